From an optimization exercise on the open Yosys and OpenROAD flow, aimed at small area, a short achievable clock period and few clock cycles per item; shortcuts taken in it are not production practice. Where RTL was checked, it was by simulation tests only, not by an equivalence proof against the original. Order is by start time. A run may have started before the one above it ended, and the first run may already hold edits. Some runs may be left out. An edit can pass the tests and still lose a function that they never use. The RTL of runs 2 and 3 was laid out without a check of its function.

==> flow/design.v <==
module mul8_pm (
    input  wire [7:0]  a,
    input  wire [7:0]  b,
    output wire signed [16:0] p
);
    wire [8:0] ua = a[7] ? (9'd0 - {a[7], a}) : {1'b0, a};
    wire [7:0] sb = a[7] ? (8'd0 - b) : ((a == 8'd0) ? 8'd0 : b);
    assign p = $signed({1'b0, ua}) * $signed(sb);
endmodule
module mul8_lane (
    input  wire [15:0] acc,
    input  wire [7:0]  a0,
    input  wire [7:0]  b0,
    input  wire [7:0]  a1,
    input  wire [7:0]  b1,
    output wire [15:0] acc_next
);
    wire signed [16:0] p0, p1;
    mul8_pm u_p0 (.a(a0), .b(b0), .p(p0));
    mul8_pm u_p1 (.a(a1), .b(b1), .p(p1));
    wire signed [17:0] pair = p0 + p1;                   
    wire signed [18:0] sum  = $signed(acc) + pair;
    assign acc_next = (sum > 19'sd32767)  ? 16'h7FFF :
                      (sum < -19'sd32768) ? 16'h8000 : sum[15:0];
endmodule
module intgemm_mul8_tile (
    input  wire          clk,
    input  wire          rst,          
    input  wire          in_valid,
    output wire          in_ready,
    input  wire          in_last,
    input  wire [127:0]  in_a,         
    input  wire [1023:0] in_b,         
    output reg           out_valid,
    input  wire          out_ready,
    output reg  [255:0]  out_t         
);
    reg          s1_valid;
    reg          s1_last;
    reg [127:0]  s1_a;
    reg [1023:0] s1_b;
    wire s1_go = s1_valid && (!s1_last || !out_valid || out_ready);
    assign in_ready = !s1_valid || s1_go;
    always @(posedge clk) begin
        if (rst)
            s1_valid <= 1'b0;
        else if (in_ready)
            s1_valid <= in_valid;
        if (in_ready && in_valid) begin
            s1_last <= in_last;
            s1_a    <= in_a;
            s1_b    <= in_b;
        end
    end
    reg  [127:0] acc [0:7];
    wire [127:0] acc_next [0:7];
    wire [31:0]  total [0:7];
    genvar j, m;
    generate
        for (j = 0; j < 8; j = j + 1) begin : col
            for (m = 0; m < 8; m = m + 1) begin : lane
                mul8_lane u_lane (
                    .acc      (acc[j][16*m +: 16]),
                    .a0       (s1_a[16*m +: 8]),
                    .b0       (s1_b[128*j + 16*m +: 8]),
                    .a1       (s1_a[16*m + 8 +: 8]),
                    .b1       (s1_b[128*j + 16*m + 8 +: 8]),
                    .acc_next (acc_next[j][16*m +: 16])
                );
            end
            integer k;
            reg signed [31:0] s;
            always @* begin
                s = 32'sd0;
                for (k = 0; k < 8; k = k + 1)
                    s = s + {{16{acc_next[j][16*k+15]}}, acc_next[j][16*k +: 16]};
            end
            assign total[j] = s;
            always @(posedge clk) begin
                if (rst)
                    acc[j] <= 128'd0;
                else if (s1_go)
                    acc[j] <= s1_last ? 128'd0 : acc_next[j];
            end
        end
    endgenerate
    integer t;
    always @(posedge clk) begin
        if (rst)
            out_valid <= 1'b0;
        else if (s1_go && s1_last)
            out_valid <= 1'b1;
        else if (out_ready)
            out_valid <= 1'b0;
        if (s1_go && s1_last)
            for (t = 0; t < 8; t = t + 1)
                out_t[32*t +: 32] <= total[t];
    end
endmodule
==> flow/run.sh <==
#!/bin/bash
# synth_recipe.tcl (not shown) runs the flow's synth.tcl, then flattens the netlist and writes it again
# the make line also repeats each setting of config.mk as NAME=value (left out here)
make -C /OpenROAD-flow-scripts/flow DESIGN_CONFIG=/design/flow/config.mk WORK_HOME=/design/flow/orfs CLKGATE_MAP_FILE= SYNTH_SCRIPT=/design/flow/synth_recipe.tcl finish
==> flow/config.mk <==
export PLATFORM = sky130hd
export DESIGN_NAME = intgemm_mul8_tile
export DESIGN_NICKNAME = intgemm_mul8_tile
export VERILOG_FILES = /design/flow/design.v
export SDC_FILE = /design/flow/constraint.sdc
export NUM_CORES = 8
export LEC_CHECK = 0
export CAP_MARGIN = 20
export CORE_MARGIN = 2
export CORE_UTILIZATION = 30
export PLACE_DENSITY = 0.4
export SLEW_MARGIN = 20
==> flow/constraint.sdc <==
create_clock -name core_clock -period 30.0 [get_ports {clk}]
set_input_delay 6.0000 -clock core_clock [delete_from_list [all_inputs] [get_ports {clk}]]
set_output_delay 6.0000 -clock core_clock [all_outputs]
set_load 0.01 [all_outputs]
==> results of run 1 <==
cells in the final DEF (no fill, tap or decap), drive strengths merged, types with 555 or more instances in the layout:
master | synthesis | final
inv | 11400 | 11430
fa | 7456 | 7456
ha | 6776 | 6776
nor2 | 6762 | 6762
nand2 | 5046 | 5046
xnor2 | 2572 | 2572
a21oi | 2180 | 2180
o21ai | 1832 | 1832
clkdlybuf4s50 | 0 | 1412
xor2 | 1405 | 1405
edfxtp | 1337 | 1337
buf | 206 | 1055
dfxtp | 1026 | 1026
conb | 2 | 896
nor3 | 827 | 827
a21o | 685 | 685
o21bai | 684 | 684
diode | 0 | 673
and2 | 555 | 555
cells by family after synthesis:
family          after synthesis  synth area share, %
simple gates              15790                13.61
fa+ha+maj                 14230                46.67
buf+inv                   13200                9.940
compound gates             7975                10.45
xor+xnor                   3977                6.946
flops                      2363                12.10
mux                         132               0.2720
other cells                   2             0.001498
state kept, by name, summed over array words and instances (netlist names):
name / flops
s1_b: 1024
out_valid: 1
acc: 1024
out_t: 184
s1_last: 1
s1_valid: 1
s1_a: 128
final timing paths:
kind | start | end | slack, ns | cells past startpoint
max reg2reg | s1_a[40] | out_t[114] | 13.40 | 56
min | acc[6][44] | acc[6][44] | 0.45 | 2
max | s1_a[40] | out_t[114] | 13.40 | 56
min reg2reg | acc[6][44] | acc[6][44] | 0.45 | 2
layout make-up:
cell class	instances	area [sq um]	area share (%)
multi-input combinational	43000	398200	70.32
sequential	2363	60690	10.72
tap	22180	27750	4.901
clock buffer	447	9941	1.756
inverter	11440	42930	7.582
antenna	673	1684	0.2974
clock inverter	227	2649	0.4678
timing repair buffer	2468	22440	3.963
worst max-delay path: cells and delay by family (launching register included):
family / cells / cell delay (ns)
AOI/OAI and AO/OA: 17 / 3.92
and+or+nand+nor: 12 / 2.54
adders and majority gates: 14 / 6.21
DFF: 1 / 0.51
buffers and inverters: 10 / 1.42
xor gates and xnor gates: 3 / 1.73
through the flow:
step	util, %	instances	area (sq um)
after floorplan	-	58560	504800
after global placement	33.01	81430	551100
after detailed placement	33.05	81450	551800
after CTS	33.81	82120	564400
after global routing	33.90	82690	566000
final	33.92	82800	566300
per-layer routing:
| metal | global-route usage, % | up-vias | wire length, um |
|---|---|---|---|
| met5 | 0 | - | 526 |
| li1 | - | 186500 | - |
| met1 | 38.65 | 204700 | 1068000 |
| met3 | 3.986 | 1836 | 141100 |
| met2 | 39.85 | 11300 | 957300 |
| met4 | 11.84 | 78 | 123400 |
==> results.json, run 1 <==
{
  "status": "complete, no violations",
  "fmax_mhz": 60.22,
  "yosys.area.top_type": "fa_1",
  "synth_edf_count": 1337,
  "netlist_instances": 57670,
  "rsz0062_at_grt": "false",
  "fin_crit_ns": 16.61,
  "drv_cap": 0,
  "hold_slack_ns": 0.4526,
  "hold_path.class": "flop to flop",
  "grt_first_pass_wirelength_um": 3184000,
  "cp_slowest_cell": "xor2_1",
  "htree_levels": 5,
  "vias": 404500,
  "pre_cts_slack_ns": 13.48,
  "start_kind": "flop",
  "crit_type": "flop to flop",
  "hold_buffers": 0,
  "fin_tns_setup_ns": 0,
  "synth.most_common_cell": "inv_1",
  "tightestPinTransition_ns": 1.360,
  "grt_max_degree": 171,
  "required_ns": 31.03,
  "clkLatencyLatePin_ns": 1.32,
  "syn_area_per_cell_sq_um": 8.696,
  "endpoint_kind": "flop",
  "cts_buffer_depth": 5,
  "cts_setup_buffers": 0,
  "synthTopCellsByCount": "11400 x inv_1, 7456 x fa_1, 6776 x ha_1",
  "wl_per_cell_um": 27.66,
  "cts_resized": 0,
  "die_w_um": 1297,
  "grt-ovfl-total": 0,
  "grtUsageTotal_pct": 26.88,
  "area_growth_pct": 12.92,
  "ys_ff_latch": 2363,
  "drcViolationCount": 0,
  "clock-sinks": 2363,
  "ys_async_sr_fraction_pct": 0,
  "gp_congestion": 0.9766,
  "io_pins": 1415,
  "drive_gt1_share_pct": 4.699,
  "vias_per_cell": 4.885,
  "finalHoldViolCount": 0,
  "crit_path_frequent_cell": "fa_1",
  "nFillCells": 176300,
  "firstDrtPassIters": 8,
  "antenna_found_initial": 338,
  "nets": 75030,
  "maxSlewViolCount": 0,
  "portBuffers": 1414,
  "max_slew_margin_pct": 8.916,
  "layout_setup_ws_ns": 13.40,
  "synth.cell_area_sq_um": 501500,
  "grt_pass1_vias": 405500,
  "hpwl_um": 1944000,
  "cts_tree": "built",
  "drt-initial-drc-count": 33570,
  "postRouteAntennaNets": 0,
  "clock-root-buffer": "clkbuf_16",
  "finalClockSkew_ns": 0.1414,
  "crit_fanout": 33,
  "netlist_top_cells_area": "fa_1 30%, ha_1 17%, inv_1 8.5%, edfxtp_1 8.0%, nor2_1 5.1%",
  "yosys_most_used_dff": "edfxtp_1",
  "setup_viol": 0,
  "die_h_um": 1297,
  "arrival_ns": 17.64,
  "num_rows": 475,
  "period_share_pct": 55.35,
  "clk_pin_slew_ns": 0.07,
  "slowest_delay_ns": 0.89,
  "synth_top_area_share_pct": 29.76,
  "initial_utilization_pct": 30.04,
  "yosysWarnings": 3,
  "cts_buffers": 371,
  "synth_cell_types": 102,
  "core_sq_um": 1669000,
  "postRouteWirelength_um": 2290000,
  "ys_seq_area_share_pct": 12.10,
  "die_area_sq_um": 1682000
}
Testbench counts, summed over its fixed seeds: cycles 9,336, items 9,320.
Power of run 1 is left out: the tool's default activity adds up to more than one toggle a clock period on the data nets, which glitch-free logic cannot reach.
==> inputs of run 2 (changes only) <==
==> flow/design.v (replaced) <==
module mul8_pm (
    input  wire [7:0]  b,
    input  wire [3:0]  one,    
    input  wire [3:0]  two,    
    input  wire [3:0]  neg,    
    input  wire        s,      
    output wire [35:0] v,      
    output wire [3:0]  n       
);
    wire wrap = s & (b == 8'h80);
    assign n = neg ^ {4{wrap}};
    wire [8:0] b1 = {b[7], b};
    wire [8:0] b2 = {b, 1'b0};
    genvar k;
    generate
        for (k = 0; k < 4; k = k + 1) begin : row
            assign v[9*k +: 9] = (({9{one[k]}} & b1) | ({9{two[k]}} & b2)) ^ {9{n[k]}};
        end
    endgenerate
endmodule
module mul8_lane (
    input  wire [15:0] acc,
    input  wire        zero_acc,    
    input  wire [7:0]  b0,
    input  wire [7:0]  b1,
    input  wire [11:0] e0,          
    input  wire [11:0] e1,          
    input  wire        s0,          
    input  wire        s1,          
    output wire [15:0] acc_next
);
    wire [35:0] v0, v1;
    wire [3:0]  n0, n1;
    mul8_pm u_p0 (.b(b0), .one(e0[3:0]), .two(e0[7:4]), .neg(e0[11:8]), .s(s0), .v(v0), .n(n0));
    mul8_pm u_p1 (.b(b1), .one(e1[3:0]), .two(e1[7:4]), .neg(e1[11:8]), .s(s1), .v(v1), .n(n1));
    wire [15:0] as = acc & {16{~zero_acc}};
    wire t1 = as[6] ^ v0[6] ^ v0[13];
    wire t2 = (as[6] & v0[6]) | (as[6] & v0[13]) | (v0[6] & v0[13]);
    wire t3 = as[7] ^ v0[7];
    wire t4 = as[7] & v0[7];
    wire t5 = as[8] ^ ~v0[8];
    wire t6 = as[8] & ~v0[8];
    wire t7 = as[2] ^ v0[2];
    wire t8 = as[2] & v0[2];
    wire t9 = as[4] ^ v0[4] ^ v0[11];
    wire t10 = (as[4] & v0[4]) | (as[4] & v0[11]) | (v0[4] & v0[11]);
    wire t11 = v0[18] ^ v1[4];
    wire t12 = v0[18] & v1[4];
    wire t13 = as[5] ^ v0[5] ^ v0[12];
    wire t14 = (as[5] & v0[5]) | (as[5] & v0[12]) | (v0[5] & v0[12]);
    wire t15 = v0[19] ^ v1[5];
    wire t16 = v0[19] & v1[5];
    wire t17 = v0[20] ^ v0[27] ^ v1[6];
    wire t18 = (v0[20] & v0[27]) | (v0[20] & v1[6]) | (v0[27] & v1[6]);
    wire t19 = v1[13] ^ v1[20] ^ v1[27];
    wire t20 = (v1[13] & v1[20]) | (v1[13] & v1[27]) | (v1[20] & v1[27]);
    wire t21 = n0[3] ^ n1[3];
    wire t22 = n0[3] & n1[3];
    wire t23 = v0[14] ^ v0[21] ^ v0[28];
    wire t24 = (v0[14] & v0[21]) | (v0[14] & v0[28]) | (v0[21] & v0[28]);
    wire t25 = v1[7] ^ v1[14] ^ v1[21];
    wire t26 = (v1[7] & v1[14]) | (v1[7] & v1[21]) | (v1[14] & v1[21]);
    wire t27 = v1[28] ^ t3 ^ t2;
    wire t28 = (v1[28] & t3) | (v1[28] & t2) | (t3 & t2);
    wire t29 = v0[15] ^ v0[22] ^ v0[29];
    wire t30 = (v0[15] & v0[22]) | (v0[15] & v0[29]) | (v0[22] & v0[29]);
    wire t31 = ~v1[8] ^ v1[15] ^ v1[22];
    wire t32 = (~v1[8] & v1[15]) | (~v1[8] & v1[22]) | (v1[15] & v1[22]);
    wire t33 = v1[29] ^ t4 ^ t5;
    wire t34 = (v1[29] & t4) | (v1[29] & t5) | (t4 & t5);
    wire t35 = ~(as[9] ^ v0[16]);
    wire t36 = as[9] | v0[16];
    wire t37 = v0[23] ^ v0[30] ^ v1[16];
    wire t38 = (v0[23] & v0[30]) | (v0[23] & v1[16]) | (v0[30] & v1[16]);
    wire t39 = v1[23] ^ v1[30] ^ t6;
    wire t40 = (v1[23] & v1[30]) | (v1[23] & t6) | (v1[30] & t6);
    wire t41 = ~(as[10] ^ ~v0[17]);
    wire t42 = as[10] | ~v0[17];
    wire t43 = v0[24] ^ v0[31] ^ ~v1[17];
    wire t44 = (v0[24] & v0[31]) | (v0[24] & ~v1[17]) | (v0[31] & ~v1[17]);
    wire t45 = v1[24] ^ v1[31];
    wire t46 = v1[24] & v1[31];
    wire t47 = as[11] ^ v0[25] ^ v0[32];
    wire t48 = (as[11] & v0[25]) | (as[11] & v0[32]) | (v0[25] & v0[32]);
    wire t49 = ~as[12];
    wire t50 = as[12];
    wire t51 = as[0] ^ v0[0];
    wire t52 = as[0] & v0[0];
    wire t53 = v0[9] ^ v1[2] ^ v1[9];
    wire t54 = (v0[9] & v1[2]) | (v0[9] & v1[9]) | (v1[2] & v1[9]);
    wire t55 = as[3] ^ v0[3] ^ v0[10];
    wire t56 = (as[3] & v0[3]) | (as[3] & v0[10]) | (v0[3] & v0[10]);
    wire t57 = v1[3] ^ v1[10];
    wire t58 = v1[3] & v1[10];
    wire t59 = v1[11] ^ v1[18] ^ n0[2];
    wire t60 = (v1[11] & v1[18]) | (v1[11] & n0[2]) | (v1[18] & n0[2]);
    wire t61 = n1[2] ^ t11 ^ t9;
    wire t62 = (n1[2] & t11) | (n1[2] & t9) | (t11 & t9);
    wire t63 = v1[12] ^ v1[19] ^ t12;
    wire t64 = (v1[12] & v1[19]) | (v1[12] & t12) | (v1[19] & t12);
    wire t65 = t15 ^ t10 ^ t13;
    wire t66 = (t15 & t10) | (t15 & t13) | (t10 & t13);
    wire t67 = t16 ^ t14 ^ t17;
    wire t68 = (t16 & t14) | (t16 & t17) | (t14 & t17);
    wire t69 = t19 ^ t1 ^ t21;
    wire t70 = (t19 & t1) | (t19 & t21) | (t1 & t21);
    wire t71 = t18 ^ t20 ^ t22;
    wire t72 = (t18 & t20) | (t18 & t22) | (t20 & t22);
    wire t73 = t23 ^ t25 ^ t27;
    wire t74 = (t23 & t25) | (t23 & t27) | (t25 & t27);
    wire t75 = t24 ^ t26 ^ t29;
    wire t76 = (t24 & t26) | (t24 & t29) | (t26 & t29);
    wire t77 = t31 ^ t33 ^ t28;
    wire t78 = (t31 & t33) | (t31 & t28) | (t33 & t28);
    wire t79 = t30 ^ t32 ^ t35;
    wire t80 = (t30 & t32) | (t30 & t35) | (t32 & t35);
    wire t81 = t37 ^ t34 ^ t39;
    wire t82 = (t37 & t34) | (t37 & t39) | (t34 & t39);
    wire t83 = t45 ^ t36 ^ t38;
    wire t84 = (t45 & t36) | (t45 & t38) | (t36 & t38);
    wire t85 = t41 ^ t43 ^ t40;
    wire t86 = (t41 & t43) | (t41 & t40) | (t43 & t40);
    wire t87 = v1[25] ^ v1[32] ^ t46;
    wire t88 = (v1[25] & v1[32]) | (v1[25] & t46) | (v1[32] & t46);
    wire t89 = t42 ^ t44 ^ t47;
    wire t90 = (t42 & t44) | (t42 & t47) | (t44 & t47);
    wire t91 = t49 ^ ~v0[26] ^ v0[33];
    wire t92 = (t49 & ~v0[26]) | (t49 & v0[33]) | (~v0[26] & v0[33]);
    wire t93 = ~v1[26] ^ v1[33] ^ t48;
    wire t94 = (~v1[26] & v1[33]) | (~v1[26] & t48) | (v1[33] & t48);
    wire t95 = as[13] ^ t50 ^ v0[34];
    wire t96 = (as[13] & t50) | (as[13] & v0[34]) | (t50 & v0[34]);
    wire t97 = ~as[14];
    wire t98 = as[14];
    wire t99 = v1[0] ^ n0[0];
    wire t100 = v1[0] & n0[0];
    wire t101 = as[1] ^ v0[1] ^ v1[1];
    wire t102 = (as[1] & v0[1]) | (as[1] & v1[1]) | (v0[1] & v1[1]);
    wire t103 = n0[1] ^ n1[1] ^ t7;
    wire t104 = (n0[1] & n1[1]) | (n0[1] & t7) | (n1[1] & t7);
    wire t105 = t8 ^ t57 ^ t54;
    wire t106 = (t8 & t57) | (t8 & t54) | (t57 & t54);
    wire t107 = t58 ^ t56 ^ t59;
    wire t108 = (t58 & t56) | (t58 & t59) | (t56 & t59);
    wire t109 = t60 ^ t63 ^ t62;
    wire t110 = (t60 & t63) | (t60 & t62) | (t63 & t62);
    wire t111 = t64 ^ t66 ^ t67;
    wire t112 = (t64 & t66) | (t64 & t67) | (t66 & t67);
    wire t113 = t68 ^ t70 ^ t71;
    wire t114 = (t68 & t70) | (t68 & t71) | (t70 & t71);
    wire t115 = t72 ^ t75 ^ t74;
    wire t116 = (t72 & t75) | (t72 & t74) | (t75 & t74);
    wire t117 = t76 ^ t79 ^ t81;
    wire t118 = (t76 & t79) | (t76 & t81) | (t79 & t81);
    wire t119 = t83 ^ t80 ^ t82;
    wire t120 = (t83 & t80) | (t83 & t82) | (t80 & t82);
    wire t121 = t87 ^ t84 ^ t89;
    wire t122 = (t87 & t84) | (t87 & t89) | (t84 & t89);
    wire t123 = t91 ^ t88 ^ t93;
    wire t124 = (t91 & t88) | (t91 & t93) | (t88 & t93);
    wire t125 = v1[34] ^ t92 ^ t95;
    wire t126 = (v1[34] & t92) | (v1[34] & t95) | (t92 & t95);
    wire t127 = t97 ^ ~v0[35] ^ ~v1[35];
    wire t128 = (t97 & ~v0[35]) | (t97 & ~v1[35]) | (~v0[35] & ~v1[35]);
    wire t129 = ~~as[15];
    wire t130 = ~as[15];
    wire t131 = n1[0] ^ t51;
    wire t132 = n1[0] & t51;
    wire t133 = t52 ^ t100 ^ t101;
    wire t134 = (t52 & t100) | (t52 & t101) | (t100 & t101);
    wire t135 = t102 ^ t53 ^ t103;
    wire t136 = (t102 & t53) | (t102 & t103) | (t53 & t103);
    wire t137 = t55 ^ t104 ^ t105;
    wire t138 = (t55 & t104) | (t55 & t105) | (t104 & t105);
    wire t139 = t106 ^ t61 ^ t107;
    wire t140 = (t106 & t61) | (t106 & t107) | (t61 & t107);
    wire t141 = t65 ^ t108 ^ t109;
    wire t142 = (t65 & t108) | (t65 & t109) | (t108 & t109);
    wire t143 = t69 ^ t110 ^ t111;
    wire t144 = (t69 & t110) | (t69 & t111) | (t110 & t111);
    wire t145 = t112 ^ t73 ^ t113;
    wire t146 = (t112 & t73) | (t112 & t113) | (t73 & t113);
    wire t147 = t77 ^ t114 ^ t115;
    wire t148 = (t77 & t114) | (t77 & t115) | (t114 & t115);
    wire t149 = t78 ^ t117 ^ t116;
    wire t150 = (t78 & t117) | (t78 & t116) | (t117 & t116);
    wire t151 = t85 ^ t118 ^ t119;
    wire t152 = (t85 & t118) | (t85 & t119) | (t118 & t119);
    wire t153 = t86 ^ t121 ^ t120;
    wire t154 = (t86 & t121) | (t86 & t120) | (t121 & t120);
    wire t155 = t90 ^ t122 ^ t123;
    wire t156 = (t90 & t122) | (t90 & t123) | (t122 & t123);
    wire t157 = t94 ^ t125 ^ t124;
    wire t158 = (t94 & t125) | (t94 & t124) | (t125 & t124);
    wire t159 = t96 ^ t127 ^ t126;
    wire t160 = (t96 & t127) | (t96 & t126) | (t127 & t126);
    wire t161 = t98 ^ t129 ^ t128;
    wire t162 = (t98 & t129) | (t98 & t128) | (t129 & t128);
    wire [17:0] x = {1'b1, t162, t160, t158, t156, t154, t152, t150, t148, t146, t144, t142, t140, t138, t136, t134, t132, t131};
    wire [17:0] y = {1'b0, t130, t161, t159, t157, t155, t153, t151, t149, t147, t145, t143, t141, t139, t137, t135, t133, t99};
    wire qg0 = t131 & t99;
    wire qp0 = t131 ^ t99;
    wire qg1 = t132 & t133;
    wire qp1 = t132 ^ t133;
    wire qg2 = t134 & t135;
    wire qp2 = t134 ^ t135;
    wire qg3 = t136 & t137;
    wire qp3 = t136 ^ t137;
    wire qg4 = t138 & t139;
    wire qp4 = t138 ^ t139;
    wire qg5 = t140 & t141;
    wire qp5 = t140 ^ t141;
    wire qg6 = t142 & t143;
    wire qp6 = t142 ^ t143;
    wire qg7 = t144 & t145;
    wire qp7 = t144 ^ t145;
    wire qg8 = t146 & t147;
    wire qp8 = t146 ^ t147;
    wire qg9 = t148 & t149;
    wire qp9 = t148 ^ t149;
    wire qg10 = t150 & t151;
    wire qp10 = t150 ^ t151;
    wire qg11 = t152 & t153;
    wire qp11 = t152 ^ t153;
    wire qg12 = t154 & t155;
    wire qp12 = t154 ^ t155;
    wire qg13 = t156 & t157;
    wire qp13 = t156 ^ t157;
    wire qg14 = t158 & t159;
    wire qp14 = t158 ^ t159;
    wire qg15 = t160 & t161;
    wire qp15 = t160 ^ t161;
    wire qg16 = t162 & t130;
    wire qp16 = t162 ^ t130;
    wire qc1_g = qg1 | (qp1 & qg0);
    wire qc1_p = qp1 & qp0;
    wire qc2_g = qg3 | (qp3 & qg2);
    wire qc2_p = qp3 & qp2;
    wire qc3_g = qg5 | (qp5 & qg4);
    wire qc3_p = qp5 & qp4;
    wire qc4_g = qg7 | (qp7 & qg6);
    wire qc4_p = qp7 & qp6;
    wire qc5_g = qg9 | (qp9 & qg8);
    wire qc5_p = qp9 & qp8;
    wire qc6_g = qg11 | (qp11 & qg10);
    wire qc6_p = qp11 & qp10;
    wire qc7_g = qg13 | (qp13 & qg12);
    wire qc7_p = qp13 & qp12;
    wire qc8_g = qg15 | (qp15 & qg14);
    wire qc8_p = qp15 & qp14;
    wire qc9_g = 1'b1 & qg16;
    wire qc9_p = 1'b1 & qp16;
    wire qc10_g = qg2 | (qp2 & qc1_g);
    wire qc10_p = qp2 & qc1_p;
    wire qc11_g = qc2_g | (qc2_p & qc1_g);
    wire qc11_p = qc2_p & qc1_p;
    wire qc12_g = qg6 | (qp6 & qc3_g);
    wire qc12_p = qp6 & qc3_p;
    wire qc13_g = qc4_g | (qc4_p & qc3_g);
    wire qc13_p = qc4_p & qc3_p;
    wire qc14_g = qg10 | (qp10 & qc5_g);
    wire qc14_p = qp10 & qc5_p;
    wire qc15_g = qc6_g | (qc6_p & qc5_g);
    wire qc15_p = qc6_p & qc5_p;
    wire qc16_g = qg14 | (qp14 & qc7_g);
    wire qc16_p = qp14 & qc7_p;
    wire qc17_g = qc8_g | (qc8_p & qc7_g);
    wire qc17_p = qc8_p & qc7_p;
    wire qc18_g = qg4 | (qp4 & qc11_g);
    wire qc18_p = qp4 & qc11_p;
    wire qc19_g = qc3_g | (qc3_p & qc11_g);
    wire qc19_p = qc3_p & qc11_p;
    wire qc20_g = qc12_g | (qc12_p & qc11_g);
    wire qc20_p = qc12_p & qc11_p;
    wire qc21_g = qc13_g | (qc13_p & qc11_g);
    wire qc21_p = qc13_p & qc11_p;
    wire qc22_g = qg12 | (qp12 & qc15_g);
    wire qc22_p = qp12 & qc15_p;
    wire qc23_g = qc7_g | (qc7_p & qc15_g);
    wire qc23_p = qc7_p & qc15_p;
    wire qc24_g = qc16_g | (qc16_p & qc15_g);
    wire qc24_p = qc16_p & qc15_p;
    wire qc25_g = qc17_g | (qc17_p & qc15_g);
    wire qc25_p = qc17_p & qc15_p;
    wire qc26_g = qg8 | (qp8 & qc21_g);
    wire qc26_p = qp8 & qc21_p;
    wire qc27_g = qc5_g | (qc5_p & qc21_g);
    wire qc27_p = qc5_p & qc21_p;
    wire qc28_g = qc14_g | (qc14_p & qc21_g);
    wire qc28_p = qc14_p & qc21_p;
    wire qc29_g = qc15_g | (qc15_p & qc21_g);
    wire qc29_p = qc15_p & qc21_p;
    wire qc30_g = qc22_g | (qc22_p & qc21_g);
    wire qc30_p = qc22_p & qc21_p;
    wire qc31_g = qc23_g | (qc23_p & qc21_g);
    wire qc31_p = qc23_p & qc21_p;
    wire qc32_g = qc24_g | (qc24_p & qc21_g);
    wire qc32_p = qc24_p & qc21_p;
    wire qc33_g = qc25_g | (qc25_p & qc21_g);
    wire qc33_p = qc25_p & qc21_p;
    wire qc34_g = qg16 | (qp16 & qc33_g);
    wire qc34_p = qp16 & qc33_p;
    wire qc35_g = qc9_g | (qc9_p & qc33_g);
    wire qc35_p = qc9_p & qc33_p;
    wire qs1 = qp1 ^ qg0;
    wire qs2 = qp2 ^ qc1_g;
    wire qs3 = qp3 ^ qc10_g;
    wire qs4 = qp4 ^ qc11_g;
    wire qs5 = qp5 ^ qc18_g;
    wire qs6 = qp6 ^ qc19_g;
    wire qs7 = qp7 ^ qc20_g;
    wire qs8 = qp8 ^ qc21_g;
    wire qs9 = qp9 ^ qc26_g;
    wire qs10 = qp10 ^ qc27_g;
    wire qs11 = qp11 ^ qc28_g;
    wire qs12 = qp12 ^ qc29_g;
    wire qs13 = qp13 ^ qc30_g;
    wire qs14 = qp14 ^ qc31_g;
    wire qs15 = qp15 ^ qc32_g;
    wire qs16 = qp16 ^ qc33_g;
    wire qs17 = 1'b1 ^ qc34_g;
    wire [17:0] sum = {qs17, qs16, qs15, qs14, qs13, qs12, qs11, qs10, qs9, qs8, qs7, qs6, qs5, qs4, qs3, qs2, qs1, qp0};
    wire ovf = (sum[17] != sum[16]) || (sum[17] != sum[15]);
    assign acc_next = ovf ? {sum[17], {15{~sum[17]}}} : sum[15:0];
endmodule
module red8 (
    input  wire [127:0] l,
    output wire [18:0]  s
);
    wire r1 = l[0] ^ l[16] ^ l[32];
    wire r2 = (l[0] & l[16]) | (l[0] & l[32]) | (l[16] & l[32]);
    wire r3 = l[1] ^ l[17] ^ l[33];
    wire r4 = (l[1] & l[17]) | (l[1] & l[33]) | (l[17] & l[33]);
    wire r5 = l[49] ^ l[65];
    wire r6 = l[49] & l[65];
    wire r7 = l[2] ^ l[18] ^ l[34];
    wire r8 = (l[2] & l[18]) | (l[2] & l[34]) | (l[18] & l[34]);
    wire r9 = l[50] ^ l[66] ^ l[82];
    wire r10 = (l[50] & l[66]) | (l[50] & l[82]) | (l[66] & l[82]);
    wire r11 = l[3] ^ l[19] ^ l[35];
    wire r12 = (l[3] & l[19]) | (l[3] & l[35]) | (l[19] & l[35]);
    wire r13 = l[51] ^ l[67] ^ l[83];
    wire r14 = (l[51] & l[67]) | (l[51] & l[83]) | (l[67] & l[83]);
    wire r15 = l[4] ^ l[20] ^ l[36];
    wire r16 = (l[4] & l[20]) | (l[4] & l[36]) | (l[20] & l[36]);
    wire r17 = l[52] ^ l[68] ^ l[84];
    wire r18 = (l[52] & l[68]) | (l[52] & l[84]) | (l[68] & l[84]);
    wire r19 = l[5] ^ l[21] ^ l[37];
    wire r20 = (l[5] & l[21]) | (l[5] & l[37]) | (l[21] & l[37]);
    wire r21 = l[53] ^ l[69] ^ l[85];
    wire r22 = (l[53] & l[69]) | (l[53] & l[85]) | (l[69] & l[85]);
    wire r23 = l[6] ^ l[22] ^ l[38];
    wire r24 = (l[6] & l[22]) | (l[6] & l[38]) | (l[22] & l[38]);
    wire r25 = l[54] ^ l[70] ^ l[86];
    wire r26 = (l[54] & l[70]) | (l[54] & l[86]) | (l[70] & l[86]);
    wire r27 = l[7] ^ l[23] ^ l[39];
    wire r28 = (l[7] & l[23]) | (l[7] & l[39]) | (l[23] & l[39]);
    wire r29 = l[55] ^ l[71] ^ l[87];
    wire r30 = (l[55] & l[71]) | (l[55] & l[87]) | (l[71] & l[87]);
    wire r31 = l[8] ^ l[24] ^ l[40];
    wire r32 = (l[8] & l[24]) | (l[8] & l[40]) | (l[24] & l[40]);
    wire r33 = l[56] ^ l[72] ^ l[88];
    wire r34 = (l[56] & l[72]) | (l[56] & l[88]) | (l[72] & l[88]);
    wire r35 = l[9] ^ l[25] ^ l[41];
    wire r36 = (l[9] & l[25]) | (l[9] & l[41]) | (l[25] & l[41]);
    wire r37 = l[57] ^ l[73] ^ l[89];
    wire r38 = (l[57] & l[73]) | (l[57] & l[89]) | (l[73] & l[89]);
    wire r39 = l[10] ^ l[26] ^ l[42];
    wire r40 = (l[10] & l[26]) | (l[10] & l[42]) | (l[26] & l[42]);
    wire r41 = l[58] ^ l[74] ^ l[90];
    wire r42 = (l[58] & l[74]) | (l[58] & l[90]) | (l[74] & l[90]);
    wire r43 = l[11] ^ l[27] ^ l[43];
    wire r44 = (l[11] & l[27]) | (l[11] & l[43]) | (l[27] & l[43]);
    wire r45 = l[59] ^ l[75] ^ l[91];
    wire r46 = (l[59] & l[75]) | (l[59] & l[91]) | (l[75] & l[91]);
    wire r47 = l[12] ^ l[28] ^ l[44];
    wire r48 = (l[12] & l[28]) | (l[12] & l[44]) | (l[28] & l[44]);
    wire r49 = l[60] ^ l[76] ^ l[92];
    wire r50 = (l[60] & l[76]) | (l[60] & l[92]) | (l[76] & l[92]);
    wire r51 = l[13] ^ l[29] ^ l[45];
    wire r52 = (l[13] & l[29]) | (l[13] & l[45]) | (l[29] & l[45]);
    wire r53 = l[61] ^ l[77] ^ l[93];
    wire r54 = (l[61] & l[77]) | (l[61] & l[93]) | (l[77] & l[93]);
    wire r55 = l[14] ^ l[30] ^ l[46];
    wire r56 = (l[14] & l[30]) | (l[14] & l[46]) | (l[30] & l[46]);
    wire r57 = l[62] ^ l[78] ^ l[94];
    wire r58 = (l[62] & l[78]) | (l[62] & l[94]) | (l[78] & l[94]);
    wire r59 = ~l[15] ^ ~l[31] ^ ~l[47];
    wire r60 = (~l[15] & ~l[31]) | (~l[15] & ~l[47]) | (~l[31] & ~l[47]);
    wire r61 = ~l[63] ^ ~l[79] ^ ~l[95];
    wire r62 = (~l[63] & ~l[79]) | (~l[63] & ~l[95]) | (~l[79] & ~l[95]);
    wire r63 = l[48] ^ l[64] ^ l[80];
    wire r64 = (l[48] & l[64]) | (l[48] & l[80]) | (l[64] & l[80]);
    wire r65 = l[81] ^ l[97] ^ l[113];
    wire r66 = (l[81] & l[97]) | (l[81] & l[113]) | (l[97] & l[113]);
    wire r67 = r5 ^ r2;
    wire r68 = r5 & r2;
    wire r69 = l[98] ^ l[114] ^ r6;
    wire r70 = (l[98] & l[114]) | (l[98] & r6) | (l[114] & r6);
    wire r71 = r4 ^ r7 ^ r9;
    wire r72 = (r4 & r7) | (r4 & r9) | (r7 & r9);
    wire r73 = l[99] ^ l[115] ^ r8;
    wire r74 = (l[99] & l[115]) | (l[99] & r8) | (l[115] & r8);
    wire r75 = r10 ^ r11 ^ r13;
    wire r76 = (r10 & r11) | (r10 & r13) | (r11 & r13);
    wire r77 = l[100] ^ l[116] ^ r12;
    wire r78 = (l[100] & l[116]) | (l[100] & r12) | (l[116] & r12);
    wire r79 = r14 ^ r15 ^ r17;
    wire r80 = (r14 & r15) | (r14 & r17) | (r15 & r17);
    wire r81 = l[101] ^ l[117] ^ r16;
    wire r82 = (l[101] & l[117]) | (l[101] & r16) | (l[117] & r16);
    wire r83 = r18 ^ r19 ^ r21;
    wire r84 = (r18 & r19) | (r18 & r21) | (r19 & r21);
    wire r85 = l[102] ^ l[118] ^ r20;
    wire r86 = (l[102] & l[118]) | (l[102] & r20) | (l[118] & r20);
    wire r87 = r22 ^ r23 ^ r25;
    wire r88 = (r22 & r23) | (r22 & r25) | (r23 & r25);
    wire r89 = l[103] ^ l[119] ^ r24;
    wire r90 = (l[103] & l[119]) | (l[103] & r24) | (l[119] & r24);
    wire r91 = r26 ^ r27 ^ r29;
    wire r92 = (r26 & r27) | (r26 & r29) | (r27 & r29);
    wire r93 = l[104] ^ l[120] ^ r28;
    wire r94 = (l[104] & l[120]) | (l[104] & r28) | (l[120] & r28);
    wire r95 = r30 ^ r31 ^ r33;
    wire r96 = (r30 & r31) | (r30 & r33) | (r31 & r33);
    wire r97 = l[105] ^ l[121] ^ r32;
    wire r98 = (l[105] & l[121]) | (l[105] & r32) | (l[121] & r32);
    wire r99 = r34 ^ r35 ^ r37;
    wire r100 = (r34 & r35) | (r34 & r37) | (r35 & r37);
    wire r101 = l[106] ^ l[122] ^ r36;
    wire r102 = (l[106] & l[122]) | (l[106] & r36) | (l[122] & r36);
    wire r103 = r38 ^ r39 ^ r41;
    wire r104 = (r38 & r39) | (r38 & r41) | (r39 & r41);
    wire r105 = l[107] ^ l[123] ^ r40;
    wire r106 = (l[107] & l[123]) | (l[107] & r40) | (l[123] & r40);
    wire r107 = r42 ^ r43 ^ r45;
    wire r108 = (r42 & r43) | (r42 & r45) | (r43 & r45);
    wire r109 = l[108] ^ l[124] ^ r44;
    wire r110 = (l[108] & l[124]) | (l[108] & r44) | (l[124] & r44);
    wire r111 = r46 ^ r47 ^ r49;
    wire r112 = (r46 & r47) | (r46 & r49) | (r47 & r49);
    wire r113 = l[109] ^ l[125] ^ r48;
    wire r114 = (l[109] & l[125]) | (l[109] & r48) | (l[125] & r48);
    wire r115 = r50 ^ r51 ^ r53;
    wire r116 = (r50 & r51) | (r50 & r53) | (r51 & r53);
    wire r117 = l[110] ^ l[126] ^ r52;
    wire r118 = (l[110] & l[126]) | (l[110] & r52) | (l[126] & r52);
    wire r119 = r54 ^ r55 ^ r57;
    wire r120 = (r54 & r55) | (r54 & r57) | (r55 & r57);
    wire r121 = ~l[111] ^ ~l[127] ^ r56;
    wire r122 = (~l[111] & ~l[127]) | (~l[111] & r56) | (~l[127] & r56);
    wire r123 = r58 ^ r59 ^ r61;
    wire r124 = (r58 & r59) | (r58 & r61) | (r59 & r61);
    wire r125 = l[96] ^ l[112];
    wire r126 = l[96] & l[112];
    wire r127 = r64 ^ r65 ^ r3;
    wire r128 = (r64 & r65) | (r64 & r3) | (r65 & r3);
    wire r129 = r66 ^ r68 ^ r69;
    wire r130 = (r66 & r68) | (r66 & r69) | (r68 & r69);
    wire r131 = r70 ^ r72 ^ r73;
    wire r132 = (r70 & r72) | (r70 & r73) | (r72 & r73);
    wire r133 = r74 ^ r76 ^ r77;
    wire r134 = (r74 & r76) | (r74 & r77) | (r76 & r77);
    wire r135 = r78 ^ r80 ^ r81;
    wire r136 = (r78 & r80) | (r78 & r81) | (r80 & r81);
    wire r137 = r82 ^ r84 ^ r85;
    wire r138 = (r82 & r84) | (r82 & r85) | (r84 & r85);
    wire r139 = r86 ^ r88 ^ r89;
    wire r140 = (r86 & r88) | (r86 & r89) | (r88 & r89);
    wire r141 = r90 ^ r92 ^ r93;
    wire r142 = (r90 & r92) | (r90 & r93) | (r92 & r93);
    wire r143 = r94 ^ r96 ^ r97;
    wire r144 = (r94 & r96) | (r94 & r97) | (r96 & r97);
    wire r145 = r98 ^ r100 ^ r101;
    wire r146 = (r98 & r100) | (r98 & r101) | (r100 & r101);
    wire r147 = r102 ^ r104 ^ r105;
    wire r148 = (r102 & r104) | (r102 & r105) | (r104 & r105);
    wire r149 = r106 ^ r108 ^ r109;
    wire r150 = (r106 & r108) | (r106 & r109) | (r108 & r109);
    wire r151 = r110 ^ r112 ^ r113;
    wire r152 = (r110 & r112) | (r110 & r113) | (r112 & r113);
    wire r153 = r114 ^ r116 ^ r117;
    wire r154 = (r114 & r116) | (r114 & r117) | (r116 & r117);
    wire r155 = r118 ^ r120 ^ r121;
    wire r156 = (r118 & r120) | (r118 & r121) | (r120 & r121);
    wire r157 = r60 ^ r62 ^ r122;
    wire r158 = (r60 & r62) | (r60 & r122) | (r62 & r122);
    wire r159 = r125 ^ r63;
    wire r160 = r125 & r63;
    wire r161 = r126 ^ r67 ^ r127;
    wire r162 = (r126 & r67) | (r126 & r127) | (r67 & r127);
    wire r163 = r128 ^ r71 ^ r129;
    wire r164 = (r128 & r71) | (r128 & r129) | (r71 & r129);
    wire r165 = r75 ^ r130 ^ r131;
    wire r166 = (r75 & r130) | (r75 & r131) | (r130 & r131);
    wire r167 = r79 ^ r132 ^ r133;
    wire r168 = (r79 & r132) | (r79 & r133) | (r132 & r133);
    wire r169 = r83 ^ r134 ^ r135;
    wire r170 = (r83 & r134) | (r83 & r135) | (r134 & r135);
    wire r171 = r87 ^ r136 ^ r137;
    wire r172 = (r87 & r136) | (r87 & r137) | (r136 & r137);
    wire r173 = r91 ^ r138 ^ r139;
    wire r174 = (r91 & r138) | (r91 & r139) | (r138 & r139);
    wire r175 = r95 ^ r140 ^ r141;
    wire r176 = (r95 & r140) | (r95 & r141) | (r140 & r141);
    wire r177 = r99 ^ r142 ^ r143;
    wire r178 = (r99 & r142) | (r99 & r143) | (r142 & r143);
    wire r179 = r103 ^ r144 ^ r145;
    wire r180 = (r103 & r144) | (r103 & r145) | (r144 & r145);
    wire r181 = r107 ^ r146 ^ r147;
    wire r182 = (r107 & r146) | (r107 & r147) | (r146 & r147);
    wire r183 = r111 ^ r148 ^ r149;
    wire r184 = (r111 & r148) | (r111 & r149) | (r148 & r149);
    wire r185 = r115 ^ r150 ^ r151;
    wire r186 = (r115 & r150) | (r115 & r151) | (r150 & r151);
    wire r187 = r119 ^ r152 ^ r153;
    wire r188 = (r119 & r152) | (r119 & r153) | (r152 & r153);
    wire r189 = r123 ^ r154 ^ r155;
    wire r190 = (r123 & r154) | (r123 & r155) | (r154 & r155);
    wire r191 = r124 ^ r156 ^ r157;
    wire r192 = (r124 & r156) | (r124 & r157) | (r156 & r157);
    wire [18:0] x = {1'b1, r192, r190, r188, r186, r184, r182, r180, r178, r176, r174, r172, r170, r168, r166, r164, r162, r160, r159};
    wire [18:0] y = {1'b0, r158, r191, r189, r187, r185, r183, r181, r179, r177, r175, r173, r171, r169, r167, r165, r163, r161, r1};
    wire qg0 = r159 & r1;
    wire qp0 = r159 ^ r1;
    wire qg1 = r160 & r161;
    wire qp1 = r160 ^ r161;
    wire qg2 = r162 & r163;
    wire qp2 = r162 ^ r163;
    wire qg3 = r164 & r165;
    wire qp3 = r164 ^ r165;
    wire qg4 = r166 & r167;
    wire qp4 = r166 ^ r167;
    wire qg5 = r168 & r169;
    wire qp5 = r168 ^ r169;
    wire qg6 = r170 & r171;
    wire qp6 = r170 ^ r171;
    wire qg7 = r172 & r173;
    wire qp7 = r172 ^ r173;
    wire qg8 = r174 & r175;
    wire qp8 = r174 ^ r175;
    wire qg9 = r176 & r177;
    wire qp9 = r176 ^ r177;
    wire qg10 = r178 & r179;
    wire qp10 = r178 ^ r179;
    wire qg11 = r180 & r181;
    wire qp11 = r180 ^ r181;
    wire qg12 = r182 & r183;
    wire qp12 = r182 ^ r183;
    wire qg13 = r184 & r185;
    wire qp13 = r184 ^ r185;
    wire qg14 = r186 & r187;
    wire qp14 = r186 ^ r187;
    wire qg15 = r188 & r189;
    wire qp15 = r188 ^ r189;
    wire qg16 = r190 & r191;
    wire qp16 = r190 ^ r191;
    wire qg17 = r192 & r158;
    wire qp17 = r192 ^ r158;
    wire qc1_g = qg1 | (qp1 & qg0);
    wire qc1_p = qp1 & qp0;
    wire qc2_g = qg3 | (qp3 & qg2);
    wire qc2_p = qp3 & qp2;
    wire qc3_g = qg5 | (qp5 & qg4);
    wire qc3_p = qp5 & qp4;
    wire qc4_g = qg7 | (qp7 & qg6);
    wire qc4_p = qp7 & qp6;
    wire qc5_g = qg9 | (qp9 & qg8);
    wire qc5_p = qp9 & qp8;
    wire qc6_g = qg11 | (qp11 & qg10);
    wire qc6_p = qp11 & qp10;
    wire qc7_g = qg13 | (qp13 & qg12);
    wire qc7_p = qp13 & qp12;
    wire qc8_g = qg15 | (qp15 & qg14);
    wire qc8_p = qp15 & qp14;
    wire qc9_g = qg17 | (qp17 & qg16);
    wire qc9_p = qp17 & qp16;
    wire qc10_g = qg2 | (qp2 & qc1_g);
    wire qc10_p = qp2 & qc1_p;
    wire qc11_g = qc2_g | (qc2_p & qc1_g);
    wire qc11_p = qc2_p & qc1_p;
    wire qc12_g = qg6 | (qp6 & qc3_g);
    wire qc12_p = qp6 & qc3_p;
    wire qc13_g = qc4_g | (qc4_p & qc3_g);
    wire qc13_p = qc4_p & qc3_p;
    wire qc14_g = qg10 | (qp10 & qc5_g);
    wire qc14_p = qp10 & qc5_p;
    wire qc15_g = qc6_g | (qc6_p & qc5_g);
    wire qc15_p = qc6_p & qc5_p;
    wire qc16_g = qg14 | (qp14 & qc7_g);
    wire qc16_p = qp14 & qc7_p;
    wire qc17_g = qc8_g | (qc8_p & qc7_g);
    wire qc17_p = qc8_p & qc7_p;
    wire qc18_g = 1'b1 & qc9_g;
    wire qc18_p = 1'b1 & qc9_p;
    wire qc19_g = qg4 | (qp4 & qc11_g);
    wire qc19_p = qp4 & qc11_p;
    wire qc20_g = qc3_g | (qc3_p & qc11_g);
    wire qc20_p = qc3_p & qc11_p;
    wire qc21_g = qc12_g | (qc12_p & qc11_g);
    wire qc21_p = qc12_p & qc11_p;
    wire qc22_g = qc13_g | (qc13_p & qc11_g);
    wire qc22_p = qc13_p & qc11_p;
    wire qc23_g = qg12 | (qp12 & qc15_g);
    wire qc23_p = qp12 & qc15_p;
    wire qc24_g = qc7_g | (qc7_p & qc15_g);
    wire qc24_p = qc7_p & qc15_p;
    wire qc25_g = qc16_g | (qc16_p & qc15_g);
    wire qc25_p = qc16_p & qc15_p;
    wire qc26_g = qc17_g | (qc17_p & qc15_g);
    wire qc26_p = qc17_p & qc15_p;
    wire qc27_g = qg8 | (qp8 & qc22_g);
    wire qc27_p = qp8 & qc22_p;
    wire qc28_g = qc5_g | (qc5_p & qc22_g);
    wire qc28_p = qc5_p & qc22_p;
    wire qc29_g = qc14_g | (qc14_p & qc22_g);
    wire qc29_p = qc14_p & qc22_p;
    wire qc30_g = qc15_g | (qc15_p & qc22_g);
    wire qc30_p = qc15_p & qc22_p;
    wire qc31_g = qc23_g | (qc23_p & qc22_g);
    wire qc31_p = qc23_p & qc22_p;
    wire qc32_g = qc24_g | (qc24_p & qc22_g);
    wire qc32_p = qc24_p & qc22_p;
    wire qc33_g = qc25_g | (qc25_p & qc22_g);
    wire qc33_p = qc25_p & qc22_p;
    wire qc34_g = qc26_g | (qc26_p & qc22_g);
    wire qc34_p = qc26_p & qc22_p;
    wire qc35_g = qg16 | (qp16 & qc34_g);
    wire qc35_p = qp16 & qc34_p;
    wire qc36_g = qc9_g | (qc9_p & qc34_g);
    wire qc36_p = qc9_p & qc34_p;
    wire qc37_g = qc18_g | (qc18_p & qc34_g);
    wire qc37_p = qc18_p & qc34_p;
    wire qs1 = qp1 ^ qg0;
    wire qs2 = qp2 ^ qc1_g;
    wire qs3 = qp3 ^ qc10_g;
    wire qs4 = qp4 ^ qc11_g;
    wire qs5 = qp5 ^ qc19_g;
    wire qs6 = qp6 ^ qc20_g;
    wire qs7 = qp7 ^ qc21_g;
    wire qs8 = qp8 ^ qc22_g;
    wire qs9 = qp9 ^ qc27_g;
    wire qs10 = qp10 ^ qc28_g;
    wire qs11 = qp11 ^ qc29_g;
    wire qs12 = qp12 ^ qc30_g;
    wire qs13 = qp13 ^ qc31_g;
    wire qs14 = qp14 ^ qc32_g;
    wire qs15 = qp15 ^ qc33_g;
    wire qs16 = qp16 ^ qc34_g;
    wire qs17 = qp17 ^ qc35_g;
    wire qs18 = 1'b1 ^ qc36_g;
    assign s = {qs18, qs17, qs16, qs15, qs14, qs13, qs12, qs11, qs10, qs9, qs8, qs7, qs6, qs5, qs4, qs3, qs2, qs1, qp0};
endmodule
module intgemm_mul8_tile (
    input  wire          clk,
    input  wire          rst,          
    input  wire          in_valid,
    output reg           in_ready,
    input  wire          in_last,
    input  wire [127:0]  in_a,         
    input  wire [1023:0] in_b,         
    output reg           out_valid,
    input  wire          out_ready,
    output wire [255:0]  out_t         
);
    wire take = in_valid && in_ready && !rst;
    reg          s1_valid;
    reg          s1_last;
    reg [127:0]  s1_a;
    reg [1023:0] s1_b;
    reg          fresh;        
    reg          pend;         
    wire res = pend && (!out_valid || out_ready);    
    wire s1_valid_n  = take;
    wire pend_n      = !rst && ((s1_valid && s1_last) || (pend && !res));
    wire out_valid_n = !rst && (res || (out_valid && !out_ready));
    always @(posedge clk) begin
        s1_valid  <= s1_valid_n;
        s1_last   <= in_last;
        s1_a      <= take ? in_a : 128'd0;
        s1_b      <= in_b;
        pend      <= pend_n;
        out_valid <= out_valid_n;
        if (rst)
            fresh <= 1'b1;
        else if (s1_valid)
            fresh <= s1_last;
        in_ready  <= rst || !(((s1_valid_n && in_last) || (pend_n && out_valid_n)) &&
                              (pend_n || out_valid_n));
    end
    wire [11:0] enc [0:15];
    genvar n, j, m;
    generate
        for (n = 0; n < 16; n = n + 1) begin : benc
            wire [8:0] x = {s1_a[8*n +: 8], 1'b0};
            genvar k;
            for (k = 0; k < 4; k = k + 1) begin : dig
                wire b2 = x[2*k+2], b1 = x[2*k+1], b0 = x[2*k];
                assign enc[n][k]     = b1 ^ b0;                        
                assign enc[n][4 + k] = (b2 & ~b1 & ~b0) | (~b2 & b1 & b0);  
                assign enc[n][8 + k] = b2 & ~(b1 & b0);                
            end
        end
    endgenerate
    wire zero_acc = fresh && s1_valid;
    reg  [127:0] acc [0:7];
    wire [127:0] acc_next [0:7];
    wire [18:0]  total [0:7];
    reg  [18:0]  out_r [0:7];
    generate
        for (j = 0; j < 8; j = j + 1) begin : col
            for (m = 0; m < 8; m = m + 1) begin : lane
                mul8_lane u_lane (
                    .acc      (acc[j][16*m +: 16]),
                    .zero_acc (zero_acc),
                    .b0       (s1_b[128*j + 16*m +: 8]),
                    .b1       (s1_b[128*j + 16*m + 8 +: 8]),
                    .e0       (enc[2*m]),
                    .e1       (enc[2*m+1]),
                    .s0       (s1_a[16*m + 7]),
                    .s1       (s1_a[16*m + 15]),
                    .acc_next (acc_next[j][16*m +: 16])
                );
            end
            red8 u_red (.l(acc[j]), .s(total[j]));
            always @(posedge clk) begin
                acc[j] <= acc_next[j];
                if (res)
                    out_r[j] <= total[j];
            end
            assign out_t[32*j +: 32] = {{13{out_r[j][18]}}, out_r[j]};
        end
    endgenerate
endmodule
==> results.json, run 2 <==
{
  "ys_async_sr_fraction_pct": 0,
  "vias": 275600,
  "hold_buffers": 0,
  "clk_pin_slew_ns": 0.07,
  "yosysWarnings": 5,
  "stdcell_area_sq_um": 382400,
  "drv_cap": 0,
  "layout_setup_ws_ns": 20.59,
  "crit_type": "flop to flop",
  "yosys_most_used_dff": "dfxtp_1",
  "drcViolationCount": 0,
  "r2r_cells": 24,
  "met3_usage_pct": 6.638,
  "synth_cell_types": 106,
  "finalHoldViolCount": 0,
  "slowest_delay_ns": 1.01,
  "synth_xor_area_share_pct": 15.50,
  "grt_max_degree": 107,
  "fin_crit_ns": 9.415,
  "synth_comb_area_leader": "adder cells",
  "start_kind": "flop",
  "period_share_pct": 31.38,
  "crit_cells": 24,
  "postPlaceCellArea_sq_um": 367900,
  "synth_top_area_share_pct": 29.85,
  "min_delay_worst_endpoint": "fresh",
  "finalClockSkew_ns": 0.08019,
  "wl_per_cell_um": 33.32,
  "synth_mux_area_share_pct": 1.397,
  "ys_ff_latch": 2334,
  "netlist_instances": 36990,
  "required_ns": 31.03,
  "gp_congestion": 0.9812,
  "grt_util_met1_pct": 38.26,
  "arrival_ns": 10.44,
  "vias_per_cell": 5.212,
  "synth_compound_area_share_pct": 14.31,
  "area_growth_pct": 12.59,
  "die_area_sq_um": 1141000,
  "tightestPinTransition_ns": 1.352,
  "top_regs": "acc (1024), s1_b (1024), out_r (152)",
  "setup_viol": 0,
  "htree_levels": 5,
  "hpwl_um": 1458000,
  "synthAdderAreaFrac_pct": 37.25,
  "whs_path_depth": 1,
  "cts_buffer_depth": 5,
  "path_delay_family": "adder cells",
  "crit_buf_inv": 7,
  "stdcell_count": 52870,
  "crit_fanout": 77,
  "clkLatencyLatePin_ns": 1.15,
  "postRouteAntennaNets": 0,
  "clock-root-buffer": "clkbuf_16",
  "synthTopCellsByCount": "5064 x fa_1, 4650 x inv_1, 3160 x xor2_1",
  "drt-initial-drc-count": 26300,
  "rsz0062_at_grt": "false",
  "synthSimpleGateAreaFrac_pct": 8.598,
  "placedCellCount": 51290,
  "syn_area_per_cell_sq_um": 9.181,
  "die_h_um": 1068,
  "io_pins": 1415,
  "die_w_um": 1068,
  "pre_cts_slack_ns": 20.54,
  "clock-sinks": 2334,
  "cts_tree": "built",
  "firstDrtPassIters": 7,
  "hold_path.class": "flop to flop",
  "min_from": "s1_last",
  "reg2reg_from": "fresh",
  "crit_path_frequent_cell": "fa_1",
  "final_cell_mix": "5056 x fa_1, 4650 x inv_1, 3147 x xor2_1",
  "final_common_cell": "fa_1",
  "r2r_slack_ns": 20.59,
  "cts_buffers": 342,
  "grtUsageTotal_pct": 30.20,
  "cts_resized": 0,
  "endpoint_kind": "flop",
  "max_slew_margin_pct": 9.534,
  "initial_utilization_pct": 30.10,
  "antenna_found_initial": 358,
  "crit_chain": "nand2_4 > buf_4 > buf_4 > buf_12 > buf_4 > and2_1 > ha_1 > inv_1 > fa_1 > inv_1 > fa_1 > fa_1 > fa_1 > ha_1 > a21o_1 > a21o_1 > nor4_2 > nor3_1 > o31a_1 > or2_2 > fa_1 > inv_1 > o31a_1 > a31oi_1",
  "drive_gt1_share_pct": 5.556,
  "nets": 44770,
  "fin_tns_setup_ns": 0,
  "synth_edf_count": 152,
  "synth.cell_area_sq_um": 339600,
  "num_rows": 390,
  "postRouteWirelength_um": 1762000,
  "status": "complete, no violations",
  "grt_pass1_vias": 280100,
  "maxSlewViolCount": 0,
  "grt_first_pass_wirelength_um": 2384000,
  "nFillCells": 117400,
  "grt-ovfl-total": 0,
  "met2_usage_pct": 45.80,
  "netlist_top_cells_area": "fa_1 30%, dfxtp_1 13%, xor2_1 8.1%, ha_1 7.4%, xnor2_1 7.1%",
  "cts_setup_buffers": 0,
  "top_usage_layer": "met2",
  "cp_slowest_cell": "fa_1",
  "core_sq_um": 1128000,
  "portBuffers": 1414,
  "synth.most_common_cell": "fa_1",
  "rr_endpoint": "acc[3][101]",
  "yosys.area.top_type": "fa_1",
  "fmax_mhz": 106.2,
  "ys_seq_area_share_pct": 14.21
}
-- run 2: cell count changes in the layout (fill, tap and decap cells not counted), sizes merged, moves of 1784 or more --
cell   change
a22oi   +2603
fa      -2392
ha      -4768
inv     -6731
nand2   -2627
nor2    -5822
xor2    +1784
-- run 2: how the worst max path moves through the flow --
stage               startpoint     endpoint  slack [ns]
floorplan            out_ready  out_r[0][0]       16.54
global placement           rst      s1_a[0]       20.56
detailed placement         rst      s1_a[5]       20.54
CTS                      fresh  acc[3][101]       20.59
global route             fresh  acc[3][101]       20.15
finish                   fresh  acc[3][101]       20.59
-- run 2: per-layer routing --
layer / wire length (um) / part of all wire (%) / vias up
li1: - / - / 120000
met1: 717300 / 41 / 142100
met2: 773200 / 44 / 11110
met3: 132800 / 7.5 / 2261
met4: 138000 / 7.8 / 60
met5: 633 / 0.036 / -
-- run 2: area by class of cell --
| type | count | area, sq um | share of cell area (%) |
|---|---|---|---|
| multi-input cells | 26970 | 262800 | 68.74 |
| flip-flops and latches | 2334 | 48370 | 12.65 |
| repair buffers | 2230 | 20390 | 5.332 |
| well taps | 15090 | 18880 | 4.938 |
| inverters | 4660 | 17490 | 4.574 |
| clock buffers | 431 | 9569 | 2.503 |
| clock inverters | 197 | 2444 | 0.6390 |
| diodes | 955 | 2390 | 0.6250 |
-- run 2: cells by family after synthesis --
family	Yosys count
multiplexers	453
XOR/XNOR	5960
flip-flops	2334
AND/OR/NAND/NOR	5954
AO/OA/AOI/OAI	7532
buffers and inverters	7689
adder cells (fa/ha/maj)	7072
-- run 2: through the flow --
stage	utilization, %	hold WS (ns)
5_1_grt	33.87	0.5540
4_1_cts	33.68	0.5291
3_5_place_dp	32.61	0.5259
2_1_floorplan	-	0.4358
3_3_place_gp	32.60	0.5162
6_report	33.89	0.5151
Power of run 2 is left out for the same reason.
==> inputs of run 3 (changes only) <==
--- a/flow/design.v
+++ b/flow/design.v
@@ -3,12 +3,11 @@
     input  wire [3:0]  one,    
     input  wire [3:0]  two,    
     input  wire [3:0]  neg,    
-    input  wire        s,      
+    input  wire        w,      
     output wire [35:0] v,      
     output wire [3:0]  n       
 );
-    wire wrap = s & (b == 8'h80);
-    assign n = neg ^ {4{wrap}};
+    assign n = neg ^ {4{w}};
     wire [8:0] b1 = {b[7], b};
     wire [8:0] b2 = {b, 1'b0};
     genvar k;
@@ -25,181 +24,181 @@
     input  wire [7:0]  b1,
     input  wire [11:0] e0,          
     input  wire [11:0] e1,          
-    input  wire        s0,          
-    input  wire        s1,          
+    input  wire        w0,          
+    input  wire        w1,          
     output wire [15:0] acc_next
 );
     wire [35:0] v0, v1;
     wire [3:0]  n0, n1;
-    mul8_pm u_p0 (.b(b0), .one(e0[3:0]), .two(e0[7:4]), .neg(e0[11:8]), .s(s0), .v(v0), .n(n0));
-    mul8_pm u_p1 (.b(b1), .one(e1[3:0]), .two(e1[7:4]), .neg(e1[11:8]), .s(s1), .v(v1), .n(n1));
+    mul8_pm u_p0 (.b(b0), .one(e0[3:0]), .two(e0[7:4]), .neg(e0[11:8]), .w(w0), .v(v0), .n(n0));
+    mul8_pm u_p1 (.b(b1), .one(e1[3:0]), .two(e1[7:4]), .neg(e1[11:8]), .w(w1), .v(v1), .n(n1));
     wire [15:0] as = acc & {16{~zero_acc}};
-    wire t1 = as[6] ^ v0[6] ^ v0[13];
-    wire t2 = (as[6] & v0[6]) | (as[6] & v0[13]) | (v0[6] & v0[13]);
-    wire t3 = as[7] ^ v0[7];
-    wire t4 = as[7] & v0[7];
-    wire t5 = as[8] ^ ~v0[8];
-    wire t6 = as[8] & ~v0[8];
-    wire t7 = as[2] ^ v0[2];
-    wire t8 = as[2] & v0[2];
-    wire t9 = as[4] ^ v0[4] ^ v0[11];
-    wire t10 = (as[4] & v0[4]) | (as[4] & v0[11]) | (v0[4] & v0[11]);
-    wire t11 = v0[18] ^ v1[4];
-    wire t12 = v0[18] & v1[4];
-    wire t13 = as[5] ^ v0[5] ^ v0[12];
-    wire t14 = (as[5] & v0[5]) | (as[5] & v0[12]) | (v0[5] & v0[12]);
-    wire t15 = v0[19] ^ v1[5];
-    wire t16 = v0[19] & v1[5];
-    wire t17 = v0[20] ^ v0[27] ^ v1[6];
-    wire t18 = (v0[20] & v0[27]) | (v0[20] & v1[6]) | (v0[27] & v1[6]);
-    wire t19 = v1[13] ^ v1[20] ^ v1[27];
-    wire t20 = (v1[13] & v1[20]) | (v1[13] & v1[27]) | (v1[20] & v1[27]);
-    wire t21 = n0[3] ^ n1[3];
-    wire t22 = n0[3] & n1[3];
-    wire t23 = v0[14] ^ v0[21] ^ v0[28];
-    wire t24 = (v0[14] & v0[21]) | (v0[14] & v0[28]) | (v0[21] & v0[28]);
-    wire t25 = v1[7] ^ v1[14] ^ v1[21];
-    wire t26 = (v1[7] & v1[14]) | (v1[7] & v1[21]) | (v1[14] & v1[21]);
-    wire t27 = v1[28] ^ t3 ^ t2;
-    wire t28 = (v1[28] & t3) | (v1[28] & t2) | (t3 & t2);
-    wire t29 = v0[15] ^ v0[22] ^ v0[29];
-    wire t30 = (v0[15] & v0[22]) | (v0[15] & v0[29]) | (v0[22] & v0[29]);
-    wire t31 = ~v1[8] ^ v1[15] ^ v1[22];
-    wire t32 = (~v1[8] & v1[15]) | (~v1[8] & v1[22]) | (v1[15] & v1[22]);
-    wire t33 = v1[29] ^ t4 ^ t5;
-    wire t34 = (v1[29] & t4) | (v1[29] & t5) | (t4 & t5);
-    wire t35 = ~(as[9] ^ v0[16]);
-    wire t36 = as[9] | v0[16];
-    wire t37 = v0[23] ^ v0[30] ^ v1[16];
-    wire t38 = (v0[23] & v0[30]) | (v0[23] & v1[16]) | (v0[30] & v1[16]);
-    wire t39 = v1[23] ^ v1[30] ^ t6;
-    wire t40 = (v1[23] & v1[30]) | (v1[23] & t6) | (v1[30] & t6);
-    wire t41 = ~(as[10] ^ ~v0[17]);
-    wire t42 = as[10] | ~v0[17];
-    wire t43 = v0[24] ^ v0[31] ^ ~v1[17];
-    wire t44 = (v0[24] & v0[31]) | (v0[24] & ~v1[17]) | (v0[31] & ~v1[17]);
-    wire t45 = v1[24] ^ v1[31];
-    wire t46 = v1[24] & v1[31];
-    wire t47 = as[11] ^ v0[25] ^ v0[32];
-    wire t48 = (as[11] & v0[25]) | (as[11] & v0[32]) | (v0[25] & v0[32]);
-    wire t49 = ~as[12];
-    wire t50 = as[12];
-    wire t51 = as[0] ^ v0[0];
-    wire t52 = as[0] & v0[0];
-    wire t53 = v0[9] ^ v1[2] ^ v1[9];
-    wire t54 = (v0[9] & v1[2]) | (v0[9] & v1[9]) | (v1[2] & v1[9]);
-    wire t55 = as[3] ^ v0[3] ^ v0[10];
-    wire t56 = (as[3] & v0[3]) | (as[3] & v0[10]) | (v0[3] & v0[10]);
+    wire t1 = n0[3] ^ n1[3] ^ v0[6];
+    wire t2 = (n0[3] & n1[3]) | (n0[3] & v0[6]) | (n1[3] & v0[6]);
+    wire t3 = v0[7] ^ v0[14];
+    wire t4 = v0[7] & v0[14];
+    wire t5 = ~v0[8] ^ v0[15];
+    wire t6 = ~v0[8] & v0[15];
+    wire t7 = n0[1] ^ n1[1];
+    wire t8 = n0[1] & n1[1];
+    wire t9 = n0[2] ^ n1[2] ^ v0[4];
+    wire t10 = (n0[2] & n1[2]) | (n0[2] & v0[4]) | (n1[2] & v0[4]);
+    wire t11 = v0[11] ^ v0[18];
+    wire t12 = v0[11] & v0[18];
+    wire t13 = v0[5] ^ v0[12] ^ v0[19];
+    wire t14 = (v0[5] & v0[12]) | (v0[5] & v0[19]) | (v0[12] & v0[19]);
+    wire t15 = v1[5] ^ v1[12];
+    wire t16 = v1[5] & v1[12];
+    wire t17 = v0[13] ^ v0[20] ^ v0[27];
+    wire t18 = (v0[13] & v0[20]) | (v0[13] & v0[27]) | (v0[20] & v0[27]);
+    wire t19 = v1[6] ^ v1[13] ^ v1[20];
+    wire t20 = (v1[6] & v1[13]) | (v1[6] & v1[20]) | (v1[13] & v1[20]);
+    wire t21 = v1[27] ^ t1;
+    wire t22 = v1[27] & t1;
+    wire t23 = v0[21] ^ v0[28] ^ v1[7];
+    wire t24 = (v0[21] & v0[28]) | (v0[21] & v1[7]) | (v0[28] & v1[7]);
+    wire t25 = v1[14] ^ v1[21] ^ v1[28];
+    wire t26 = (v1[14] & v1[21]) | (v1[14] & v1[28]) | (v1[21] & v1[28]);
+    wire t27 = t3 ^ t2 ^ as[7];
+    wire t28 = (t3 & t2) | (t3 & as[7]) | (t2 & as[7]);
+    wire t29 = v0[22] ^ v0[29] ^ ~v1[8];
+    wire t30 = (v0[22] & v0[29]) | (v0[22] & ~v1[8]) | (v0[29] & ~v1[8]);
+    wire t31 = v1[15] ^ v1[22] ^ v1[29];
+    wire t32 = (v1[15] & v1[22]) | (v1[15] & v1[29]) | (v1[22] & v1[29]);
+    wire t33 = t4 ^ t5 ^ as[8];
+    wire t34 = (t4 & t5) | (t4 & as[8]) | (t5 & as[8]);
+    wire t35 = ~(v0[16] ^ v0[23]);
+    wire t36 = v0[16] | v0[23];
+    wire t37 = v0[30] ^ v1[16] ^ v1[23];
+    wire t38 = (v0[30] & v1[16]) | (v0[30] & v1[23]) | (v1[16] & v1[23]);
+    wire t39 = v1[30] ^ t6 ^ as[9];
+    wire t40 = (v1[30] & t6) | (v1[30] & as[9]) | (t6 & as[9]);
+    wire t41 = ~(~v0[17] ^ v0[24]);
+    wire t42 = ~v0[17] | v0[24];
+    wire t43 = v0[31] ^ ~v1[17] ^ v1[24];
+    wire t44 = (v0[31] & ~v1[17]) | (v0[31] & v1[24]) | (~v1[17] & v1[24]);
+    wire t45 = v1[31] ^ as[10];
+    wire t46 = v1[31] & as[10];
+    wire t47 = v0[25] ^ v0[32] ^ v1[25];
+    wire t48 = (v0[25] & v0[32]) | (v0[25] & v1[25]) | (v0[32] & v1[25]);
+    wire t49 = ~~v0[26];
+    wire t50 = ~v0[26];
+    wire t51 = n0[0] ^ n1[0];
+    wire t52 = n0[0] & n1[0];
+    wire t53 = v0[2] ^ v0[9] ^ v1[2];
+    wire t54 = (v0[2] & v0[9]) | (v0[2] & v1[2]) | (v0[9] & v1[2]);
+    wire t55 = t8 ^ v0[3] ^ v0[10];
+    wire t56 = (t8 & v0[3]) | (t8 & v0[10]) | (v0[3] & v0[10]);
     wire t57 = v1[3] ^ v1[10];
     wire t58 = v1[3] & v1[10];
-    wire t59 = v1[11] ^ v1[18] ^ n0[2];
-    wire t60 = (v1[11] & v1[18]) | (v1[11] & n0[2]) | (v1[18] & n0[2]);
-    wire t61 = n1[2] ^ t11 ^ t9;
-    wire t62 = (n1[2] & t11) | (n1[2] & t9) | (t11 & t9);
-    wire t63 = v1[12] ^ v1[19] ^ t12;
-    wire t64 = (v1[12] & v1[19]) | (v1[12] & t12) | (v1[19] & t12);
-    wire t65 = t15 ^ t10 ^ t13;
-    wire t66 = (t15 & t10) | (t15 & t13) | (t10 & t13);
+    wire t59 = v1[4] ^ v1[11] ^ v1[18];
+    wire t60 = (v1[4] & v1[11]) | (v1[4] & v1[18]) | (v1[11] & v1[18]);
+    wire t61 = t11 ^ t9 ^ as[4];
+    wire t62 = (t11 & t9) | (t11 & as[4]) | (t9 & as[4]);
+    wire t63 = v1[19] ^ t12 ^ t15;
+    wire t64 = (v1[19] & t12) | (v1[19] & t15) | (t12 & t15);
+    wire t65 = t10 ^ t13 ^ as[5];
+    wire t66 = (t10 & t13) | (t10 & as[5]) | (t13 & as[5]);
     wire t67 = t16 ^ t14 ^ t17;
     wire t68 = (t16 & t14) | (t16 & t17) | (t14 & t17);
-    wire t69 = t19 ^ t1 ^ t21;
-    wire t70 = (t19 & t1) | (t19 & t21) | (t1 & t21);
-    wire t71 = t18 ^ t20 ^ t22;
-    wire t72 = (t18 & t20) | (t18 & t22) | (t20 & t22);
-    wire t73 = t23 ^ t25 ^ t27;
-    wire t74 = (t23 & t25) | (t23 & t27) | (t25 & t27);
+    wire t69 = t19 ^ as[6] ^ t21;
+    wire t70 = (t19 & as[6]) | (t19 & t21) | (as[6] & t21);
+    wire t71 = t18 ^ t20 ^ t23;
+    wire t72 = (t18 & t20) | (t18 & t23) | (t20 & t23);
+    wire t73 = t25 ^ t22 ^ t27;
+    wire t74 = (t25 & t22) | (t25 & t27) | (t22 & t27);
     wire t75 = t24 ^ t26 ^ t29;
     wire t76 = (t24 & t26) | (t24 & t29) | (t26 & t29);
-    wire t77 = t31 ^ t33 ^ t28;
-    wire t78 = (t31 & t33) | (t31 & t28) | (t33 & t28);
+    wire t77 = t31 ^ t28 ^ t33;
+    wire t78 = (t31 & t28) | (t31 & t33) | (t28 & t33);
     wire t79 = t30 ^ t32 ^ t35;
     wire t80 = (t30 & t32) | (t30 & t35) | (t32 & t35);
     wire t81 = t37 ^ t34 ^ t39;
     wire t82 = (t37 & t34) | (t37 & t39) | (t34 & t39);
-    wire t83 = t45 ^ t36 ^ t38;
-    wire t84 = (t45 & t36) | (t45 & t38) | (t36 & t38);
-    wire t85 = t41 ^ t43 ^ t40;
-    wire t86 = (t41 & t43) | (t41 & t40) | (t43 & t40);
-    wire t87 = v1[25] ^ v1[32] ^ t46;
-    wire t88 = (v1[25] & v1[32]) | (v1[25] & t46) | (v1[32] & t46);
-    wire t89 = t42 ^ t44 ^ t47;
-    wire t90 = (t42 & t44) | (t42 & t47) | (t44 & t47);
-    wire t91 = t49 ^ ~v0[26] ^ v0[33];
-    wire t92 = (t49 & ~v0[26]) | (t49 & v0[33]) | (~v0[26] & v0[33]);
-    wire t93 = ~v1[26] ^ v1[33] ^ t48;
-    wire t94 = (~v1[26] & v1[33]) | (~v1[26] & t48) | (v1[33] & t48);
-    wire t95 = as[13] ^ t50 ^ v0[34];
-    wire t96 = (as[13] & t50) | (as[13] & v0[34]) | (t50 & v0[34]);
-    wire t97 = ~as[14];
-    wire t98 = as[14];
-    wire t99 = v1[0] ^ n0[0];
-    wire t100 = v1[0] & n0[0];
-    wire t101 = as[1] ^ v0[1] ^ v1[1];
-    wire t102 = (as[1] & v0[1]) | (as[1] & v1[1]) | (v0[1] & v1[1]);
-    wire t103 = n0[1] ^ n1[1] ^ t7;
-    wire t104 = (n0[1] & n1[1]) | (n0[1] & t7) | (n1[1] & t7);
-    wire t105 = t8 ^ t57 ^ t54;
-    wire t106 = (t8 & t57) | (t8 & t54) | (t57 & t54);
+    wire t83 = t36 ^ t38 ^ t41;
+    wire t84 = (t36 & t38) | (t36 & t41) | (t38 & t41);
+    wire t85 = t43 ^ t45 ^ t40;
+    wire t86 = (t43 & t45) | (t43 & t40) | (t45 & t40);
+    wire t87 = v1[32] ^ t42 ^ t44;
+    wire t88 = (v1[32] & t42) | (v1[32] & t44) | (t42 & t44);
+    wire t89 = t47 ^ as[11] ^ t46;
+    wire t90 = (t47 & as[11]) | (t47 & t46) | (as[11] & t46);
+    wire t91 = v0[33] ^ ~v1[26] ^ v1[33];
+    wire t92 = (v0[33] & ~v1[26]) | (v0[33] & v1[33]) | (~v1[26] & v1[33]);
+    wire t93 = t49 ^ t48 ^ as[12];
+    wire t94 = (t49 & t48) | (t49 & as[12]) | (t48 & as[12]);
+    wire t95 = v0[34] ^ v1[34] ^ t50;
+    wire t96 = (v0[34] & v1[34]) | (v0[34] & t50) | (v1[34] & t50);
+    wire t97 = ~~v0[35];
+    wire t98 = ~v0[35];
+    wire t99 = v0[0] ^ v1[0];
+    wire t100 = v0[0] & v1[0];
+    wire t101 = t52 ^ v0[1] ^ v1[1];
+    wire t102 = (t52 & v0[1]) | (t52 & v1[1]) | (v0[1] & v1[1]);
+    wire t103 = v1[9] ^ t7 ^ t53;
+    wire t104 = (v1[9] & t7) | (v1[9] & t53) | (t7 & t53);
+    wire t105 = t57 ^ t54 ^ t55;
+    wire t106 = (t57 & t54) | (t57 & t55) | (t54 & t55);
     wire t107 = t58 ^ t56 ^ t59;
     wire t108 = (t58 & t56) | (t58 & t59) | (t56 & t59);
     wire t109 = t60 ^ t63 ^ t62;
     wire t110 = (t60 & t63) | (t60 & t62) | (t63 & t62);
     wire t111 = t64 ^ t66 ^ t67;
     wire t112 = (t64 & t66) | (t64 & t67) | (t66 & t67);
-    wire t113 = t68 ^ t70 ^ t71;
-    wire t114 = (t68 & t70) | (t68 & t71) | (t70 & t71);
+    wire t113 = t68 ^ t71 ^ t70;
+    wire t114 = (t68 & t71) | (t68 & t70) | (t71 & t70);
     wire t115 = t72 ^ t75 ^ t74;
     wire t116 = (t72 & t75) | (t72 & t74) | (t75 & t74);
-    wire t117 = t76 ^ t79 ^ t81;
-    wire t118 = (t76 & t79) | (t76 & t81) | (t79 & t81);
-    wire t119 = t83 ^ t80 ^ t82;
-    wire t120 = (t83 & t80) | (t83 & t82) | (t80 & t82);
-    wire t121 = t87 ^ t84 ^ t89;
-    wire t122 = (t87 & t84) | (t87 & t89) | (t84 & t89);
+    wire t117 = t76 ^ t79 ^ t78;
+    wire t118 = (t76 & t79) | (t76 & t78) | (t79 & t78);
+    wire t119 = t80 ^ t83 ^ t82;
+    wire t120 = (t80 & t83) | (t80 & t82) | (t83 & t82);
+    wire t121 = t84 ^ t87 ^ t89;
+    wire t122 = (t84 & t87) | (t84 & t89) | (t87 & t89);
     wire t123 = t91 ^ t88 ^ t93;
     wire t124 = (t91 & t88) | (t91 & t93) | (t88 & t93);
-    wire t125 = v1[34] ^ t92 ^ t95;
-    wire t126 = (v1[34] & t92) | (v1[34] & t95) | (t92 & t95);
-    wire t127 = t97 ^ ~v0[35] ^ ~v1[35];
-    wire t128 = (t97 & ~v0[35]) | (t97 & ~v1[35]) | (~v0[35] & ~v1[35]);
-    wire t129 = ~~as[15];
-    wire t130 = ~as[15];
-    wire t131 = n1[0] ^ t51;
-    wire t132 = n1[0] & t51;
-    wire t133 = t52 ^ t100 ^ t101;
-    wire t134 = (t52 & t100) | (t52 & t101) | (t100 & t101);
-    wire t135 = t102 ^ t53 ^ t103;
-    wire t136 = (t102 & t53) | (t102 & t103) | (t53 & t103);
-    wire t137 = t55 ^ t104 ^ t105;
-    wire t138 = (t55 & t104) | (t55 & t105) | (t104 & t105);
-    wire t139 = t106 ^ t61 ^ t107;
-    wire t140 = (t106 & t61) | (t106 & t107) | (t61 & t107);
-    wire t141 = t65 ^ t108 ^ t109;
-    wire t142 = (t65 & t108) | (t65 & t109) | (t108 & t109);
+    wire t125 = t92 ^ as[13] ^ t95;
+    wire t126 = (t92 & as[13]) | (t92 & t95) | (as[13] & t95);
+    wire t127 = ~v1[35] ^ t97 ^ as[14];
+    wire t128 = (~v1[35] & t97) | (~v1[35] & as[14]) | (t97 & as[14]);
+    wire t129 = ~t98;
+    wire t130 = t98;
+    wire t131 = t51 ^ t99;
+    wire t132 = t51 & t99;
+    wire t133 = t100 ^ t101 ^ as[1];
+    wire t134 = (t100 & t101) | (t100 & as[1]) | (t101 & as[1]);
+    wire t135 = t102 ^ as[2] ^ t103;
+    wire t136 = (t102 & as[2]) | (t102 & t103) | (as[2] & t103);
+    wire t137 = as[3] ^ t104 ^ t105;
+    wire t138 = (as[3] & t104) | (as[3] & t105) | (t104 & t105);
+    wire t139 = t106 ^ t107 ^ t61;
+    wire t140 = (t106 & t107) | (t106 & t61) | (t107 & t61);
+    wire t141 = t108 ^ t65 ^ t109;
+    wire t142 = (t108 & t65) | (t108 & t109) | (t65 & t109);
     wire t143 = t69 ^ t110 ^ t111;
     wire t144 = (t69 & t110) | (t69 & t111) | (t110 & t111);
     wire t145 = t112 ^ t73 ^ t113;
     wire t146 = (t112 & t73) | (t112 & t113) | (t73 & t113);
     wire t147 = t77 ^ t114 ^ t115;
     wire t148 = (t77 & t114) | (t77 & t115) | (t114 & t115);
-    wire t149 = t78 ^ t117 ^ t116;
-    wire t150 = (t78 & t117) | (t78 & t116) | (t117 & t116);
+    wire t149 = t81 ^ t116 ^ t117;
+    wire t150 = (t81 & t116) | (t81 & t117) | (t116 & t117);
     wire t151 = t85 ^ t118 ^ t119;
     wire t152 = (t85 & t118) | (t85 & t119) | (t118 & t119);
     wire t153 = t86 ^ t121 ^ t120;
     wire t154 = (t86 & t121) | (t86 & t120) | (t121 & t120);
-    wire t155 = t90 ^ t122 ^ t123;
-    wire t156 = (t90 & t122) | (t90 & t123) | (t122 & t123);
+    wire t155 = t90 ^ t123 ^ t122;
+    wire t156 = (t90 & t123) | (t90 & t122) | (t123 & t122);
     wire t157 = t94 ^ t125 ^ t124;
     wire t158 = (t94 & t125) | (t94 & t124) | (t125 & t124);
     wire t159 = t96 ^ t127 ^ t126;
     wire t160 = (t96 & t127) | (t96 & t126) | (t127 & t126);
-    wire t161 = t98 ^ t129 ^ t128;
-    wire t162 = (t98 & t129) | (t98 & t128) | (t129 & t128);
+    wire t161 = ~as[15] ^ t129 ^ t128;
+    wire t162 = (~as[15] & t129) | (~as[15] & t128) | (t129 & t128);
     wire [17:0] x = {1'b1, t162, t160, t158, t156, t154, t152, t150, t148, t146, t144, t142, t140, t138, t136, t134, t132, t131};
-    wire [17:0] y = {1'b0, t130, t161, t159, t157, t155, t153, t151, t149, t147, t145, t143, t141, t139, t137, t135, t133, t99};
-    wire qg0 = t131 & t99;
-    wire qp0 = t131 ^ t99;
+    wire [17:0] y = {1'b0, t130, t161, t159, t157, t155, t153, t151, t149, t147, t145, t143, t141, t139, t137, t135, t133, as[0]};
+    wire qg0 = t131 & as[0];
+    wire qp0 = t131 ^ as[0];
     wire qg1 = t132 & t133;
     wire qp1 = t132 ^ t133;
     wire qg2 = t134 & t135;
@@ -668,25 +667,45 @@
     reg          s1_last;
     reg [127:0]  s1_a;
     reg [1023:0] s1_b;
+    reg [127:0]  s1_w;         
     reg          fresh;        
     reg          pend;         
-    wire res = pend && (!out_valid || out_ready);    
+    reg          sk_valid;     
+    reg          zero_acc;     
+    wire drain    = out_valid && out_ready;
+    wire res      = pend && (!sk_valid || drain);       
+    wire out_load = (!out_valid || drain) && (sk_valid || pend);
+    wire out_from_sk = sk_valid;
+    wire sk_load  = res && ((out_valid && !drain) || (sk_valid && drain));
     wire s1_valid_n  = take;
-    wire pend_n      = !rst && ((s1_valid && s1_last) || (pend && !res));
-    wire out_valid_n = !rst && (res || (out_valid && !out_ready));
+    wire s1_vl       = s1_valid && s1_last;
+    wire fresh_n     = rst || (s1_valid ? s1_last : fresh);
+    wire pend_n      = !rst && (s1_vl || (pend && !res));
+    wire out_valid_n = !rst && ((out_valid && !drain) || sk_valid || pend);
+    wire sk_valid_n  = !rst && ((!drain && (sk_valid || (pend && out_valid))) ||
+                                (drain && sk_valid && pend));
+    wire s1_vl_n     = s1_valid_n && in_last;
+    wire in_ready_n  = !((s1_vl_n || (pend_n && sk_valid_n)) &&
+                         (sk_valid_n || (pend_n && out_valid_n)));
+    wire [127:0] wrap_n;
+    genvar q;
+    generate
+        for (q = 0; q < 128; q = q + 1) begin : wr
+            assign wrap_n[q] = in_a[8*(q%16) + 7] && (in_b[8*q +: 8] == 8'h80);
+        end
+    endgenerate
     always @(posedge clk) begin
         s1_valid  <= s1_valid_n;
         s1_last   <= in_last;
         s1_a      <= take ? in_a : 128'd0;
         s1_b      <= in_b;
+        s1_w      <= wrap_n;
         pend      <= pend_n;
         out_valid <= out_valid_n;
-        if (rst)
-            fresh <= 1'b1;
-        else if (s1_valid)
-            fresh <= s1_last;
-        in_ready  <= rst || !(((s1_valid_n && in_last) || (pend_n && out_valid_n)) &&
-                              (pend_n || out_valid_n));
+        sk_valid  <= sk_valid_n;
+        fresh     <= fresh_n;
+        zero_acc  <= fresh_n && s1_valid_n;
+        in_ready  <= rst || in_ready_n;
     end
     wire [11:0] enc [0:15];
     genvar n, j, m;
@@ -702,11 +721,11 @@
             end
         end
     endgenerate
-    wire zero_acc = fresh && s1_valid;
     reg  [127:0] acc [0:7];
     wire [127:0] acc_next [0:7];
     wire [18:0]  total [0:7];
     reg  [18:0]  out_r [0:7];
+    reg  [18:0]  sk_r  [0:7];
     generate
         for (j = 0; j < 8; j = j + 1) begin : col
             for (m = 0; m < 8; m = m + 1) begin : lane
@@ -717,16 +736,18 @@
                     .b1       (s1_b[128*j + 16*m + 8 +: 8]),
                     .e0       (enc[2*m]),
                     .e1       (enc[2*m+1]),
-                    .s0       (s1_a[16*m + 7]),
-                    .s1       (s1_a[16*m + 15]),
+                    .w0       (s1_w[16*j + 2*m]),
+                    .w1       (s1_w[16*j + 2*m + 1]),
                     .acc_next (acc_next[j][16*m +: 16])
                 );
             end
             red8 u_red (.l(acc[j]), .s(total[j]));
             always @(posedge clk) begin
                 acc[j] <= acc_next[j];
-                if (res)
-                    out_r[j] <= total[j];
+                if (out_load)
+                    out_r[j] <= out_from_sk ? sk_r[j] : total[j];
+                if (sk_load)
+                    sk_r[j] <= total[j];
             end
             assign out_t[32*j +: 32] = {{13{out_r[j][18]}}, out_r[j]};
         end
==> results.json, run 3 <==
{
  "met2_usage_pct": 43.86,
  "top_usage_layer": "met2",
  "grt-ovfl-total": 0,
  "arrival_ns": 10.14,
  "cts_tree": "built",
  "drcViolationCount": 0,
  "fin_tns_setup_ns": 0,
  "syn_area_per_cell_sq_um": 9.492,
  "drt-initial-drc-count": 24930,
  "period_share_pct": 30.60,
  "firstDrtPassIters": 6,
  "die_w_um": 1093,
  "portBuffers": 1414,
  "crit_fanout": 130,
  "synth_cell_types": 100,
  "drive_gt1_share_pct": 5.071,
  "nFillCells": 122100,
  "synth.cell_area_sq_um": 356000,
  "top_regs": "acc (1024), s1_b (1024)",
  "grtUsageTotal_pct": 28.46,
  "drv_cap": 0,
  "synth_top_area_share_pct": 29.19,
  "finalHoldViolCount": 0,
  "crit_buf_inv": 4,
  "status": "complete, no violations",
  "yosysWarnings": 7,
  "tightestPinTransition_ns": 1.293,
  "netlist_instances": 37510,
  "max_slew_margin_pct": 13.79,
  "clk_pin_slew_ns": 0.06,
  "ys_seq_area_share_pct": 15.56,
  "wl_per_cell_um": 32.55,
  "postRouteAntennaNets": 0,
  "final_cell_mix": "5192 x fa_1, 5087 x inv_1, 4885 x xnor2_1",
  "area_growth_pct": 11.68,
  "hpwl_um": 1457000,
  "antenna_found_initial": 252,
  "die_h_um": 1093,
  "grt_first_pass_wirelength_um": 2371000,
  "yosys_most_used_dff": "dfxtp_1",
  "clkLatencyLatePin_ns": 1.16,
  "htree_levels": 5,
  "hold_path.class": "flop to flop",
  "start_kind": "flop",
  "grt_util_met1_pct": 35.78,
  "endpoint_kind": "flop",
  "slowest_delay_ns": 0.88,
  "grt_pass1_vias": 283400,
  "hold_buffers": 0,
  "yosys.area.top_type": "fa_1",
  "ys_async_sr_fraction_pct": 0,
  "gp_congestion": 0.9696,
  "clock-root-buffer": "clkbuf_16",
  "cp_slowest_cell": "ha_2",
  "met3_usage_pct": 5.451,
  "maxSlewViolCount": 0,
  "nets": 45340,
  "crit_path_frequent_cell": "fa_1",
  "utilization_pct": 33.56,
  "cts_buffer_depth": 5,
  "die_area_sq_um": 1195000,
  "crit_chain": "buf_12 > ha_2 > buf_4 > a22oi_1 > xnor2_1 > fa_1 > fa_1 > fa_1 > inv_1 > fa_1 > ha_1 > or4_1 > o21a_1 > a221o_1 > a31o_2 > a21oi_2 > inv_1 > a21oi_1 > fa_1 > o311ai_0 > a311oi_1 > a221oi_1",
  "fmax_mhz": 108.9,
  "setup_viol": 0,
  "vias": 273600,
  "core_sq_um": 1185000,
  "final_common_cell": "fa_1",
  "cts_resized": 0,
  "postRouteWirelength_um": 1738000,
  "crit_type": "flop to flop",
  "synth.most_common_cell": "fa_1",
  "finalClockSkew_ns": 0.09808,
  "synth_edf_count": 304,
  "path_delay_family": "adder cells",
  "num_rows": 400,
  "initial_utilization_pct": 30.05,
  "synthTopCellsByCount": "5192 x fa_1, 5087 x inv_1, 4906 x xnor2_1",
  "cts_buffers": 369,
  "required_ns": 30.96,
  "rsz0062_at_grt": "false",
  "fin_crit_ns": 9.179,
  "cts_setup_buffers": 0,
  "clock-sinks": 2616,
  "grt_max_degree": 131,
  "vias_per_cell": 5.125,
  "ys_ff_latch": 2616,
  "io_pins": 1415,
  "netlist_top_cells_area": "fa_1 29%, dfxtp_1 13%, xnor2_1 12%, ha_1 7.3%, a22oi_1 5.7%"
}
[run 3: cell types whose count changed after synthesis, moves of 368 or more]
| cell | delta |
|---|---|
| nor3b_1 | +525 |
| buf_1 | +544 |
| o21ai_0 | -714 |
| inv_1 | +437 |
| xor2_1 | -1294 |
| nand2_1 | -777 |
| clkbuf_1 | -368 |
| nor2_1 | -592 |
| nor2b_1 | +452 |
| xnor2_1 | +2160 |
[run 3: worst paths after layout]
check	from	endpoint	slack (ns)	cells after the start
worst max-delay path	s1_a[17]	acc[1][21]	20.82	22
worst min-delay path	s1_last	fresh	0.51	1
worst max register to register	s1_a[17]	acc[1][21]	20.82	22
worst min register to register	s1_last	fresh	0.51	1
[run 3: metrics by stage]
step | hold slack [ns] | instance area, sq um | std cells | setup WS [ns]
2_1_floorplan | 0.4495 | 356000 | 37510 | 16.95
3_3_place_gp | 0.4786 | 383400 | 52220 | 20.23
5_1_grt | 0.5421 | 397400 | 53310 | 20.41
3_5_place_dp | 0.4954 | 383500 | 52220 | 20.20
4_1_cts | 0.4997 | 396200 | 52900 | 20.89
6_report | 0.5072 | 397600 | 53380 | 20.82
[run 3: layout make-up]
class | count | area [sq um] | share of cell area [%]
repair buffers | 1939 | 18140 | 4.562
diodes | 476 | 1191 | 0.2996
multi-input cells | 26580 | 270100 | 67.93
clock inverters | 206 | 2474 | 0.6221
clock buffers | 475 | 10250 | 2.579
well taps | 15680 | 19620 | 4.934
inverters | 5410 | 20310 | 5.107
flip-flops and latches | 2616 | 55540 | 13.97
[run 3: routing by layer]
metal / part of all wire, % / vias up
met5: 0.019 / -
met4: 8.6 / 52
met3: 6.7 / 2151
met2: 44 / 9800
met1: 41 / 141200
li1: - / 120400
[run 3: cells by family (layout without fill, tap and decap cells)]
logic type	Yosys count	in the layout	share of synthesized area [%]
buffers and inverters	8311	8030	8.893
adder cells (fa/ha/maj)	7264	7264	36.48
XOR/XNOR	6772	6772	16.66
AO/OA/AOI/OAI	6668	6668	12.68
AND/OR/NAND/NOR	5536	5536	8.714
flip-flops	2616	2616	15.56
multiplexers	342	342	1.016
other	0	476	0
[run 3: worst register-to-register path: stages, from the launching register on]
cell and delay (ns):
dfxtp_4 0.35, buf_12 0.45, ha_2 0.93, buf_4 0.67, a22oi_1 0.24, xnor2_1 0.21, fa_1 0.48, fa_1 0.54
fa_1 0.56, inv_1 0.06, fa_1 0.47, ha_1 0.25, or4_1 0.47, o21a_1 0.26, a221o_1 0.40, a31o_2 0.32
a21oi_2 0.28, inv_1 0.07, a21oi_1 0.21, fa_1 0.82, o311ai_0 0.28, a311oi_1 0.54, a221oi_1 0.12
Power of run 3 is left out for the same reason.
==> inputs of run 4 (changes only) <==
--- a/flow/design.v
+++ b/flow/design.v
@@ -81,7 +81,7 @@
     wire t46 = v1[31] & as[10];
     wire t47 = v0[25] ^ v0[32] ^ v1[25];
     wire t48 = (v0[25] & v0[32]) | (v0[25] & v1[25]) | (v0[32] & v1[25]);
-    wire t49 = ~~v0[26];
+    wire t49 = ~(~v0[26]);
     wire t50 = ~v0[26];
     wire t51 = n0[0] ^ n1[0];
     wire t52 = n0[0] & n1[0];
@@ -129,7 +129,7 @@
     wire t94 = (t49 & t48) | (t49 & as[12]) | (t48 & as[12]);
     wire t95 = v0[34] ^ v1[34] ^ t50;
     wire t96 = (v0[34] & v1[34]) | (v0[34] & t50) | (v1[34] & t50);
-    wire t97 = ~~v0[35];
+    wire t97 = ~(~v0[35]);
     wire t98 = ~v0[35];
     wire t99 = v0[0] ^ v1[0];
     wire t100 = v0[0] & v1[0];
@@ -161,7 +161,7 @@
     wire t126 = (t92 & as[13]) | (t92 & t95) | (as[13] & t95);
     wire t127 = ~v1[35] ^ t97 ^ as[14];
     wire t128 = (~v1[35] & t97) | (~v1[35] & as[14]) | (t97 & as[14]);
-    wire t129 = ~t98;
+    wire t129 = ~(t98);
     wire t130 = t98;
     wire t131 = t51 ^ t99;
     wire t132 = t51 & t99;
@@ -227,10 +227,6 @@
     wire qp13 = t156 ^ t157;
     wire qg14 = t158 & t159;
     wire qp14 = t158 ^ t159;
-    wire qg15 = t160 & t161;
-    wire qp15 = t160 ^ t161;
-    wire qg16 = t162 & t130;
-    wire qp16 = t162 ^ t130;
     wire qc1_g = qg1 | (qp1 & qg0);
     wire qc1_p = qp1 & qp0;
     wire qc2_g = qg3 | (qp3 & qg2);
@@ -245,82 +241,87 @@
     wire qc6_p = qp11 & qp10;
     wire qc7_g = qg13 | (qp13 & qg12);
     wire qc7_p = qp13 & qp12;
-    wire qc8_g = qg15 | (qp15 & qg14);
-    wire qc8_p = qp15 & qp14;
-    wire qc9_g = 1'b1 & qg16;
-    wire qc9_p = 1'b1 & qp16;
-    wire qc10_g = qg2 | (qp2 & qc1_g);
-    wire qc10_p = qp2 & qc1_p;
-    wire qc11_g = qc2_g | (qc2_p & qc1_g);
-    wire qc11_p = qc2_p & qc1_p;
-    wire qc12_g = qg6 | (qp6 & qc3_g);
-    wire qc12_p = qp6 & qc3_p;
-    wire qc13_g = qc4_g | (qc4_p & qc3_g);
-    wire qc13_p = qc4_p & qc3_p;
-    wire qc14_g = qg10 | (qp10 & qc5_g);
-    wire qc14_p = qp10 & qc5_p;
-    wire qc15_g = qc6_g | (qc6_p & qc5_g);
-    wire qc15_p = qc6_p & qc5_p;
-    wire qc16_g = qg14 | (qp14 & qc7_g);
-    wire qc16_p = qp14 & qc7_p;
-    wire qc17_g = qc8_g | (qc8_p & qc7_g);
-    wire qc17_p = qc8_p & qc7_p;
-    wire qc18_g = qg4 | (qp4 & qc11_g);
-    wire qc18_p = qp4 & qc11_p;
-    wire qc19_g = qc3_g | (qc3_p & qc11_g);
-    wire qc19_p = qc3_p & qc11_p;
-    wire qc20_g = qc12_g | (qc12_p & qc11_g);
-    wire qc20_p = qc12_p & qc11_p;
-    wire qc21_g = qc13_g | (qc13_p & qc11_g);
-    wire qc21_p = qc13_p & qc11_p;
-    wire qc22_g = qg12 | (qp12 & qc15_g);
-    wire qc22_p = qp12 & qc15_p;
-    wire qc23_g = qc7_g | (qc7_p & qc15_g);
-    wire qc23_p = qc7_p & qc15_p;
-    wire qc24_g = qc16_g | (qc16_p & qc15_g);
-    wire qc24_p = qc16_p & qc15_p;
-    wire qc25_g = qc17_g | (qc17_p & qc15_g);
-    wire qc25_p = qc17_p & qc15_p;
-    wire qc26_g = qg8 | (qp8 & qc21_g);
-    wire qc26_p = qp8 & qc21_p;
-    wire qc27_g = qc5_g | (qc5_p & qc21_g);
-    wire qc27_p = qc5_p & qc21_p;
-    wire qc28_g = qc14_g | (qc14_p & qc21_g);
-    wire qc28_p = qc14_p & qc21_p;
-    wire qc29_g = qc15_g | (qc15_p & qc21_g);
-    wire qc29_p = qc15_p & qc21_p;
-    wire qc30_g = qc22_g | (qc22_p & qc21_g);
-    wire qc30_p = qc22_p & qc21_p;
-    wire qc31_g = qc23_g | (qc23_p & qc21_g);
-    wire qc31_p = qc23_p & qc21_p;
-    wire qc32_g = qc24_g | (qc24_p & qc21_g);
-    wire qc32_p = qc24_p & qc21_p;
-    wire qc33_g = qc25_g | (qc25_p & qc21_g);
-    wire qc33_p = qc25_p & qc21_p;
-    wire qc34_g = qg16 | (qp16 & qc33_g);
-    wire qc34_p = qp16 & qc33_p;
-    wire qc35_g = qc9_g | (qc9_p & qc33_g);
-    wire qc35_p = qc9_p & qc33_p;
+    wire qc8_g = qg2 | (qp2 & qc1_g);
+    wire qc8_p = qp2 & qc1_p;
+    wire qc9_g = qc2_g | (qc2_p & qc1_g);
+    wire qc9_p = qc2_p & qc1_p;
+    wire qc10_g = qg6 | (qp6 & qc3_g);
+    wire qc10_p = qp6 & qc3_p;
+    wire qc11_g = qc4_g | (qc4_p & qc3_g);
+    wire qc11_p = qc4_p & qc3_p;
+    wire qc12_g = qg10 | (qp10 & qc5_g);
+    wire qc12_p = qp10 & qc5_p;
+    wire qc13_g = qc6_g | (qc6_p & qc5_g);
+    wire qc13_p = qc6_p & qc5_p;
+    wire qc14_g = qg14 | (qp14 & qc7_g);
+    wire qc14_p = qp14 & qc7_p;
+    wire qc15_g = qg4 | (qp4 & qc9_g);
+    wire qc15_p = qp4 & qc9_p;
+    wire qc16_g = qc3_g | (qc3_p & qc9_g);
+    wire qc16_p = qc3_p & qc9_p;
+    wire qc17_g = qc10_g | (qc10_p & qc9_g);
+    wire qc17_p = qc10_p & qc9_p;
+    wire qc18_g = qc11_g | (qc11_p & qc9_g);
+    wire qc18_p = qc11_p & qc9_p;
+    wire qc19_g = qg12 | (qp12 & qc13_g);
+    wire qc19_p = qp12 & qc13_p;
+    wire qc20_g = qc7_g | (qc7_p & qc13_g);
+    wire qc20_p = qc7_p & qc13_p;
+    wire qc21_g = qc14_g | (qc14_p & qc13_g);
+    wire qc21_p = qc14_p & qc13_p;
+    wire qc22_g = qg8 | (qp8 & qc18_g);
+    wire qc22_p = qp8 & qc18_p;
+    wire qc23_g = qc5_g | (qc5_p & qc18_g);
+    wire qc23_p = qc5_p & qc18_p;
+    wire qc24_g = qc12_g | (qc12_p & qc18_g);
+    wire qc24_p = qc12_p & qc18_p;
+    wire qc25_g = qc13_g | (qc13_p & qc18_g);
+    wire qc25_p = qc13_p & qc18_p;
+    wire qc26_g = qc19_g | (qc19_p & qc18_g);
+    wire qc26_p = qc19_p & qc18_p;
+    wire qc27_g = qc20_g | (qc20_p & qc18_g);
+    wire qc27_p = qc20_p & qc18_p;
+    wire qc28_g = qc21_g | (qc21_p & qc18_g);
+    wire qc28_p = qc21_p & qc18_p;
     wire qs1 = qp1 ^ qg0;
     wire qs2 = qp2 ^ qc1_g;
-    wire qs3 = qp3 ^ qc10_g;
-    wire qs4 = qp4 ^ qc11_g;
-    wire qs5 = qp5 ^ qc18_g;
-    wire qs6 = qp6 ^ qc19_g;
-    wire qs7 = qp7 ^ qc20_g;
-    wire qs8 = qp8 ^ qc21_g;
-    wire qs9 = qp9 ^ qc26_g;
-    wire qs10 = qp10 ^ qc27_g;
-    wire qs11 = qp11 ^ qc28_g;
-    wire qs12 = qp12 ^ qc29_g;
-    wire qs13 = qp13 ^ qc30_g;
-    wire qs14 = qp14 ^ qc31_g;
-    wire qs15 = qp15 ^ qc32_g;
-    wire qs16 = qp16 ^ qc33_g;
-    wire qs17 = 1'b1 ^ qc34_g;
-    wire [17:0] sum = {qs17, qs16, qs15, qs14, qs13, qs12, qs11, qs10, qs9, qs8, qs7, qs6, qs5, qs4, qs3, qs2, qs1, qp0};
-    wire ovf = (sum[17] != sum[16]) || (sum[17] != sum[15]);
-    assign acc_next = ovf ? {sum[17], {15{~sum[17]}}} : sum[15:0];
+    wire qs3 = qp3 ^ qc8_g;
+    wire qs4 = qp4 ^ qc9_g;
+    wire qs5 = qp5 ^ qc15_g;
+    wire qs6 = qp6 ^ qc16_g;
+    wire qs7 = qp7 ^ qc17_g;
+    wire qs8 = qp8 ^ qc18_g;
+    wire qs9 = qp9 ^ qc22_g;
+    wire qs10 = qp10 ^ qc23_g;
+    wire qs11 = qp11 ^ qc24_g;
+    wire qs12 = qp12 ^ qc25_g;
+    wire qs13 = qp13 ^ qc26_g;
+    wire qs14 = qp14 ^ qc27_g;
+    wire xg15 = t160 & t161;
+    wire xp15 = t160 ^ t161;
+    wire xg16 = t162 & t130;
+    wire xp16 = t162 ^ t130;
+    wire xg17 = 1'b0;
+    wire xp17 = 1'b1;
+    wire s15_0 = xp15 ^ 1'b0;
+    wire c16_0 = xg15 | (xp15 & 1'b0);
+    wire s16_0 = xp16 ^ c16_0;
+    wire c17_0 = xg16 | (xp16 & c16_0);
+    wire s17_0 = xp17 ^ c17_0;
+    wire hi_0 = ~s17_0 & (s16_0 | s15_0);    
+    wire lo_0 = s17_0 & ~(s16_0 & s15_0);    
+    wire s15_1 = xp15 ^ 1'b1;
+    wire c16_1 = xg15 | (xp15 & 1'b1);
+    wire s16_1 = xp16 ^ c16_1;
+    wire c17_1 = xg16 | (xp16 & c16_1);
+    wire s17_1 = xp17 ^ c17_1;
+    wire hi_1 = ~s17_1 & (s16_1 | s15_1);    
+    wire lo_1 = s17_1 & ~(s16_1 & s15_1);    
+    wire hi = qc28_g ? hi_1 : hi_0;
+    wire lo = qc28_g ? lo_1 : lo_0;
+    wire sg = qc28_g ? s17_1 : s17_0;
+    assign acc_next[15] = sg;
+    assign acc_next[14:0] = ({qs14, qs13, qs12, qs11, qs10, qs9, qs8, qs7, qs6, qs5, qs4, qs3, qs2, qs1, qp0} | {15{hi}}) & ~{15{lo}};
 endmodule
 module red8 (
     input  wire [127:0] l,
@@ -665,7 +666,7 @@
     wire take = in_valid && in_ready && !rst;
     reg          s1_valid;
     reg          s1_last;
-    reg [127:0]  s1_a;
+    reg [191:0]  s1_e;         
     reg [1023:0] s1_b;
     reg [127:0]  s1_w;         
     reg          fresh;        
@@ -674,9 +675,9 @@
     reg          zero_acc;     
     wire drain    = out_valid && out_ready;
     wire res      = pend && (!sk_valid || drain);       
-    wire out_load = (!out_valid || drain) && (sk_valid || pend);
+    wire out_load = !out_valid || out_ready;
     wire out_from_sk = sk_valid;
-    wire sk_load  = res && ((out_valid && !drain) || (sk_valid && drain));
+    wire sk_load  = !sk_valid || out_ready;
     wire s1_valid_n  = take;
     wire s1_vl       = s1_valid && s1_last;
     wire fresh_n     = rst || (s1_valid ? s1_last : fresh);
@@ -697,7 +698,7 @@
     always @(posedge clk) begin
         s1_valid  <= s1_valid_n;
         s1_last   <= in_last;
-        s1_a      <= take ? in_a : 128'd0;
+        s1_e      <= take ? enc_n : 192'd0;
         s1_b      <= in_b;
         s1_w      <= wrap_n;
         pend      <= pend_n;
@@ -707,17 +708,17 @@
         zero_acc  <= fresh_n && s1_valid_n;
         in_ready  <= rst || in_ready_n;
     end
-    wire [11:0] enc [0:15];
+    wire [191:0] enc_n;
     genvar n, j, m;
     generate
         for (n = 0; n < 16; n = n + 1) begin : benc
-            wire [8:0] x = {s1_a[8*n +: 8], 1'b0};
+            wire [8:0] x = {in_a[8*n +: 8], 1'b0};
             genvar k;
             for (k = 0; k < 4; k = k + 1) begin : dig
                 wire b2 = x[2*k+2], b1 = x[2*k+1], b0 = x[2*k];
-                assign enc[n][k]     = b1 ^ b0;                        
-                assign enc[n][4 + k] = (b2 & ~b1 & ~b0) | (~b2 & b1 & b0);  
-                assign enc[n][8 + k] = b2 & ~(b1 & b0);                
+                assign enc_n[12*n + k]     = b1 ^ b0;                           
+                assign enc_n[12*n + 4 + k] = (b2 & ~b1 & ~b0) | (~b2 & b1 & b0);  
+                assign enc_n[12*n + 8 + k] = b2 & ~(b1 & b0);                   
             end
         end
     endgenerate
@@ -734,8 +735,8 @@
                     .zero_acc (zero_acc),
                     .b0       (s1_b[128*j + 16*m +: 8]),
                     .b1       (s1_b[128*j + 16*m + 8 +: 8]),
-                    .e0       (enc[2*m]),
-                    .e1       (enc[2*m+1]),
+                    .e0       (s1_e[24*m +: 12]),
+                    .e1       (s1_e[24*m + 12 +: 12]),
                     .w0       (s1_w[16*j + 2*m]),
                     .w1       (s1_w[16*j + 2*m + 1]),
                     .acc_next (acc_next[j][16*m +: 16])
==> flow/flow/run.sh (new file) <==
#!/bin/bash
# Layout flow: the standard ORFS flow (standard.sh, all steps unchanged)
# with three make variables set:
#  - SYNTH_ARGS=-noabc: Yosys's synth skips its early generic ABC pass, so
#    extract_fa finds the RTL's full adders as written (same registers);
#  - BUFFER_PORTS_ARGS: port buffers are buf_4 cells;
#  - SETUP_SLACK_MARGIN: repair_timing works towards a shorter period than
#    the 30 ns clock (constraints unchanged).
# make's full output goes to flow.log here; each ORFS step logs under orfs/logs.
set -uo pipefail
cd "$(dirname "$0")/.."
bash standard.sh SYNTH_ARGS=-noabc \
  "BUFFER_PORTS_ARGS=-buffer_cell sky130_fd_sc_hd__buf_4" \
  SETUP_SLACK_MARGIN=21.5 finish > flow.log 2>&1
status=$?
tail -20 flow.log
exit $status
==> flow/standard.sh (new file) <==
#!/bin/bash
# synth_recipe.tcl (not shown) runs the flow's synth.tcl, then flattens the netlist and writes it again
# the make line also repeats each setting of config.mk as NAME=value (left out here)
make -C /OpenROAD-flow-scripts/flow DESIGN_CONFIG=/design/flow/config.mk WORK_HOME=/design/flow/orfs CLKGATE_MAP_FILE= SYNTH_SCRIPT=/design/flow/synth_recipe.tcl "${@:-finish}"
--- a/flow/config.mk
+++ b/flow/config.mk
@@ -7,6 +7,6 @@
 export LEC_CHECK = 0
 export CAP_MARGIN = 20
 export CORE_MARGIN = 2
-export CORE_UTILIZATION = 30
-export PLACE_DENSITY = 0.4
+export CORE_UTILIZATION = 50
+export PLACE_DENSITY = 0.6
 export SLEW_MARGIN = 20
removed: flow/run.sh
==> results.json, run 4 <==
{
  "synthSimpleGateAreaFrac_pct": 6.317,
  "clock-sinks": 2680,
  "netlist_instances": 30380,
  "period_share_pct": 27.82,
  "wl_per_cell_um": 34.72,
  "start_kind": "flop",
  "nets": 38880,
  "crit_chain": "buf_4",
  "setup_viol": 0,
  "cts_resized": 0,
  "yosys.area.top_type": "fa_1",
  "die_area_sq_um": 653000,
  "yosys_most_used_dff": "dfxtp_1",
  "clk_pin_slew_ns": 0.07,
  "multi_input_area_sq_um": 250500,
  "grt-ovfl-total": 0,
  "final_common_cell": "fa_1",
  "netlist_top_cells_area": "fa_1 33%, dfxtp_1 15%, xnor2_1 12%, a22oi_1 8.4%, ha_1 8.0%",
  "r2r_slack_ns": 22.47,
  "max_slew_margin_pct": 10.74,
  "synth_edf_count": 304,
  "yosysWarnings": 7,
  "utilization_pct": 54.70,
  "drcViolationCount": 0,
  "clkLatencyLatePin_ns": 1.09,
  "drv_cap": 0,
  "synth_comb_area_leader": "adder cells",
  "hpwl_um": 1100000,
  "crit_fanout": 14,
  "finalHoldViolCount": 0,
  "pre_cts_slack_ns": 20.94,
  "synth_compound_area_share_pct": 13.18,
  "crit_buf_inv": 1,
  "ys_ff_latch": 2680,
  "grt_max_degree": 126,
  "required_ns": 24.00,
  "hold_path.class": "flop to flop",
  "htree_levels": 5,
  "die_w_um": 808.1,
  "top_regs": "acc (1024), s1_b (1024), s1_e (192)",
  "vias": 243700,
  "path_delay_family": "flip-flops",
  "final-seq-area_sq_um": 56970,
  "synth.cell_area_sq_um": 323300,
  "ys_seq_area_share_pct": 17.54,
  "endpoint_kind": "output port",
  "num_rows": 295,
  "area_growth_pct": 9.117,
  "tightestPinTransition_ns": 1.337,
  "drive_gt1_share_pct": 10.98,
  "cts_setup_buffers": 0,
  "die_h_um": 808.1,
  "postPlaceCellArea_sq_um": 340500,
  "fin_tns_setup_ns": 0,
  "cts_tree": "built",
  "synth.most_common_cell": "fa_1",
  "hold_buffers": 0,
  "postRouteAntennaNets": 0,
  "io_pins": 1415,
  "synth_top_area_share_pct": 32.95,
  "firstDrtPassIters": 8,
  "maxSlewViolCount": 0,
  "drt-initial-drc-count": 27540,
  "grtUsageTotal_pct": 41.25,
  "layout_setup_ws_ns": 21.65,
  "grt_pass1_vias": 252600,
  "crit_type": "flop to output port",
  "grt_first_pass_wirelength_um": 1915000,
  "syn_area_per_cell_sq_um": 10.64,
  "slowest_delay_ns": 0.99,
  "ys_async_sr_fraction_pct": 0,
  "finalClockSkew_ns": 0.07559,
  "synthAdderAreaFrac_pct": 40.97,
  "cp_slowest_cell": "edfxtp_1",
  "rsz0062_at_grt": "false",
  "portBuffers": 1414,
  "vias_per_cell": 6.199,
  "cts_buffers": 335,
  "synth_cell_types": 76,
  "arrival_ns": 2.35,
  "synthTopCellsByCount": "5320 x fa_1, 4258 x xnor2_1, 3635 x a22oi_1",
  "postRouteWirelength_um": 1365000,
  "antenna_found_initial": 136,
  "stdcell_area_sq_um": 352700,
  "final_cell_mix": "5320 x fa_1, 4258 x xnor2_1, 3635 x a22oi_1",
  "core_sq_um": 644800,
  "synth_xor_area_share_pct": 15.83,
  "clock-root-buffer": "clkbuf_16",
  "fin_crit_ns": 8.346,
  "nFillCells": 56910,
  "synth_mux_area_share_pct": 1.079,
  "status": "complete, no violations",
  "cts_buffer_depth": 4,
  "gp_congestion": 1.057,
  "fmax_mhz": 119.8,
  "initial_utilization_pct": 50.13
}
==> run 4: cell count changes in the layout (fill, tap and decap cells not counted), moves of 330 or more <==
cell and change:
o21ai_0 -403, xor2_1 -400, a311oi_1 -330, nand2_1 -396, diode_2 -385, xnor2_1 -627, a22oi_1 +932, nand2b_1 -621
nor3b_1 -764, clkdlybuf4s50_1 -1407, inv_1 -3392, buf_4 +1612
==> run 4: per-stage QoR <==
stage	std cells	hold slack [ns]
finish	39320	0.5383
global route	39270	0.5619
CTS	39230	0.5430
detailed placement	38610	0.5323
global placement	38610	0.5235
floorplan	30380	0.4539
==> run 4: layer usage <==
metal | global-route usage [%] | share of wire [%] | wire length, um
met3 | 14.70 | 12 | 164900
met2 | 58.31 | 41 | 557600
met4 | 35.74 | 11 | 150000
met5 | 0 | 0.031 | 420
met1 | 49.79 | 36 | 492500
==> run 4: layout make-up <==
type,instances,share of cell area (%)
clock inverter,195,0.7073
timing repair buffer,2132,4.548
clock buffer,427,2.655
tap,8613,3.055
sequential,2680,16.15
antenna,91,0.06456
multi-input combinational,23490,71.01
inverter,1696,1.805
==> run 4: worst register-to-register path, cell delays in order (launching register included) <==
cell and delay, ns:
dfxtp_4 0.66, buf_4 0.62, buf_4 0.68, buf_4 0.59, buf_4 0.66, nor2b_1 0.21
fa_1 0.49, fa_1 0.46, fa_1 0.49, fa_1 0.50, ha_1 0.39, a21o_1 0.19
a21o_1 0.19, a21o_1 0.19, a22oi_1 0.33, a21oi_1 0.22, mux2i_1 0.19, buf_4 0.25
a21oi_1 0.11
==> run 4: path summary, 6_finish.rpt <==
check | depth (start not counted) | start | endpoint
setup / recovery | 1 | out_r[2][18] | out_t[86]
hold / removal | 1 | sk_r[4][4] | out_r[4][4]
setup reg to reg | 18 | zero_acc | acc[3][89]
hold reg to reg | 1 | sk_r[4][4] | out_r[4][4]
==> run 4: kinds of logic (layout without fill, tap and decap cells) <==
logic type	Yosys count	in the layout
AND/OR/NAND/NOR	3806	3806
adder cells (fa/ha/maj)	7392	7392
AO/OA/AOI/OAI	6178	6178
buffers and inverters	4212	4450
XOR/XNOR	5788	5788
flip-flops	2680	2680
multiplexers	323	323
other	0	91
Testbench counts for the RTL of run 4, summed over its fixed seeds: cycles 9,357, items 9,320.
Power of run 4 is left out for the same reason.
==> inputs of run 5 (changes only) <==
--- a/flow/design.v
+++ b/flow/design.v
@@ -13,7 +13,9 @@
     genvar k;
     generate
         for (k = 0; k < 4; k = k + 1) begin : row
-            assign v[9*k +: 9] = (({9{one[k]}} & b1) | ({9{two[k]}} & b2)) ^ {9{n[k]}};
+            wire [8:0] m = ({9{one[k]}} & b1) | ({9{two[k]}} & b2);
+            assign v[9*k +: 8] = m[7:0] ^ {8{n[k]}};
+            assign v[9*k + 8]  = m[8] ~^ n[k];    
         end
     endgenerate
 endmodule
@@ -33,12 +35,13 @@
     mul8_pm u_p0 (.b(b0), .one(e0[3:0]), .two(e0[7:4]), .neg(e0[11:8]), .w(w0), .v(v0), .n(n0));
     mul8_pm u_p1 (.b(b1), .one(e1[3:0]), .two(e1[7:4]), .neg(e1[11:8]), .w(w1), .v(v1), .n(n1));
     wire [15:0] as = acc & {16{~zero_acc}};
+    wire [15:0] asn = ~as;                  
     wire t1 = n0[3] ^ n1[3] ^ v0[6];
     wire t2 = (n0[3] & n1[3]) | (n0[3] & v0[6]) | (n1[3] & v0[6]);
     wire t3 = v0[7] ^ v0[14];
     wire t4 = v0[7] & v0[14];
-    wire t5 = ~v0[8] ^ v0[15];
-    wire t6 = ~v0[8] & v0[15];
+    wire t5 = v0[8] ^ v0[15];
+    wire t6 = v0[8] & v0[15];
     wire t7 = n0[1] ^ n1[1];
     wire t8 = n0[1] & n1[1];
     wire t9 = n0[2] ^ n1[2] ^ v0[4];
@@ -61,8 +64,8 @@
     wire t26 = (v1[14] & v1[21]) | (v1[14] & v1[28]) | (v1[21] & v1[28]);
     wire t27 = t3 ^ t2 ^ as[7];
     wire t28 = (t3 & t2) | (t3 & as[7]) | (t2 & as[7]);
-    wire t29 = v0[22] ^ v0[29] ^ ~v1[8];
-    wire t30 = (v0[22] & v0[29]) | (v0[22] & ~v1[8]) | (v0[29] & ~v1[8]);
+    wire t29 = v0[22] ^ v0[29] ^ v1[8];
+    wire t30 = (v0[22] & v0[29]) | (v0[22] & v1[8]) | (v0[29] & v1[8]);
     wire t31 = v1[15] ^ v1[22] ^ v1[29];
     wire t32 = (v1[15] & v1[22]) | (v1[15] & v1[29]) | (v1[22] & v1[29]);
     wire t33 = t4 ^ t5 ^ as[8];
@@ -73,16 +76,16 @@
     wire t38 = (v0[30] & v1[16]) | (v0[30] & v1[23]) | (v1[16] & v1[23]);
     wire t39 = v1[30] ^ t6 ^ as[9];
     wire t40 = (v1[30] & t6) | (v1[30] & as[9]) | (t6 & as[9]);
-    wire t41 = ~(~v0[17] ^ v0[24]);
-    wire t42 = ~v0[17] | v0[24];
-    wire t43 = v0[31] ^ ~v1[17] ^ v1[24];
-    wire t44 = (v0[31] & ~v1[17]) | (v0[31] & v1[24]) | (~v1[17] & v1[24]);
+    wire t41 = ~(v0[17] ^ v0[24]);
+    wire t42 = v0[17] | v0[24];
+    wire t43 = v0[31] ^ v1[17] ^ v1[24];
+    wire t44 = (v0[31] & v1[17]) | (v0[31] & v1[24]) | (v1[17] & v1[24]);
     wire t45 = v1[31] ^ as[10];
     wire t46 = v1[31] & as[10];
     wire t47 = v0[25] ^ v0[32] ^ v1[25];
     wire t48 = (v0[25] & v0[32]) | (v0[25] & v1[25]) | (v0[32] & v1[25]);
-    wire t49 = ~(~v0[26]);
-    wire t50 = ~v0[26];
+    wire t49 = ~(v0[26]);
+    wire t50 = v0[26];
     wire t51 = n0[0] ^ n1[0];
     wire t52 = n0[0] & n1[0];
     wire t53 = v0[2] ^ v0[9] ^ v1[2];
@@ -123,14 +126,14 @@
     wire t88 = (v1[32] & t42) | (v1[32] & t44) | (t42 & t44);
     wire t89 = t47 ^ as[11] ^ t46;
     wire t90 = (t47 & as[11]) | (t47 & t46) | (as[11] & t46);
-    wire t91 = v0[33] ^ ~v1[26] ^ v1[33];
-    wire t92 = (v0[33] & ~v1[26]) | (v0[33] & v1[33]) | (~v1[26] & v1[33]);
+    wire t91 = v0[33] ^ v1[26] ^ v1[33];
+    wire t92 = (v0[33] & v1[26]) | (v0[33] & v1[33]) | (v1[26] & v1[33]);
     wire t93 = t49 ^ t48 ^ as[12];
     wire t94 = (t49 & t48) | (t49 & as[12]) | (t48 & as[12]);
     wire t95 = v0[34] ^ v1[34] ^ t50;
     wire t96 = (v0[34] & v1[34]) | (v0[34] & t50) | (v1[34] & t50);
-    wire t97 = ~(~v0[35]);
-    wire t98 = ~v0[35];
+    wire t97 = ~(v0[35]);
+    wire t98 = v0[35];
     wire t99 = v0[0] ^ v1[0];
     wire t100 = v0[0] & v1[0];
     wire t101 = t52 ^ v0[1] ^ v1[1];
@@ -159,8 +162,8 @@
     wire t124 = (t91 & t88) | (t91 & t93) | (t88 & t93);
     wire t125 = t92 ^ as[13] ^ t95;
     wire t126 = (t92 & as[13]) | (t92 & t95) | (as[13] & t95);
-    wire t127 = ~v1[35] ^ t97 ^ as[14];
-    wire t128 = (~v1[35] & t97) | (~v1[35] & as[14]) | (t97 & as[14]);
+    wire t127 = v1[35] ^ t97 ^ as[14];
+    wire t128 = (v1[35] & t97) | (v1[35] & as[14]) | (t97 & as[14]);
     wire t129 = ~(t98);
     wire t130 = t98;
     wire t131 = t51 ^ t99;
@@ -193,8 +196,8 @@
     wire t158 = (t94 & t125) | (t94 & t124) | (t125 & t124);
     wire t159 = t96 ^ t127 ^ t126;
     wire t160 = (t96 & t127) | (t96 & t126) | (t127 & t126);
-    wire t161 = ~as[15] ^ t129 ^ t128;
-    wire t162 = (~as[15] & t129) | (~as[15] & t128) | (t129 & t128);
+    wire t161 = asn[15] ^ t129 ^ t128;
+    wire t162 = (asn[15] & t129) | (asn[15] & t128) | (t129 & t128);
     wire [17:0] x = {1'b1, t162, t160, t158, t156, t154, t152, t150, t148, t146, t144, t142, t140, t138, t136, t134, t132, t131};
     wire [17:0] y = {1'b0, t130, t161, t159, t157, t155, t153, t151, t149, t147, t145, t143, t141, t139, t137, t135, t133, as[0]};
     wire qg0 = t131 & as[0];
@@ -698,7 +701,7 @@
     always @(posedge clk) begin
         s1_valid  <= s1_valid_n;
         s1_last   <= in_last;
-        s1_e      <= take ? enc_n : 192'd0;
+        s1_e      <= enc_n & {{64{1'b1}}, {128{take}}};
         s1_b      <= in_b;
         s1_w      <= wrap_n;
         pend      <= pend_n;
@@ -716,9 +719,9 @@
             genvar k;
             for (k = 0; k < 4; k = k + 1) begin : dig
                 wire b2 = x[2*k+2], b1 = x[2*k+1], b0 = x[2*k];
-                assign enc_n[12*n + k]     = b1 ^ b0;                           
-                assign enc_n[12*n + 4 + k] = (b2 & ~b1 & ~b0) | (~b2 & b1 & b0);  
-                assign enc_n[12*n + 8 + k] = b2 & ~(b1 & b0);                   
+                assign enc_n[8*n + k]       = b1 ^ b0;                           
+                assign enc_n[8*n + 4 + k]   = (b2 & ~b1 & ~b0) | (~b2 & b1 & b0);  
+                assign enc_n[128 + 4*n + k] = b2 & ~(b1 & b0);                   
             end
         end
     endgenerate
@@ -735,8 +738,8 @@
                     .zero_acc (zero_acc),
                     .b0       (s1_b[128*j + 16*m +: 8]),
                     .b1       (s1_b[128*j + 16*m + 8 +: 8]),
-                    .e0       (s1_e[24*m +: 12]),
-                    .e1       (s1_e[24*m + 12 +: 12]),
+                    .e0       ({s1_e[128 + 8*m +: 4], s1_e[16*m +: 8]}),
+                    .e1       ({s1_e[128 + 8*m + 4 +: 4], s1_e[16*m + 8 +: 8]}),
                     .w0       (s1_w[16*j + 2*m]),
                     .w1       (s1_w[16*j + 2*m + 1]),
                     .acc_next (acc_next[j][16*m +: 16])
==> flow/flow/run.sh (replaced) <==
#!/bin/bash
# Layout flow: the standard ORFS flow (standard.sh, all steps unchanged)
# with these make variables set:
#  - SYNTH_ARGS=-noabc: Yosys's synth skips its early generic ABC pass, so
#    extract_fa finds the RTL's full adders as written (same registers);
#  - BUFFER_PORTS_ARGS: port buffers are buf_4 cells;
#  - REMOVE_ABC_BUFFERS=1: the floorplan step drops ABC's buffers and lets
#    the placement-aware repair buffer the nets;
#  - SETUP_SLACK_MARGIN: repair_timing works towards a shorter period than
#    the 30 ns clock (the constraints are unchanged);
#  - PRE_DETAIL_PLACE_TCL: flow/move_obufs.tcl puts each output-port buffer
#    next to the register that drives it before detailed placement.
# make's full output goes to flow.log here; each ORFS step logs under orfs/logs.
set -uo pipefail
cd "$(dirname "$0")/.."
bash standard.sh SYNTH_ARGS=-noabc \
  "BUFFER_PORTS_ARGS=-buffer_cell sky130_fd_sc_hd__buf_4" \
  REMOVE_ABC_BUFFERS=1 \
  SETUP_SLACK_MARGIN=22.3 \
  "PRE_DETAIL_PLACE_TCL=$PWD/flow/move_obufs.tcl" finish > flow.log 2>&1
status=$?
tail -20 flow.log
exit $status
==> flow/flow/move_obufs.tcl (new file) <==
# Before detailed placement: put each output-port buffer on top of the cell
# that drives it (detailed placement then legalizes), so that the register
# behind an output drives a short wire and the buffer drives the long wire
# to the pin. Nothing else moves; the netlist is unchanged.
set block [ord::get_db_block]
set moved 0
foreach inst [$block getInsts] {
  set oterm [$inst findITerm X]
  if {$oterm == "NULL"} { continue }
  set onet [$oterm getNet]
  if {$onet == "NULL"} { continue }
  set isport 0
  foreach bt [$onet getBTerms] {
    if {[$bt getIoType] == "OUTPUT"} { set isport 1 }
  }
  if {!$isport} { continue }
  set aterm [$inst findITerm A]
  if {$aterm == "NULL"} { continue }
  set inet [$aterm getNet]
  if {$inet == "NULL"} { continue }
  set drv ""
  foreach it [$inet getITerms] {
    if {[$it isOutputSignal]} { set drv [$it getInst] }
  }
  if {$drv == ""} { continue }
  set loc [$drv getLocation]
  $inst setLocation [lindex $loc 0] [lindex $loc 1]
  incr moved
}
puts "move_obufs: moved $moved output buffers next to their drivers"
--- a/flow/config.mk
+++ b/flow/config.mk
@@ -6,7 +6,9 @@
 export NUM_CORES = 8
 export LEC_CHECK = 0
 export CAP_MARGIN = 20
-export CORE_MARGIN = 2
-export CORE_UTILIZATION = 50
-export PLACE_DENSITY = 0.6
+export CORE_MARGIN = 6
+export CORE_UTILIZATION = 55
+export CTS_CLUSTER_DIAMETER = 55
+export CTS_CLUSTER_SIZE = 36
+export PLACE_DENSITY = 0.65
 export SLEW_MARGIN = 20
==> results.json, run 5 <==
{
  "status": "complete, no violations",
  "met3_usage_pct": 18.51,
  "cts_tree": "built",
  "utilization_pct": 60.31,
  "grtUsageTotal_pct": 42.91,
  "synth.cell_area_sq_um": 322300,
  "stdcell_count": 38340,
  "crit_fanout": 14,
  "cts_buffers": 325,
  "postPlaceCellArea_sq_um": 338200,
  "finalClockSkew_ns": 0.07885,
  "synth_cell_types": 78,
  "synthTopCellsByCount": "5320 x fa_1, 4437 x xnor2_1, 3637 x a22oi_1",
  "vias": 246900,
  "synth.most_common_cell": "fa_1",
  "fin_tns_setup_ns": 0,
  "io_pins": 1415,
  "cts_buffer_depth": 4,
  "portBuffers": 1414,
  "stdcell_area_sq_um": 351400,
  "die_h_um": 777.5,
  "grt_pass1_vias": 252500,
  "initial_utilization_pct": 55.32,
  "drive_gt1_share_pct": 10.99,
  "grt_first_pass_wirelength_um": 1855000,
  "htree_levels": 5,
  "postRouteWirelength_um": 1323000,
  "netlist_top_cells_area": "fa_1 33%, dfxtp_1 15%, xnor2_1 12%, a22oi_1 8.5%, ha_1 8.0%",
  "drcViolationCount": 0,
  "endpoint_kind": "output port",
  "clkLatencyLatePin_ns": 1.08,
  "fmax_mhz": 127.0,
  "wl_per_cell_um": 34.50,
  "drt-initial-drc-count": 30370,
  "gp_congestion": 1.217,
  "arrival_ns": 1.87,
  "maxSlewViolCount": 0,
  "syn_area_per_cell_sq_um": 10.65,
  "finalHoldViolCount": 0,
  "setup_viol": 0,
  "rsz0062_at_grt": "true",
  "synth_top_area_share_pct": 33.05,
  "max_slew_margin_pct": 11.36,
  "antenna_found_initial": 143,
  "clk_pin_slew_ns": 0.06,
  "ys_ff_latch": 2680,
  "tightestPinTransition_ns": 1.309,
  "area_growth_pct": 9.021,
  "yosysWarnings": 7,
  "die_w_um": 777.5,
  "die_area_sq_um": 604500,
  "required_ns": 24.00,
  "final_common_cell": "fa_1",
  "yosys.area.top_type": "fa_1",
  "fin_crit_ns": 7.873,
  "crit_type": "flop to output port",
  "grt-ovfl-total": 0,
  "period_share_pct": 26.24,
  "yosys_most_used_dff": "dfxtp_1",
  "ys_seq_area_share_pct": 17.59,
  "hpwl_um": 1055000,
  "grt_max_degree": 130,
  "nets": 38760,
  "top_regs": "acc (1024), s1_b (1024), s1_e (192)",
  "netlist_instances": 30270,
  "clock-sinks": 2680,
  "core_sq_um": 582600,
  "vias_per_cell": 6.439,
  "hold_path.class": "flop to flop",
  "postRouteAntennaNets": 0,
  "firstDrtPassIters": 10,
  "placedCellCount": 37620,
  "ys_async_sr_fraction_pct": 0,
  "synth_edf_count": 304,
  "num_rows": 280,
  "final_cell_mix": "5320 x fa_1, 4437 x xnor2_1, 3637 x a22oi_1",
  "drv_cap": 0,
  "start_kind": "flop",
  "top_usage_layer": "met2",
  "clock-root-buffer": "clkbuf_16",
  "grt_util_met1_pct": 51.00,
  "met2_usage_pct": 58.63
}
run 5: layout make-up:
type                    count  area (sq um)
diodes                     97         242.7
clock buffers             347          8446
flip-flops and latches   2680         56950
well taps                7755          9703
repair buffers           2126         16480
clock inverters           259          3856
multi-input cells       23590        250100
inverters                1483          5574
fillers                 48600        231200
run 5: metrics by stage:
step                setup WS, ns  hold WS [ns]
floorplan                  9.015        0.4534
global placement           21.10        0.5029
detailed placement         21.14        0.5031
CTS                        22.11        0.5169
global route               22.11        0.5346
finish                     22.13        0.5170
run 5: critical path, cell delays in order (launching register included):
cell	delay (ns)
edfxtp_1	0.37
buf_12	0.21
buf_12	0.23
run 5: logic make-up (layout without fill, tap and decap cells):
| family | after synthesis | after routing | share of synthesized area [%] |
|---|---|---|---|
| and+or+nand+nor | 3957 | 3957 | 6.477 |
| AOI/OAI and AO/OA | 6160 | 6160 | 13.25 |
| DFF | 2680 | 2680 | 17.59 |
| xor gates and xnor gates | 5779 | 5779 | 15.70 |
| adders and majority gates | 7392 | 7392 | 41.09 |
| muxes | 304 | 304 | 1.037 |
| buffers and inverters | 3993 | 4215 | 4.849 |
| other | 0 | 97 | 0 |
run 5: timing repair:
item	CTS	global route
endpoints found under the hold margin	0	0
gates resized for setup	89	21
hold buffers	0	0
gates cloned	1	0
setup endpoints to repair	226	275
setup buffers	10	2
run 5: routing by layer:
metal | up-vias | part of all wire [%]
met2 | 16540 | 40
met3 | 4030 | 14
met5 | - | 0.11
li1 | 101700 | -
met1 | 124500 | 35
met4 | 106 | 11
run 5: path summary, 6_finish.rpt:
kind                      from     endpoint  slack [ns]  cells past startpoint
hold / removal      sk_r[5][6]  out_r[5][6]        0.52                      2
hold reg to reg     sk_r[5][6]  out_r[5][6]        0.52                      2
setup reg to reg      zero_acc    acc[4][1]       22.53                     18
setup / recovery  out_r[4][18]   out_t[150]       22.13                      2
Testbench counts for the RTL of run 5, summed over its fixed seeds: cycles 9,357, items 9,320.
Power of run 5 is left out for the same reason.
==> inputs of run 6 (changes only) <==
==> flow/flow/run.sh (replaced) <==
#!/bin/bash
# Layout flow: the standard ORFS flow (standard.sh, all steps unchanged)
# with these make variables set:
#  - SYNTH_ARGS=-noabc: Yosys's synth skips its early generic ABC pass, so
#    extract_fa finds the RTL's full adders as written (same registers);
#  - BUFFER_PORTS_ARGS: port buffers are buf_1 cells (outputs become buf_4, see below);
#  - REMOVE_ABC_BUFFERS=1: the floorplan step drops ABC's buffers and lets
#    the placement-aware repair buffer the nets;
#  - SETUP_SLACK_MARGIN: repair_timing works towards a shorter period than
#    the 30 ns clock (the constraints are unchanged);
#  - PRE_DETAIL_PLACE_TCL: flow/move_obufs.tcl makes each output-port buffer a buf_4 and puts it
#    next to the register that drives it before detailed placement.
# make's full output goes to flow.log here; each ORFS step logs under orfs/logs.
set -uo pipefail
cd "$(dirname "$0")/.."
bash standard.sh SYNTH_ARGS=-noabc \
  "BUFFER_PORTS_ARGS=-buffer_cell sky130_fd_sc_hd__buf_1" \
  REMOVE_ABC_BUFFERS=1 \
  SETUP_SLACK_MARGIN=22.3 \
  "PRE_DETAIL_PLACE_TCL=$PWD/flow/move_obufs.tcl" finish > flow.log 2>&1
status=$?
tail -20 flow.log
exit $status
--- a/flow/flow/move_obufs.tcl
+++ b/flow/flow/move_obufs.tcl
@@ -1,8 +1,12 @@
-# Before detailed placement: put each output-port buffer on top of the cell
-# that drives it (detailed placement then legalizes), so that the register
-# behind an output drives a short wire and the buffer drives the long wire
-# to the pin. Nothing else moves; the netlist is unchanged.
+# Before detailed placement (detailed placement then legalizes):
+#  - each output-port buffer becomes a buf_4 and is put on top of the cell
+#    that drives it, so the register behind an output drives a short wire
+#    and the buffer drives the long wire to the pin;
+#  - input-port buffers stay as placed (buf_1, from BUFFER_PORTS_ARGS); the
+#    later repair steps size them up where timing needs it.
 set block [ord::get_db_block]
+set db [ord::get_db]
+set obuf [$db findMaster sky130_fd_sc_hd__buf_4]
 set moved 0
 foreach inst [$block getInsts] {
   set oterm [$inst findITerm X]
@@ -23,6 +27,9 @@
     if {[$it isOutputSignal]} { set drv [$it getInst] }
   }
   if {$drv == ""} { continue }
+  if {[[$inst getMaster] getName] == "sky130_fd_sc_hd__buf_1"} {
+    $inst swapMaster $obuf
+  }
   set loc [$drv getLocation]
   $inst setLocation [lindex $loc 0] [lindex $loc 1]
   incr moved
==> results.json, run 6 <==
{
  "status": "complete, no violations",
  "r2r_slack_ns": 22.73,
  "wl_per_cell_um": 34.40,
  "portBuffers": 1414,
  "syn_area_per_cell_sq_um": 10.65,
  "io_pins": 1415,
  "finalClockSkew_ns": 0.09200,
  "ys_seq_area_share_pct": 17.59,
  "die_w_um": 777.5,
  "fmax_mhz": 127.2,
  "start_kind": "flop",
  "crit_fanout": 14,
  "fin_crit_ns": 7.863,
  "clkLatencyLatePin_ns": 1.09,
  "vias_per_cell": 6.433,
  "final_common_cell": "fa_1",
  "fin_tns_setup_ns": 0,
  "nets": 38750,
  "nFillCells": 49150,
  "grt_util_met1_pct": 50.94,
  "rr_endpoint": "acc[7][25]",
  "reg2reg_from": "zero_acc",
  "yosysWarnings": 7,
  "netlist_instances": 30270,
  "clock-root-buffer": "clkbuf_16",
  "die_area_sq_um": 604500,
  "multi_input_area_sq_um": 250100,
  "synth.most_common_cell": "fa_1",
  "grtUsageTotal_pct": 42.89,
  "synth_top_area_share_pct": 33.05,
  "ys_ff_latch": 2680,
  "hpwl_um": 1049000,
  "utilization_pct": 59.53,
  "hold_path.class": "flop to flop",
  "max_slew_margin_pct": 13.72,
  "whs_path_depth": 2,
  "synth_edf_count": 304,
  "setup_viol": 0,
  "initial_utilization_pct": 55.32,
  "postRouteAntennaNets": 0,
  "cts_tree": "built",
  "postRouteWirelength_um": 1318000,
  "yosys.area.top_type": "fa_1",
  "grt_pass1_vias": 253900,
  "top_usage_layer": "met2",
  "synth.cell_area_sq_um": 322300,
  "maxSlewViolCount": 0,
  "rsz0062_at_grt": "true",
  "met2_usage_pct": 58.97,
  "period_share_pct": 26.21,
  "grt-ovfl-total": 0,
  "grt_first_pass_wirelength_um": 1854000,
  "min_from": "sk_r[4][6]",
  "tightestPinTransition_ns": 1.292,
  "htree_levels": 5,
  "top_regs": "acc (1024), s1_b (1024), s1_e (192)",
  "num_rows": 280,
  "crit_type": "flop to output port",
  "drcViolationCount": 0,
  "min_delay_worst_endpoint": "out_r[4][6]",
  "drv_cap": 0,
  "final_cell_mix": "5320 x fa_1, 4437 x xnor2_1, 3637 x a22oi_1",
  "netlist_top_cells_area": "fa_1 33%, dfxtp_1 15%, xnor2_1 12%, a22oi_1 8.5%, ha_1 8.0%",
  "drive_gt1_share_pct": 7.170,
  "clk_pin_slew_ns": 0.06,
  "grt_max_degree": 128,
  "drt-initial-drc-count": 29820,
  "final-seq-area_sq_um": 56940,
  "synth_cell_types": 78,
  "r2r_cells": 17,
  "cts_buffers": 325,
  "ys_async_sr_fraction_pct": 0,
  "met3_usage_pct": 18.30,
  "die_h_um": 777.5,
  "finalHoldViolCount": 0,
  "clock-sinks": 2680,
  "cts_buffer_depth": 4,
  "yosys_most_used_dff": "dfxtp_1",
  "synthTopCellsByCount": "5320 x fa_1, 4437 x xnor2_1, 3637 x a22oi_1",
  "endpoint_kind": "output port",
  "firstDrtPassIters": 11,
  "gp_congestion": 1.126,
  "area_growth_pct": 7.614,
  "required_ns": 24.00,
  "vias": 246500,
  "arrival_ns": 1.86,
  "antenna_found_initial": 130,
  "core_sq_um": 582600
}
run 6: cell types whose count changed in the layout (fill, tap and decap cells not counted), moves of 7 or more:
cell and change:
buf_1 +1154, dfxtp_2 +9, buf_4 -1160, diode_2 -13
inv_16 +17, clkinv_8 -11, bufinv_16 -7
run 6: layout make-up:
class / count / area share, %
timing repair buffer: 2116 / 3.460
sequential: 2680 / 16.42
clock inverter: 251 / 1.097
inverter: 1483 / 1.608
clock buffer: 351 / 2.443
antenna: 84 / 0.06061
tap: 7755 / 2.798
multi-input combinational: 23590 / 72.12
run 6: cells by family (layout without fill, tap and decap cells):
kind of cell | Yosys count | count (layout) | synth area share, %
buffers and inverters | 3993 | 4201 | 4.849
flip-flops | 2680 | 2680 | 17.59
other | 0 | 84 | 0
AND/OR/NAND/NOR | 3957 | 3957 | 6.477
XOR/XNOR | 5779 | 5779 | 15.70
adder cells (fa/ha/maj) | 7392 | 7392 | 41.09
AO/OA/AOI/OAI | 6160 | 6160 | 13.25
multiplexers | 304 | 304 | 1.037
run 6: critical path: stages (launching register included):
cell	delay (ns)
edfxtp_1	0.38
buf_12	0.20
buf_12	0.22
run 6: worst max path at each step:
stage	start	end	cells after the start
final	out_r[4][18]	out_t[149]	2
after global routing	out_r[2][18]	out_t[95]	2
after CTS	out_r[1][18]	out_t[59]	2
after detailed placement	out_ready	sk_r[2][3]	4
after global placement	out_ready	sk_r[3][6]	4
after floorplan	zero_acc	acc[0][112]	12
run 6: metal layers:
metal  vias up  share of wire [%]
li1     101700                  -
met1    124000                 35
met2     16630                 40
met3      4047                 14
met4        64                 11
met5         -              0.061
run 6: timing repair:
| item | in CTS | in global routing |
|---|---|---|
| setup buffers | 10 | 0 |
| setup endpoints to repair | 225 | 133 |
| hold buffers | 0 | 0 |
| gates resized for setup | 81 | 18 |
run 6: stage by stage:
| step | hold WS, ns | worst slack [ns] | cell area (sq um) | instances |
|---|---|---|---|---|
| global route | 0.5555 | 22.12 | 346700 | 38250 |
| finish | 0.5220 | 22.14 | 346800 | 38310 |
| floorplan | 0.4534 | 9.015 | 312200 | 27760 |
| detailed placement | 0.5088 | 20.82 | 333800 | 37620 |
| CTS | 0.5226 | 22.12 | 346500 | 38230 |
| global placement | 0.5046 | 20.85 | 332800 | 37610 |
Power of run 6 is left out for the same reason.
==> inputs of run 7 (changes only) <==
--- a/flow/flow/run.sh
+++ b/flow/flow/run.sh
@@ -8,6 +8,8 @@
 #    the placement-aware repair buffer the nets;
 #  - SETUP_SLACK_MARGIN: repair_timing works towards a shorter period than
 #    the 30 ns clock (the constraints are unchanged);
+#  - CTS_ARGS: ORFS's clock-tree options (sink clustering as config.mk
+#    sets it) without dummy loads for level balancing;
 #  - PRE_DETAIL_PLACE_TCL: flow/move_obufs.tcl makes each output-port buffer a buf_4 and puts it
 #    next to the register that drives it before detailed placement.
 # make's full output goes to flow.log here; each ORFS step logs under orfs/logs.
@@ -17,6 +19,7 @@
   "BUFFER_PORTS_ARGS=-buffer_cell sky130_fd_sc_hd__buf_1" \
   REMOVE_ABC_BUFFERS=1 \
   SETUP_SLACK_MARGIN=22.3 \
+  "CTS_ARGS=-sink_clustering_enable -repair_clock_nets -sink_clustering_size 36 -sink_clustering_max_diameter 55 -dont_use_dummy_load" \
   "PRE_DETAIL_PLACE_TCL=$PWD/flow/move_obufs.tcl" finish > flow.log 2>&1
 status=$?
 tail -20 flow.log
==> results.json, run 7 <==
{
  "clock-sinks": 2680,
  "rr_endpoint": "acc[7][25]",
  "cts_tree": "built",
  "grt_pass1_vias": 253000,
  "yosys.area.top_type": "fa_1",
  "min_from": "sk_r[4][6]",
  "reg2reg_from": "zero_acc",
  "fin_tns_setup_ns": 0,
  "vias_per_cell": 6.443,
  "portBuffers": 1414,
  "nets": 38750,
  "yosysWarnings": 7,
  "arrival_ns": 1.85,
  "setup_viol": 0,
  "crit_chain": "buf_12 > buf_4",
  "io_pins": 1415,
  "ys_seq_area_share_pct": 17.59,
  "grt-ovfl-total": 0,
  "synth.most_common_cell": "fa_1",
  "crit_type": "flop to output port",
  "die_h_um": 777.5,
  "ys_async_sr_fraction_pct": 0,
  "syn_area_per_cell_sq_um": 10.65,
  "grt_max_degree": 128,
  "hold_path.class": "flop to flop",
  "drt-initial-drc-count": 29020,
  "netlist_instances": 30270,
  "synth_cell_types": 78,
  "tightestPinTransition_ns": 1.295,
  "crit_fanout": 14,
  "antenna_found_initial": 141,
  "synthTopCellsByCount": "5320 x fa_1, 4437 x xnor2_1, 3637 x a22oi_1",
  "fin_crit_ns": 7.850,
  "synth.cell_area_sq_um": 322300,
  "wl_per_cell_um": 34.60,
  "clock-root-buffer": "clkbuf_16",
  "grtUsageTotal_pct": 42.82,
  "drcViolationCount": 0,
  "num_rows": 280,
  "drive_gt1_share_pct": 6.355,
  "status": "complete, no violations",
  "clk_pin_slew_ns": 0.07,
  "max_slew_margin_pct": 13.57,
  "vias": 245000,
  "postRouteAntennaNets": 0,
  "netlist_top_cells_area": "fa_1 33%, dfxtp_1 15%, xnor2_1 12%, a22oi_1 8.5%, ha_1 8.0%",
  "die_w_um": 777.5,
  "final_common_cell": "fa_1",
  "finalHoldViolCount": 0,
  "cts_buffers": 325,
  "start_kind": "flop",
  "whs_path_depth": 2,
  "period_share_pct": 26.17,
  "required_ns": 24.00,
  "rsz0062_at_grt": "true",
  "cp_slowest_cell": "edfxtp_1",
  "finalClockSkew_ns": 0.1106,
  "slowest_delay_ns": 0.42,
  "fmax_mhz": 127.4,
  "crit_buf_inv": 2,
  "die_area_sq_um": 604500,
  "yosys_most_used_dff": "dfxtp_1",
  "synth_top_area_share_pct": 33.05,
  "htree_levels": 5,
  "top_regs": "acc (1024), s1_b (1024), s1_e (192)",
  "firstDrtPassIters": 13,
  "worstSetupStartpoint": "out_r[7][18]",
  "maxSlewViolCount": 0,
  "path_delay_family": "flip-flops",
  "endpoint_kind": "output port",
  "postRouteWirelength_um": 1316000,
  "area_growth_pct": 6.322,
  "gp_congestion": 1.126,
  "initial_utilization_pct": 55.32,
  "hpwl_um": 1049000,
  "r2r_slack_ns": 22.69,
  "hold_buffers": 0,
  "final_cell_mix": "5320 x fa_1, 4437 x xnor2_1, 3637 x a22oi_1",
  "r2r_cells": 17,
  "cts_buffer_depth": 4,
  "min_delay_worst_endpoint": "out_r[4][6]",
  "synth_edf_count": 304,
  "core_sq_um": 582600,
  "clkLatencyLatePin_ns": 1.08,
  "grt_first_pass_wirelength_um": 1850000,
  "drv_cap": 0,
  "ys_ff_latch": 2680
}
-- run 7: cell counts after synthesis --
No cell type changed its count.
-- run 7: stage by stage --
stage / instance area, sq um / cells / util (%) / setup slack (ns) / hold slack (ns)
detailed placement: 333800 / 37620 / 57.29 / 20.82 / 0.5088
CTS: 342200 / 37950 / 58.74 / 22.13 / 0.5119
global placement: 332800 / 37610 / 57.12 / 20.85 / 0.5046
floorplan: 312200 / 27760 / - / 9.015 / 0.4534
global route: 342500 / 37970 / 58.79 / 22.13 / 0.5373
finish: 342700 / 38030 / 58.82 / 22.15 / 0.5173
-- run 7: repair_timing --
| item | 4_1_cts | 5_1_grt |
|---|---|---|
| resized for setup | 51 | 47 |
| gates cloned | 1 | 0 |
| endpoints found under the setup margin | 218 | 148 |
| pin swaps | 0 | 0 |
| setup buffers | 10 | 0 |
-- run 7: logic make-up after synthesis --
kind of cell / Yosys count / share of synthesized area, %
adder cells (fa/ha/maj): 7392 / 41.09
AO/OA/AOI/OAI: 6160 / 13.25
XOR/XNOR: 5779 / 15.70
buffers and inverters: 3993 / 4.849
AND/OR/NAND/NOR: 3957 / 6.477
flip-flops: 2680 / 17.59
multiplexers: 304 / 1.037
-- run 7: worst max-delay path by stage --
stage | end | slack, ns | depth (start not counted)
2_1_floorplan | acc[0][112] | 9.02 | 12
3_3_place_gp | sk_r[3][6] | 20.85 | 4
3_5_place_dp | sk_r[2][3] | 20.82 | 4
4_1_cts | out_t[124] | 22.13 | 2
5_1_grt | out_t[116] | 22.13 | 2
6_report | out_t[250] | 22.15 | 2
-- run 7: worst register-to-register path, delay by kind of cell (launching register included) --
kind                     cells  cell delay, ns
flip-flops                   1            0.61
AO/OA/AOI/OAI                6            1.21
buffers and inverters        4            2.32
AND/OR/NAND/NOR              1            0.17
multiplexers                 1            0.45
adder cells (fa/ha/maj)      5            2.34
-- run 7: cell type report --
class,instances,area (sq um)
diodes,79,197.7
clock buffers,325,8133
fillers,49530,239900
inverters,1483,5577
multi-input cells,23590,250100
flip-flops and latches,2680,56940
well taps,7755,9703
repair buffers,2116,11990
-- run 7: layer usage --
metal  wire length (um)  GRT usage, %  up-vias
met5               1073        0.3109        -
met4             146400         37.22       86
met3             182700         18.34     4028
met2             527200         59.03    16290
met1             458400         50.84   123300
li1                   -             -   101400
Power of run 7 is left out for the same reason.

[static timing again, ports no longer ideal]
How much do the figures lean on ideal ports? The routed layouts below were timed once more, with nothing changed but the port constraints.
Step 1, drivers: a clkbuf_16 drives clk and a buf_2 each remaining input, both assumed.
Step 2 times the ports against the registers' clock, not the clock port: input delays grow and output delays shrink by t, the midpoint of the rising clock arrivals with the driver on.
Slacks: no drivers / after step 1 / after step 2; pairs: no drivers / after step 1.
run	t, ns	setup slack, ns	clock arrival spread, ns
run 1	1.411	13.395 / 13.395 / 13.395	0.145 / 0.145
run 2	1.289	20.585 / 20.585 / 20.398	0.081 / 0.082
run 3	1.292	20.821 / 20.821 / 20.138	0.102 / 0.102
run 4	1.212	21.654 / 21.504 / 20.776	0.101 / 0.101
run 5	1.187	22.127 / 21.979 / 21.121	0.083 / 0.083
run 6	1.191	22.137 / 21.992 / 21.224	0.094 / 0.095
run 7	1.175	22.150 / 22.000 / 21.176	0.119 / 0.119
After both steps setup and hold are still met in every run listed. For run 5, which loses most, drivers alone change the setup slack by -0.148 ns; drivers and shift together by -1.006 ns.
